Source: an optimization exercise on an open RTL-to-GDS flow (aim: small area, a short achievable clock period and few clock cycles per item). Production flows keep margins and buffers that such runs may drop. At most, simulation tests tie the RTL to the original design; equivalence was not proved. Runs are listed by start time; runs that overlapped did not see each other's results, and the first one shown may already differ from the original design. Not every run is shown, and edits may drop behaviour that the tests do not exercise. No functional check of the RTL was part of runs 5 and 8. Power figures rest on the tool's default switching activity, not on a simulated workload.

==> flow/design.v <==
module cbus_rx (
    input  wire       clk,
    input  wire       rst,           
    input  wire       cfg_valid,
    input  wire [7:0] cfg_addr,
    input  wire       cfg_domain,    
    output reg        map_fault,
    input  wire       short_form,    
    input  wire       in_valid,
    input  wire [7:0] in_data,
    input  wire       in_last,
    output reg        in_ready,
    output reg        out_valid,
    input  wire       out_ready,
    output reg  [2:0] out_type,
    output reg  [7:0] out_ack_char,
    output reg        out_monitored,
    output reg        out_ok,
    output reg        out_domain,
    output reg  [7:0] out_csum,
    output reg  [5:0] out_len,
    output reg  [3:0] out_nsubs,
    output reg  [7:0] out_id,
    output reg  [7:0] out_group,
    output reg  [7:0] out_param,
    output reg        out_has_param
);
    localparam integer CAP = 32;
    localparam [7:0] CH_CR          = 8'h0D;
    localparam [7:0] CH_LF          = 8'h0A;
    localparam [7:0] CH_STX         = 8'h5C;
    localparam [7:0] CH_ACK         = 8'h2E;
    localparam [7:0] CH_NAK         = 8'h23;
    localparam [7:0] CH_NAK_CORRUPT = 8'h24;
    localparam [7:0] CH_NAK_NOCLOCK = 8'h25;
    localparam [7:0] CH_NAK_TOOLONG = 8'h27;
    localparam [2:0] AT_NONE = 3'd5;
    localparam [2:0] AT_TWO  = 3'd3;
    localparam [7:0] ROUTE_DIV = 8'd9;
    localparam [7:0] LIGHT_ON        = 8'h79;
    localparam [7:0] LIGHT_OFF       = 8'h01;
    localparam [7:0] LIGHT_TERMINATE = 8'h09;
    localparam [7:0] TRIG_EVENT      = 8'h02;
    localparam [7:0] TRIG_MIN        = 8'h01;
    localparam [7:0] TRIG_MAX        = 8'h79;
    localparam [7:0] TRIG_KILL       = 8'h09;
    localparam [2:0] T_ACK          = 3'd0;
    localparam [2:0] T_NAK          = 3'd1;
    localparam [2:0] T_NAK_CORRUPT  = 3'd2;
    localparam [2:0] T_NAK_NOCLOCK  = 3'd3;
    localparam [2:0] T_NAK_TOOLONG  = 3'd4;
    localparam [2:0] T_FRAME        = 3'd5;
    localparam [2:0] T_SUB          = 3'd6;
    localparam [2:0] P_IDLE = 3'd0;
    localparam [2:0] P_STX  = 3'd1;
    localparam [2:0] P_ACKP = 3'd2;
    localparam [2:0] P_HIGH = 3'd3;
    localparam [2:0] P_LOW  = 3'd4;
    localparam [2:0] S_RUN      = 3'd0;   
    localparam [2:0] S_PEEK     = 3'd1;   
    localparam [2:0] S_LOCATE   = 3'd2;   
    localparam [2:0] S_VALIDATE = 3'd3;   
    localparam [2:0] S_HDR      = 3'd4;   
    localparam [2:0] S_EMIT     = 3'd5;   
    localparam [2:0] S_REPLY    = 3'd6;   
    reg [2:0] state;
    reg [2:0] phase;
    reg [7:0] prev;
    reg [7:0] buf_mem [0:CAP-1];
    reg [5:0] len;
    reg [7:0] sum;
    reg       map_bound [0:255];
    reg       map_dom   [0:255];
    reg       monitored;
    reg       dec_ok;
    reg       dec_dom;
    reg [6:0] dpos;
    reg [6:0] start_pos;
    reg [3:0] nsubs;
    reg [2:0] reply_type;
    reg [7:0] reply_char;
    integer i;
    function is_hex(input [7:0] c);
        is_hex = (c >= 8'h30 && c <= 8'h39) || (c >= 8'h41 && c <= 8'h46);
    endfunction
    function [3:0] hexval(input [7:0] c);
        if (c >= 8'h41) hexval = c[3:0] + 4'd9;
        else            hexval = c[3:0];
    endfunction
    function [7:0] rd(input [6:0] idx);
        if (idx < 7'd32) rd = buf_mem[idx[4:0]];
        else           rd = 8'h00;
    endfunction
    function [1:0] short_len(input dom, input [7:0] id);
        if (!dom) begin
            if (id == LIGHT_ON || id == LIGHT_OFF || id == LIGHT_TERMINATE) short_len = 2'd1;
            else if ((id & 8'h87) == 8'h02)                                 short_len = 2'd2;
            else                                                            short_len = 2'd0;
        end else begin
            if (id == TRIG_MIN || id == TRIG_MAX || id == TRIG_KILL)        short_len = 2'd1;
            else if (id == TRIG_EVENT)                                      short_len = 2'd2;
            else                                                            short_len = 2'd0;
        end
    endfunction
    wire [6:0] end_pos = {1'b0, len} - 7'd1;    
    reg [7:0] loc_q;
    reg [6:0] loc_route;
    reg [7:0] loc_app;
    reg [6:0] loc_off;
    reg       loc_ok;
    always @(*) begin
        loc_q     = 8'd0;
        loc_route = 7'd0;
        loc_app   = 8'h00;
        loc_off   = 7'd0;
        loc_ok    = 1'b0;
        if (len != 6'd0) begin
            if (!monitored) begin
                if (buf_mem[0][2:0] == AT_NONE) begin
                    loc_app = rd(7'd1);
                    loc_off = 7'd3;
                    loc_ok  = (7'd1 < end_pos) && (loc_off <= end_pos);
                end else if (buf_mem[0][2:0] == AT_TWO) begin
                    loc_q     = rd(7'd2) / ROUTE_DIV;
                    loc_route = loc_q[6:0];
                    loc_app   = rd(7'd3 + loc_route);
                    loc_off   = 7'd5 + loc_route;
                    loc_ok    = (7'd2 < end_pos) && (7'd3 + loc_route < end_pos) &&
                                (loc_off <= end_pos);
                end else begin
                    loc_ok = 1'b0;                
                end
            end else if (!short_form) begin
                loc_q     = rd(7'd3) / ROUTE_DIV;
                loc_route = loc_q[6:0];
                loc_app   = rd(7'd2);
                loc_off   = 7'd4 + loc_route;
                loc_ok    = (7'd3 < end_pos) && (loc_off <= end_pos);
            end else begin
                loc_app = rd(7'd0);
                loc_off = 7'd2;
                loc_ok  = (7'd0 < end_pos) && (loc_off <= end_pos);
            end
        end
    end
    wire [7:0] w_id    = rd(dpos);
    wire       w_long  = w_id[7];
    wire [1:0] w_k     = short_len(dec_dom, w_id);
    wire [6:0] w_size  = w_long ? (7'd1 + {2'b00, w_id[4:0]}) : (7'd1 + {5'b0, w_k});
    wire [6:0] w_next  = dpos + w_size;
    wire       w_done  = (dpos >= end_pos);
    wire       w_bad   = (!w_long && w_k == 2'd0) || (w_next > end_pos);
    wire [7:0] c    = in_data;
    wire       c_hx = is_hex(c);
    always @(*) begin
        case (state)
            S_RUN:   in_ready = 1'b1;
            S_PEEK:  in_ready = (in_data == CH_LF);
            default: in_ready = 1'b0;
        endcase
    end
    always @(*) begin
        out_valid     = 1'b0;
        out_type      = T_FRAME;
        out_ack_char  = reply_char;
        out_monitored = monitored;
        out_ok        = dec_ok;
        out_domain    = dec_dom;
        out_csum      = 8'h00 - sum;
        out_len       = len;
        out_nsubs     = nsubs;
        out_id        = w_id;
        out_group     = rd(dpos + 7'd1);
        out_param     = (w_k == 2'd2) ? rd(dpos + 7'd2) : 8'h00;
        out_has_param = (w_k == 2'd2);
        case (state)
            S_REPLY: begin
                out_valid = 1'b1;
                out_type  = reply_type;
            end
            S_HDR: begin
                out_valid = 1'b1;
                out_type  = T_FRAME;
            end
            S_EMIT: begin
                out_valid = !w_done && !w_long;
                out_type  = T_SUB;
            end
            default: ;
        endcase
    end
    always @(posedge clk) begin
        if (rst) begin
            map_fault <= 1'b0;
            for (i = 0; i < 256; i = i + 1) begin
                map_bound[i] <= 1'b0;
                map_dom[i]   <= 1'b0;
            end
        end else if (cfg_valid && !map_fault) begin
            if (!map_bound[cfg_addr]) begin
                map_bound[cfg_addr] <= 1'b1;
                map_dom[cfg_addr]   <= cfg_domain;
            end else if (map_dom[cfg_addr] != cfg_domain) begin
                map_fault <= 1'b1;
            end
        end
    end
    always @(posedge clk) begin
        if (rst) begin
            state      <= S_RUN;
            phase      <= P_IDLE;
            prev       <= 8'h00;
            len        <= 6'd0;
            sum        <= 8'h00;
            monitored  <= 1'b0;
            dec_ok     <= 1'b0;
            dec_dom    <= 1'b0;
            dpos       <= 7'd0;
            start_pos  <= 7'd0;
            nsubs      <= 4'd0;
            reply_type <= T_ACK;
            reply_char <= 8'h00;
        end else begin
            case (state)
                S_RUN: if (in_valid) begin
                    prev <= c;
                    case (phase)
                        P_IDLE: begin
                            len <= 6'd0;
                            sum <= 8'h00;
                            if (c == CH_STX)   phase <= P_STX;
                            else if (c_hx)     phase <= P_LOW;
                            else               phase <= P_ACKP;
                        end
                        P_STX: begin
                            if (c_hx) phase <= P_LOW;
                            else      phase <= P_IDLE;
                        end
                        P_ACKP: begin
                            phase <= P_IDLE;
                            reply_char <= prev;
                            if (c == CH_ACK) begin
                                reply_type <= T_ACK;
                                state      <= S_REPLY;
                            end else if (c == CH_NAK) begin
                                reply_type <= T_NAK;
                                state      <= S_REPLY;
                            end else if (c == CH_NAK_CORRUPT) begin
                                reply_type <= T_NAK_CORRUPT;
                                state      <= S_REPLY;
                            end else if (c == CH_NAK_NOCLOCK) begin
                                reply_type <= T_NAK_NOCLOCK;
                                state      <= S_REPLY;
                            end else if (c == CH_NAK_TOOLONG) begin
                                reply_type <= T_NAK_TOOLONG;
                                state      <= S_REPLY;
                            end
                        end
                        P_HIGH: begin
                            if (c_hx) begin
                                phase <= P_LOW;
                            end else if (c == CH_CR) begin
                                phase     <= P_IDLE;
                                monitored <= 1'b0;
                                state     <= in_last ? S_LOCATE : S_PEEK;
                            end else begin
                                phase <= P_IDLE;
                            end
                        end
                        P_LOW: begin
                            if (c_hx && len < 6'd32) begin
                                buf_mem[len[4:0]] <= {hexval(prev), hexval(c)};
                                len   <= len + 6'd1;
                                sum   <= sum + {hexval(prev), hexval(c)};
                                phase <= P_HIGH;
                            end else begin
                                phase <= P_IDLE;
                            end
                        end
                        default: phase <= P_IDLE;
                    endcase
                end
                S_PEEK: if (in_valid) begin
                    if (in_data == CH_LF) begin
                        monitored <= 1'b1;
                        prev      <= CH_LF;
                    end
                    state <= S_LOCATE;
                end
                S_LOCATE: begin
                    nsubs     <= 4'd0;
                    dpos      <= loc_off;
                    start_pos <= loc_off;
                    dec_dom   <= map_dom[loc_app];
                    if (loc_ok && map_bound[loc_app] && !map_fault) begin
                        dec_ok <= 1'b1;
                        state  <= S_VALIDATE;
                    end else begin
                        dec_ok <= 1'b0;
                        state  <= S_HDR;
                    end
                end
                S_VALIDATE: begin
                    if (w_done) begin
                        state <= S_HDR;
                    end else if (w_bad) begin
                        dec_ok <= 1'b0;
                        nsubs  <= 4'd0;
                        state  <= S_HDR;
                    end else begin
                        if (!w_long) nsubs <= nsubs + 4'd1;
                        dpos <= w_next;
                    end
                end
                S_HDR: if (out_ready) begin
                    dpos <= start_pos;
                    if (dec_ok && nsubs != 4'd0) state <= S_EMIT;
                    else                         state <= S_RUN;
                end
                S_EMIT: begin
                    if (w_done)                       state <= S_RUN;
                    else if (w_long || out_ready)     dpos  <= w_next;
                end
                S_REPLY: if (out_ready) state <= S_RUN;
                default: state <= S_RUN;
            endcase
        end
    end
endmodule
==> flow/run.sh <==
#!/bin/bash
# synth_recipe.tcl (not shown) runs the flow's synth.tcl, then flattens the netlist and writes it again
# the make line also repeats each setting of config.mk as NAME=value (left out here)
make -C /OpenROAD-flow-scripts/flow DESIGN_CONFIG=/design/flow/config.mk WORK_HOME=/design/flow/orfs CLKGATE_MAP_FILE= SYNTH_SCRIPT=/design/flow/synth_recipe.tcl finish
==> flow/config.mk <==
export PLATFORM = sky130hd
export DESIGN_NAME = cbus_rx
export DESIGN_NICKNAME = cbus_rx
export VERILOG_FILES = /design/flow/design.v
export SDC_FILE = /design/flow/constraint.sdc
export NUM_CORES = 4
export LEC_CHECK = 0
export CAP_MARGIN = 20
export CORE_MARGIN = 2
export CORE_UTILIZATION = 40
export SLEW_MARGIN = 20
==> flow/constraint.sdc <==
create_clock -name core_clock -period 10.0 [get_ports {clk}]
set_input_delay 2.0000 -clock core_clock [delete_from_list [all_inputs] [get_ports {clk}]]
set_output_delay 2.0000 -clock core_clock [all_outputs]
set_load 0.01 [all_outputs]
==> results.yml, run 1 <==
clock_tree:
  clock_latency_ns: 0.72
  clkTransAtPathRegs_ns: 0.06
  numCtsBuffers: 91
  clk_path_buf_depth: 3
  numClockSinks: 833
  postCtsHoldBufs: 0
  h-tree-depth: 3
  cts_tree: "done"
  clockRootBuffer: "clkbuf_16"
  cts_setup_buffers: 0
  post_cts_resize_count: 0
critical_path:
  crit_family: "compound AO/OA/AOI/OAI gates"
  crit_buf_inv: 2
  slowest_delay_ns: 0.85
  critPathRequiredTime_ns: 10.61
  path_class: "reg -> reg"
  cp-end-kind: "flip-flop"
  crit_fanout: 50
  crit_path_start_kind: "flip-flop"
  critPathSlowestCell: "edfxtp_1"
  cp.arrival_ns: 9.76
status:
  status: "finished clean"
yosys:
  ys_seq_area_share_pct: 43.1
  synth_edf_count: 512
  synth_area_leaders: "edfxtp_1 30%, mux4_2 20%, dfxtp_1 13%, o21ai_0 3.8%, nand2_1 3.5%"
  yosysTopAreaCellShare_pct: 30.4
  ys_warn_count: 1
  syn-cell-area_mm2: 0.0505
  synth-async-reset-ratio_pct: 0
  ys_ff_latch: 833
  synth_area_leader_cell: "edfxtp_1"
  syn_area_per_cell_um2: 10.8
  synth_nets: 4778
  ys_types: 97
  syn_inst: 4678
  synth_ff_type: "edfxtp_1"
drt:
  via_per_inst: 6.62
  wl_um: 176000
  wl_per_cell_um: 28.2
  vias: 41200
  drc: 0
  drt_pass1_iterations: 8
  drt-initial-drc-count: 6181
  ant_nets: 0
floorplanning:
  die-area_mm2: 0.129
  die_y_um: 359
  core.rowCount: 130
  num_io_pins: 84
  start_util_pct: 40.2
  coreArea_mm2: 0.126
  die_w_um: 359
sta:
  max_freq_ghz: 0.109
  final-max-slew-violation-count: 0
  relSlewSlack_pct: 19.2
  tightest_slew_ns: 1.20
  min_period_ns: 9.15
  fin_skew_ns: 0.0383
  setup_tns_ns: 0
  timing.final.crit_share_pct: 91.5
  finalSetupViolCount: 0
  finalHoldViolCount: 0
  grt_setup_unrepaired: "false"
grt:
  overflow: 0
  antenna_found_initial: 9
  grt_pass1_vias: 39400
  grt_pass1_wl_um: 262000
  grt_usage_pct: 26.6
  grt_max_degree: 201
power_and_ir_drop:
  power_density_mw_per_mm2: 166
  p_leak_nw: 18.1
  irDropWorstVdd_mv: 0.149
placed_design:
  post-dp-hpwl_um: 113000
  gp_congestion: 0.917
  port_buffers: 83
finish:
  final_util_pct: 44.4
  layout.nets: 4604
  area_growth_pct: 10.4
  drive_above_1_share_pct: 17.7
min_path:
  hold_path.class: "reg -> reg"
job:
  max-cap-violations: 0
==> through the flow <==
stage / total power [mW] / instances / area (um2) / hold slack, ns / worst slack [ns]
3_3_place_gp: 5.73 / 6059 / 52700 / 0.449 / 1.21
2_1_floorplan: 5.11 / 4678 / 50500 / 0.436 / 2.44
6_report: 9.28 / 6229 / 55800 / 0.462 / 0.850
3_5_place_dp: 5.76 / 6060 / 52700 / 0.449 / 0.972
5_1_grt: 9.54 / 6228 / 55800 / 0.485 / 0.465
4_1_cts: 9.28 / 6226 / 55800 / 0.461 / 0.994
==> logic make-up after synthesis <==
| logic type | count (synthesis) | share of synthesized area, % |
|---|---|---|
| AOI/OAI and AO/OA | 1099 | 14.2 |
| xor gates and xnor gates | 57 | 0.988 |
| adders and majority gates | 78 | 1.95 |
| buffers and inverters | 647 | 5.16 |
| DFF | 833 | 43.1 |
| muxes | 574 | 22.4 |
| other | 1 | 0.00742 |
| and+or+nand+nor | 1389 | 12.2 |
==> Yosys cell counts (13+ instances only) <==
| library cell | count |
|---|---|
| buf_1 | 47 |
| o2bb2ai_1 | 143 |
| nand3_1 | 218 |
| edfxtp_1 | 512 |
| nor2b_1 | 35 |
| ha_1 | 74 |
| nand2b_1 | 32 |
| xor2_1 | 24 |
| a32oi_1 | 18 |
| a21o_1 | 16 |
| xnor2_1 | 33 |
| o31ai_1 | 15 |
| nor4_1 | 13 |
| nand2_1 | 475 |
| nor3_1 | 56 |
| buf_2 | 74 |
| inv_1 | 164 |
| o211ai_1 | 59 |
| o22ai_1 | 122 |
| and3_1 | 16 |
| nor2_1 | 448 |
| mux4_2 | 443 |
| nand4_1 | 33 |
| a21oi_1 | 145 |
| clkbuf_1 | 338 |
| dfxtp_1 | 321 |
| o21ai_0 | 388 |
| mux2i_1 | 120 |
| a211oi_1 | 22 |
| a31oi_1 | 25 |
==> metal layers <==
metal	share of wire [%]	up-vias	track usage, %
met5	0.039	-	0
met4	3.8	8	10.4
met3	12	395	6.12
met2	44	2696	40.0
met1	40	20700	37.3
li1	-	17400	-
==> area by class of cell <==
type,instances,area [um2]
repair buffers,209,1820
clock inverters,60,644
multi-input cells,3198,26400
fillers,11600,69800
flip-flops and latches,833,21800
clock buffers,106,2440
well taps,1650,2060
inverters,171,649
diodes,2,5.00
==> sequential cells by signal (all words and copies together) (netlist names), 7 cells and up, named ones only <==
register,flops
dpos,7
buf_mem,256
map_bound,256
prev,8
reply_char,8
sum,8
map_dom,256
==> where the power goes <==
group | total (mW) | internal, mW | leakage (nW) | switching (mW)
clock | 3.55 | 2.04 | 1.52 | 1.51
combinational | 1.83 | 0.793 | 8.91 | 1.04
sequential | 3.89 | 3.78 | 7.65 | 0.111
total | 9.28 | 6.62 | 18.1 | 2.66
==> cells in the final DEF, fill, tap and decap left out, types with 10 or more instances in the layout <==
| master | count |
|---|---|
| clkinv_2 | 22 |
| o31ai_1 | 15 |
| o21ai_0 | 388 |
| o21a_1 | 12 |
| xnor2_1 | 26 |
| o22ai_1 | 122 |
| clkbuf_16 | 95 |
| nand2b_1 | 32 |
| a21o_1 | 16 |
| a311oi_1 | 10 |
| nand4_1 | 33 |
| nor2b_1 | 33 |
| clkinv_1 | 10 |
| nor2_1 | 437 |
| a32o_1 | 11 |
| mux2i_1 | 120 |
| a22oi_1 | 12 |
| nand2_1 | 468 |
| nor4_1 | 13 |
| o2bb2ai_1 | 143 |
| o211ai_1 | 59 |
| a21oi_1 | 145 |
| and3_1 | 16 |
| buf_4 | 123 |
| clkdlybuf4s50_1 | 78 |
| dfxtp_1 | 317 |
| a32oi_1 | 18 |
| ha_1 | 73 |
| edfxtp_1 | 512 |
| nand3_1 | 217 |
| nor3_1 | 56 |
| bufinv_16 | 11 |
| a211oi_1 | 22 |
| nor2_2 | 13 |
| mux4_2 | 443 |
| xor2_1 | 18 |
| a31oi_1 | 25 |
| inv_1 | 162 |
==> path summary, 6_finish.rpt <==
kind | startpoint | to | slack [ns] | cells past startpoint
worst min-delay path | reply_char[2] | reply_char[2] | 0.46 | 2
worst max register to register | buf_mem[2][2] | state[1] | 0.85 | 27
worst min register to register | reply_char[2] | reply_char[2] | 0.46 | 2
worst max-delay path | buf_mem[2][2] | state[1] | 0.85 | 27
==> worst register-to-register path, delay by kind of cell (launching register included) <==
kind                     cells  cell delay (ns)
AO/OA/AOI/OAI               13             3.68
AND/OR/NAND/NOR              9             2.95
adder cells (fa/ha/maj)      2             0.99
flip-flops                   1             0.85
buffers and inverters        2             0.47
multiplexers                 1             0.16
Testbench counts, summed over its fixed seeds: cycles 71,878, chars 54,986.
==> inputs of run 2 (changes only) <==
==> flow/design.v (replaced) <==
module cbus_rx (
    input  wire       clk,
    input  wire       rst,           
    input  wire       cfg_valid,
    input  wire [7:0] cfg_addr,
    input  wire       cfg_domain,    
    output reg        map_fault,
    input  wire       short_form,    
    input  wire       in_valid,
    input  wire [7:0] in_data,
    input  wire       in_last,
    output reg        in_ready,
    output reg        out_valid,
    input  wire       out_ready,
    output reg  [2:0] out_type,
    output reg  [7:0] out_ack_char,
    output reg        out_monitored,
    output reg        out_ok,
    output reg        out_domain,
    output reg  [7:0] out_csum,
    output reg  [5:0] out_len,
    output reg  [3:0] out_nsubs,
    output reg  [7:0] out_id,
    output reg  [7:0] out_group,
    output reg  [7:0] out_param,
    output reg        out_has_param
);
    localparam [7:0] CH_CR          = 8'h0D;
    localparam [7:0] CH_LF          = 8'h0A;
    localparam [7:0] CH_STX         = 8'h5C;
    localparam [7:0] CH_ACK         = 8'h2E;
    localparam [7:0] CH_NAK         = 8'h23;
    localparam [7:0] CH_NAK_CORRUPT = 8'h24;
    localparam [7:0] CH_NAK_NOCLOCK = 8'h25;
    localparam [7:0] CH_NAK_TOOLONG = 8'h27;
    localparam [2:0] T_ACK          = 3'd0;
    localparam [2:0] T_NAK          = 3'd1;
    localparam [2:0] T_NAK_CORRUPT  = 3'd2;
    localparam [2:0] T_NAK_NOCLOCK  = 3'd3;
    localparam [2:0] T_NAK_TOOLONG  = 3'd4;
    localparam [2:0] T_FRAME        = 3'd5;
    localparam [2:0] T_SUB          = 3'd6;
    localparam [2:0] P_IDLE = 3'd0;
    localparam [2:0] P_STX  = 3'd1;
    localparam [2:0] P_ACKP = 3'd2;
    localparam [2:0] P_HIGH = 3'd3;
    localparam [2:0] P_LOW  = 3'd4;
    localparam [2:0] P_CR   = 3'd5;    
    localparam [3:0] W_CODE  = 4'd0;   
    localparam [3:0] W_SKA   = 4'd1;   
    localparam [3:0] W_SKB   = 4'd2;   
    localparam [3:0] W_ROUTE = 4'd3;   
    localparam [3:0] W_SKN   = 4'd4;   
    localparam [3:0] W_APP   = 4'd5;   
    localparam [3:0] W_SKL   = 4'd6;   
    localparam [3:0] W_WALK  = 4'd7;   
    localparam [3:0] W_FAIL  = 4'd8;
    function is_hex(input [7:0] c);
        is_hex = (c >= 8'h30 && c <= 8'h39) || (c >= 8'h41 && c <= 8'h46);
    endfunction
    function [3:0] hexval(input [7:0] c);
        if (c[6]) hexval = c[3:0] + 4'd9;
        else      hexval = c[3:0];
    endfunction
    function [1:0] short_len(input [7:0] id);
        if (id == 8'h79 || id == 8'h01 || id == 8'h09) short_len = 2'd1;
        else if ((id & 8'h87) == 8'h02)                short_len = 2'd2;
        else                                           short_len = 2'd0;
    endfunction
    reg        sf;             
    reg        started;        
    reg [2:0]  phase;
    reg [7:0]  prevc;
    reg [3:0]  nib;
    reg        crlast;
    reg        bev;
    reg [7:0]  bq;
    reg [5:0]  len;
    reg [7:0]  sum;
    reg [7:0]  pend;           
    reg [7:0]  bufm [2:30];    
    reg [3:0]  ws0, ws1;
    reg [7:0]  rc0, rc1;
    reg [4:0]  rem0, rem1;
    reg [3:0]  ns0, ns1;
    reg        bt0, bt1;       
    reg        bd0, bd1;       
    reg        dm0, dm1;       
    reg [4:0]  off0, off1;
    reg [255:0] mapL, mapT;
    reg        pv;
    reg [2:0]  ptype;
    reg [7:0]  pa;
    reg [5:0]  plen;
    reg [3:0]  pns;
    reg        pmon, pok, pdom, pbuf;
    reg [4:0]  poff;
    reg        act;
    reg [4:0]  rp;
    reg [3:0]  cnt;
    reg        ov;
    reg [2:0]  o_type;
    reg [7:0]  o_a, o_b, o_c;
    reg        o_f;
    wire [7:0] maddr = started ? pend : cfg_addr;
    wire       rdL   = mapL[maddr];
    wire       rdT   = mapT[maddr];
    function [7:0] bget(input [4:0] s);
        if (s >= 5'd2 && s <= 5'd30) bget = bufm[s];
        else                         bget = 8'h00;
    endfunction
    wire [2:0] rrow = rp[4:2];
    wire [1:0] rcol = rp[1:0];
    wire [2:0] rrow1 = rrow + 3'd1;
    wire [7:0] bk0 = bget({(2'd0 < rcol) ? rrow1 : rrow, 2'd0});
    wire [7:0] bk1 = bget({(2'd1 < rcol) ? rrow1 : rrow, 2'd1});
    wire [7:0] bk2 = bget({(2'd2 < rcol) ? rrow1 : rrow, 2'd2});
    wire [7:0] bk3 = bget({rrow, 2'd3});
    function [7:0] bsel(input [1:0] k, input [7:0] a0, input [7:0] a1,
                        input [7:0] a2, input [7:0] a3);
        case (k)
            2'd0: bsel = a0;
            2'd1: bsel = a1;
            2'd2: bsel = a2;
            default: bsel = a3;
        endcase
    endfunction
    wire [7:0] e_id  = bsel(rcol,         bk0, bk1, bk2, bk3);
    wire [7:0] e_grp = bsel(rcol + 2'd1,  bk0, bk1, bk2, bk3);
    wire [7:0] e_prm = bsel(rcol + 2'd2,  bk0, bk1, bk2, bk3);
    wire [1:0] e_k   = short_len(e_id);
    wire wr_hz = (len >= 6'd2) && (len <= 6'd30) &&
                 ((pv && pbuf) || (act && (len[4:0] >= rp)));
    always @(*) begin
        case (phase)
            P_ACKP, P_CR: in_ready = !pv;
            P_LOW:        in_ready = !wr_hz;
            default:      in_ready = 1'b1;
        endcase
    end
    wire       take = in_valid && in_ready;
    wire [7:0] c    = in_data;
    wire       c_hx = is_hex(c);
    wire [3:0] c_v  = hexval(c);
    always @(*) begin
        out_valid     = ov;
        out_type      = o_type;
        out_ack_char  = o_a;
        out_csum      = o_a;
        out_id        = o_a;
        out_group     = o_b;
        out_len       = o_b[5:0];
        out_ok        = o_b[6];
        out_domain    = o_b[7];
        out_param     = o_c;
        out_nsubs     = o_c[3:0];
        out_monitored = o_f;
        out_has_param = o_f;
    end
    always @(posedge clk) begin
        if (rst) begin
            mapL <= 256'd0;
            mapT <= 256'd0;
        end else if (cfg_valid) begin
            if (cfg_domain) mapT[cfg_addr] <= 1'b1;
            else            mapL[cfg_addr] <= 1'b1;
        end
    end
    always @(posedge clk) begin
        if (rst)
            map_fault <= 1'b0;
        else if (cfg_valid && (cfg_domain ? rdL : rdT))
            map_fault <= 1'b1;
    end
    wire ok0 = (ws0 == W_WALK) && (rem0 == 5'd0) && bd0 && !(dm0 && bt0);
    wire ok1 = (ws1 == W_WALK) && (rem1 == 5'd0) && bd1 && !(dm1 && bt1);
    reg       f_clr;            
    reg       f_byte;           
    reg       f_done;           
    reg       f_mon;
    reg       f_rep;            
    reg [2:0] f_rtype;
    always @(*) begin
        f_clr   = 1'b0;
        f_byte  = 1'b0;
        f_done  = 1'b0;
        f_mon   = 1'b0;
        f_rep   = 1'b0;
        f_rtype = T_ACK;
        case (phase)
            P_IDLE, P_STX: if (take && c_hx) f_clr = 1'b1;
            P_CR: begin
                if (crlast) begin
                    if (!pv) begin
                        f_done = 1'b1;
                        if (take && c_hx) f_clr = 1'b1;
                    end
                end else if (take) begin
                    f_done = 1'b1;
                    f_mon  = (c == CH_LF);
                    if (c_hx) f_clr = 1'b1;
                end
            end
            P_ACKP: if (take) begin
                f_rep = 1'b1;
                if (c == CH_ACK)              f_rtype = T_ACK;
                else if (c == CH_NAK)         f_rtype = T_NAK;
                else if (c == CH_NAK_CORRUPT) f_rtype = T_NAK_CORRUPT;
                else if (c == CH_NAK_NOCLOCK) f_rtype = T_NAK_NOCLOCK;
                else if (c == CH_NAK_TOOLONG) f_rtype = T_NAK_TOOLONG;
                else                          f_rep   = 1'b0;
            end
            P_LOW: if (take && c_hx && !len[5]) f_byte = 1'b1;
            default: ;
        endcase
    end
    always @(posedge clk) begin
        if (rst) begin
            phase   <= P_IDLE;
            prevc   <= 8'h00;
            nib     <= 4'd0;
            crlast  <= 1'b0;
            bev     <= 1'b0;
            bq      <= 8'h00;
            started <= 1'b0;
            sf      <= short_form;
        end else begin
            bev <= f_byte;
            bq  <= {nib, c_v};
            if (in_valid) started <= 1'b1;
            if (take) begin
                prevc <= c;
                nib   <= c_v;
            end
            case (phase)
                P_IDLE: if (take) begin
                    if (c == CH_STX) phase <= P_STX;
                    else if (c_hx)   phase <= P_LOW;
                    else             phase <= P_ACKP;
                end
                P_STX: if (take) begin
                    if (c_hx) phase <= P_LOW;
                    else      phase <= P_IDLE;
                end
                P_ACKP: if (take) phase <= P_IDLE;
                P_HIGH: if (take) begin
                    if (c_hx) begin
                        phase <= P_LOW;
                    end else if (c == CH_CR) begin
                        phase  <= P_CR;
                        crlast <= in_last;
                    end else begin
                        phase <= P_IDLE;
                    end
                end
                P_LOW: if (take) begin
                    if (c_hx && !len[5]) phase <= P_HIGH;
                    else                 phase <= P_IDLE;
                end
                P_CR: begin
                    if (take && (crlast || c != CH_LF)) begin
                        if (c == CH_STX) phase <= P_STX;
                        else if (c_hx)   phase <= P_LOW;
                        else             phase <= P_ACKP;
                    end else if (take || (crlast && !pv)) begin
                        phase <= P_IDLE;
                    end
                end
                default: phase <= P_IDLE;
            endcase
        end
    end
    wire [5:0] pidx = len - 6'd1;           
    wire [1:0] pk   = short_len(pend);
    wire       pbt  = ((pend & 8'h87) == 8'h02) && (pend != 8'h02);
    always @(posedge clk) begin
        if (bev && len >= 6'd2 && len <= 6'd30)
            bufm[len[4:0]] <= bq;
    end
    always @(posedge clk) begin
        if (rst || f_clr) begin
            len  <= 6'd0;
            sum  <= 8'h00;
            ws0  <= W_CODE;
            ws1  <= sf ? W_APP : W_SKA;
            rem0 <= 5'd0;
            rem1 <= 5'd0;
            ns0  <= 4'd0;
            ns1  <= 4'd0;
            bt0  <= 1'b0;
            bt1  <= 1'b0;
            bd0  <= 1'b0;
            bd1  <= 1'b0;
            if (rst) begin
                pend <= 8'h00;
                rc0  <= 8'h00;
                rc1  <= 8'h00;
                dm0  <= 1'b0;
                dm1  <= 1'b0;
                off0 <= 5'd0;
                off1 <= 5'd0;
            end
        end else if (bev) begin
            len  <= len + 6'd1;
            sum  <= sum + bq;
            pend <= bq;
            if (len != 6'd0) begin
                case (ws0)
                    W_CODE: begin
                        if (pend[2:0] == 3'd5)      ws0 <= W_APP;
                        else if (pend[2:0] == 3'd3) ws0 <= W_SKB;
                        else                        ws0 <= W_FAIL;
                    end
                    W_SKB: ws0 <= W_ROUTE;
                    W_ROUTE: begin
                        rc0 <= pend - 8'd9;
                        if (pend < 8'd9) ws0 <= W_APP;
                        else             ws0 <= W_SKN;
                    end
                    W_SKN: begin
                        rc0 <= rc0 - 8'd9;
                        if (rc0 < 8'd9) ws0 <= W_APP;
                    end
                    W_APP: begin
                        bd0 <= rdL | rdT;
                        dm0 <= rdT;
                        ws0 <= W_SKL;
                    end
                    W_SKL: begin
                        ws0  <= W_WALK;
                        off0 <= len[4:0];
                    end
                    W_WALK: begin
                        if (rem0 != 5'd0) begin
                            rem0 <= rem0 - 5'd1;
                        end else if (pend[7]) begin
                            rem0 <= pend[4:0];
                        end else if (pk == 2'd0) begin
                            ws0 <= W_FAIL;
                        end else begin
                            rem0 <= {3'd0, pk};
                            ns0  <= ns0 + 4'd1;
                            if (pbt) bt0 <= 1'b1;
                        end
                    end
                    default: ;
                endcase
                case (ws1)
                    W_SKA: ws1 <= W_SKB;
                    W_SKB: ws1 <= W_APP;
                    W_APP: begin
                        bd1 <= rdL | rdT;
                        dm1 <= rdT;
                        ws1 <= sf ? W_SKL : W_ROUTE;
                    end
                    W_ROUTE: begin
                        rc1 <= pend - 8'd9;
                        if (pend < 8'd9) begin
                            ws1  <= W_WALK;
                            off1 <= len[4:0];
                        end else begin
                            ws1  <= W_SKN;
                        end
                    end
                    W_SKN: begin
                        rc1 <= rc1 - 8'd9;
                        if (rc1 < 8'd9) begin
                            ws1  <= W_WALK;
                            off1 <= len[4:0];
                        end
                    end
                    W_SKL: begin
                        ws1  <= W_WALK;
                        off1 <= len[4:0];
                    end
                    W_WALK: begin
                        if (rem1 != 5'd0) begin
                            rem1 <= rem1 - 5'd1;
                        end else if (pend[7]) begin
                            rem1 <= pend[4:0];
                        end else if (pk == 2'd0) begin
                            ws1 <= W_FAIL;
                        end else begin
                            rem1 <= {3'd0, pk};
                            ns1  <= ns1 + 4'd1;
                            if (pbt) bt1 <= 1'b1;
                        end
                    end
                    default: ;
                endcase
            end
        end
    end
    wire adv = !ov || out_ready;
    always @(posedge clk) begin
        if (rst) begin
            pv     <= 1'b0;
            ptype  <= T_ACK;
            pa     <= 8'h00;
            plen   <= 6'd0;
            pns    <= 4'd0;
            pmon   <= 1'b0;
            pok    <= 1'b0;
            pdom   <= 1'b0;
            pbuf   <= 1'b0;
            poff   <= 5'd0;
            act    <= 1'b0;
            rp     <= 5'd0;
            cnt    <= 4'd0;
            ov     <= 1'b0;
            o_type <= T_ACK;
            o_a    <= 8'h00;
            o_b    <= 8'h00;
            o_c    <= 8'h00;
            o_f    <= 1'b0;
        end else begin
            if (adv) begin
                if (act) begin
                    if (e_id[7]) begin
                        ov <= 1'b0;
                        rp <= rp + 5'd1 + e_id[4:0];
                    end else begin
                        ov     <= 1'b1;
                        o_type <= T_SUB;
                        o_a    <= e_id;
                        o_b    <= e_grp;
                        o_c    <= e_prm;
                        o_f    <= (e_k == 2'd2);
                        rp     <= rp + 5'd1 + {3'd0, e_k};
                        cnt    <= cnt - 4'd1;
                        if (cnt == 4'd1) act <= 1'b0;
                    end
                end else if (pv) begin
                    pv     <= 1'b0;
                    ov     <= 1'b1;
                    o_type <= ptype;
                    o_a    <= pa;
                    o_b    <= {pdom, pok, plen};
                    o_c    <= {4'd0, pns};
                    o_f    <= pmon;
                    act    <= pbuf;
                    rp     <= poff;
                    cnt    <= pns;
                end else begin
                    ov <= 1'b0;
                end
            end
            if (f_done) begin
                pv    <= 1'b1;
                ptype <= T_FRAME;
                pa    <= 8'h00 - sum;
                plen  <= len;
                pmon  <= f_mon;
                if (f_mon) begin
                    pok  <= ok1 && !map_fault;
                    pdom <= dm1;
                    pns  <= ns1;
                    poff <= off1;
                    pbuf <= ok1 && !map_fault && (ns1 != 4'd0);
                end else begin
                    pok  <= ok0 && !map_fault;
                    pdom <= dm0;
                    pns  <= ns0;
                    poff <= off0;
                    pbuf <= ok0 && !map_fault && (ns0 != 4'd0);
                end
            end else if (f_rep) begin
                pv    <= 1'b1;
                ptype <= f_rtype;
                pa    <= prevc;
                pbuf  <= 1'b0;
            end
        end
    end
endmodule
==> run 2 against run 1 <==
Still clean on timing, DRC and antenna. Cell area shrank 16%. First-iteration DRC count decreased by 40%. Cell count down 5.1%. Worst hold slack worse by 0.0096 ns. Count of clock-buffer cells in the layout rose by 32. Worst setup slack gained 2.5 ns. Core utilization increased by 0.46 points. Critical path depth down 15. Clock power is 5% higher. Flip-flop and latch count up 92. Global-route usage shrank 2.8 points. Via count down 17%.
==> results.yml, run 2 <==
status:
  status: "finished clean"
power_and_ir_drop:
  total_power_mw: 8.26
  p_leak_nw: 16.3
  irDropWorstVdd_mv: 0.135
  power_density_mw_per_mm2: 175
clock_tree:
  postCtsHoldBufs: 0
  post_cts_resize_count: 0
  cts_setup_buffers: 0
  clockRootBuffer: "clkbuf_16"
  clkTransAtPathRegs_ns: 0.06
  clock_latency_ns: 0.70
  numCtsBuffers: 100
  clk_path_buf_depth: 3
  h-tree-depth: 3
  numClockSinks: 925
  cts_tree: "done"
yosys:
  syn_area_per_cell_um2: 9.30
  synth_edf_count: 273
  synth_commonest_cells: "858 x nor2_1, 742 x a21oi_1, 652 x dfxtp_1, 277 x nand2_1, 273 x edfxtp_1"
  synth_nets: 4618
  synth-async-reset-ratio_pct: 0
  synth_ff_type: "dfxtp_1"
  syn-cell-area_mm2: 0.0422
  syn_inst: 4539
  ys_types: 90
  synth_area_leaders: "dfxtp_1 31%, edfxtp_1 19%, a21oi_1 8.8%, nor2_1 7.6%, mux2i_1 4.2%"
  synth_area_leader_cell: "dfxtp_1"
  synth.most_common_cell: "nor2_1"
  ys_warn_count: 1
  yosysTopAreaCellShare_pct: 30.9
  ys_seq_area_share_pct: 50.3
  ys_ff_latch: 925
floorplanning:
  start_util_pct: 40.2
  coreArea_mm2: 0.105
  die-area_mm2: 0.108
  die_w_um: 329
  die_y_um: 329
  num_io_pins: 84
  core.rowCount: 119
job:
  max-cap-violations: 0
drt:
  wl_um: 132000
  ant_nets: 0
  drt_pass1_iterations: 6
  vias: 34300
  wl_per_cell_um: 22.3
  drt-initial-drc-count: 3729
  via_per_inst: 5.80
  drc: 0
sta:
  setup_ws_ns: 3.39
  relSlewSlack_pct: 14.8
  finalHoldViolCount: 0
  timing.final.crit_share_pct: 66.1
  min_period_ns: 6.61
  max_freq_ghz: 0.151
  tightest_slew_ns: 1.27
  finalSetupViolCount: 0
  setup_tns_ns: 0
  final-max-slew-violation-count: 0
  grt_setup_unrepaired: "false"
  fin_skew_ns: 0.0272
critical_path:
  cp-end-kind: "flip-flop"
  critPathSlowestCell: "clkdlybuf4s50_1"
  rr_startpoint: "rp[1]"
  crit_buf_inv: 3
  path_class: "in -> reg"
  path_cells: "clkdlybuf4s50_1 -> mux2_4 -> buf_4 -> buf_4 -> mux2i_1 -> a211oi_1 -> o32ai_1 -> a211oi_1 -> a21o_1 -> nor4_2 -> nor4bb_1 -> a221o_1"
  critPathRequiredTime_ns: 10.57
  crit_path_start_kind: "primary input"
  crit_fanout: 50
  slowest_delay_ns: 1.08
  crit_start: "cfg_addr[1]"
  crit_family: "buffers and inverters"
  cp.arrival_ns: 7.18
finish:
  final_util_pct: 44.9
  final_cell_mix: "854 x nor2_1, 740 x a21oi_1, 648 x dfxtp_1"
  layout.nets: 4517
  final_common_cell: "nor2_1"
  final_area_mm2: 0.0471
  area_growth_pct: 11.7
  n_antenna_cell: 0
  drive_above_1_share_pct: 8.21
  fillers: 10100
placed_design:
  gp_congestion: 0.930
  post-dp-hpwl_um: 84500
  place_area_mm2: 0.0438
  port_buffers: 83
  place_ws_ns: 2.82
grt:
  antenna_found_initial: 5
  overflow: 0
  grt_max_degree: 103
  grt_usage_pct: 23.8
  grt_pass1_wl_um: 199000
  grt_pass1_vias: 31800
min_path:
  hold_path.class: "reg -> reg"
  min_from: "pa[7]"
[run 2: worst paths after layout]
| path | endpoint | slack, ns | cells past startpoint |
|---|---|---|---|
| setup / recovery | map_fault | 3.39 | 12 |
| hold / removal | pa[7] | 0.45 | 2 |
| setup reg to reg | rp[4] | 3.92 | 20 |
| hold reg to reg | pa[7] | 0.45 | 2 |
[run 2: kinds of logic after synthesis]
logic type	count (synthesis)	synth area share (%)
adder cells (fa/ha/maj)	55	1.67
XOR/XNOR	59	1.35
buffers and inverters	453	4.86
flip-flops	925	50.3
AO/OA/AOI/OAI	1292	18.2
multiplexers	259	8.16
AND/OR/NAND/NOR	1496	15.4
[run 2: report_power, final]
part / switching, mW / leakage, nW / internal [mW]
combinational: 0.449 / 6.90 / 0.165
sequential: 0.0255 / 7.79 / 3.88
clock: 1.58 / 1.62 / 2.16
[run 2: layer usage]
layer	routed length, um	GRT usage [%]	up-vias
li1	-	-	16000
met1	55700	32.4	16600
met2	59700	37.4	1466
met3	11500	4.40	274
met4	4960	9.36	4
met5	23	0	-
[run 2: worst register-to-register path, stage by stage (launching register included)]
cell       delay (ns)
dfxtp_1          0.57
ha_1             0.61
buf_4            0.39
xnor2_2          0.29
mux4_2           0.60
mux2i_1          0.49
nor2_1           0.08
a2111oi_0        0.45
a21o_1           0.22
nand3_1          0.09
o21ai_0          0.25
ha_1             0.22
inv_1            0.06
fa_1             0.45
inv_1            0.07
a21o_1           0.11
a21oi_1          0.07
xnor2_1          0.15
or3_1            0.33
a311oi_1         0.27
a211oi_1         0.13
[run 2: layout make-up]
class                   instances  area (um2)  area share, %
inverters                      89         334          0.709
repair buffers                161        1430           3.03
flip-flops and latches        925       21300           45.1
clock inverters                47         488           1.04
clock buffers                 138        2820           5.98
well taps                    1391        1740           3.69
multi-input cells            3161       19100           40.5
[run 2: per-stage QoR]
step / hold WS [ns] / std cells
final: 0.452 / 5912
after global routing: 0.462 / 5912
after floorplan: 0.428 / 4539
after global placement: 0.440 / 5726
after detailed placement: 0.445 / 5726
after CTS: 0.455 / 5911
Testbench counts for the RTL of run 2, summed over its fixed seeds: cycles 55,220, chars 54,986.
==> inputs of run 3 (changes only) <==
--- a/flow/config.mk
+++ b/flow/config.mk
@@ -8,4 +8,5 @@
 export CAP_MARGIN = 20
 export CORE_MARGIN = 2
 export CORE_UTILIZATION = 40
+export SETUP_SLACK_MARGIN = 5
 export SLEW_MARGIN = 20
==> run 3 against run 2 <==
Still clean. Core utilization is 1.1 points higher. Total power is 0.79% higher. Flip-flop and latch count stayed put. Sequential power hardly changed. Clock power hardly changed. First-iteration DRC count is 6.2% lower. Clock skew is 0.016 ns higher. Combinational power is 5.5% higher. Critical path type unchanged. Largest power group unchanged.
==> results.yml, run 3 <==
sta:
  max_freq_ghz: 0.201
  relSlewSlack_pct: 20.8
  tightest_slew_ns: 1.19
  setup_tns_ns: 0
  grt_setup_unrepaired: "true"
  finalHoldViolCount: 0
  fin_skew_ns: 0.0433
  min_period_ns: 4.98
  finalSetupViolCount: 0
  timing.final.crit_share_pct: 49.8
  final-max-slew-violation-count: 0
finish:
  area_growth_pct: 14.4
  final_util_pct: 46.0
  drive_above_1_share_pct: 10.9
  final_cell_mix: "852 x nor2_1, 735 x a21oi_1, 640 x dfxtp_1"
  stdcell_count: 5981
  layout.nets: 4582
  final_common_cell: "nor2_1"
clock_tree:
  numCtsBuffers: 100
  numClockSinks: 925
  clockRootBuffer: "clkbuf_16"
  postCtsHoldBufs: 0
  clkTransAtPathRegs_ns: 0.06
  clk_path_buf_depth: 3
  h-tree-depth: 3
  cts_tree: "done"
  clock_latency_ns: 0.70
placed_design:
  gp_congestion: 0.916
  dp.cells: 5731
  port_buffers: 83
  post-dp-hpwl_um: 84800
yosys:
  ys_ff_latch: 925
  syn_inst: 4539
  synth_area_leaders: "dfxtp_1 31%, edfxtp_1 19%, a21oi_1 8.8%, nor2_1 7.6%, mux2i_1 4.2%"
  synth.most_common_cell: "nor2_1"
  synth_ff_type: "dfxtp_1"
  syn_area_per_cell_um2: 9.30
  yosysTopAreaCellShare_pct: 30.9
  synth_area_leader_cell: "dfxtp_1"
  synth_nets: 4618
  ys_warn_count: 1
  synth_commonest_cells: "858 x nor2_1, 742 x a21oi_1, 652 x dfxtp_1, 277 x nand2_1, 273 x edfxtp_1"
  synth-async-reset-ratio_pct: 0
  ys_types: 90
  syn-cell-area_mm2: 0.0422
  ys_seq_area_share_pct: 50.3
  synth_edf_count: 273
grt:
  grt_max_degree: 189
  antenna_found_initial: 1
  grt_usage_pct: 24.2
  overflow: 0
  grt_pass1_vias: 32700
  grt_pass1_wl_um: 202000
power_and_ir_drop:
  power_density_mw_per_mm2: 172
  total_power_mw: 8.33
  p_leak_nw: 16.8
  irDropWorstVdd_mv: 0.124
critical_path:
  slowest_delay_ns: 0.50
  cp.arrival_ns: 5.41
  crit_family: "compound AO/OA/AOI/OAI gates"
  cp-end-kind: "flip-flop"
  r2r_slack_ns: 5.13
  critPathSlowestCell: "clkdlybuf4s50_1"
  endpoint: "dm1"
  path_cells: "clkdlybuf4s50_1 -> buf_12 -> or3b_1 -> nand2_1 -> buf_4 -> o21ai_0 -> a311oi_2 -> a31oi_1 -> o21ai_1 -> nand4_1 -> and4_4 -> and2_1"
  critPathRequiredTime_ns: 10.43
  worstSetupPathDepth: 12
  crit_path_start_kind: "primary input"
  rr_startpoint: "rp[0]"
  path_class: "in -> reg"
  r2r_cells: 19
  crit_fanout: 40
  timing.rr.end: "rp[4]"
  crit_start: "cfg_addr[0]"
  crit_buf_inv: 3
floorplanning:
  num_io_pins: 84
  coreArea_mm2: 0.105
  die_w_um: 329
  die-area_mm2: 0.108
  start_util_pct: 40.2
  die_y_um: 329
  core.rowCount: 119
drt:
  wl_per_cell_um: 22.6
  wl_um: 135000
  drt_pass1_iterations: 7
  drc: 0
  via_per_inst: 5.84
  ant_nets: 0
  vias: 35000
  drt-initial-drc-count: 3499
job:
  max-cap-violations: 0
min_path:
  hold_path.class: "reg -> reg"
status:
  status: "finished clean"
==> run 3: cell counts after synthesis <==
Identical to the previous run, type by type.
==> run 3: how the worst min path moves through the flow <==
| stage | from | cells past startpoint | end | slack [ns] |
|---|---|---|---|---|
| after global placement | nib[2] | 1 | bq[6] | 0.44 |
| after CTS | pa[7] | 2 | pa[7] | 0.45 |
| after detailed placement | prevc[6] | 2 | prevc[6] | 0.45 |
| after global routing | nib[0] | 1 | bq[4] | 0.48 |
| final | pa[7] | 2 | pa[7] | 0.45 |
| after floorplan | mapT[112] | 2 | mapT[112] | 0.43 |
==> run 3: area by class of cell <==
class | count | area [um2]
antenna | 2 | 5.00
fill | 9921 | 56700
multi-input combinational | 3169 | 19500
clock buffer | 139 | 2880
inverter | 89 | 338
clock inverter | 48 | 472
timing repair buffer | 218 | 2040
sequential | 925 | 21300
tap | 1391 | 1740
==> run 3: cell families after synthesis <==
family	after synthesis	synth area share, %
simple gates	1496	15.4
compound gates	1292	18.2
fa+ha+maj	55	1.67
mux	259	8.16
flops	925	50.3
buf+inv	453	4.86
xor+xnor	59	1.35
==> run 3: where the power goes <==
part | switching, mW | leakage [nW] | internal [mW]
clock | 1.59 | 1.65 | 2.18
combinational | 0.467 | 7.33 | 0.182
sequential | 0.0275 | 7.80 | 3.88
==> run 3: tightest hold or removal path, cell delays in order, from the launching register on <==
cell     delay [ns]
dfxtp_1        0.31
nand2_1        0.05
a21oi_1        0.05
==> run 3: timing repair <==
| action | in CTS | in global routing |
|---|---|---|
| resized for setup | 78 | 46 |
| pin swaps | 13 | 10 |
| setup endpoints to repair | 426 | 290 |
| setup buffers | 32 | 21 |
| gates cloned | 7 | 1 |
==> run 3: per-stage QoR <==
step | hold WS, ns | cell area, um2 | setup slack (ns)
4_1_cts | 0.454 | 47900 | 5.00
2_1_floorplan | 0.428 | 42200 | 5.00
6_report | 0.453 | 48300 | 5.02
5_1_grt | 0.479 | 48300 | 4.95
3_5_place_dp | 0.447 | 43800 | 3.10
3_3_place_gp | 0.440 | 43800 | 3.24
==> run 3: per-layer routing <==
metal	up-vias	GRT usage, %	routed length, um
met5	-	0	0
met4	0	9.79	5310
met3	321	4.36	11500
met2	1564	38.0	60800
met1	17000	33.1	57600
li1	16100	-	-
==> inputs of run 4 (changes only) <==
--- a/flow/config.mk
+++ b/flow/config.mk
@@ -5,6 +5,7 @@
 export SDC_FILE = /design/flow/constraint.sdc
 export NUM_CORES = 4
 export LEC_CHECK = 0
+export ABC_CLOCK_PERIOD_IN_PS = 4000
 export CAP_MARGIN = 20
 export CORE_MARGIN = 2
 export CORE_UTILIZATION = 40
==> run 4 against run 3 <==
Still clean on timing, DRC and antenna. Synthesized cell count unchanged. Cell area unchanged. Worst hold slack unchanged. Non-clock buffer count unchanged. Clock skew unchanged. Die area unchanged. Global-route usage unchanged. Largest power group unchanged.
==> results.yml, run 4 <==
sta:
  tightest_slew_ns: 1.19
  finalHoldViolCount: 0
  relSlewSlack_pct: 20.8
  grt_setup_unrepaired: "true"
  setup_ws_ns: 5.02
  finalSetupViolCount: 0
  timing.hold.ws_ns: 0.453
  fin_skew_ns: 0.0433
  setup_tns_ns: 0
  min_period_ns: 4.98
  final-max-slew-violation-count: 0
  max_freq_ghz: 0.201
  timing.final.crit_share_pct: 49.8
job:
  max-cap-violations: 0
floorplanning:
  num_io_pins: 84
  coreArea_mm2: 0.105
  start_util_pct: 40.2
  core.rowCount: 119
  die_w_um: 329
  die-area_mm2: 0.108
  die_y_um: 329
finish:
  final_common_cell: "nor2_1"
  layout.nets: 4582
  fillers: 9921
  final_util_pct: 46.0
  drive_above_1_share_pct: 10.9
  final_cell_mix: "852 x nor2_1, 735 x a21oi_1, 640 x dfxtp_1"
  area_growth_pct: 14.4
critical_path:
  crit_path_start_kind: "primary input"
  crit_fanout: 40
  crit_buf_inv: 3
  critPathSlowestCell: "clkdlybuf4s50_1"
  rr_startpoint: "rp[0]"
  timing.rr.end: "rp[4]"
  path_class: "in -> reg"
  cp.arrival_ns: 5.41
  slowest_delay_ns: 0.50
  critPathRequiredTime_ns: 10.43
  crit_family: "compound AO/OA/AOI/OAI gates"
  path_cells: "clkdlybuf4s50_1 -> buf_12 -> or3b_1 -> nand2_1 -> buf_4 -> o21ai_0 -> a311oi_2 -> a31oi_1 -> o21ai_1 -> nand4_1 -> and4_4 -> and2_1"
  r2r_slack_ns: 5.13
  r2r_cells: 19
  cp-end-kind: "flip-flop"
grt:
  overflow: 0
  antenna_found_initial: 1
  grt_usage_pct: 24.2
  grt_max_degree: 189
  grt_pass1_vias: 32700
  grt_pass1_wl_um: 202000
power_and_ir_drop:
  power_density_mw_per_mm2: 172
  total_power_mw: 8.33
  irDropWorstVdd_mv: 0.124
  p_leak_nw: 16.8
clock_tree:
  postCtsHoldBufs: 0
  h-tree-depth: 3
  numClockSinks: 925
  clkTransAtPathRegs_ns: 0.06
  clk_path_buf_depth: 3
  clockRootBuffer: "clkbuf_16"
  clock_latency_ns: 0.70
  numCtsBuffers: 100
  cts_tree: "done"
placed_design:
  post-dp-hpwl_um: 84800
  gp_congestion: 0.916
  port_buffers: 83
  place_ws_ns: 3.10
yosys:
  syn_inst: 4539
  ys_types: 90
  syn_area_per_cell_um2: 9.30
  syn-cell-area_mm2: 0.0422
  synth_ff_type: "dfxtp_1"
  ys_warn_count: 1
  ys_seq_area_share_pct: 50.3
  synth_area_leaders: "dfxtp_1 31%, edfxtp_1 19%, a21oi_1 8.8%, nor2_1 7.6%, mux2i_1 4.2%"
  synth_nets: 4618
  ys_ff_latch: 925
  synth_area_leader_cell: "dfxtp_1"
  synth-async-reset-ratio_pct: 0
  synth.most_common_cell: "nor2_1"
  synth_edf_count: 273
  synth_commonest_cells: "858 x nor2_1, 742 x a21oi_1, 652 x dfxtp_1, 277 x nand2_1, 273 x edfxtp_1"
  yosysTopAreaCellShare_pct: 30.9
min_path:
  hold_depth: 2
  min_from: "pa[7]"
  hold_path.class: "reg -> reg"
  holdPathEnd: "pa[7]"
drt:
  drt_pass1_iterations: 7
  ant_nets: 0
  wl_um: 135000
  wl_per_cell_um: 22.6
  drt-initial-drc-count: 3499
  drc: 0
  via_per_inst: 5.84
  vias: 35000
status:
  status: "finished clean"
## run 4: per-layer routing
layer	global-route usage [%]	vias to the layer above	routed length [um]
li1	-	16100	-
met3	4.36	321	11500
met5	0	-	0
met2	38.0	1564	60800
met1	33.1	17000	57600
met4	9.79	0	5310
## run 4: through the flow
stage                     cells  cell area, um2
after CTS                  5957           47900
final                      5981           48300
after detailed placement   5731           43800
after global routing       5979           48300
after floorplan            4539           42200
after global placement     5730           43800
## run 4: cell families after synthesis
logic type / Yosys count / share of synthesized area (%)
xor gates and xnor gates: 59 / 1.35
and+or+nand+nor: 1496 / 15.4
buffers and inverters: 453 / 4.86
DFF: 925 / 50.3
muxes: 259 / 8.16
AOI/OAI and AO/OA: 1292 / 18.2
adders and majority gates: 55 / 1.67
## run 4: timing repair
item / CTS / global route
pin swaps: 13 / 10
setup buffers: 32 / 21
endpoints found under the hold margin: 0 / 0
endpoints found under the setup margin: 426 / 290
gates resized for setup: 78 / 46
gates cloned: 7 / 1
## run 4: layout make-up
class | instances | area (um2) | share of cell area [%]
clock inverter | 48 | 472 | 0.977
antenna | 2 | 5.00 | 0.0104
inverter | 89 | 338 | 0.700
timing repair buffer | 218 | 2040 | 4.23
multi-input combinational | 3169 | 19500 | 40.5
clock buffer | 139 | 2880 | 5.97
sequential | 925 | 21300 | 44.1
tap | 1391 | 1740 | 3.60
## run 4: worst max path at each step
stage,startpoint,to,slack [ns],cells past startpoint
finish,cfg_addr[0],dm1,5.02,12
global route,in_data[1],rc1[0],4.95,11
CTS,rp[1],rp[4],5.00,21
detailed placement,cfg_addr[1],mapT[51],3.10,12
global placement,cfg_addr[1],mapT[48],3.24,12
floorplan,cfg_addr[0],mapT[16],5.00,15
## run 4: power breakdown
part	internal, mW	leakage (nW)	switching, mW	total [mW]
logic	0.182	7.33	0.467	0.649
clock network	2.18	1.65	1.59	3.77
registers	3.88	7.80	0.0275	3.91
## run 4: worst min-delay path, stage by stage, from the launching register on
cell	delay, ns
dfxtp_1	0.31
nand2_1	0.05
a21oi_1	0.05
==> inputs of run 5 (changes only) <==
--- a/flow/design.v
+++ b/flow/design.v
@@ -9,7 +9,7 @@
     input  wire       in_valid,
     input  wire [7:0] in_data,
     input  wire       in_last,
-    output reg        in_ready,
+    output wire       in_ready,
     output reg        out_valid,
     input  wire       out_ready,
     output reg  [2:0] out_type,
@@ -96,6 +96,8 @@
     reg        pmon, pok, pdom, pbuf;
     reg [4:0]  poff;
     reg        act;
+    reg        skp;            
+    reg        rdy;            
     reg [4:0]  rp;
     reg [3:0]  cnt;
     reg        ov;
@@ -128,17 +130,8 @@
     wire [7:0] e_id  = bsel(rcol,         bk0, bk1, bk2, bk3);
     wire [7:0] e_grp = bsel(rcol + 2'd1,  bk0, bk1, bk2, bk3);
     wire [7:0] e_prm = bsel(rcol + 2'd2,  bk0, bk1, bk2, bk3);
-    wire [1:0] e_k   = short_len(e_id);
-    wire wr_hz = (len >= 6'd2) && (len <= 6'd30) &&
-                 ((pv && pbuf) || (act && (len[4:0] >= rp)));
-    always @(*) begin
-        case (phase)
-            P_ACKP, P_CR: in_ready = !pv;
-            P_LOW:        in_ready = !wr_hz;
-            default:      in_ready = 1'b1;
-        endcase
-    end
-    wire       take = in_valid && in_ready;
+    assign in_ready = rdy;
+    wire       take = in_valid && rdy;
     wire [7:0] c    = in_data;
     wire       c_hx = is_hex(c);
     wire [3:0] c_v  = hexval(c);
@@ -214,6 +207,41 @@
             default: ;
         endcase
     end
+    reg [2:0] phase_n;
+    always @(*) begin
+        phase_n = phase;
+        case (phase)
+            P_IDLE: if (take) begin
+                if (c == CH_STX) phase_n = P_STX;
+                else if (c_hx)   phase_n = P_LOW;
+                else             phase_n = P_ACKP;
+            end
+            P_STX: if (take) begin
+                if (c_hx) phase_n = P_LOW;
+                else      phase_n = P_IDLE;
+            end
+            P_ACKP: if (take) phase_n = P_IDLE;
+            P_HIGH: if (take) begin
+                if (c_hx)             phase_n = P_LOW;
+                else if (c == CH_CR)  phase_n = P_CR;
+                else                  phase_n = P_IDLE;
+            end
+            P_LOW: if (take) begin
+                if (c_hx && !len[5]) phase_n = P_HIGH;
+                else                 phase_n = P_IDLE;
+            end
+            P_CR: begin
+                if (take && (crlast || c != CH_LF)) begin
+                    if (c == CH_STX) phase_n = P_STX;
+                    else if (c_hx)   phase_n = P_LOW;
+                    else             phase_n = P_ACKP;
+                end else if (take || (crlast && !pv)) begin
+                    phase_n = P_IDLE;
+                end
+            end
+            default: phase_n = P_IDLE;
+        endcase
+    end
     always @(posedge clk) begin
         if (rst) begin
             phase   <= P_IDLE;
@@ -225,49 +253,15 @@
             started <= 1'b0;
             sf      <= short_form;
         end else begin
-            bev <= f_byte;
-            bq  <= {nib, c_v};
+            phase <= phase_n;
+            bev   <= f_byte;
+            bq    <= {nib, c_v};
             if (in_valid) started <= 1'b1;
             if (take) begin
                 prevc <= c;
                 nib   <= c_v;
+                if (phase == P_HIGH) crlast <= in_last;
             end
-            case (phase)
-                P_IDLE: if (take) begin
-                    if (c == CH_STX) phase <= P_STX;
-                    else if (c_hx)   phase <= P_LOW;
-                    else             phase <= P_ACKP;
-                end
-                P_STX: if (take) begin
-                    if (c_hx) phase <= P_LOW;
-                    else      phase <= P_IDLE;
-                end
-                P_ACKP: if (take) phase <= P_IDLE;
-                P_HIGH: if (take) begin
-                    if (c_hx) begin
-                        phase <= P_LOW;
-                    end else if (c == CH_CR) begin
-                        phase  <= P_CR;
-                        crlast <= in_last;
-                    end else begin
-                        phase <= P_IDLE;
-                    end
-                end
-                P_LOW: if (take) begin
-                    if (c_hx && !len[5]) phase <= P_HIGH;
-                    else                 phase <= P_IDLE;
-                end
-                P_CR: begin
-                    if (take && (crlast || c != CH_LF)) begin
-                        if (c == CH_STX) phase <= P_STX;
-                        else if (c_hx)   phase <= P_LOW;
-                        else             phase <= P_ACKP;
-                    end else if (take || (crlast && !pv)) begin
-                        phase <= P_IDLE;
-                    end
-                end
-                default: phase <= P_IDLE;
-            endcase
         end
     end
     wire [5:0] pidx = len - 6'd1;           
@@ -391,9 +385,18 @@
             end
         end
     end
-    wire adv = !ov || out_ready;
+    wire adv  = !ov || out_ready;
+    wire pull = adv && !act && pv;             
+    wire pv_n = (f_done || f_rep) ? 1'b1 : (pull ? 1'b0 : pv);
+    wire [5:0] len_n = bev ? len + 6'd1 : len;
+    wire hz_n = !f_clr && (len_n >= 6'd2) && (len_n <= 6'd30) &&
+                ((pv && pbuf) || (act && (len_n[4:0] >= rp)));
+    wire rdy_n = !(((phase_n == P_ACKP) || (phase_n == P_CR)) && pv_n) &&
+                 !((phase_n == P_LOW) && hz_n);
+    wire e_two = ((e_id & 8'h87) == 8'h02);    
     always @(posedge clk) begin
         if (rst) begin
+            rdy    <= 1'b0;
             pv     <= 1'b0;
             ptype  <= T_ACK;
             pa     <= 8'h00;
@@ -405,6 +408,7 @@
             pbuf   <= 1'b0;
             poff   <= 5'd0;
             act    <= 1'b0;
+            skp    <= 1'b0;
             rp     <= 5'd0;
             cnt    <= 4'd0;
             ov     <= 1'b0;
@@ -414,24 +418,30 @@
             o_c    <= 8'h00;
             o_f    <= 1'b0;
         end else begin
+            rdy <= rdy_n;
+            pv  <= pv_n;
             if (adv) begin
                 if (act) begin
-                    if (e_id[7]) begin
-                        ov <= 1'b0;
-                        rp <= rp + 5'd1 + e_id[4:0];
+                    if (skp) begin
+                        ov  <= 1'b0;
+                        skp <= 1'b0;
+                        rp  <= rp + 5'd1 + o_a[4:0];
+                    end else if (e_id[7]) begin
+                        ov  <= 1'b0;
+                        skp <= 1'b1;
+                        o_a <= e_id;
                     end else begin
                         ov     <= 1'b1;
                         o_type <= T_SUB;
                         o_a    <= e_id;
                         o_b    <= e_grp;
                         o_c    <= e_prm;
-                        o_f    <= (e_k == 2'd2);
-                        rp     <= rp + 5'd1 + {3'd0, e_k};
+                        o_f    <= e_two;
+                        rp     <= e_two ? rp + 5'd3 : rp + 5'd2;
                         cnt    <= cnt - 4'd1;
                         if (cnt == 4'd1) act <= 1'b0;
                     end
                 end else if (pv) begin
-                    pv     <= 1'b0;
                     ov     <= 1'b1;
                     o_type <= ptype;
                     o_a    <= pa;
@@ -446,7 +456,6 @@
                 end
             end
             if (f_done) begin
-                pv    <= 1'b1;
                 ptype <= T_FRAME;
                 pa    <= 8'h00 - sum;
                 plen  <= len;
@@ -465,7 +474,6 @@
                     pbuf <= ok0 && !map_fault && (ns0 != 4'd0);
                 end
             end else if (f_rep) begin
-                pv    <= 1'b1;
                 ptype <= f_rtype;
                 pa    <= prevc;
                 pbuf  <= 1'b0;
==> flow/flow/run.sh (new file) <==
#!/bin/bash
set -euo pipefail
bash standard.sh SETUP_SLACK_MARGIN=6.3 finish > flow_make.log 2>&1
==> flow/standard.sh (new file) <==
#!/bin/bash
# synth_recipe.tcl (not shown) runs the flow's synth.tcl, then flattens the netlist and writes it again
# the make line also repeats each setting of config.mk as NAME=value (left out here)
make -C /OpenROAD-flow-scripts/flow DESIGN_CONFIG=/design/flow/config.mk WORK_HOME=/design/flow/orfs CLKGATE_MAP_FILE= SYNTH_SCRIPT=/design/flow/synth_recipe.tcl "${@:-finish}"
==> flow/config.mk (replaced) <==
export PLATFORM = sky130hd
export DESIGN_NAME = cbus_rx
export DESIGN_NICKNAME = cbus_rx
export VERILOG_FILES = /design/flow/design.v
export SDC_FILE = /design/flow/constraint.sdc
export NUM_CORES = 4
export LEC_CHECK = 0
export CAP_MARGIN = 20
export CORE_MARGIN = 2
export CORE_UTILIZATION = 40
export SLEW_MARGIN = 20
removed: flow/run.sh
==> run 5 against run 4 <==
Routed wire length is 12% higher. Total power grew 1.2%. Clock skew decreased by 0.017 ns. Cell area increased by 10%. Clock power down 3%. Critical path depth is the same. Count of clock-buffer cells in the layout down 4. First-iteration DRC count increased by 18%. Critical path type unchanged. Largest power group unchanged.
==> results.yml, run 5 <==
finish:
  multiInputGateArea_mm2: 0.0223
  seq_area_mm2: 0.0213
  final_common_cell: "nor2_1"
  final_util_pct: 51.2
  drive_above_1_share_pct: 25.1
  area_growth_pct: 26.6
  layout.nets: 4724
  fillers: 9287
  final_cell_mix: "754 x nor2_1, 639 x dfxtp_1, 411 x a21oi_1"
yosys:
  yosysTopAreaCellShare_pct: 31.2
  syn_area_per_cell_um2: 9.24
  syn-cell-area_mm2: 0.0420
  ys_warn_count: 1
  ys_ff_latch: 927
  synth_area_leader_cell: "dfxtp_1"
  synth_area_leaders: "dfxtp_1 31%, edfxtp_1 20%, a21oi_1 8.9%, nor2_1 7.2%, mux4_2 3.6%"
  synth_commonest_cells: "804 x nor2_1, 747 x a21oi_1, 654 x dfxtp_1, 312 x nand2_1, 279 x clkbuf_1"
  ys_seq_area_share_pct: 50.7
  synth_edf_count: 273
  syn_inst: 4539
  synth_ff_type: "dfxtp_1"
  synth.most_common_cell: "nor2_1"
  synth-async-reset-ratio_pct: 0
  synth_nets: 4619
  ys_types: 90
critical_path:
  crit_path_start_kind: "primary input"
  cp.arrival_ns: 4.70
  path_class: "in -> reg"
  crit_fanout: 6
  cp-end-kind: "flip-flop"
  critPathRequiredTime_ns: 10.54
floorplanning:
  die_y_um: 328
  num_io_pins: 84
  core.rowCount: 118
  die-area_mm2: 0.108
  start_util_pct: 40.4
  die_w_um: 328
  coreArea_mm2: 0.104
clock_tree:
  clock_latency_ns: 0.70
  h-tree-depth: 3
  numCtsBuffers: 99
  clkTransAtPathRegs_ns: 0.06
  cts_tree: "done"
  postCtsHoldBufs: 0
  clockRootBuffer: "clkbuf_16"
  numClockSinks: 927
  clk_path_buf_depth: 3
sta:
  tightest_slew_ns: 1.09
  finalHoldViolCount: 0
  finalSetupViolCount: 0
  max_freq_ghz: 0.241
  min_period_ns: 4.16
  timing.final.crit_share_pct: 41.6
  relSlewSlack_pct: 27.4
  fin_skew_ns: 0.0260
  final-max-slew-violation-count: 0
  setup_tns_ns: 0
  grt_setup_unrepaired: "true"
drt:
  wl_um: 151000
  wl_met3_um: 14200
  vias: 36700
  drc: 0
  via_per_inst: 6.01
  wl_per_cell_um: 24.8
  drt_pass1_iterations: 8
  wl_met1_um: 62500
  top_layer_used: "met5"
  drt-initial-drc-count: 4112
  ant_nets: 0
  routed-wl-met2_um: 66500
grt:
  overflow: 0
  grt_pass1_wl_um: 223000
  grt_usage_pct: 27.2
  antenna_found_initial: 6
  grt_max_degree: 212
  grt_pass1_vias: 34000
power_and_ir_drop:
  combPwrFrac_pct: 10.1
  p_leak_nw: 18.6
  irDropWorstVdd_mv: 0.140
  power_density_mw_per_mm2: 159
  clockPowerShare_pct: 43.4
  internal_power_mw: 6.22
  p_switching_mw: 2.20
  pwr-share-seq_pct: 46.5
  swShare_pct: 26.2
job:
  max-cap-violations: 0
status:
  status: "finished clean"
placed_design:
  port_buffers: 83
  post-dp-hpwl_um: 92700
  gp_congestion: 0.996
min_path:
  hold_path.class: "reg -> reg"
==> run 5: cell types whose count changed in the layout (fill, tap and decap cells not counted), sizes merged, moves of 16 or more <==
cell,change
nand2,+35
o22ai,+29
nor2,-58
a22oi,+16
buf,+130
o221ai,+16
nand2b,+49
nor3,+29
clkdlybuf4s50,-21
mux2i,-68
==> run 5: metrics by stage <==
stage          power (mW)  cells  instance area [um2]  worst slack (ns)  hold slack [ns]
5_1_grt              8.64   6103                53100              5.85            0.472
4_1_cts              8.40   6032                51900              5.93            0.455
2_1_floorplan        4.43   4539                45300              5.69            0.428
3_5_place_dp         4.65   5717                46000              3.63            0.446
6_report             8.43   6104                53100              5.84            0.455
3_3_place_gp         4.65   5717                46000              3.73            0.442
==> run 5: final cells by class <==
cell class	count	share of cell area [%]
multi-input combinational	3179	41.9
sequential	927	40.2
timing repair buffer	355	7.92
clock buffer	135	5.26
tap	1380	3.25
clock inverter	45	0.770
inverter	82	0.697
antenna	1	0.00471
==> run 5: critical path, cell delays in order <==
cell and delay, ns:
buf_12 0.11, buf_12 0.13, or3b_4 0.41, and2_4 0.21, o221a_4 0.31, a2111oi_4 0.38, buf_4 0.22, o221ai_2 0.10
o311a_1 0.15, a221o_1 0.34, nor2_4 0.21, a31oi_1 0.11
==> run 5: worst paths after layout <==
path	end	slack, ns	start	cells after the start
worst max-delay path	bd0	5.84	cfg_addr[1]	12
worst min-delay path	bq[5]	0.45	nib[1]	1
worst max register to register	bd0	6.05	started	11
worst min register to register	bq[5]	0.45	nib[1]	1
==> run 5: layer usage <==
metal | GRT usage, % | vias to the layer above
met5 | 0 | -
met4 | 12.4 | 4
met3 | 5.64 | 469
met2 | 42.0 | 1859
met1 | 36.7 | 17900
li1 | - | 16500
==> run 5: kinds of logic (layout without fill, tap and decap cells) <==
kind of cell             count (synthesis)  count (layout)  share of synthesized area, %
multiplexers                           202             208                          6.96
XOR/XNOR                                63              63                          1.38
AND/OR/NAND/NOR                       1554            1556                          16.4
other                                    0               1                             0
AO/OA/AOI/OAI                         1295            1296                          18.5
adder cells (fa/ha/maj)                 56              56                          1.71
buffers and inverters                  442             617                          4.36
flip-flops                             927             927                          50.7
==> run 5: what timing repair did <==
| item | 4_1_cts | 5_1_grt |
|---|---|---|
| setup buffers | 113 | 69 |
| gates resized for setup | 275 | 108 |
| cloned | 22 | 2 |
| pin swaps | 67 | 73 |
| setup endpoints to repair | 719 | 496 |
==> run 5: power by group through the flow <==
stage / Combinational [mW] / Clock, mW / Sequential (mW)
after CTS: 0.787 / 3.70 / 3.91
after global routing: 0.877 / 3.85 / 3.92
after detailed placement: 0.651 / 0 / 4.00
after global placement: 0.651 / 0 / 4.00
final: 0.855 / 3.66 / 3.92
after floorplan: 0.440 / 0 / 3.99
==> inputs of run 6 (changes only) <==
==> flow/design.v (replaced) <==
module cbus_rx (
    input  wire       clk,
    input  wire       rst,           
    input  wire       cfg_valid,
    input  wire [7:0] cfg_addr,
    input  wire       cfg_domain,    
    output wire       map_fault,
    input  wire       short_form,    
    input  wire       in_valid,
    input  wire [7:0] in_data,
    input  wire       in_last,
    output wire       in_ready,
    output wire       out_valid,
    input  wire       out_ready,
    output wire [2:0] out_type,
    output wire [7:0] out_ack_char,
    output wire       out_monitored,
    output wire       out_ok,
    output wire       out_domain,
    output wire [7:0] out_csum,
    output wire [5:0] out_len,
    output wire [3:0] out_nsubs,
    output wire [7:0] out_id,
    output wire [7:0] out_group,
    output wire [7:0] out_param,
    output wire       out_has_param
);
    localparam [7:0] CH_CR          = 8'h0D;
    localparam [7:0] CH_LF          = 8'h0A;
    localparam [7:0] CH_STX         = 8'h5C;
    localparam [7:0] CH_ACK         = 8'h2E;
    localparam [7:0] CH_NAK         = 8'h23;
    localparam [7:0] CH_NAK_CORRUPT = 8'h24;
    localparam [7:0] CH_NAK_NOCLOCK = 8'h25;
    localparam [7:0] CH_NAK_TOOLONG = 8'h27;
    localparam [2:0] T_ACK          = 3'd0;
    localparam [2:0] T_NAK          = 3'd1;
    localparam [2:0] T_NAK_CORRUPT  = 3'd2;
    localparam [2:0] T_NAK_NOCLOCK  = 3'd3;
    localparam [2:0] T_NAK_TOOLONG  = 3'd4;
    localparam [2:0] T_FRAME        = 3'd5;
    localparam [2:0] T_SUB          = 3'd6;
    localparam [2:0] P_IDLE = 3'd0;
    localparam [2:0] P_STX  = 3'd1;
    localparam [2:0] P_ACKP = 3'd2;
    localparam [2:0] P_HIGH = 3'd3;
    localparam [2:0] P_LOW  = 3'd4;
    localparam [2:0] P_CR   = 3'd5;    
    localparam [3:0] W_CODE  = 4'd0;   
    localparam [3:0] W_SKA   = 4'd1;   
    localparam [3:0] W_SKB   = 4'd2;   
    localparam [3:0] W_ROUTE = 4'd3;   
    localparam [3:0] W_SKN   = 4'd4;   
    localparam [3:0] W_APP   = 4'd5;   
    localparam [3:0] W_SKL   = 4'd6;   
    localparam [3:0] W_WALK  = 4'd7;   
    localparam [3:0] W_FAIL  = 4'd8;
    function is_hex(input [7:0] c);
        is_hex = (c >= 8'h30 && c <= 8'h39) || (c >= 8'h41 && c <= 8'h46);
    endfunction
    function [3:0] hexval(input [7:0] c);
        if (c[6]) hexval = c[3:0] + 4'd9;
        else      hexval = c[3:0];
    endfunction
    function [1:0] short_len(input [7:0] id);
        if (id == 8'h79 || id == 8'h01 || id == 8'h09) short_len = 2'd1;
        else if ((id & 8'h87) == 8'h02)                short_len = 2'd2;
        else                                           short_len = 2'd0;
    endfunction
    reg        rst_q;          
    reg        sf;             
    reg        started;        
    reg [2:0]  phase;
    reg [7:0]  prevc;
    reg [3:0]  nib;
    reg        crlast;
    reg        rdy;            
    reg        bev;
    reg        clr_q;          
    reg [7:0]  bq;
    reg [5:0]  len;
    reg [7:0]  sum;
    reg [7:0]  pend;           
    reg [7:0]  bufm [2:30];    
    reg [3:0]  ws0, ws1;
    reg [7:0]  rc0, rc1;
    reg [4:0]  rem0, rem1;
    reg [3:0]  ns0, ns1;
    reg        bt0, bt1;       
    reg        bd0, bd1;       
    reg        lk0, lk1;       
    reg        dm0, dm1;       
    reg [4:0]  off0, off1;
    reg [255:0] mapL, mapT;
    reg        cq_v, cq_d;     
    reg [7:0]  cq_a;
    reg        fault_q;
    reg [7:0]  pL, pT;         
    reg [7:0]  pC;             
    reg [2:0]  lo_q;
    reg        pv;
    reg [2:0]  ptype;
    reg [7:0]  pa;
    reg [5:0]  plen;
    reg [3:0]  pns;
    reg        pmon, pok, pdom, pbuf;
    reg [4:0]  poff;
    reg        act;
    reg        skp;            
    reg [4:0]  rp;
    reg [3:0]  cnt;
    reg        ov;
    reg [2:0]  o_type;
    reg [7:0]  o_a, o_b, o_c;
    reg        o_f;
    wire [7:0] maddr = started ? pend : cfg_addr;
    wire [7:0] mL8   = mapL[{maddr[7:3], 3'd0} +: 8];
    wire [7:0] mT8   = mapT[{maddr[7:3], 3'd0} +: 8];
    wire       rdL   = pL[lo_q];
    wire       rdT   = pT[lo_q];
    always @(posedge clk) begin
        if (rst_q) begin
            mapL <= 256'd0;
            mapT <= 256'd0;
        end else if (cq_v) begin
            if (cq_d) mapT[cq_a] <= 1'b1;
            else      mapL[cq_a] <= 1'b1;
        end
    end
    integer i;
    always @(posedge clk) begin
        rst_q <= rst;
        pL    <= mL8;
        pT    <= mT8;
        lo_q  <= maddr[2:0];
        cq_a  <= cfg_addr;
        cq_d  <= cfg_domain;
        for (i = 0; i < 8; i = i + 1)
            pC[i] <= cfg_valid && !rst_q &&
                     ((cfg_domain ? mL8[i] : mT8[i]) ||
                      (cq_v && (cq_a == {cfg_addr[7:3], i[2:0]}) && (cq_d != cfg_domain)));
        if (rst) begin
            cq_v    <= 1'b0;
            fault_q <= 1'b0;
        end else begin
            cq_v    <= cfg_valid;
            fault_q <= map_fault;
        end
    end
    assign map_fault = fault_q || pC[lo_q];
    function [7:0] bget(input [4:0] s);
        if (s >= 5'd2 && s <= 5'd30) bget = bufm[s];
        else                         bget = 8'h00;
    endfunction
    wire [2:0] rrow  = rp[4:2];
    wire [1:0] rcol  = rp[1:0];
    wire [2:0] rrow1 = rrow + 3'd1;
    wire [7:0] bk0 = bget({(2'd0 < rcol) ? rrow1 : rrow, 2'd0});
    wire [7:0] bk1 = bget({(2'd1 < rcol) ? rrow1 : rrow, 2'd1});
    wire [7:0] bk2 = bget({(2'd2 < rcol) ? rrow1 : rrow, 2'd2});
    wire [7:0] bk3 = bget({rrow, 2'd3});
    function [7:0] bsel(input [1:0] k, input [7:0] a0, input [7:0] a1,
                        input [7:0] a2, input [7:0] a3);
        case (k)
            2'd0: bsel = a0;
            2'd1: bsel = a1;
            2'd2: bsel = a2;
            default: bsel = a3;
        endcase
    endfunction
    wire [7:0] e_id  = bsel(rcol,         bk0, bk1, bk2, bk3);
    wire [7:0] e_grp = bsel(rcol + 2'd1,  bk0, bk1, bk2, bk3);
    wire [7:0] e_prm = bsel(rcol + 2'd2,  bk0, bk1, bk2, bk3);
    wire       e_two = ((e_id & 8'h87) == 8'h02);    
    assign in_ready = rdy;
    wire       take = in_valid && rdy;
    wire [7:0] c    = in_data;
    wire       c_hx = is_hex(c);
    wire [3:0] c_v  = hexval(c);
    assign out_valid     = ov;
    assign out_type      = o_type;
    assign out_ack_char  = o_a;
    assign out_csum      = o_a;
    assign out_id        = o_a;
    assign out_group     = o_b;
    assign out_len       = o_b[5:0];
    assign out_ok        = o_b[6];
    assign out_domain    = o_b[7];
    assign out_param     = o_c;
    assign out_nsubs     = o_c[3:0];
    assign out_monitored = o_f;
    assign out_has_param = o_f;
    wire bd0e = lk0 ? (rdL | rdT) : bd0;
    wire dm0e = lk0 ? rdT : dm0;
    wire bd1e = lk1 ? (rdL | rdT) : bd1;
    wire dm1e = lk1 ? rdT : dm1;
    wire ok0 = (ws0 == W_WALK) && (rem0 == 5'd0) && bd0e && !(dm0e && bt0) && !fault_q;
    wire ok1 = (ws1 == W_WALK) && (rem1 == 5'd0) && bd1e && !(dm1e && bt1) && !fault_q;
    wire lenok = clr_q || !len[5];      
    reg       f_clr;            
    reg       f_byte;           
    reg       f_done;           
    reg       f_mon;
    reg       f_rep;            
    reg [2:0] f_rtype;
    reg [2:0] phase_n;
    always @(*) begin
        f_clr   = 1'b0;
        f_byte  = 1'b0;
        f_done  = 1'b0;
        f_mon   = 1'b0;
        f_rep   = 1'b0;
        f_rtype = T_ACK;
        phase_n = phase;
        case (phase)
            P_IDLE, P_STX: if (take) begin
                if (c_hx) begin
                    f_clr   = 1'b1;
                    phase_n = P_LOW;
                end else if (phase == P_IDLE && c == CH_STX) begin
                    phase_n = P_STX;
                end else begin
                    phase_n = (phase == P_IDLE) ? P_ACKP : P_IDLE;
                end
            end
            P_ACKP: if (take) begin
                phase_n = P_IDLE;
                f_rep   = 1'b1;
                if (c == CH_ACK)              f_rtype = T_ACK;
                else if (c == CH_NAK)         f_rtype = T_NAK;
                else if (c == CH_NAK_CORRUPT) f_rtype = T_NAK_CORRUPT;
                else if (c == CH_NAK_NOCLOCK) f_rtype = T_NAK_NOCLOCK;
                else if (c == CH_NAK_TOOLONG) f_rtype = T_NAK_TOOLONG;
                else                          f_rep   = 1'b0;
            end
            P_HIGH: if (take) begin
                if (c_hx)            phase_n = P_LOW;
                else if (c == CH_CR) phase_n = P_CR;
                else                 phase_n = P_IDLE;
            end
            P_LOW: if (take) begin
                if (c_hx && lenok) begin
                    f_byte  = 1'b1;
                    phase_n = P_HIGH;
                end else begin
                    phase_n = P_IDLE;
                end
            end
            P_CR: begin
                f_done = crlast ? !pv : take;
                f_mon  = !crlast && (c == CH_LF);
                if (take && !f_mon) begin
                    if (c_hx) begin
                        f_clr   = 1'b1;
                        phase_n = P_LOW;
                    end else if (c == CH_STX) begin
                        phase_n = P_STX;
                    end else begin
                        phase_n = P_ACKP;
                    end
                end else if (f_done) begin
                    phase_n = P_IDLE;
                end
            end
            default: phase_n = P_IDLE;
        endcase
    end
    always @(posedge clk) begin
        sf    <= short_form;
        bev   <= f_byte;
        clr_q <= f_clr;
        bq    <= {nib, c_v};
        if (take) begin
            prevc <= c;
            nib   <= c_v;
            if (phase == P_HIGH) crlast <= in_last;
        end
        if (rst) begin
            phase   <= P_IDLE;
            started <= 1'b0;
        end else begin
            phase <= phase_n;
            if (in_valid) started <= 1'b1;
        end
    end
    wire [1:0] pk  = short_len(pend);
    wire       pbt = ((pend & 8'h87) == 8'h02) && (pend != 8'h02);
    always @(posedge clk) begin
        if (bev && len >= 6'd2 && len <= 6'd30)
            bufm[len[4:0]] <= bq;
    end
    always @(posedge clk) begin
        if (clr_q) begin
            len  <= 6'd0;
            sum  <= 8'h00;
            ws0  <= W_CODE;
            ws1  <= sf ? W_APP : W_SKA;
            rem0 <= 5'd0;
            rem1 <= 5'd0;
            ns0  <= 4'd0;
            ns1  <= 4'd0;
            bt0  <= 1'b0;
            bt1  <= 1'b0;
            bd0  <= 1'b0;
            bd1  <= 1'b0;
            lk0  <= 1'b0;
            lk1  <= 1'b0;
        end else begin
            if (lk0) begin
                bd0 <= rdL | rdT;
                dm0 <= rdT;
                lk0 <= 1'b0;
            end
            if (lk1) begin
                bd1 <= rdL | rdT;
                dm1 <= rdT;
                lk1 <= 1'b0;
            end
            if (bev) begin
                len  <= len + 6'd1;
                sum  <= sum + bq;
                pend <= bq;
                if (len != 6'd0) begin
                    case (ws0)
                        W_CODE: begin
                            if (pend[2:0] == 3'd5)      ws0 <= W_APP;
                            else if (pend[2:0] == 3'd3) ws0 <= W_SKB;
                            else                        ws0 <= W_FAIL;
                        end
                        W_SKB: ws0 <= W_ROUTE;
                        W_ROUTE: begin
                            rc0 <= pend - 8'd9;
                            if (pend < 8'd9) ws0 <= W_APP;
                            else             ws0 <= W_SKN;
                        end
                        W_SKN: begin
                            rc0 <= rc0 - 8'd9;
                            if (rc0 < 8'd9) ws0 <= W_APP;
                        end
                        W_APP: begin
                            lk0 <= 1'b1;
                            ws0 <= W_SKL;
                        end
                        W_SKL: begin
                            ws0  <= W_WALK;
                            off0 <= len[4:0];
                        end
                        W_WALK: begin
                            if (rem0 != 5'd0) begin
                                rem0 <= rem0 - 5'd1;
                            end else if (pend[7]) begin
                                rem0 <= pend[4:0];
                            end else if (pk == 2'd0) begin
                                ws0 <= W_FAIL;
                            end else begin
                                rem0 <= {3'd0, pk};
                                ns0  <= ns0 + 4'd1;
                                if (pbt) bt0 <= 1'b1;
                            end
                        end
                        default: ;
                    endcase
                    case (ws1)
                        W_SKA: ws1 <= W_SKB;
                        W_SKB: ws1 <= W_APP;
                        W_APP: begin
                            lk1 <= 1'b1;
                            ws1 <= sf ? W_SKL : W_ROUTE;
                        end
                        W_ROUTE: begin
                            rc1 <= pend - 8'd9;
                            if (pend < 8'd9) begin
                                ws1  <= W_WALK;
                                off1 <= len[4:0];
                            end else begin
                                ws1  <= W_SKN;
                            end
                        end
                        W_SKN: begin
                            rc1 <= rc1 - 8'd9;
                            if (rc1 < 8'd9) begin
                                ws1  <= W_WALK;
                                off1 <= len[4:0];
                            end
                        end
                        W_SKL: begin
                            ws1  <= W_WALK;
                            off1 <= len[4:0];
                        end
                        W_WALK: begin
                            if (rem1 != 5'd0) begin
                                rem1 <= rem1 - 5'd1;
                            end else if (pend[7]) begin
                                rem1 <= pend[4:0];
                            end else if (pk == 2'd0) begin
                                ws1 <= W_FAIL;
                            end else begin
                                rem1 <= {3'd0, pk};
                                ns1  <= ns1 + 4'd1;
                                if (pbt) bt1 <= 1'b1;
                            end
                        end
                        default: ;
                    endcase
                end
            end
        end
    end
    wire adv  = !ov || out_ready;
    wire pull = adv && !act && pv;             
    wire [5:0] lenc = bev ? len + 6'd1 : len;    
    wire hz_c = (lenc >= 6'd2) && (lenc <= 6'd30) &&
                ((pv && pbuf) || (act && (lenc[4:0] >= rp)));
    wire acr_n = (phase_n == P_ACKP) || (phase_n == P_CR);
    wire low_c = ((phase == P_HIGH) && take && c_hx) || ((phase == P_LOW) && !take);
    wire rdy_n = !(acr_n && (f_done || (pv && !pull))) && !(low_c && hz_c);
    always @(posedge clk) begin
        if (adv) begin
            if (act) begin
                if (skp) begin
                    skp <= 1'b0;
                    rp  <= rp + 5'd1 + o_a[4:0];
                end else if (e_id[7]) begin
                    skp <= 1'b1;
                    o_a <= e_id;
                end else begin
                    o_type <= T_SUB;
                    o_a    <= e_id;
                    o_b    <= e_grp;
                    o_c    <= e_prm;
                    o_f    <= e_two;
                    rp     <= e_two ? rp + 5'd3 : rp + 5'd2;
                    cnt    <= cnt - 4'd1;
                end
            end else if (pv) begin
                o_type <= ptype;
                o_a    <= pa;
                o_b    <= {pdom, pok, plen};
                o_c    <= {4'd0, pns};
                o_f    <= pmon;
                rp     <= poff;
                cnt    <= pns;
            end
        end
        if (f_done) begin
            ptype <= T_FRAME;
            pa    <= 8'h00 - sum;
            plen  <= len;
            pmon  <= f_mon;
            if (f_mon) begin
                pok  <= ok1;
                pdom <= dm1e;
                pns  <= ns1;
                poff <= off1;
                pbuf <= ok1 && (ns1 != 4'd0);
            end else begin
                pok  <= ok0;
                pdom <= dm0e;
                pns  <= ns0;
                poff <= off0;
                pbuf <= ok0 && (ns0 != 4'd0);
            end
        end else if (f_rep) begin
            ptype <= f_rtype;
            pa    <= prevc;
            pbuf  <= 1'b0;
        end
        if (rst) begin
            rdy <= 1'b0;
            pv  <= 1'b0;
            act <= 1'b0;
            skp <= 1'b0;
            ov  <= 1'b0;
        end else begin
            rdy <= rdy_n;
            pv  <= (f_done || f_rep) || (pv && !pull);
            if (adv) begin
                if (act) begin
                    ov <= !skp && !e_id[7];
                    if (!skp && !e_id[7] && cnt == 4'd1) act <= 1'b0;
                end else begin
                    ov  <= pv;
                    if (pv) act <= pbuf;
                end
            end
        end
    end
endmodule
==> flow/run.sh (new file) <==
#!/bin/bash
# synth_recipe.tcl (not shown) runs the flow's synth.tcl, then flattens the netlist and writes it again
# the make line also repeats each setting of config.mk as NAME=value (left out here)
make -C /OpenROAD-flow-scripts/flow DESIGN_CONFIG=/design/flow/config.mk WORK_HOME=/design/flow/orfs CLKGATE_MAP_FILE= SYNTH_SCRIPT=/design/flow/synth_recipe.tcl finish
--- a/flow/config.mk
+++ b/flow/config.mk
@@ -8,4 +8,5 @@
 export CAP_MARGIN = 20
 export CORE_MARGIN = 2
 export CORE_UTILIZATION = 40
+export SETUP_SLACK_MARGIN = 5
 export SLEW_MARGIN = 20
removed: flow/flow/run.sh
removed: flow/standard.sh
==> run 6 against run 5 <==
Cell area fell by 13%. Routed wire length fell by 26%. Critical path depth fell by 8. Register-to-register slack got worse by 0.75 ns. Cell count fell by 14%. Sequential power rose by 5.6%. Clock skew rose by 0.0034 ns.
==> results.yml, run 6 <==
power_and_ir_drop:
  p_leak_nw: 16.3
  pwr-share-seq_pct: 51.0
  power_density_mw_per_mm2: 176
  irDropWorstVdd_mv: 0.139
  swShare_pct: 22.7
  p_switching_mw: 1.84
  clockPowerShare_pct: 44.6
  combPwrFrac_pct: 4.4
  internal_power_mw: 6.28
sta:
  relSlewSlack_pct: 18.2
  min_period_ns: 4.83
  timing.final.crit_share_pct: 48.3
  timing.hold.ws_ns: 0.342
  max_freq_ghz: 0.207
  tightest_slew_ns: 1.23
  fin_skew_ns: 0.0294
  grt_setup_unrepaired: "true"
  finalSetupViolCount: 0
  final-max-slew-violation-count: 0
  finalHoldViolCount: 0
  setup_tns_ns: 0
critical_path:
  crit_path_start_kind: "flip-flop"
  critPathRequiredTime_ns: 8.00
  r2r_slack_ns: 5.30
  path_class: "reg -> out"
  critPathSlowestCell: "mux4_2"
  crit_fanout: 6
  crit_family: "multiplexers"
  rr_startpoint: "rp[1]"
  slowest_delay_ns: 0.58
  r2r_cells: 12
  cp-end-kind: "primary output"
  cp.arrival_ns: 2.83
  path_cells: "mux4_2 -> nor2b_1 -> a211o_1 -> clkdlybuf4s50_1"
  crit_buf_inv: 1
grt:
  grt_pass1_wl_um: 169000
  grt_max_degree: 159
  grt_usage_pct: 21.0
  grt_use_met2_pct: 35.0
  met1_usage_pct: 28.5
  met3_usage_pct: 2.67
  antenna_found_initial: 0
  busiest_layer: "met2"
  grt_pass1_vias: 28000
  overflow: 0
yosys:
  synthAdderAreaFrac_pct: 1.75
  synthMuxAreaShare_pct: 12.0
  syn_area_per_cell_um2: 10.6
  synth_ff_type: "dfxtp_1"
  ys_ff_latch: 968
  synth_area_leaders: "dfxtp_1 30%, edfxtp_1 26%, mux4_2 9.7%, a21oi_1 7.0%, nor2_1 6.7%"
  ys_types: 79
  ys_seq_area_share_pct: 55.9
  synth-async-reset-ratio_pct: 0
  synth_area_leader_cell: "dfxtp_1"
  synth_comb_area_leader: "simple AND/OR/NAND/NOR gates"
  yosysTopAreaCellShare_pct: 30.3
  syn-cell-area_mm2: 0.0409
  synth_edf_count: 349
  ys_warn_count: 1
  synth_compound_area_share_pct: 11.8
  synth_nets: 3951
  synth.most_common_cell: "nor2_1"
  syn_inst: 3871
  synth_xor_area_share_pct: 1.60
  synth_commonest_cells: "726 x nor2_1, 619 x dfxtp_1, 575 x a21oi_1, 349 x edfxtp_1, 301 x nand2_1"
  synth_simple_gate_area_share_pct: 13.0
drt:
  ant_nets: 0
  wl_per_cell_um: 21.2
  drt_pass1_iterations: 7
  drc: 0
  wl_um: 111000
  vias: 28900
  drt-initial-drc-count: 2857
  via_per_inst: 5.49
floorplanning:
  start_util_pct: 40.3
  core.rowCount: 117
  die-area_mm2: 0.105
  num_io_pins: 84
  die_y_um: 324
  coreArea_mm2: 0.102
  die_w_um: 324
finish:
  multiInputGateArea_mm2: 0.0166
  drive_above_1_share_pct: 12.4
  fillers: 9500
  final_cell_mix: "704 x nor2_1, 613 x dfxtp_1, 574 x a21oi_1"
  final_common_cell: "nor2_1"
  layout.nets: 3898
  seq_area_mm2: 0.0229
  area_growth_pct: 12.5
clock_tree:
  clockRootBuffer: "clkbuf_16"
  numClockSinks: 968
  clock_latency_ns: 0.68
  cts_tree: "done"
  numCtsBuffers: 99
  clk_path_buf_depth: 3
  clkTransAtPathRegs_ns: 0.06
  h-tree-depth: 3
min_path:
  hold_path.class: "reg -> reg"
  hold_depth: 0
  min_from: "nib[2]"
  holdPathEnd: "bq[6]"
placed_design:
  post-dp-hpwl_um: 68700
  port_buffers: 83
  gp_congestion: 0.901
job:
  max-cap-violations: 0
status:
  status: "finished clean"
-- run 6: cell count changes after synthesis, moves of 35 or more --
cell      before  now
nor2_1       804  726
o22ai_1       63   18
o21ai_0      115   76
mux4_2        67  176
a21oi_1      747  575
nor3_1        83   35
dfxtp_1      654  619
edfxtp_1     273  349
nand2b_1     113   21
a22oi_1       56    2
mux2i_1      111   56
clkbuf_1     279  226
-- run 6: worst max-delay path by stage --
stage	start	endpoint	slack (ns)	cells past startpoint
2_1_floorplan	cfg_addr[3]	pC[7]	5.56	12
3_3_place_gp	cfg_addr[4]	pC[7]	4.12	11
3_5_place_dp	cfg_addr[4]	pC[7]	4.07	11
4_1_cts	lo_q[0]	map_fault	5.12	4
5_1_grt	cfg_addr[3]	pC[2]	4.99	11
6_report	lo_q[0]	map_fault	5.17	4
-- run 6: power groups by stage --
stage          clock network (mW)  registers (mW)  logic [mW]
3_5_place_dp                    0            4.22       0.349
3_3_place_gp                    0            4.22       0.345
5_1_grt                      3.83            4.14       0.379
2_1_floorplan                   0            4.21       0.216
4_1_cts                      3.68            4.14       0.350
6_report                     3.62            4.14       0.355
-- run 6: what timing repair did --
| item | in CTS | in global routing |
|---|---|---|
| gates cloned | 0 | 1 |
| setup buffers | 1 | 0 |
| setup endpoints to repair | 6 | 10 |
| endpoints found under the hold margin | 0 | 0 |
| resized for setup | 1 | 4 |
| hold buffers | 0 | 0 |
-- run 6: stage by stage --
step | area [um2] | total power [mW] | setup slack (ns) | util, % | std cells
2_1_floorplan | 40900 | 4.43 | 5.56 | - | 3871
3_3_place_gp | 42800 | 4.57 | 4.12 | 42.1 | 5083
3_5_place_dp | 42800 | 4.57 | 4.07 | 42.2 | 5083
4_1_cts | 46000 | 8.17 | 5.12 | 45.3 | 5264
5_1_grt | 46100 | 8.35 | 4.99 | 45.3 | 5265
6_report | 46100 | 8.12 | 5.17 | 45.3 | 5266
-- run 6: layer usage --
metal | vias up | wire (um)
met5 | - | 0
met4 | 0 | 3230
met3 | 188 | 6570
met2 | 944 | 53200
met1 | 14100 | 48400
li1 | 13600 | -
-- run 6: cell type report --
class	instances	share of cell area, %
antenna	1	0.00543
tap	1368	3.72
sequential	968	49.7
clock inverter	40	0.698
inverter	84	0.685
multi-input combinational	2517	36.0
clock buffer	140	6.20
timing repair buffer	148	2.96
-- run 6: cells by family (layout without fill, tap and decap cells) --
kind of cell / Yosys count / in the layout
buf+inv: 386 / 412
other cells: 0 / 1
mux: 267 / 267
flops: 968 / 968
simple gates: 1271 / 1271
xor+xnor: 73 / 73
compound gates: 850 / 850
fa+ha+maj: 56 / 56
Testbench counts for the RTL of run 6, summed over its fixed seeds: cycles 55,225, chars 54,986.
==> inputs of run 7 (changes only) <==
==> flow/flow/run.sh (new file) <==
#!/bin/bash
set -euo pipefail
bash standard.sh SETUP_SLACK_MARGIN=6.3 \
    "BUFFER_PORTS_ARGS=-buffer_cell sky130_fd_sc_hd__buf_4" \
    MATCH_CELL_FOOTPRINT=0 \
    finish > flow_make.log 2>&1
==> flow/standard.sh (new file) <==
#!/bin/bash
# synth_recipe.tcl (not shown) runs the flow's synth.tcl, then flattens the netlist and writes it again
# the make line also repeats each setting of config.mk as NAME=value (left out here)
make -C /OpenROAD-flow-scripts/flow DESIGN_CONFIG=/design/flow/config.mk WORK_HOME=/design/flow/orfs CLKGATE_MAP_FILE= SYNTH_SCRIPT=/design/flow/synth_recipe.tcl "${@:-finish}"
--- a/flow/config.mk
+++ b/flow/config.mk
@@ -8,5 +8,4 @@
 export CAP_MARGIN = 20
 export CORE_MARGIN = 2
 export CORE_UTILIZATION = 40
-export SETUP_SLACK_MARGIN = 5
 export SLEW_MARGIN = 20
removed: flow/run.sh
==> run 7 against run 6 <==
Non-clock buffer count rose by 124. Cell area up 4.2%. Routed wire length increased by 6.1%. Worst hold slack improved by 0.017 ns. Still clean on timing, DRC and antenna. Clock power barely moved. Critical path type unchanged. Synthesized cell count is the same. Critical endpoint unchanged. Register-to-register slack improved by 1.0 ns.
==> results.yml, run 7 <==
sta:
  min_period_ns: 4.22
  timing.final.crit_share_pct: 42.2
  fin_skew_ns: 0.0332
  finalSetupViolCount: 0
  relSlewSlack_pct: 21.1
  tightest_slew_ns: 1.18
  setup_tns_ns: 0
  grt_setup_unrepaired: "true"
  final-max-slew-violation-count: 0
  finalHoldViolCount: 0
  max_freq_ghz: 0.237
floorplanning:
  die_y_um: 324
  start_util_pct: 40.3
  die_w_um: 324
  core.rowCount: 117
  die-area_mm2: 0.105
  num_io_pins: 84
  coreArea_mm2: 0.102
finish:
  fillers: 9268
  final_common_cell: "nor2_1"
  final_cell_mix: "703 x nor2_1, 611 x dfxtp_1, 571 x a21oi_1"
  n_antenna_cell: 0
  drive_above_1_share_pct: 19.4
  area_growth_pct: 17.2
  layout.nets: 4023
  final_util_pct: 47.2
drt:
  top_layer_used: "met4"
  via_per_inst: 5.59
  wl_um: 118000
  drc: 0
  drt-initial-drc-count: 3205
  wl_per_cell_um: 21.9
  vias: 30100
  wl_met3_um: 8960
  drt_pass1_iterations: 6
  wl_met1_um: 50200
  routed-wl-met2_um: 55100
  ant_nets: 0
critical_path:
  cp-end-kind: "primary output"
  critPathRequiredTime_ns: 8.00
  r2r_slack_ns: 6.31
  crit_fanout: 5
  cp.arrival_ns: 2.22
  path_class: "reg -> out"
  crit_path_start_kind: "flip-flop"
yosys:
  syn_inst: 3871
  ys_ff_latch: 968
  syn_area_per_cell_um2: 10.6
  ys_types: 79
  ys_warn_count: 1
  synth.most_common_cell: "nor2_1"
  ys_seq_area_share_pct: 55.9
  yosysTopAreaCellShare_pct: 30.3
  synth_edf_count: 349
  synth_area_leader_cell: "dfxtp_1"
  synth-async-reset-ratio_pct: 0
  synth_area_leaders: "dfxtp_1 30%, edfxtp_1 26%, mux4_2 9.7%, a21oi_1 7.0%, nor2_1 6.7%"
  synth_nets: 3951
  synth_commonest_cells: "726 x nor2_1, 619 x dfxtp_1, 575 x a21oi_1, 349 x edfxtp_1, 301 x nand2_1"
  syn-cell-area_mm2: 0.0409
  synth_ff_type: "dfxtp_1"
placed_design:
  gp_congestion: 0.882
  post-dp-hpwl_um: 69000
  port_buffers: 83
grt:
  grt_pass1_wl_um: 176000
  antenna_found_initial: 0
  overflow: 0
  grt_pass1_vias: 28200
  grt_max_degree: 104
  grt_usage_pct: 22.0
power_and_ir_drop:
  power_density_mw_per_mm2: 172
  irDropWorstVdd_mv: 0.150
  p_leak_nw: 17.3
clock_tree:
  h-tree-depth: 3
  clkTransAtPathRegs_ns: 0.06
  numCtsBuffers: 99
  clk_path_buf_depth: 3
  numClockSinks: 968
  cts_tree: "done"
  clockRootBuffer: "clkbuf_16"
  postCtsHoldBufs: 0
  clock_latency_ns: 0.68
status:
  status: "finished clean"
min_path:
  hold_path.class: "reg -> reg"
job:
  max-cap-violations: 0
==> run 7: cell counts after synthesis <==
Identical to the previous run, type by type.
==> run 7: logic make-up (layout without fill, tap and decap cells) <==
logic type / count (synthesis) / after routing / share of synthesized area, %
buffers and inverters: 386 / 539 / 3.94
adders and majority gates: 56 / 56 / 1.75
xor gates and xnor gates: 73 / 73 / 1.60
AOI/OAI and AO/OA: 850 / 850 / 11.8
and+or+nand+nor: 1271 / 1271 / 13.0
muxes: 267 / 268 / 12.0
DFF: 968 / 968 / 55.9
==> run 7: area by class of cell <==
class / count / area (um2) / share of cell area (%)
sequential: 968 / 22900 / 47.7
timing repair buffer: 272 / 2680 / 5.59
inverter: 84 / 327 / 0.681
clock buffer: 148 / 2870 / 5.99
multi-input combinational: 2518 / 17200 / 35.8
clock inverter: 35 / 339 / 0.707
tap: 1368 / 1710 / 3.57
==> run 7: repair_timing <==
action,in CTS,in global routing
endpoints found under the setup margin,87,66
setup buffers,45,62
pin swaps,18,34
gates resized for setup,80,71
gates cloned,15,7
==> run 7: routing by layer <==
layer | vias up | track usage (%)
li1 | 13900 | -
met1 | 14800 | 30.1
met2 | 1237 | 35.7
met3 | 240 | 3.18
met4 | 0 | 7.38
met5 | - | 0
==> run 7: worst paths after layout <==
kind / startpoint / end / cells after the start
hold reg to reg: nib[2] / bq[6] / 0
setup reg to reg: rp[1] / rp[2] / 12
setup / recovery: lo_q[0] / map_fault / 4
hold / removal: nib[2] / bq[6] / 0
==> run 7: critical path, stage by stage (launching register included) <==
cell	delay, ns
dfxtp_4	0.41
mux4_2	0.57
nor2b_1	0.16
a211o_1	0.26
buf_6	0.14
==> run 7: report_power, final <==
group          switching [mW]  leakage (nW)  internal [mW]
registers              0.0434          8.10           4.10
logic                   0.277          7.64          0.149
clock network            1.58          1.57           2.07
==> run 7: stage by stage <==
| step | cell area, um2 | power (mW) | hold slack (ns) | setup slack, ns | std cells |
|---|---|---|---|---|---|
| after detailed placement | 42700 | 4.57 | 0.336 | 4.41 | 5081 |
| after global routing | 48000 | 8.45 | 0.371 | 5.73 | 5393 |
| final | 48000 | 8.23 | 0.358 | 5.78 | 5393 |
| after CTS | 47000 | 8.24 | 0.358 | 5.75 | 5324 |
| after global placement | 42700 | 4.57 | 0.330 | 4.46 | 5079 |
| after floorplan | 41200 | 4.44 | 0.323 | 6.00 | 3871 |
==> inputs of run 8 (changes only) <==
--- a/flow/design.v
+++ b/flow/design.v
@@ -136,7 +136,7 @@
         cq_a  <= cfg_addr;
         cq_d  <= cfg_domain;
         for (i = 0; i < 8; i = i + 1)
-            pC[i] <= cfg_valid && !rst_q &&
+            pC[i] <= cfg_valid && !rst_q && (cfg_addr[2:0] == i[2:0]) &&
                      ((cfg_domain ? mL8[i] : mT8[i]) ||
                       (cq_v && (cq_a == {cfg_addr[7:3], i[2:0]}) && (cq_d != cfg_domain)));
         if (rst) begin
@@ -147,7 +147,7 @@
             fault_q <= map_fault;
         end
     end
-    assign map_fault = fault_q || pC[lo_q];
+    assign map_fault = fault_q || (pC != 8'd0);
     function [7:0] bget(input [4:0] s);
         if (s >= 5'd2 && s <= 5'd30) bget = bufm[s];
         else                         bget = 8'h00;
==> flow/flow/run.sh (replaced) <==
#!/bin/bash
# The standard layout (standard.sh: ORFS synthesis through final
# routing), with these changes to how the layout is made:
#  * ports are buffered with buf_4 instead of the resizer's default pick;
#  * the resizer may change a cell's footprint when it repairs timing;
#  * clock tree sinks are clustered in larger groups (fewer clock buffers).
# Make's full output goes to flow_make.log in this folder; each ORFS step
# keeps its own log under orfs/logs/.
set -euo pipefail
bash standard.sh SETUP_SLACK_MARGIN=6.3 \
    "BUFFER_PORTS_ARGS=-buffer_cell sky130_fd_sc_hd__buf_4" \
    MATCH_CELL_FOOTPRINT=0 \
    CTS_CLUSTER_SIZE=24 CTS_CLUSTER_DIAMETER=80 \
    finish > flow_make.log 2>&1
==> run 8 against run 7 <==
Still clean on timing, DRC and antenna. Cell count is 2.5% lower. First-iteration DRC count is 8.4% lower. Routed wire length shrank 2.8%. Flip-flop and latch count is the same. Via count is 2.0% lower. Count of clock-buffer cells in the layout down 83. Clock skew shrank 0.0093 ns. Global-route usage decreased by 0.89 points. Area after synthesis is 0.57% higher. Cell area down 3.3%. Sequential power barely moved. Critical path depth rose by 8. Highest routed layer unchanged.
==> results.yml, run 8 <==
status:
  status: "finished clean"
grt:
  grt_max_degree: 107
  grt_pass1_vias: 28200
  antenna_found_initial: 3
  grt_usage_pct: 21.1
  grt_pass1_wl_um: 175000
  overflow: 0
clock_tree:
  clkTransAtPathRegs_ns: 0.10
  cts_tree: "done"
  clock_latency_ns: 0.64
  numCtsBuffers: 48
  numClockSinks: 968
  h-tree-depth: 2
  clk_path_buf_depth: 3
  clockRootBuffer: "clkbuf_16"
floorplanning:
  num_io_pins: 84
  start_util_pct: 40.4
  die_w_um: 325
  core.rowCount: 117
  coreArea_mm2: 0.102
  die-area_mm2: 0.105
  die_y_um: 325
sta:
  setup_tns_ns: 0
  min_period_ns: 3.89
  timing.final.crit_share_pct: 38.9
  max_freq_ghz: 0.257
  relSlewSlack_pct: 17.2
  finalSetupViolCount: 0
  finalHoldViolCount: 0
  tightest_slew_ns: 1.24
  setup_ws_ns: 6.11
  timing.hold.ws_ns: 0.353
  grt_setup_unrepaired: "true"
  fin_skew_ns: 0.0239
  final-max-slew-violation-count: 0
yosys:
  syn_area_per_cell_um2: 10.6
  ys_ff_latch: 968
  syn-cell-area_mm2: 0.0412
  ys_types: 85
  syn_inst: 3868
  synth_area_leaders: "dfxtp_1 30%, edfxtp_1 25%, mux4_2 9.2%, a21oi_1 6.9%, nor2_1 6.5%"
  synth_ff_type: "dfxtp_1"
  synth_area_leader_cell: "dfxtp_1"
  yosysTopAreaCellShare_pct: 30.1
  synth_nets: 3948
  ys_warn_count: 1
  ys_seq_area_share_pct: 55.6
  synth_edf_count: 349
  synth_commonest_cells: "710 x nor2_1, 619 x dfxtp_1, 567 x a21oi_1, 349 x edfxtp_1, 288 x nand2_1"
  synth.most_common_cell: "nor2_1"
  synth-async-reset-ratio_pct: 0
finish:
  n_antenna_cell: 0
  drive_above_1_share_pct: 17.4
  final_util_pct: 45.5
  layout.nets: 3948
  fillers: 9555
  area_growth_pct: 12.7
  final_common_cell: "nor2_1"
  final_cell_mix: "676 x nor2_1, 614 x dfxtp_1, 565 x a21oi_1"
  final_area_mm2: 0.0464
placed_design:
  gp_congestion: 0.897
  post-dp-hpwl_um: 69300
  port_buffers: 83
  place_ws_ns: 4.50
  place_area_mm2: 0.0429
drt:
  via_per_inst: 5.62
  wl_per_cell_um: 21.9
  wl_met1_um: 50100
  drt_pass1_iterations: 6
  top_layer_used: "met4"
  vias: 29500
  wl_met3_um: 7490
  wl_um: 115000
  ant_nets: 0
  drc: 0
  routed-wl-met2_um: 54200
  drt-initial-drc-count: 2936
critical_path:
  crit_family: "compound AO/OA/AOI/OAI gates"
  critPathRequiredTime_ns: 10.53
  crit_fanout: 7
  path_cells: "buf_8 -> mux2i_4 -> buf_12 -> buf_6 -> buf_12 -> mux4_2 -> nand2_1 -> nand2_1 -> o211ai_1 -> o21ai_2 -> a221oi_4 -> nor4bb_2"
  crit_path_start_kind: "primary input"
  crit_buf_inv: 4
  path_class: "in -> reg"
  r2r_slack_ns: 6.15
  slowest_delay_ns: 0.50
  cp-end-kind: "flip-flop"
  critPathSlowestCell: "mux4_2"
  cp.arrival_ns: 4.42
power_and_ir_drop:
  power_density_mw_per_mm2: 145
  p_leak_nw: 16.3
  irDropWorstVdd_mv: 0.141
job:
  max-cap-violations: 0
min_path:
  hold_path.class: "reg -> reg"
run 8: worst reg2reg max path: cells and delay by family, from the launching register on:
kind,cells,cell delay [ns]
compound gates,1,0.14
xor+xnor,1,0.13
fa+ha+maj,1,0.36
buf+inv,1,0.13
flops,1,0.63
simple gates,5,2.39
run 8: routing by layer:
| metal | vias up | GRT usage (%) |
|---|---|---|
| li1 | 13700 | - |
| met1 | 14600 | 29.4 |
| met2 | 1058 | 34.5 |
| met3 | 182 | 2.53 |
| met4 | 0 | 6.26 |
| met5 | - | 0 |
run 8: kinds of logic (layout without fill, tap and decap cells):
group | after synthesis | count (layout) | share of synthesized area (%)
mux | 287 | 288 | 12.3
compound gates | 859 | 859 | 11.9
simple gates | 1253 | 1253 | 12.9
buf+inv | 373 | 393 | 3.93
xor+xnor | 72 | 72 | 1.60
fa+ha+maj | 56 | 56 | 1.74
flops | 968 | 968 | 55.6
run 8: final cells by class:
class / count / area, um2 / share of cell area [%]
clock buffer: 65 / 1300 / 2.79
clock inverter: 6 / 80.1 / 0.173
inverter: 78 / 300 / 0.647
multi-input combinational: 2528 / 17600 / 38.0
sequential: 968 / 22900 / 49.3
tap: 1368 / 1710 / 3.69
timing repair buffer: 243 / 2490 / 5.37
timing repair inverter: 1 / 7.51 / 0.0162
run 8: path summary, 6_finish.rpt:
path	from	end	cells after the start
min	nib[1]	bq[5]	0
min reg2reg	nib[1]	bq[5]	0
max	cfg_addr[3]	pC[2]	12
max reg2reg	cq_a[0]	mapL[33]	9
run 8: report_power, final:
| group | internal (mW) | switching (mW) | total, mW |
|---|---|---|---|
| clock | 0.924 | 1.27 | 2.20 |
| sequential | 4.09 | 0.0283 | 4.12 |
| combinational | 0.149 | 0.282 | 0.431 |
run 8: metrics by stage:
| stage | instances | total power [mW] |
|---|---|---|
| 2_1_floorplan | 3868 | 4.43 |
| 3_3_place_gp | 5082 | 4.56 |
| 3_5_place_dp | 5083 | 4.56 |
| 4_1_cts | 5223 | 6.78 |
| 5_1_grt | 5257 | 6.95 |
| 6_report | 5257 | 6.75 |
run 8: timing repair:
| item | 4_1_cts | 5_1_grt |
|---|---|---|
| setup buffers | 49 | 31 |
| pin swaps | 26 | 40 |
| endpoints found under the setup margin | 116 | 261 |
| gates resized for setup | 130 | 74 |
| hold buffers | 0 | 0 |
| gates cloned | 20 | 3 |
==> inputs of run 9 (changes only) <==
--- a/flow/design.v
+++ b/flow/design.v
@@ -83,8 +83,7 @@
     reg [7:0]  pend;           
     reg [7:0]  bufm [2:30];    
     reg [3:0]  ws0, ws1;
-    reg [7:0]  rc0, rc1;
-    reg [4:0]  rem0, rem1;
+    reg [7:0]  rc0, rc1;       
     reg [3:0]  ns0, ns1;
     reg        bt0, bt1;       
     reg        bd0, bd1;       
@@ -95,9 +94,8 @@
     reg        cq_v, cq_d;     
     reg [7:0]  cq_a;
     reg        fault_q;
-    reg [7:0]  pL, pT;         
+    reg        rL, rT;         
     reg [7:0]  pC;             
-    reg [2:0]  lo_q;
     reg        pv;
     reg [2:0]  ptype;
     reg [7:0]  pa;
@@ -109,15 +107,14 @@
     reg        skp;            
     reg [4:0]  rp;
     reg [3:0]  cnt;
-    reg        ov;
-    reg [2:0]  o_type;
+    reg        sv;             
     reg [7:0]  o_a, o_b, o_c;
     reg        o_f;
     wire [7:0] maddr = started ? pend : cfg_addr;
     wire [7:0] mL8   = mapL[{maddr[7:3], 3'd0} +: 8];
     wire [7:0] mT8   = mapT[{maddr[7:3], 3'd0} +: 8];
-    wire       rdL   = pL[lo_q];
-    wire       rdT   = pT[lo_q];
+    wire       rdL   = rL;
+    wire       rdT   = rT;
     always @(posedge clk) begin
         if (rst_q) begin
             mapL <= 256'd0;
@@ -130,9 +127,8 @@
     integer i;
     always @(posedge clk) begin
         rst_q <= rst;
-        pL    <= mL8;
-        pT    <= mT8;
-        lo_q  <= maddr[2:0];
+        rL    <= mL8[maddr[2:0]];
+        rT    <= mT8[maddr[2:0]];
         cq_a  <= cfg_addr;
         cq_d  <= cfg_domain;
         for (i = 0; i < 8; i = i + 1)
@@ -177,25 +173,28 @@
     wire [7:0] c    = in_data;
     wire       c_hx = is_hex(c);
     wire [3:0] c_v  = hexval(c);
-    assign out_valid     = ov;
-    assign out_type      = o_type;
-    assign out_ack_char  = o_a;
-    assign out_csum      = o_a;
+    wire offer_p = pv && !act && !sv;     
+    wire sadv    = !sv || out_ready;       
+    wire pull    = offer_p && out_ready;   
+    assign out_valid     = sv || offer_p;
+    assign out_type      = sv ? T_SUB : ptype;
+    assign out_ack_char  = pa;
+    assign out_csum      = pa;
+    assign out_len       = plen;
+    assign out_ok        = pok;
+    assign out_domain    = pdom;
+    assign out_nsubs     = pns;
+    assign out_monitored = pmon;
     assign out_id        = o_a;
     assign out_group     = o_b;
-    assign out_len       = o_b[5:0];
-    assign out_ok        = o_b[6];
-    assign out_domain    = o_b[7];
     assign out_param     = o_c;
-    assign out_nsubs     = o_c[3:0];
-    assign out_monitored = o_f;
     assign out_has_param = o_f;
     wire bd0e = lk0 ? (rdL | rdT) : bd0;
     wire dm0e = lk0 ? rdT : dm0;
     wire bd1e = lk1 ? (rdL | rdT) : bd1;
     wire dm1e = lk1 ? rdT : dm1;
-    wire ok0 = (ws0 == W_WALK) && (rem0 == 5'd0) && bd0e && !(dm0e && bt0) && !fault_q;
-    wire ok1 = (ws1 == W_WALK) && (rem1 == 5'd0) && bd1e && !(dm1e && bt1) && !fault_q;
+    wire ok0 = (ws0 == W_WALK) && (rc0[4:0] == 5'd0) && bd0e && !(dm0e && bt0) && !fault_q;
+    wire ok1 = (ws1 == W_WALK) && (rc1[4:0] == 5'd0) && bd1e && !(dm1e && bt1) && !fault_q;
     wire lenok = clr_q || !len[5];      
     reg       f_clr;            
     reg       f_byte;           
@@ -295,8 +294,6 @@
             sum  <= 8'h00;
             ws0  <= W_CODE;
             ws1  <= sf ? W_APP : W_SKA;
-            rem0 <= 5'd0;
-            rem1 <= 5'd0;
             ns0  <= 4'd0;
             ns1  <= 4'd0;
             bt0  <= 1'b0;
@@ -344,16 +341,17 @@
                         W_SKL: begin
                             ws0  <= W_WALK;
                             off0 <= len[4:0];
+                            rc0  <= 8'd0;
                         end
                         W_WALK: begin
-                            if (rem0 != 5'd0) begin
-                                rem0 <= rem0 - 5'd1;
+                            if (rc0[4:0] != 5'd0) begin
+                                rc0 <= rc0 - 8'd1;
                             end else if (pend[7]) begin
-                                rem0 <= pend[4:0];
+                                rc0 <= {3'd0, pend[4:0]};
                             end else if (pk == 2'd0) begin
                                 ws0 <= W_FAIL;
                             end else begin
-                                rem0 <= {3'd0, pk};
+                                rc0 <= {6'd0, pk};
                                 ns0  <= ns0 + 4'd1;
                                 if (pbt) bt0 <= 1'b1;
                             end
@@ -372,6 +370,7 @@
                             if (pend < 8'd9) begin
                                 ws1  <= W_WALK;
                                 off1 <= len[4:0];
+                                rc1  <= 8'd0;
                             end else begin
                                 ws1  <= W_SKN;
                             end
@@ -381,21 +380,23 @@
                             if (rc1 < 8'd9) begin
                                 ws1  <= W_WALK;
                                 off1 <= len[4:0];
+                                rc1  <= 8'd0;
                             end
                         end
                         W_SKL: begin
                             ws1  <= W_WALK;
                             off1 <= len[4:0];
+                            rc1  <= 8'd0;
                         end
                         W_WALK: begin
-                            if (rem1 != 5'd0) begin
-                                rem1 <= rem1 - 5'd1;
+                            if (rc1[4:0] != 5'd0) begin
+                                rc1 <= rc1 - 8'd1;
                             end else if (pend[7]) begin
-                                rem1 <= pend[4:0];
+                                rc1 <= {3'd0, pend[4:0]};
                             end else if (pk == 2'd0) begin
                                 ws1 <= W_FAIL;
                             end else begin
-                                rem1 <= {3'd0, pk};
+                                rc1 <= {6'd0, pk};
                                 ns1  <= ns1 + 4'd1;
                                 if (pbt) bt1 <= 1'b1;
                             end
@@ -406,8 +407,6 @@
             end
         end
     end
-    wire adv  = !ov || out_ready;
-    wire pull = adv && !act && pv;             
     wire [5:0] lenc = bev ? len + 6'd1 : len;    
     wire hz_c = (lenc >= 6'd2) && (lenc <= 6'd30) &&
                 ((pv && pbuf) || (act && (lenc[4:0] >= rp)));
@@ -415,32 +414,24 @@
     wire low_c = ((phase == P_HIGH) && take && c_hx) || ((phase == P_LOW) && !take);
     wire rdy_n = !(acr_n && (f_done || (pv && !pull))) && !(low_c && hz_c);
     always @(posedge clk) begin
-        if (adv) begin
-            if (act) begin
-                if (skp) begin
-                    skp <= 1'b0;
-                    rp  <= rp + 5'd1 + o_a[4:0];
-                end else if (e_id[7]) begin
-                    skp <= 1'b1;
-                    o_a <= e_id;
-                end else begin
-                    o_type <= T_SUB;
-                    o_a    <= e_id;
-                    o_b    <= e_grp;
-                    o_c    <= e_prm;
-                    o_f    <= e_two;
-                    rp     <= e_two ? rp + 5'd3 : rp + 5'd2;
-                    cnt    <= cnt - 4'd1;
-                end
-            end else if (pv) begin
-                o_type <= ptype;
-                o_a    <= pa;
-                o_b    <= {pdom, pok, plen};
-                o_c    <= {4'd0, pns};
-                o_f    <= pmon;
-                rp     <= poff;
-                cnt    <= pns;
-            end
+        if (act && sadv) begin
+            if (skp) begin
+                skp <= 1'b0;
+                rp  <= rp + 5'd1 + o_a[4:0];
+            end else if (e_id[7]) begin
+                skp <= 1'b1;
+                o_a <= e_id;
+            end else begin
+                o_a <= e_id;
+                o_b <= e_grp;
+                o_c <= e_prm;
+                o_f <= e_two;
+                rp  <= e_two ? rp + 5'd3 : rp + 5'd2;
+                cnt <= cnt - 4'd1;
+            end
+        end else if (pull) begin
+            rp  <= poff;
+            cnt <= pns;
         end
         if (f_done) begin
             ptype <= T_FRAME;
@@ -470,19 +461,16 @@
             pv  <= 1'b0;
             act <= 1'b0;
             skp <= 1'b0;
-            ov  <= 1'b0;
+            sv  <= 1'b0;
         end else begin
             rdy <= rdy_n;
             pv  <= (f_done || f_rep) || (pv && !pull);
-            if (adv) begin
-                if (act) begin
-                    ov <= !skp && !e_id[7];
-                    if (!skp && !e_id[7] && cnt == 4'd1) act <= 1'b0;
-                end else begin
-                    ov  <= pv;
-                    if (pv) act <= pbuf;
-                end
-            end
+            if (sadv)
+                sv <= act && !skp && !e_id[7];
+            if (act && sadv && !skp && !e_id[7] && cnt == 4'd1)
+                act <= 1'b0;
+            else if (pull)
+                act <= pbuf;
         end
     end
 endmodule
==> run 9 against run 8 <==
Total power shrank 0.84%. Critical endpoint is now rL. Non-clock buffer count shrank 21. Largest power group unchanged. First-iteration DRC count shrank 3.5%. Worst setup slack gained 0.093 ns. Critical path type unchanged. Flip-flop and latch count shrank 30. Still clean. Core utilization shrank 0.29 points. Cell area shrank 2.6%. Critical path depth shrank 5. Register-to-register slack gained 0.22 ns. Clock power is essentially flat. Worst hold slack lost 0.0041 ns.
==> results.yml, run 9 <==
drt:
  wl_per_cell_um: 23.1
  drc: 0
  drt_pass1_iterations: 7
  wl_um: 119000
  ant_nets: 0
  drt-initial-drc-count: 2832
  via_per_inst: 5.75
  vias: 29600
critical_path:
  critPathRequiredTime_ns: 10.59
  crit_path_start_kind: "primary input"
  cp-end-kind: "flip-flop"
  cp.arrival_ns: 4.39
  path_class: "in -> reg"
  crit_fanout: 24
clock_tree:
  numClockSinks: 938
  clk_path_buf_depth: 3
  numCtsBuffers: 48
  clockRootBuffer: "clkbuf_16"
  clkTransAtPathRegs_ns: 0.10
  h-tree-depth: 2
  cts_tree: "done"
  clock_latency_ns: 0.66
  postCtsHoldBufs: 0
grt:
  grt_pass1_wl_um: 175000
  overflow: 0
  grt_pass1_vias: 27700
  antenna_found_initial: 2
  grt_max_degree: 223
  grt_usage_pct: 22.1
sta:
  min_period_ns: 3.80
  timing.final.crit_share_pct: 38.0
  max_freq_ghz: 0.263
  finalSetupViolCount: 0
  setup_tns_ns: 0
  finalHoldViolCount: 0
  tightest_slew_ns: 1.21
  fin_skew_ns: 0.0256
  grt_setup_unrepaired: "true"
  final-max-slew-violation-count: 0
  relSlewSlack_pct: 19.0
floorplanning:
  core.rowCount: 116
  die_y_um: 321
  coreArea_mm2: 0.0999
  die_w_um: 321
  num_io_pins: 84
  die-area_mm2: 0.103
  start_util_pct: 40.3
finish:
  drive_above_1_share_pct: 16.3
  final_util_pct: 45.2
  layout.nets: 3902
  area_growth_pct: 12.4
  fillers: 9344
  final_cell_mix: "714 x nor2_1, 600 x a21oi_1, 585 x dfxtp_1"
  final_common_cell: "nor2_1"
yosys:
  ys_seq_area_share_pct: 55.3
  synth_area_leaders: "dfxtp_1 29%, edfxtp_1 26%, mux4_2 9.2%, a21oi_1 7.5%, nor2_1 6.8%"
  syn-cell-area_mm2: 0.0402
  syn_area_per_cell_um2: 10.5
  synth_ff_type: "dfxtp_1"
  synth_commonest_cells: "729 x nor2_1, 602 x a21oi_1, 592 x dfxtp_1, 346 x edfxtp_1, 292 x nand2_1"
  synth_area_leader_cell: "dfxtp_1"
  ys_ff_latch: 938
  ys_types: 84
  synth-async-reset-ratio_pct: 0
  ys_warn_count: 1
  yosysTopAreaCellShare_pct: 29.5
  syn_inst: 3826
  synth.most_common_cell: "nor2_1"
  synth_nets: 3902
  synth_edf_count: 346
placed_design:
  gp_congestion: 0.852
  port_buffers: 83
  post-dp-hpwl_um: 71700
job:
  max-cap-violations: 0
power_and_ir_drop:
  total_power_mw: 6.69
  power_density_mw_per_mm2: 148
  p_leak_nw: 15.8
  irDropWorstVdd_mv: 0.122
status:
  status: "finished clean"
min_path:
  hold_path.class: "reg -> reg"
-- run 9: cell count changes after synthesis, moves of 19 or more --
| cell | delta |
|---|---|
| buf_4 | -22 |
| and3_1 | +19 |
| clkbuf_1 | -19 |
| mux2i_1 | -21 |
| dfxtp_1 | -27 |
| o21ai_0 | -21 |
| nor2_1 | +19 |
| a21oi_1 | +35 |
-- run 9: per-stage QoR --
step / hold slack (ns) / worst slack [ns] / cells / area [um2]
after floorplan: 0.323 / 6.05 / 3826 / 40500
after global placement: 0.326 / 4.38 / 4991 / 41900
after detailed placement: 0.329 / 4.35 / 4991 / 41900
after CTS: 0.351 / 6.24 / 5095 / 44100
after global routing: 0.365 / 6.15 / 5149 / 45200
final: 0.349 / 6.20 / 5150 / 45200
-- run 9: layer usage --
layer  global-route usage, %  up-vias  wire length (um)
met5                       0        -                20
met4                    6.75        4              3560
met3                    3.58      215              8810
met2                    36.5     1139             56400
met1                    29.9    14600             50400
li1                        -    13600                 -
-- run 9: worst paths after layout --
check              startpoint   endpoint  slack, ns  depth (start not counted)
setup / recovery  cfg_addr[7]         rL       6.20                          7
hold / removal         nib[3]      bq[7]       0.35                          0
setup reg to reg      cq_a[0]  mapT[121]       6.37                         11
hold reg to reg        nib[3]      bq[7]       0.35                          0
-- run 9: cell type report --
| type | count | area [um2] | share of cell area (%) |
|---|---|---|---|
| timing repair buffer | 222 | 2320 | 5.13 |
| timing repair inverter | 1 | 5.00 | 0.0111 |
| clock buffer | 64 | 1310 | 2.91 |
| antenna | 1 | 2.50 | 0.00554 |
| tap | 1298 | 1620 | 3.59 |
| sequential | 938 | 22300 | 49.2 |
| inverter | 72 | 280 | 0.620 |
| clock inverter | 11 | 106 | 0.235 |
| multi-input combinational | 2543 | 17300 | 38.2 |
-- run 9: kinds of logic after synthesis --
| group | share of synthesized area, % |
|---|---|
| compound gates | 12.4 |
| flops | 55.3 |
| fa+ha+maj | 1.75 |
| xor+xnor | 1.49 |
| buf+inv | 3.76 |
| mux | 11.5 |
| simple gates | 13.8 |
-- run 9: critical path, cell delays in order --
cell and delay (ns):
buf_4 0.16, mux2i_4 0.64, buf_4 0.64, a31oi_2 0.15, buf_4 0.19, mux4_2 0.46, mux2i_1 0.13
-- run 9: where the power goes --
part,leakage (nW),switching (mW),total [mW],internal [mW]
Sequential,7.91,0.0318,4.00,3.97
Combinational,7.21,0.307,0.465,0.158
Clock,0.695,1.28,2.22,0.946
-- run 9: timing repair --
item / CTS / global route
setup endpoints to repair: 72 / 141
cloned: 7 / 12
setup buffers: 22 / 42
pin swaps: 4 / 23
gates resized for setup: 87 / 73
Testbench counts for the RTL of run 9, summed over its fixed seeds: cycles 55,274, chars 54,986.
==> inputs of run 10 (changes only) <==
--- a/flow/flow/run.sh
+++ b/flow/flow/run.sh
@@ -7,7 +7,7 @@
 # Make's full output goes to flow_make.log in this folder; each ORFS step
 # keeps its own log under orfs/logs/.
 set -euo pipefail
-bash standard.sh SETUP_SLACK_MARGIN=6.3 \
+bash standard.sh SETUP_SLACK_MARGIN=6.6 \
     "BUFFER_PORTS_ARGS=-buffer_cell sky130_fd_sc_hd__buf_4" \
     MATCH_CELL_FOOTPRINT=0 \
     CTS_CLUSTER_SIZE=24 CTS_CLUSTER_DIAMETER=80 \
--- a/flow/config.mk
+++ b/flow/config.mk
@@ -7,5 +7,5 @@
 export LEC_CHECK = 0
 export CAP_MARGIN = 20
 export CORE_MARGIN = 2
-export CORE_UTILIZATION = 40
+export CORE_UTILIZATION = 55
 export SLEW_MARGIN = 20
==> run 10 against run 9 <==
Flip-flop and latch count is the same. Routed wire length grew 2.6%. Sequential power is essentially flat. Clock skew grew 0.0077 ns. Critical endpoint is now pC[3]. Sequential share of layout area shrank 0.61 points. Clock power is essentially flat. Via count grew 3.1%. Still clean. Core utilization grew 18 points.
==> results.yml, run 10 <==
status:
  status: "finished clean"
grt:
  overflow: 0
  grt_max_degree: 107
  grt_usage_pct: 32.0
  grt_pass1_wl_um: 182000
  grt_pass1_vias: 29300
  antenna_found_initial: 4
power_and_ir_drop:
  irDropWorstVdd_mv: 0.160
  total_power_mw: 6.71
  power_density_mw_per_mm2: 147
  p_leak_nw: 16.2
finish:
  multiInputGateArea_mm2: 0.0177
  drive_above_1_share_pct: 19.6
  fillers: 5754
  seq_area_mm2: 0.0223
  final_area_mm2: 0.0458
  stdcell_count: 4873
  final_common_cell: "nor2_1"
  n_antenna_cell: 0
  area_growth_pct: 13.8
  final_cell_mix: "674 x nor2_1, 597 x a21oi_1, 587 x dfxtp_1"
  layout.nets: 3965
yosys:
  ys_types: 84
  ys_seq_area_share_pct: 55.3
  synth_area_leader_cell: "dfxtp_1"
  synth_nets: 3902
  syn_inst: 3826
  yosysTopAreaCellShare_pct: 29.5
  synth_commonest_cells: "729 x nor2_1, 602 x a21oi_1, 592 x dfxtp_1, 346 x edfxtp_1, 292 x nand2_1"
  ys_ff_latch: 938
  syn_area_per_cell_um2: 10.5
  synth_area_leaders: "dfxtp_1 29%, edfxtp_1 26%, mux4_2 9.2%, a21oi_1 7.5%, nor2_1 6.8%"
  syn-cell-area_mm2: 0.0402
  synth_edf_count: 346
  synth_ff_type: "dfxtp_1"
  synth-async-reset-ratio_pct: 0
  ys_warn_count: 1
  synth.most_common_cell: "nor2_1"
critical_path:
  crit_buf_inv: 5
  cp-end-kind: "flip-flop"
  cp.arrival_ns: 4.39
  crit_path_start_kind: "primary input"
  path_cells: "buf_8 -> mux2i_4 -> buf_12 -> buf_16 -> clkbuf_16 -> mux4_2 -> nand2_1 -> and3_1 -> a311oi_2 -> a31oi_2 -> buf_4 -> nor2_1 -> a221oi_4 -> nor3b_2"
  crit_fanout: 8
  path_class: "in -> reg"
  critPathSlowestCell: "mux4_2"
  slowest_delay_ns: 0.49
  crit_family: "buffers and inverters"
  critPathRequiredTime_ns: 10.55
clock_tree:
  h-tree-depth: 2
  clock_latency_ns: 0.64
  clk_path_buf_depth: 3
  numClockSinks: 938
  clkTransAtPathRegs_ns: 0.10
  clockRootBuffer: "clkbuf_16"
  numCtsBuffers: 48
  cts_tree: "done"
drt:
  drt-initial-drc-count: 3561
  wl_per_cell_um: 25.1
  vias: 30500
  drt_pass1_iterations: 6
  via_per_inst: 6.27
  drc: 0
  ant_nets: 0
  wl_um: 122000
placed_design:
  place_area_mm2: 0.0416
  gp_congestion: 0.903
  dp.cells: 4656
  post-dp-hpwl_um: 73500
  port_buffers: 83
floorplanning:
  die-area_mm2: 0.0753
  start_util_pct: 55.3
  num_io_pins: 84
  die_y_um: 274
  core.rowCount: 99
  die_w_um: 274
  coreArea_mm2: 0.0727
sta:
  min_period_ns: 3.85
  fin_skew_ns: 0.0333
  relSlewSlack_pct: 21.5
  setup_tns_ns: 0
  grt_setup_unrepaired: "true"
  finalSetupViolCount: 0
  max_freq_ghz: 0.260
  final-max-slew-violation-count: 0
  finalHoldViolCount: 0
  timing.hold.ws_ns: 0.346
  timing.final.crit_share_pct: 38.5
  tightest_slew_ns: 1.16
min_path:
  hold_path.class: "reg -> reg"
job:
  max-cap-violations: 0
==> run 10: cell counts after synthesis <==
No cell type changed its count.
==> run 10: through the flow <==
step	setup WS [ns]	util, %
2_1_floorplan	6.05	-
3_3_place_gp	4.32	57.2
3_5_place_dp	4.30	57.2
4_1_cts	6.19	61.4
5_1_grt	6.07	62.9
6_report	6.15	62.9
==> run 10: final cells by class <==
cell class,count,share of cell area (%)
clock buffers,64,2.88
clock inverters,11,0.342
inverters,72,0.659
multi-input cells,2544,38.7
flip-flops and latches,938,48.6
well taps,959,2.62
repair buffers,284,6.14
repair inverters,1,0.0164
==> run 10: path summary, 6_finish.rpt <==
| path | slack, ns | from | endpoint | cells after the start |
|---|---|---|---|---|
| setup reg to reg | 6.61 | rp[1] | rp[2] | 13 |
| setup / recovery | 6.15 | cfg_addr[3] | pC[3] | 14 |
| hold / removal | 0.35 | nib[2] | bq[6] | 0 |
| hold reg to reg | 0.35 | nib[2] | bq[6] | 0 |
==> run 10: report_power, final <==
group / leakage, nW / switching, mW / internal [mW] / total (mW)
combinational: 7.58 / 0.319 / 0.154 / 0.472
sequential: 7.91 / 0.0221 / 3.97 / 3.99
clock: 0.714 / 1.27 / 0.976 / 2.24
==> run 10: kinds of logic after synthesis <==
group | count (synthesis) | share of synthesized area [%]
simple gates | 1302 | 13.8
flops | 938 | 55.3
compound gates | 871 | 12.4
buf+inv | 346 | 3.76
mux | 250 | 11.5
xor+xnor | 63 | 1.49
fa+ha+maj | 56 | 1.75
==> run 10: timing repair <==
item	in CTS	in global routing
hold buffers	0	0
pin swaps	37	54
setup buffers	62	54
gates cloned	23	3
setup endpoints to repair	354	528
resized for setup	149	125
==> run 10: layer usage <==
layer	track usage, %	vias up	part of all wire, %
met5	0	-	0.011
met4	15.1	2	5.0
met3	3.84	319	6.8
met2	52.8	1331	48
met1	42.4	15100	40
li1	-	13800	-
==> inputs of run 11 (changes only) <==
--- a/flow/flow/run.sh
+++ b/flow/flow/run.sh
@@ -7,7 +7,7 @@
 # Make's full output goes to flow_make.log in this folder; each ORFS step
 # keeps its own log under orfs/logs/.
 set -euo pipefail
-bash standard.sh SETUP_SLACK_MARGIN=6.6 \
+bash standard.sh SETUP_SLACK_MARGIN=6.8 \
     "BUFFER_PORTS_ARGS=-buffer_cell sky130_fd_sc_hd__buf_4" \
     MATCH_CELL_FOOTPRINT=0 \
     CTS_CLUSTER_SIZE=24 CTS_CLUSTER_DIAMETER=80 \
--- a/flow/config.mk
+++ b/flow/config.mk
@@ -7,5 +7,5 @@
 export LEC_CHECK = 0
 export CAP_MARGIN = 20
 export CORE_MARGIN = 2
-export CORE_UTILIZATION = 55
+export CORE_UTILIZATION = 65
 export SLEW_MARGIN = 20
==> run 11 against run 10 <==
Worst setup slack better by 0.0038 ns. Clock skew is 0.011 ns lower. First-iteration DRC count is 5.2% higher. Core utilization is 12 points higher. Largest cell class unchanged.
==> results.yml, run 11 <==
yosys:
  yosysTopAreaCellShare_pct: 29.5
  ys_ff_latch: 938
  syn-cell-area_mm2: 0.0402
  ys_warn_count: 1
  synth_area_leader_cell: "dfxtp_1"
  syn_inst: 3826
  synth_edf_count: 346
  synth-async-reset-ratio_pct: 0
  ys_seq_area_share_pct: 55.3
  synth_commonest_cells: "729 x nor2_1, 602 x a21oi_1, 592 x dfxtp_1, 346 x edfxtp_1, 292 x nand2_1"
  synth.most_common_cell: "nor2_1"
  synth_ff_type: "dfxtp_1"
  synth_nets: 3902
  syn_area_per_cell_um2: 10.5
  ys_types: 84
  synth_area_leaders: "dfxtp_1 29%, edfxtp_1 26%, mux4_2 9.2%, a21oi_1 7.5%, nor2_1 6.8%"
critical_path:
  crit_path_start_kind: "primary input"
  crit_start: "cfg_addr[3]"
  r2r_slack_ns: 6.59
  timing.rr.end: "rp[0]"
  r2r_cells: 15
  rr_startpoint: "rp[1]"
  critPathRequiredTime_ns: 10.50
  path_cells: "buf_8 -> mux2i_4 -> buf_6 -> clkbuf_16 -> buf_16 -> buf_12 -> mux4_2 -> nand2_1 -> nand3_2 -> a31oi_4 -> mux4_2 -> mux2i_1"
  crit_fanout: 6
  cpMostUsedCell: "mux4_2"
  slowest_delay_ns: 0.49
  cp.arrival_ns: 4.34
  critPathSlowestCell: "mux4_2"
  path_class: "in -> reg"
  cp-end-kind: "flip-flop"
drt:
  drt_pass1_iterations: 6
  ant_nets: 0
  wl_per_cell_um: 25.5
  vias: 31400
  via_per_inst: 6.62
  wl_um: 121000
  drc: 0
  drt-initial-drc-count: 3745
grt:
  grt_pass1_wl_um: 180000
  grt_max_degree: 115
  grt_usage_pct: 37.1
  antenna_found_initial: 5
  overflow: 0
  grt_pass1_vias: 30100
power_and_ir_drop:
  irDropWorstVdd_mv: 0.144
  p_leak_nw: 16.5
  power_density_mw_per_mm2: 143
sta:
  min_period_ns: 3.84
  final-max-slew-violation-count: 0
  finalHoldViolCount: 0
  timing.hold.ws_ns: 0.350
  fin_skew_ns: 0.0220
  relSlewSlack_pct: 22.6
  setup_tns_ns: 0
  timing.final.crit_share_pct: 38.4
  grt_setup_unrepaired: "true"
  finalSetupViolCount: 0
  tightest_slew_ns: 1.16
  max_freq_ghz: 0.260
finish:
  layout.nets: 4007
  drive_above_1_share_pct: 20.9
  n_antenna_cell: 0
  area_growth_pct: 14.9
  final_common_cell: "nor2_1"
  final_cell_mix: "677 x nor2_1, 594 x a21oi_1, 584 x dfxtp_1"
min_path:
  hold_depth: 0
  hold_path.class: "reg -> reg"
  min_from: "nib[0]"
  holdPathEnd: "bq[4]"
floorplanning:
  die_y_um: 253
  core.rowCount: 91
  start_util_pct: 65.4
  die_w_um: 253
  coreArea_mm2: 0.0615
  die-area_mm2: 0.0639
  num_io_pins: 84
clock_tree:
  h-tree-depth: 2
  postCtsHoldBufs: 0
  numCtsBuffers: 46
  numClockSinks: 938
  clk_path_buf_depth: 3
  clkTransAtPathRegs_ns: 0.10
  clock_latency_ns: 0.63
  cts_tree: "done"
  clockRootBuffer: "clkbuf_16"
placed_design:
  post-dp-hpwl_um: 71100
  port_buffers: 83
  gp_congestion: 0.939
status:
  status: "finished clean"
job:
  max-cap-violations: 0
[run 11: cells by family (layout without fill, tap and decap cells)]
kind of cell | count (synthesis) | count (layout) | share of synthesized area [%]
XOR/XNOR | 63 | 63 | 1.49
flip-flops | 938 | 938 | 55.3
AO/OA/AOI/OAI | 871 | 871 | 12.4
AND/OR/NAND/NOR | 1302 | 1303 | 13.8
buffers and inverters | 346 | 472 | 3.76
adder cells (fa/ha/maj) | 56 | 56 | 1.75
multiplexers | 250 | 251 | 11.5
[run 11: cell type report]
cell class	instances	area, um2
sequential	938	22300
multi-input combinational	2544	17900
fill	4117	15300
timing repair buffer	328	3420
clock buffer	64	1270
tap	790	988
inverter	72	304
clock inverter	7	82.6
timing repair inverter	1	7.51
[run 11: timing repair]
action | in CTS | in global routing
setup endpoints to repair | 539 | 602
gates resized for setup | 252 | 110
pin swaps | 58 | 54
setup buffers | 100 | 56
cloned | 31 | 0
[run 11: where the power goes]
group	leakage [nW]	switching, mW	internal [mW]
combinational	7.92	0.318	0.165
clock	0.661	1.20	0.927
sequential	7.91	0.0272	3.97
[run 11: per-stage QoR]
stage               std cells  cell area [um2]  setup slack, ns  power (mW)  util, %
global placement         4484            41300             4.28        4.43     67.3
CTS                      4688            45300             6.23        6.59     73.7
global route             4744            46200             6.11        6.76     75.1
floorplan                3826            40600             6.05        4.31        -
detailed placement       4486            41400             4.20        4.44     67.3
finish                   4744            46200             6.16        6.61     75.1
[run 11: metal layers]
layer / up-vias / part of all wire (%) / GRT usage [%]
li1: 13800 / - / -
met1: 15200 / 37 / 48.5
met2: 1876 / 46 / 58.3
met3: 476 / 9.9 / 6.43
met4: 4 / 6.9 / 22.4
met5: - / 0.022 / 0
[run 11: worst max-delay path by stage]
stage	slack, ns	end
3_5_place_dp	4.20	rT
4_1_cts	6.23	pC[5]
2_1_floorplan	6.05	pC[4]
6_report	6.16	rT
5_1_grt	6.11	rT
3_3_place_gp	4.28	rT
[run 11: critical path, delay by kind of cell]
kind | cells | cell delay (ns)
compound gates | 1 | 0.34
mux | 4 | 1.03
simple gates | 2 | 0.21
buf+inv | 5 | 0.73
==> inputs of run 12 (changes only) <==
--- a/flow/flow/run.sh
+++ b/flow/flow/run.sh
@@ -7,7 +7,7 @@
 # Make's full output goes to flow_make.log in this folder; each ORFS step
 # keeps its own log under orfs/logs/.
 set -euo pipefail
-bash standard.sh SETUP_SLACK_MARGIN=6.8 \
+bash standard.sh SETUP_SLACK_MARGIN=6.0 \
     "BUFFER_PORTS_ARGS=-buffer_cell sky130_fd_sc_hd__buf_4" \
     MATCH_CELL_FOOTPRINT=0 \
     CTS_CLUSTER_SIZE=24 CTS_CLUSTER_DIAMETER=80 \
--- a/flow/config.mk
+++ b/flow/config.mk
@@ -7,5 +7,5 @@
 export LEC_CHECK = 0
 export CAP_MARGIN = 20
 export CORE_MARGIN = 2
-export CORE_UTILIZATION = 65
+export CORE_UTILIZATION = 40
 export SLEW_MARGIN = 20
==> run 12 against run 11 <==
Clock skew is 0.020 ns higher. First-iteration DRC count is 10% lower. Combinational power is 15% lower. Worst hold slack worse by 0.016 ns. Core utilization is 31 points lower. Cell count is 7.5% higher. Flip-flop and latch count stayed put. Still clean on timing, DRC and antenna. Sequential power hardly changed.
==> results.yml, run 12 <==
sta:
  fin_skew_ns: 0.0421
  finalHoldViolCount: 0
  max_freq_ghz: 0.253
  tightest_slew_ns: 1.16
  relSlewSlack_pct: 22.7
  final-max-slew-violation-count: 0
  finalSetupViolCount: 0
  min_period_ns: 3.95
  timing.final.crit_share_pct: 39.5
  setup_tns_ns: 0
  grt_setup_unrepaired: "false"
finish:
  n_antenna_cell: 0
  final_area_mm2: 0.0442
  final_cell_mix: "713 x nor2_1, 601 x a21oi_1, 588 x dfxtp_1"
  drive_above_1_share_pct: 13.9
  final_common_cell: "nor2_1"
  layout.nets: 3850
  fillers: 9424
  final_util_pct: 44.3
  area_growth_pct: 9.99
status:
  status: "finished clean"
drt:
  wl_per_cell_um: 23.1
  drc: 0
  drt_pass1_iterations: 5
  wl_um: 118000
  via_per_inst: 5.76
  ant_nets: 0
  vias: 29400
  drt-initial-drc-count: 3369
placed_design:
  gp_congestion: 0.862
  post-dp-hpwl_um: 70400
  place_area_mm2: 0.0418
  port_buffers: 83
critical_path:
  crit_fanout: 6
  crit_path_start_kind: "primary input"
  cp-end-kind: "flip-flop"
  critPathRequiredTime_ns: 10.53
  path_class: "in -> reg"
  cp.arrival_ns: 4.48
floorplanning:
  core.rowCount: 116
  die_y_um: 321
  die-area_mm2: 0.103
  coreArea_mm2: 0.0999
  die_w_um: 321
  start_util_pct: 40.3
  num_io_pins: 84
power_and_ir_drop:
  clockPowerShare_pct: 34.1
  internal_power_mw: 5.07
  combPwrFrac_pct: 6.1
  total_power_mw: 6.71
  irDropWorstVdd_mv: 0.121
  p_leak_nw: 15.4
  p_switching_mw: 1.64
  swShare_pct: 24.4
  pwr-share-seq_pct: 59.8
  power_density_mw_per_mm2: 152
grt:
  antenna_found_initial: 3
  overflow: 0
  grt_pass1_vias: 27800
  grt_max_degree: 223
  grt_usage_pct: 22.2
  grt_pass1_wl_um: 176000
yosys:
  synth.most_common_cell: "nor2_1"
  synth_commonest_cells: "729 x nor2_1, 602 x a21oi_1, 592 x dfxtp_1, 346 x edfxtp_1, 292 x nand2_1"
  synth_ff_type: "dfxtp_1"
  synth_nets: 3902
  syn_inst: 3826
  ys_seq_area_share_pct: 55.3
  synth_area_leader_cell: "dfxtp_1"
  ys_ff_latch: 938
  syn-cell-area_mm2: 0.0402
  ys_warn_count: 1
  syn_area_per_cell_um2: 10.5
  synth_edf_count: 346
  yosysTopAreaCellShare_pct: 29.5
  ys_types: 84
  synth_area_leaders: "dfxtp_1 29%, edfxtp_1 26%, mux4_2 9.2%, a21oi_1 7.5%, nor2_1 6.8%"
  synth-async-reset-ratio_pct: 0
clock_tree:
  clkTransAtPathRegs_ns: 0.10
  clock_latency_ns: 0.65
  h-tree-depth: 2
  postCtsHoldBufs: 0
  numClockSinks: 938
  clockRootBuffer: "clkbuf_16"
  clk_path_buf_depth: 3
  cts_tree: "done"
  numCtsBuffers: 49
job:
  max-cap-violations: 0
min_path:
  hold_path.class: "reg -> reg"
## run 12: cell counts after synthesis
Identical to the previous run, type by type.
## run 12: layout make-up
type | count | area, um2 | area share (%)
clock inverters | 16 | 189 | 0.427
repair buffers | 171 | 1600 | 3.61
clock buffers | 64 | 1300 | 2.95
well taps | 1298 | 1620 | 3.67
multi-input cells | 2542 | 17000 | 38.4
inverters | 72 | 274 | 0.620
flip-flops and latches | 938 | 22200 | 50.3
## run 12: what timing repair did
| action | in CTS | in global routing |
|---|---|---|
| cloned | 7 | 4 |
| gates resized for setup | 43 | 33 |
| endpoints found under the setup margin | 107 | 62 |
| pin swaps | 1 | 3 |
| setup buffers | 9 | 20 |
## run 12: through the flow
step	hold WS, ns	setup slack (ns)	cells
2_1_floorplan	0.323	6.02	3826
3_3_place_gp	0.326	4.37	4980
3_5_place_dp	0.329	4.30	4980
4_1_cts	0.337	5.97	5076
5_1_grt	0.356	6.00	5101
6_report	0.334	6.05	5101
## run 12: layer usage
metal	part of all wire (%)	routed length, um	GRT usage [%]
met1	43	51300	31.0
met2	46	54100	35.6
met3	7.3	8580	3.22
met4	3.4	4010	7.45
met5	0.019	23	0
## run 12: critical path: stages
cell and delay, ns:
buf_4 0.13, mux2i_4 0.16, buf_12 0.18, clkbuf_16 0.19, buf_12 0.15, mux4_2 0.50
nand2_1 0.08, and3_1 0.16, a311oi_1 0.07, a31oi_2 0.38, inv_1 0.07, a221oi_1 0.31
nor4b_1 0.09
## run 12: power by group through the flow
| stage | combinational (mW) | sequential, mW | clock (mW) |
|---|---|---|---|
| 2_1_floorplan | 0.229 | 4.08 | 0 |
| 3_3_place_gp | 0.352 | 4.09 | 0 |
| 3_5_place_dp | 0.353 | 4.09 | 0 |
| 4_1_cts | 0.379 | 4.01 | 2.33 |
| 5_1_grt | 0.425 | 4.01 | 2.46 |
| 6_report | 0.409 | 4.01 | 2.29 |
## run 12: worst paths after layout
check / startpoint / to / slack [ns] / depth (start not counted)
worst max register to register: rp[2] / flip-flop / 6.14 / 11
worst min register to register: nib[1] / bq[5] / 0.33 / 0
worst min-delay path: nib[1] / bq[5] / 0.33 / 0
worst max-delay path: cfg_addr[3] / pC[0] / 6.05 / 13
## run 12: logic make-up (layout without fill, tap and decap cells)
logic type      count (synthesis)  count (layout)  share of synthesized area (%)
xor+xnor                       63              63                           1.49
compound gates                871             871                           12.4
simple gates                 1302            1302                           13.8
flops                         938             938                           55.3
buf+inv                       346             323                           3.76
mux                           250             250                           11.5
fa+ha+maj                      56              56                           1.75
==> inputs of run 13 (changes only) <==
==> flow/flow/run.sh (replaced) <==
#!/bin/bash
# The standard layout (standard.sh: ORFS synthesis through final
# routing), with these changes to how the layout is made:
#  * ports are buffered with buf_2 instead of the resizer's default pick;
#  * the resizer may change a cell's footprint when it repairs timing;
#  * clock tree sinks are clustered in larger groups (fewer clock buffers).
# Make's full output goes to flow_make.log in this folder; each ORFS step
# keeps its own log under orfs/logs/.
set -euo pipefail
bash standard.sh SETUP_SLACK_MARGIN=6.3 \
    "BUFFER_PORTS_ARGS=-buffer_cell sky130_fd_sc_hd__buf_2" \
    MATCH_CELL_FOOTPRINT=0 \
    CTS_CLUSTER_SIZE=24 CTS_CLUSTER_DIAMETER=80 \
    finish > flow_make.log 2>&1
==> run 13 against run 12 <==
Synthesized cell count did not move. Worst setup slack improved by 0.087 ns. Clock skew fell by 0.014 ns. First-iteration DRC count fell by 4.1%. Sequential power barely moved. Flip-flop and latch count did not move. Global-route usage rose by 0.37 points. Count of clock-buffer cells in the layout rose by 5. Die area did not move. Worst hold slack improved by 0.015 ns. Total power rose by 0.93%. Fmax rose by 2.3%.
==> results.yml, run 13 <==
yosys:
  synthAdderAreaFrac_pct: 1.75
  syn_inst: 3826
  synth_area_leaders: "dfxtp_1 29%, edfxtp_1 26%, mux4_2 9.2%, a21oi_1 7.5%, nor2_1 6.8%"
  synthMuxAreaShare_pct: 11.5
  synth_edf_count: 346
  syn_area_per_cell_um2: 10.5
  synth_commonest_cells: "729 x nor2_1, 602 x a21oi_1, 592 x dfxtp_1, 346 x edfxtp_1, 292 x nand2_1"
  syn-cell-area_mm2: 0.0402
  synth_ff_type: "dfxtp_1"
  yosysTopAreaCellShare_pct: 29.5
  synth.most_common_cell: "nor2_1"
  synth_area_leader_cell: "dfxtp_1"
  synth_xor_area_share_pct: 1.49
  synth_nets: 3902
  synth-async-reset-ratio_pct: 0
  ys_seq_area_share_pct: 55.3
  synth_simple_gate_area_share_pct: 13.8
  synth_comb_area_leader: "simple AND/OR/NAND/NOR gates"
  ys_ff_latch: 938
  ys_warn_count: 1
  ys_types: 84
  synth_compound_area_share_pct: 12.4
finish:
  drive_above_1_share_pct: 15.5
  area_growth_pct: 11.4
  fillers: 9312
  final_cell_mix: "713 x nor2_1, 599 x a21oi_1, 588 x dfxtp_1"
  layout.nets: 3885
  final_common_cell: "nor2_1"
placed_design:
  post-dp-hpwl_um: 70200
  gp_congestion: 0.870
  port_buffers: 83
floorplanning:
  die_w_um: 321
  coreArea_mm2: 0.0999
  die-area_mm2: 0.103
  core.rowCount: 116
  start_util_pct: 40.3
  num_io_pins: 84
  die_y_um: 321
critical_path:
  r2r_slack_ns: 6.37
  cp-end-kind: "flip-flop"
  worstSetupPathDepth: 14
  path_class: "in -> reg"
  critPathSlowestCell: "mux4_2"
  timing.rr.end: "rp[2]"
  crit_family: "multiplexers"
  crit_path_start_kind: "primary input"
  crit_start: "cfg_addr[3]"
  path_cells: "buf_8 -> mux2i_4 -> buf_6 -> buf_12 -> buf_12 -> buf_16 -> mux4_2 -> nand2_1 -> and3_1 -> a311oi_2 -> a31oi_2 -> buf_4 -> mux4_2 -> mux2i_1"
  rr_startpoint: "rp[2]"
  r2r_cells: 11
  critPathRequiredTime_ns: 10.57
  endpoint: "rL"
  crit_fanout: 6
  cp.arrival_ns: 4.43
  crit_buf_inv: 6
  slowest_delay_ns: 0.43
drt:
  wl_per_cell_um: 23.1
  drt_pass1_iterations: 9
  vias: 29600
  ant_nets: 0
  via_per_inst: 5.75
  drc: 0
  drt-initial-drc-count: 3230
  wl_um: 119000
clock_tree:
  clock_latency_ns: 0.65
  cts_tree: "done"
  postCtsHoldBufs: 0
  numCtsBuffers: 49
  numClockSinks: 938
  clockRootBuffer: "clkbuf_16"
  h-tree-depth: 2
  clkTransAtPathRegs_ns: 0.10
  clk_path_buf_depth: 3
power_and_ir_drop:
  irDropWorstVdd_mv: 0.130
  internal_power_mw: 5.14
  clockPowerShare_pct: 34.3
  p_leak_nw: 15.7
  power_density_mw_per_mm2: 151
  pwr-share-seq_pct: 59.1
  p_switching_mw: 1.63
  combPwrFrac_pct: 6.7
  swShare_pct: 24.1
grt:
  antenna_found_initial: 4
  grt_pass1_wl_um: 179000
  grt_pass1_vias: 28400
  grt_max_degree: 102
  overflow: 0
  grt_usage_pct: 22.6
job:
  max-cap-violations: 0
sta:
  max_freq_ghz: 0.259
  final-max-slew-violation-count: 0
  tightest_slew_ns: 1.21
  grt_setup_unrepaired: "true"
  timing.hold.ws_ns: 0.349
  fin_skew_ns: 0.0277
  setup_tns_ns: 0
  min_period_ns: 3.86
  relSlewSlack_pct: 18.5
  finalHoldViolCount: 0
  finalSetupViolCount: 0
  timing.final.crit_share_pct: 38.6
min_path:
  hold_path.class: "reg -> reg"
status:
  status: "finished clean"
run 13: worst min-delay path by stage:
stage / start / endpoint / slack (ns) / cells past startpoint
floorplan: nib[0] / bq[4] / 0.32 / 0
global placement: nib[2] / bq[6] / 0.33 / 0
detailed placement: nib[0] / bq[4] / 0.33 / 0
CTS: nib[0] / bq[4] / 0.35 / 0
global route: nib[0] / bq[4] / 0.36 / 0
finish: nib[3] / bq[7] / 0.35 / 0
run 13: cell type report:
type	instances	area (um2)	area share (%)
Antenna cell	1	2.50	0.00559
Clock buffer	69	1390	3.09
Clock inverter	11	156	0.349
Inverter	72	278	0.620
Multi-Input combinational cell	2543	17200	38.4
Sequential cell	938	22200	49.7
Tap cell	1298	1620	3.63
Timing Repair Buffer	204	1880	4.20
Timing Repair inverter	1	5.00	0.0112
run 13: per-layer routing:
layer | routed length (um) | vias up | GRT usage [%]
li1 | - | 13600 | -
met1 | 50500 | 14600 | 31.0
met2 | 54900 | 1152 | 36.7
met3 | 8780 | 245 | 3.29
met4 | 4490 | 4 | 7.77
met5 | 27 | - | 0
run 13: power groups by stage:
stage	combinational, mW	sequential [mW]	clock, mW
after detailed placement	0.362	4.08	0
after floorplan	0.232	4.08	0
after global routing	0.470	4.00	2.50
after global placement	0.361	4.08	0
after CTS	0.438	4.00	2.37
final	0.451	4.00	2.32
run 13: cell families after synthesis:
kind of cell    after synthesis
flops                       938
fa+ha+maj                    56
mux                         250
buf+inv                     346
xor+xnor                     63
simple gates               1302
compound gates              871
run 13: stage by stage:
stage	area, um2	setup WS (ns)	instances	power (mW)	util, %
after global placement	41700	4.90	4990	4.45	41.8
after detailed placement	41700	4.86	4990	4.45	41.8
final	44800	6.14	5137	6.77	44.8
after CTS	44500	6.20	5124	6.81	44.6
after global routing	44800	6.07	5136	6.97	44.8
after floorplan	40500	6.05	3826	4.31	-
run 13: what timing repair did:
action	in CTS	in global routing
cloned	20	3
endpoints found under the setup margin	65	182
resized for setup	107	27
pin swaps	13	7
setup buffers	34	7
==> inputs of run 14 (changes only) <==
--- a/flow/config.mk
+++ b/flow/config.mk
@@ -5,7 +5,7 @@
 export SDC_FILE = /design/flow/constraint.sdc
 export NUM_CORES = 4
 export LEC_CHECK = 0
-export CAP_MARGIN = 20
+export CAP_MARGIN = 5
 export CORE_MARGIN = 2
 export CORE_UTILIZATION = 40
-export SLEW_MARGIN = 20
+export SLEW_MARGIN = 5
==> run 14 against run 13 <==
Core utilization hardly changed. Fmax rose by 0.45%. Cell count is essentially flat. Highest routed layer unchanged. Cell area barely moved. Combinational power barely moved. Synthesized cell count stayed put.
==> results.yml, run 14 <==
drt:
  wl_met1_um: 50500
  vias: 29700
  routed-wl-met2_um: 55000
  top_layer_used: "met5"
  drc: 0
  wl_met3_um: 9110
  ant_nets: 0
  drt-initial-drc-count: 3102
  wl_um: 119000
  via_per_inst: 5.78
  drt_pass1_iterations: 8
  wl_per_cell_um: 23.2
finish:
  drive_above_1_share_pct: 15.6
  layout.nets: 3886
  final_common_cell: "nor2_1"
  final_util_pct: 44.9
  final_cell_mix: "714 x nor2_1, 600 x a21oi_1, 588 x dfxtp_1"
  multiInputGateArea_mm2: 0.0172
  area_growth_pct: 11.4
  seq_area_mm2: 0.0222
  fillers: 9300
yosys:
  ys_types: 84
  ys_seq_area_share_pct: 55.3
  synth_nets: 3902
  synth_area_leaders: "dfxtp_1 29%, edfxtp_1 26%, mux4_2 9.2%, a21oi_1 7.5%, nor2_1 6.8%"
  synth_ff_type: "dfxtp_1"
  synth_commonest_cells: "729 x nor2_1, 602 x a21oi_1, 592 x dfxtp_1, 346 x edfxtp_1, 292 x nand2_1"
  ys_warn_count: 1
  syn-cell-area_mm2: 0.0402
  synth.most_common_cell: "nor2_1"
  ys_ff_latch: 938
  synth_edf_count: 346
  syn_area_per_cell_um2: 10.5
  synth_area_leader_cell: "dfxtp_1"
  syn_inst: 3826
  yosysTopAreaCellShare_pct: 29.5
  synth-async-reset-ratio_pct: 0
sta:
  finalHoldViolCount: 0
  max_freq_ghz: 0.260
  tightest_slew_ns: 1.24
  final-max-slew-violation-count: 0
  min_period_ns: 3.84
  setup_tns_ns: 0
  finalSetupViolCount: 0
  relSlewSlack_pct: 16.8
  grt_setup_unrepaired: "true"
  fin_skew_ns: 0.0249
  timing.final.crit_share_pct: 38.4
floorplanning:
  die_w_um: 321
  coreArea_mm2: 0.0999
  num_io_pins: 84
  core.rowCount: 116
  die-area_mm2: 0.103
  start_util_pct: 40.3
  die_y_um: 321
power_and_ir_drop:
  clockPowerShare_pct: 34.3
  combPwrFrac_pct: 6.7
  irDropWorstVdd_mv: 0.132
  p_leak_nw: 15.7
  pwr-share-seq_pct: 59.0
  p_switching_mw: 1.64
  swShare_pct: 24.2
  power_density_mw_per_mm2: 151
  internal_power_mw: 5.14
clock_tree:
  clkTransAtPathRegs_ns: 0.10
  h-tree-depth: 2
  numCtsBuffers: 49
  clockRootBuffer: "clkbuf_16"
  clock_latency_ns: 0.65
  cts_tree: "done"
  clk_path_buf_depth: 3
  numClockSinks: 938
critical_path:
  slowest_delay_ns: 0.49
  crit_path_start_kind: "primary input"
  crit_start: "cfg_addr[3]"
  crit_fanout: 6
  critPathRequiredTime_ns: 10.53
  critPathSlowestCell: "mux4_2"
  path_cells: "buf_8 -> mux2i_4 -> buf_6 -> clkbuf_16 -> buf_12 -> clkbuf_16 -> mux4_2 -> nand2_1 -> a311oi_2 -> a31oi_2 -> inv_1 -> a221oi_2 -> nor4b_1"
  cp.arrival_ns: 4.37
  path_class: "in -> reg"
  rr_startpoint: "cq_a[0]"
  cpMostUsedCell: "clkbuf_16"
  cp-end-kind: "flip-flop"
grt:
  overflow: 0
  antenna_found_initial: 4
  grt_max_degree: 102
  grt_pass1_vias: 28400
  grt_usage_pct: 22.6
  grt_pass1_wl_um: 179000
job:
  max-cap-violations: 0
min_path:
  min_from: "nib[3]"
  hold_path.class: "reg -> reg"
placed_design:
  post-dp-hpwl_um: 70200
  gp_congestion: 0.870
  port_buffers: 83
status:
  status: "finished clean"
## run 14: worst paths after layout
path	endpoint	slack, ns	depth (start not counted)
max	pC[6]	6.16	13
min	bq[7]	0.35	0
min reg2reg	bq[7]	0.35	0
max reg2reg	mapT[90]	6.35	11
## run 14: cell type report
| type | instances | area share, % |
|---|---|---|
| diodes | 2 | 0.0112 |
| repair buffers | 205 | 4.21 |
| clock buffers | 69 | 3.09 |
| multi-input cells | 2543 | 38.4 |
| inverters | 72 | 0.620 |
| flip-flops and latches | 938 | 49.7 |
| well taps | 1298 | 3.63 |
| repair inverters | 1 | 0.0112 |
| clock inverters | 11 | 0.349 |
## run 14: kinds of logic (layout without fill, tap and decap cells)
family	count (synthesis)	after routing	share of synthesized area, %
AND/OR/NAND/NOR	1302	1302	13.8
multiplexers	250	251	11.5
buffers and inverters	346	358	3.76
XOR/XNOR	63	63	1.49
other	0	2	0
AO/OA/AOI/OAI	871	871	12.4
flip-flops	938	938	55.3
adder cells (fa/ha/maj)	56	56	1.75
## run 14: worst max-delay path: cells and delay by family
family,cells,cell delay (ns)
buffers and inverters,6,0.84
and+or+nand+nor,2,0.19
AOI/OAI and AO/OA,3,0.68
muxes,2,0.65
## run 14: power by group through the flow
stage	logic (mW)	clock network [mW]	registers (mW)
finish	0.453	2.32	4.00
global route	0.471	2.50	4.00
CTS	0.438	2.37	4.00
global placement	0.361	0	4.08
floorplan	0.232	0	4.08
detailed placement	0.362	0	4.08
## run 14: routing by layer
metal,vias to the layer above,track usage [%]
met3,250,3.29
li1,13600,-
met2,1190,36.7
met4,4,7.77
met1,14700,31.0
met5,-,0
## run 14: timing repair
| action | in CTS | in global routing |
|---|---|---|
| setup endpoints to repair | 65 | 177 |
| hold buffers | 0 | 0 |
| pin swaps | 13 | 10 |
| setup buffers | 34 | 9 |
| gates resized for setup | 107 | 31 |
| cloned | 20 | 4 |
## run 14: metrics by stage
stage / setup WS, ns / total power, mW / area, um2 / hold WS, ns / std cells
global route: 6.06 / 6.97 / 44800 / 0.359 / 5137
global placement: 4.90 / 4.45 / 41700 / 0.328 / 4990
detailed placement: 4.86 / 4.45 / 41700 / 0.328 / 4990
finish: 6.16 / 6.77 / 44800 / 0.349 / 5139
CTS: 6.20 / 6.81 / 44500 / 0.352 / 5124
floorplan: 6.05 / 4.31 / 40500 / 0.323 / 3826
==> inputs of run 15 (changes only) <==
--- a/flow/config.mk
+++ b/flow/config.mk
@@ -5,7 +5,8 @@
 export SDC_FILE = /design/flow/constraint.sdc
 export NUM_CORES = 4
 export LEC_CHECK = 0
-export CAP_MARGIN = 5
+export CAP_MARGIN = 10
 export CORE_MARGIN = 2
 export CORE_UTILIZATION = 40
-export SLEW_MARGIN = 5
+export GPL_ROUTABILITY_DRIVEN = 0
+export SLEW_MARGIN = 10
==> run 15 against run 14 <==
Still clean. Count of clock-buffer cells in the layout is the same. Sequential power about the same. Core utilization stayed put. Critical endpoint unchanged. Largest power group unchanged.
==> results.yml, run 15 <==
yosys:
  synth_edf_count: 346
  synth-async-reset-ratio_pct: 0
  ys_warn_count: 1
  yosysTopAreaCellShare_pct: 29.5
  synth_commonest_cells: "729 x nor2_1, 602 x a21oi_1, 592 x dfxtp_1, 346 x edfxtp_1, 292 x nand2_1"
  synth_area_leaders: "dfxtp_1 29%, edfxtp_1 26%, mux4_2 9.2%, a21oi_1 7.5%, nor2_1 6.8%"
  synth_nets: 3902
  syn-cell-area_mm2: 0.0402
  syn_inst: 3826
  ys_types: 84
  synth_ff_type: "dfxtp_1"
  ys_seq_area_share_pct: 55.3
  syn_area_per_cell_um2: 10.5
  ys_ff_latch: 938
  synth_area_leader_cell: "dfxtp_1"
  synth.most_common_cell: "nor2_1"
finish:
  area_growth_pct: 11.4
  drive_above_1_share_pct: 15.6
  final_cell_mix: "714 x nor2_1, 600 x a21oi_1, 588 x dfxtp_1"
  final_common_cell: "nor2_1"
  multiInputGateArea_mm2: 0.0172
  seq_area_mm2: 0.0222
  stdcell_count: 5139
  layout.nets: 3886
  fillers: 9300
min_path:
  holdPathEnd: "bq[7]"
  min_from: "nib[3]"
  hold_depth: 0
  hold_path.class: "reg -> reg"
sta:
  final-max-slew-violation-count: 0
  relSlewSlack_pct: 16.8
  finalHoldViolCount: 0
  fin_skew_ns: 0.0249
  max_freq_ghz: 0.260
  finalSetupViolCount: 0
  setup_ws_ns: 6.16
  min_period_ns: 3.84
  setup_tns_ns: 0
  grt_setup_unrepaired: "true"
  tightest_slew_ns: 1.24
  timing.final.crit_share_pct: 38.4
clock_tree:
  numCtsBuffers: 49
  numClockSinks: 938
  clkTransAtPathRegs_ns: 0.10
  clockRootBuffer: "clkbuf_16"
  h-tree-depth: 2
  cts_tree: "done"
  clock_latency_ns: 0.65
  clk_path_buf_depth: 3
drt:
  via_per_inst: 5.78
  wl_um: 119000
  drc: 0
  ant_nets: 0
  drt-initial-drc-count: 3102
  vias: 29700
  drt_pass1_iterations: 8
  wl_per_cell_um: 23.2
power_and_ir_drop:
  total_power_mw: 6.77
  p_leak_nw: 15.7
  irDropWorstVdd_mv: 0.132
  power_density_mw_per_mm2: 151
critical_path:
  critPathRequiredTime_ns: 10.53
  cp-end-kind: "flip-flop"
  path_class: "in -> reg"
  r2r_cells: 11
  crit_fanout: 6
  crit_path_start_kind: "primary input"
  rr_startpoint: "cq_a[0]"
  cp.arrival_ns: 4.37
  r2r_slack_ns: 6.35
  timing.rr.end: "mapT[90]"
grt:
  grt_usage_pct: 22.6
  grt_pass1_vias: 28400
  grt_max_degree: 102
  antenna_found_initial: 4
  grt_pass1_wl_um: 179000
  overflow: 0
floorplanning:
  die-area_mm2: 0.103
  core.rowCount: 116
  die_y_um: 321
  die_w_um: 321
  start_util_pct: 40.3
  coreArea_mm2: 0.0999
  num_io_pins: 84
placed_design:
  dp.cells: 4990
  port_buffers: 83
  place_ws_ns: 4.86
  post-dp-hpwl_um: 70200
status:
  status: "finished clean"
job:
  max-cap-violations: 0
[run 15: how the worst max path moves through the flow]
stage	start	to	slack (ns)	depth (start not counted)
after floorplan	cfg_addr[3]	pC[4]	6.05	11
after CTS	cfg_addr[3]	pC[2]	6.20	14
after global placement	cfg_addr[3]	pC[2]	4.90	11
after global routing	cfg_addr[3]	pC[6]	6.06	14
final	cfg_addr[3]	pC[6]	6.16	13
after detailed placement	cfg_addr[3]	pC[2]	4.86	11
[run 15: area by class of cell]
class,count,area share (%)
Timing Repair Buffer,205,4.21
Antenna cell,2,0.0112
Clock buffer,69,3.09
Inverter,72,0.620
Multi-Input combinational cell,2543,38.4
Timing Repair inverter,1,0.0112
Tap cell,1298,3.63
Sequential cell,938,49.7
Clock inverter,11,0.349
[run 15: per-stage QoR]
| stage | hold WS, ns | cell area [um2] | util, % |
|---|---|---|---|
| 6_report | 0.349 | 44800 | 44.9 |
| 5_1_grt | 0.359 | 44800 | 44.8 |
| 4_1_cts | 0.352 | 44500 | 44.6 |
| 3_5_place_dp | 0.328 | 41700 | 41.8 |
| 3_3_place_gp | 0.328 | 41700 | 41.8 |
| 2_1_floorplan | 0.323 | 40500 | - |
[run 15: kinds of logic (layout without fill, tap and decap cells)]
family                     Yosys count  in the layout  synth area share (%)
other                                0              2                     0
adders and majority gates           56             56                  1.75
and+or+nand+nor                   1302           1302                  13.8
xor gates and xnor gates            63             63                  1.49
muxes                              250            251                  11.5
buffers and inverters              346            358                  3.76
AOI/OAI and AO/OA                  871            871                  12.4
DFF                                938            938                  55.3
[run 15: worst max-delay path, cell delays in order]
cell and delay (ns):
buf_8 0.10, mux2i_4 0.16, buf_6 0.15, clkbuf_16 0.19
buf_12 0.14, clkbuf_16 0.16, mux4_2 0.49, nand2_1 0.10
a311oi_2 0.11, a31oi_2 0.30, inv_1 0.10, a221oi_2 0.27
nor4b_1 0.09
[run 15: timing repair]
action,4_1_cts,5_1_grt
gates resized for setup,107,31
hold endpoints to repair,0,0
setup buffers,34,9
gates cloned,20,4
endpoints found under the setup margin,65,177
pin swaps,13,10
hold buffers,0,0
[run 15: where the power goes]
part           switching, mW  internal, mW  total, mW
clock                   1.30          1.02       2.32
combinational          0.310         0.143      0.453
sequential            0.0271          3.97       4.00
[run 15: per-layer routing]
layer	share of wire [%]	wire length [um]	up-vias	GRT usage (%)
li1	-	-	13600	-
met1	42	50500	14700	31.0
met2	46	55000	1190	36.7
met3	7.6	9110	250	3.29
met4	3.9	4630	4	7.77
met5	0.023	27	-	0
==> inputs of run 16 (changes only) <==
--- a/flow/design.v
+++ b/flow/design.v
@@ -79,7 +79,7 @@
     reg        clr_q;          
     reg [7:0]  bq;
     reg [5:0]  len;
-    reg [7:0]  sum;
+    reg [7:0]  nsum;           
     reg [7:0]  pend;           
     reg [7:0]  bufm [2:30];    
     reg [3:0]  ws0, ws1;
@@ -127,8 +127,8 @@
     integer i;
     always @(posedge clk) begin
         rst_q <= rst;
-        rL    <= mL8[maddr[2:0]];
-        rT    <= mT8[maddr[2:0]];
+        rL    <= mL8[pend[2:0]];    
+        rT    <= mT8[pend[2:0]];
         cq_a  <= cfg_addr;
         cq_d  <= cfg_domain;
         for (i = 0; i < 8; i = i + 1)
@@ -291,7 +291,7 @@
     always @(posedge clk) begin
         if (clr_q) begin
             len  <= 6'd0;
-            sum  <= 8'h00;
+            nsum <= 8'h00;
             ws0  <= W_CODE;
             ws1  <= sf ? W_APP : W_SKA;
             ns0  <= 4'd0;
@@ -315,7 +315,7 @@
             end
             if (bev) begin
                 len  <= len + 6'd1;
-                sum  <= sum + bq;
+                nsum <= nsum - bq;
                 pend <= bq;
                 if (len != 6'd0) begin
                     case (ws0)
@@ -435,7 +435,7 @@
         end
         if (f_done) begin
             ptype <= T_FRAME;
-            pa    <= 8'h00 - sum;
+            pa    <= nsum;
             plen  <= len;
             pmon  <= f_mon;
             if (f_mon) begin
==> flow/config.mk (replaced) <==
export PLATFORM = sky130hd
export DESIGN_NAME = cbus_rx
export DESIGN_NICKNAME = cbus_rx
export VERILOG_FILES = /design/flow/design.v
export SDC_FILE = /design/flow/constraint.sdc
export NUM_CORES = 4
export LEC_CHECK = 0
export CAP_MARGIN = 20
export CORE_MARGIN = 2
export CORE_UTILIZATION = 40
export SLEW_MARGIN = 20
==> run 16 against run 15 <==
Die area fell by 1.4%. Largest power group unchanged. Total power fell by 0.24%. Non-clock buffer count rose by 11. Register-to-register slack got worse by 0.08 ns. Clock power barely moved. Count of clock-buffer cells in the layout fell by 7. Flip-flop and latch count did not move. Routed wire length fell by 4.1%. Area after synthesis fell by 1.4%. Synthesized cell count fell by 3.0%.
==> results.yml, run 16 <==
status:
  status: "finished clean"
clock_tree:
  postCtsHoldBufs: 0
  h-tree-depth: 2
  clock_latency_ns: 0.66
  clk_path_buf_depth: 3
  numClockSinks: 938
  clkTransAtPathRegs_ns: 0.10
  cts_tree: "done"
  numCtsBuffers: 49
  clockRootBuffer: "clkbuf_16"
finish:
  final_util_pct: 45.4
  final_common_cell: "nor2_1"
  final_area_mm2: 0.0446
  layout.nets: 3781
  area_growth_pct: 12.6
  stdcell_count: 5022
  final_cell_mix: "671 x nor2_1, 589 x dfxtp_1, 578 x a21oi_1"
  drive_above_1_share_pct: 16.8
  n_antenna_cell: 0
min_path:
  hold_path.class: "reg -> reg"
yosys:
  synth_ff_type: "dfxtp_1"
  synth_area_leader_cell: "dfxtp_1"
  synth.most_common_cell: "nor2_1"
  syn-cell-area_mm2: 0.0396
  synth_commonest_cells: "691 x nor2_1, 592 x dfxtp_1, 579 x a21oi_1, 346 x edfxtp_1, 260 x nand2_1"
  syn_inst: 3710
  synth_edf_count: 346
  ys_seq_area_share_pct: 56.1
  ys_warn_count: 1
  syn_area_per_cell_um2: 10.7
  synth-async-reset-ratio_pct: 0
  ys_ff_latch: 938
  ys_types: 78
  synth_area_leaders: "dfxtp_1 30%, edfxtp_1 26%, mux4_2 9.6%, a21oi_1 7.3%, nor2_1 6.5%"
  yosysTopAreaCellShare_pct: 29.9
  synth_nets: 3785
grt:
  grt_max_degree: 215
  grt_pass1_vias: 27000
  grt_use_met2_pct: 34.0
  antenna_found_initial: 5
  busiest_layer: "met2"
  grt_pass1_wl_um: 170000
  met3_usage_pct: 3.78
  grt_usage_pct: 21.6
  met1_usage_pct: 30.4
  overflow: 0
placed_design:
  gp_congestion: 0.927
  place_ws_ns: 4.11
  port_buffers: 83
  place_area_mm2: 0.0412
  post-dp-hpwl_um: 69000
  dp.cells: 4870
critical_path:
  critPathRequiredTime_ns: 10.60
  path_cells: "buf_6 -> mux2i_4 -> clkbuf_16 -> buf_4 -> mux4_2 -> nand2_1 -> and3_1 -> a311oi_2 -> a31oi_2 -> mux4_2 -> mux2i_1"
  slowest_delay_ns: 0.56
  crit_family: "multiplexers"
  path_class: "in -> reg"
  cp-end-kind: "flip-flop"
  crit_fanout: 14
  cp.arrival_ns: 4.39
  crit_buf_inv: 3
  critPathSlowestCell: "mux4_2"
  cpMostUsedCell: "mux4_2"
  crit_path_start_kind: "primary input"
power_and_ir_drop:
  irDropWorstVdd_mv: 0.147
  combPwrFrac_pct: 6.6
  p_leak_nw: 15.5
  swShare_pct: 23.8
  internal_power_mw: 5.15
  p_switching_mw: 1.61
  clockPowerShare_pct: 34.3
  pwr-share-seq_pct: 59.1
  power_density_mw_per_mm2: 151
floorplanning:
  die_y_um: 319
  die_w_um: 319
  start_util_pct: 40.3
  num_io_pins: 84
  coreArea_mm2: 0.0983
  die-area_mm2: 0.102
  core.rowCount: 115
sta:
  grt_setup_unrepaired: "true"
  min_period_ns: 3.79
  finalSetupViolCount: 0
  setup_ws_ns: 6.21
  fin_skew_ns: 0.0323
  relSlewSlack_pct: 23.1
  max_freq_ghz: 0.264
  setup_tns_ns: 0
  finalHoldViolCount: 0
  tightest_slew_ns: 1.15
  timing.final.crit_share_pct: 37.9
  final-max-slew-violation-count: 0
job:
  max-cap-violations: 0
drt:
  ant_nets: 0
  wl_um: 114000
  via_per_inst: 5.77
  drt-initial-drc-count: 2846
  wl_per_cell_um: 22.8
  vias: 29000
  drc: 0
  drt_pass1_iterations: 6
## run 16: path summary, 6_finish.rpt
path | start | slack (ns) | cells past startpoint | endpoint
hold / removal | nib[0] | 0.35 | 0 | bq[4]
hold reg to reg | nib[0] | 0.35 | 0 | bq[4]
setup reg to reg | cq_a[0] | 6.27 | 9 | mapT[185]
setup / recovery | cfg_addr[4] | 6.21 | 11 | rT
## run 16: cell families (layout without fill, tap and decap cells)
group,Yosys count,after routing,share of synthesized area (%)
adders and majority gates,56,56,1.77
buffers and inverters,332,356,3.40
muxes,260,261,12.0
DFF,938,938,56.1
AOI/OAI and AO/OA,852,852,12.2
and+or+nand+nor,1217,1217,13.2
xor gates and xnor gates,55,55,1.23
## run 16: metrics by stage
| stage | hold WS [ns] | total power [mW] |
|---|---|---|
| floorplan | 0.323 | 4.31 |
| global placement | 0.327 | 4.42 |
| detailed placement | 0.330 | 4.42 |
| CTS | 0.351 | 6.74 |
| global route | 0.361 | 6.96 |
| finish | 0.349 | 6.76 |
## run 16: power groups by stage
stage | combinational [mW] | clock, mW | sequential [mW]
global placement | 0.337 | 0 | 4.08
floorplan | 0.227 | 0 | 4.08
CTS | 0.377 | 2.37 | 4.00
finish | 0.445 | 2.31 | 4.00
detailed placement | 0.340 | 0 | 4.08
global route | 0.465 | 2.50 | 4.00
## run 16: final cells by class
cell class / instances / area [um2]
fill: 9137 / 53700
clock inverter: 18 / 206
multi-input combinational: 2441 / 16900
inverter: 60 / 233
sequential: 938 / 22200
clock buffer: 62 / 1340
timing repair buffer: 216 / 2080
tap: 1287 / 1610
## run 16: repair_timing
| action | 4_1_cts | 5_1_grt |
|---|---|---|
| endpoints found under the setup margin | 82 | 164 |
| pin swaps | 5 | 28 |
| setup buffers | 16 | 31 |
| resized for setup | 69 | 110 |
| gates cloned | 11 | 13 |
## run 16: layer usage
metal / vias up / wire length, um
li1: 13300 / -
met1: 14300 / 49400
met2: 1148 / 52300
met3: 200 / 9200
met4: 6 / 3400
met5: - / 43
## run 16: worst reg2reg max path: stages, from the launching register on
cell and delay [ns]:
dfxtp_1 0.56, inv_1 0.13, ha_1 0.36, nand2_1 0.18, xnor2_1 0.14, nor2_1 0.64
nand2_1 0.36, nor2_2 0.96, a21oi_1 0.21, nor2_1 0.13
Testbench counts for the RTL of run 16, summed over its fixed seeds: cycles 55,274, chars 54,986.
==> inputs of run 17 (changes only) <==
==> flow/flow/run.sh (replaced) <==
#!/bin/bash
# The standard layout (standard.sh: ORFS synthesis through final
# routing), with these changes to how the layout is made:
#  * ports are buffered with buf_4 instead of the resizer's default pick;
#  * the resizer may change a cell's footprint when it repairs timing;
#  * clock tree sinks are clustered in larger groups (fewer clock buffers).
# Make's full output goes to flow_make.log in this folder; each ORFS step
# keeps its own log under orfs/logs/.
set -euo pipefail
bash standard.sh SETUP_SLACK_MARGIN=6.3 \
    "BUFFER_PORTS_ARGS=-buffer_cell sky130_fd_sc_hd__buf_4" \
    MATCH_CELL_FOOTPRINT=0 \
    CTS_CLUSTER_SIZE=24 CTS_CLUSTER_DIAMETER=80 \
    finish > flow_make.log 2>&1
==> run 17 against run 16 <==
Cell count decreased by 0.46%. Clock skew increased by 0.015 ns. Worst setup slack improved by 0.046 ns. Register-to-register slack improved by 0.06 ns. Largest power group unchanged. Worst hold slack improved by 0.0036 ns. Largest cell class unchanged.
==> results.yml, run 17 <==
floorplanning:
  core.rowCount: 115
  start_util_pct: 40.3
  die_y_um: 319
  die_w_um: 319
  num_io_pins: 84
  coreArea_mm2: 0.0983
  die-area_mm2: 0.102
yosys:
  synth_edf_count: 346
  synth_commonest_cells: "691 x nor2_1, 592 x dfxtp_1, 579 x a21oi_1, 346 x edfxtp_1, 260 x nand2_1"
  synth_ff_type: "dfxtp_1"
  ys_seq_area_share_pct: 56.1
  synth_area_leader_cell: "dfxtp_1"
  synthMuxAreaShare_pct: 12.0
  synth_nets: 3785
  synth.most_common_cell: "nor2_1"
  synthAdderAreaFrac_pct: 1.77
  syn_inst: 3710
  ys_ff_latch: 938
  syn_area_per_cell_um2: 10.7
  yosysTopAreaCellShare_pct: 29.9
  synth_area_leaders: "dfxtp_1 30%, edfxtp_1 26%, mux4_2 9.6%, a21oi_1 7.3%, nor2_1 6.5%"
  synth-async-reset-ratio_pct: 0
  synth_compound_area_share_pct: 12.2
  synth_xor_area_share_pct: 1.23
  syn-cell-area_mm2: 0.0396
  synth_simple_gate_area_share_pct: 13.2
  ys_warn_count: 1
  synth_comb_area_leader: "simple AND/OR/NAND/NOR gates"
  ys_types: 78
finish:
  final_cell_mix: "664 x nor2_1, 590 x dfxtp_1, 578 x a21oi_1"
  final_area_mm2: 0.0444
  layout.nets: 3760
  drive_above_1_share_pct: 16.0
  area_growth_pct: 12.0
  n_antenna_cell: 0
  final_util_pct: 45.2
  fillers: 9197
  final_common_cell: "nor2_1"
grt:
  overflow: 0
  grt_pass1_vias: 27000
  antenna_found_initial: 3
  grt_max_degree: 221
  grt_pass1_wl_um: 168000
  grt_usage_pct: 21.2
drt:
  drc: 0
  drt-initial-drc-count: 2992
  routed-wl-met2_um: 51700
  wl_per_cell_um: 22.1
  top_layer_used: "met5"
  vias: 28500
  wl_met3_um: 7550
  drt_pass1_iterations: 6
  ant_nets: 0
  via_per_inst: 5.70
  wl_met1_um: 48000
  wl_um: 111000
sta:
  finalHoldViolCount: 0
  max_freq_ghz: 0.267
  fin_skew_ns: 0.0468
  relSlewSlack_pct: 21.9
  setup_tns_ns: 0
  min_period_ns: 3.75
  finalSetupViolCount: 0
  timing.final.crit_share_pct: 37.5
  setup_ws_ns: 6.25
  grt_setup_unrepaired: "true"
  tightest_slew_ns: 1.17
  final-max-slew-violation-count: 0
critical_path:
  slowest_delay_ns: 0.51
  cp.arrival_ns: 4.33
  critPathSlowestCell: "mux4_2"
  path_class: "in -> reg"
  crit_path_start_kind: "primary input"
  path_cells: "buf_4 -> mux2i_4 -> clkbuf_8 -> nand2_1 -> and3_1 -> a311oi_2 -> a31oi_4 -> mux4_2 -> mux2i_1"
  r2r_cells: 8
  crit_fanout: 64
  cp-end-kind: "flip-flop"
  critPathRequiredTime_ns: 10.58
job:
  max-cap-violations: 0
placed_design:
  gp_congestion: 0.881
  place_ws_ns: 4.08
  place_area_mm2: 0.0414
  post-dp-hpwl_um: 67900
  port_buffers: 83
power_and_ir_drop:
  irDropWorstVdd_mv: 0.127
  power_density_mw_per_mm2: 150
  total_power_mw: 6.66
  p_leak_nw: 15.4
clock_tree:
  numCtsBuffers: 48
  cts_tree: "done"
  postCtsHoldBufs: 0
  clock_latency_ns: 0.66
  clkTransAtPathRegs_ns: 0.10
  clockRootBuffer: "clkbuf_16"
  numClockSinks: 938
  h-tree-depth: 2
  clk_path_buf_depth: 3
min_path:
  hold_path.class: "reg -> reg"
  hold_depth: 0
status:
  status: "finished clean"
run 17: cell counts after synthesis:
Identical to the previous run, type by type.
run 17: path summary, 6_finish.rpt:
path,slack [ns],from,end
max,6.25,cfg_addr[6],rT
min,0.35,nib[1],bq[5]
max reg2reg,6.33,cq_a[0],mapT[147]
min reg2reg,0.35,nib[1],bq[5]
run 17: layer usage:
layer	vias up	GRT usage [%]
li1	13300	-
met1	14100	29.1
met2	948	34.6
met3	170	3.21
met4	4	6.42
met5	-	0
run 17: timing repair:
action	CTS	global route
setup buffers	17	27
pin swaps	15	20
gates cloned	12	3
setup endpoints to repair	93	95
resized for setup	101	52
run 17: area by class of cell:
class | instances | area [um2] | area share [%]
well taps | 1287 | 1610 | 3.63
multi-input cells | 2440 | 16900 | 38.0
flip-flops and latches | 938 | 22200 | 50.1
repair buffers | 197 | 1950 | 4.39
clock buffers | 67 | 1360 | 3.06
inverters | 60 | 233 | 0.524
clock inverters | 10 | 123 | 0.276
run 17: cell families (layout without fill, tap and decap cells):
| logic type | after synthesis | after routing |
|---|---|---|
| compound gates | 852 | 852 |
| flops | 938 | 938 |
| simple gates | 1217 | 1217 |
| fa+ha+maj | 56 | 56 |
| mux | 260 | 260 |
| buf+inv | 332 | 334 |
| xor+xnor | 55 | 55 |
run 17: per-stage QoR:
stage | hold WS, ns | cells
2_1_floorplan | 0.323 | 3710
3_3_place_gp | 0.326 | 4862
6_report | 0.353 | 4999
4_1_cts | 0.354 | 4968
3_5_place_dp | 0.330 | 4862
5_1_grt | 0.365 | 4999
run 17: critical path: cells and delay by family:
kind	cells	cell delay, ns
buffers and inverters	2	0.63
multiplexers	3	0.80
AO/OA/AOI/OAI	2	0.43
AND/OR/NAND/NOR	2	0.31
run 17: power breakdown:
group	internal (mW)	leakage [nW]	total, mW	switching (mW)
registers	3.97	7.91	4.00	0.0240
logic	0.135	6.73	0.416	0.281
clock network	0.975	0.718	2.25	1.27

## static timing again, ports no longer ideal
Ports are ideal in the flow. The routed layouts listed here were re-timed in OpenROAD.
Step 1 sets driving cells, clkbuf_16 on the clock port and buf_2 on the other inputs (assumed; they add their load-dependent delay and slew).
Step 2 moves the port delays by t, midway between the first and last clock arrival at a register: inputs arrive t later, outputs are due t later. That takes back most of the time a late clock gives input paths.
a / b / c = ideal / step 1 / step 2; a / b = the first two.
run	t, ns	setup slack, ns	worst hold slack (ns)	clock arrival spread, ns	pins driven straight from the clock port
run 1	0.774	0.850 / 0.850 / 0.850	0.462 / 0.462 / 0.462	0.042 / 0.042	1
run 2	0.754	3.394 / 3.400 / 2.646	0.452 / 0.452 / 0.452	0.028 / 0.028	1
run 3	0.750	5.020 / 5.064 / 4.317	0.453 / 0.453 / 0.453	0.057 / 0.057	1
run 4	0.750	5.020 / 5.064 / 4.317	0.453 / 0.453 / 0.453	0.057 / 0.057	1
run 5	0.762	5.843 / 5.859 / 5.097	0.455 / 0.455 / 0.455	0.028 / 0.028	1
run 6	0.734	5.172 / 5.104 / 4.519	0.342 / 0.342 / 0.342	0.035 / 0.035	1
run 7	0.735	5.783 / 5.714 / 5.424	0.358 / 0.358 / 0.358	0.041 / 0.040	1
run 8	0.690	6.109 / 6.127 / 5.437	0.353 / 0.353 / 0.353	0.026 / 0.025	1
run 9	0.720	6.202 / 6.218 / 5.513	0.349 / 0.349 / 0.349	0.033 / 0.033	1
run 10	0.704	6.153 / 6.118 / 5.464	0.346 / 0.346 / 0.346	0.039 / 0.040	1
run 11	0.693	6.156 / 6.165 / 5.493	0.350 / 0.350 / 0.350	0.024 / 0.024	1
run 12	0.706	6.053 / 6.044 / 5.399	0.334 / 0.334 / 0.334	0.044 / 0.044	1
run 13	0.712	6.140 / 6.167 / 5.455	0.349 / 0.349 / 0.349	0.028 / 0.028	1
run 14	0.714	6.158 / 6.195 / 5.481	0.349 / 0.349 / 0.349	0.027 / 0.027	1
run 15	0.714	6.158 / 6.195 / 5.481	0.349 / 0.349 / 0.349	0.027 / 0.027	1
run 16	0.729	6.208 / 6.205 / 5.505	0.349 / 0.349 / 0.349	0.039 / 0.038	1
run 17	0.711	6.254 / 6.280 / 5.581	0.353 / 0.353 / 0.353	0.049 / 0.049	1
After both steps setup and hold are still met in every run listed. For run 2, which loses most, drivers alone change the setup slack by +0.006 ns; drivers and shift together by -0.748 ns.
